This design comes from an exercise in tuning for small area, a short achievable clock period and few clock cycles per item on the open sky130 flow, not from production work.
Only simulation tests tie the RTL to the original design; equivalence was not proved.
Order is by start time. A run may have started before the one above it ended, and the first run may already hold edits.
Not every run is shown, and edits may drop behaviour that the tests do not exercise.

==> design/flow/design.v <==
module ring_unit (
    input  wire        clk,
    input  wire        rst,
    input  wire        start,
    input  wire [1:0]  op,        
    input  wire [4:0]  klog2,
    input  wire [64:0] rx,
    input  wire [64:0] ry,
    output wire        ready,
    output reg         done,
    output reg  [2:0]  err,       
    output reg  [2:0]  err_src,   
    output reg  [64:0] rz
);
    localparam LKMAX = 6;
    localparam OP_ADD = 2'd0, OP_SUB = 2'd1, OP_MUL = 2'd2, OP_INV = 2'd3;
    localparam ERR_NONE  = 3'd0, ERR_ARG = 3'd2, ERR_RANGE = 3'd3,
               ERR_NOINV = 3'd4;
    localparam S_IDLE = 2'd0, S_CHECK = 2'd1, S_MUL = 2'd2, S_INV = 2'd3;
    reg [1:0]  state;
    reg [1:0]  op_r;
    reg [4:0]  klog2_r;
    reg [64:0] a, b;         
    reg [64:0] acc;          
    reg [6:0]  cnt;          
    reg [64:0] u, v, x1, x2;  
    assign ready = (state == S_IDLE);
    wire [6:0]  kval = 7'd1 << klog2_r[2:0];
    wire [64:0] p    = (65'd1 << kval) + 65'd1;
    function [64:0] mod_add(input [64:0] x, input [64:0] y, input [64:0] m);
        reg [65:0] s;
        begin
            s = {1'b0, x} + {1'b0, y};
            if (s >= {1'b0, m})
                s = s - {1'b0, m};
            mod_add = s[64:0];
        end
    endfunction
    function [64:0] mod_sub(input [64:0] x, input [64:0] y, input [64:0] m);
        begin
            if (x >= y)
                mod_sub = x - y;
            else
                mod_sub = x + m - y;
        end
    endfunction
    function [64:0] mod_half(input [64:0] x, input [64:0] m);
        reg [65:0] s;
        begin
            if (x[0])
                s = {1'b0, x} + {1'b0, m};
            else
                s = {1'b0, x};
            mod_half = s[65:1];
        end
    endfunction
    wire [64:0] acc_dbl  = mod_add(acc, acc, p);
    wire [64:0] mul_next = b[cnt] ? mod_add(acc_dbl, a, p) : acc_dbl;
    always @(posedge clk) begin
        if (rst) begin
            state   <= S_IDLE;
            done    <= 1'b0;
            err     <= ERR_NONE;
            err_src <= 3'd0;
        end else begin
            done <= 1'b0;
            case (state)
            S_IDLE: begin
                if (start) begin
                    op_r    <= op;
                    klog2_r <= klog2;
                    a       <= rx;
                    b       <= ry;
                    state   <= S_CHECK;
                end
            end
            S_CHECK: begin
                err     <= ERR_NONE;
                err_src <= 3'd0;
                if (klog2_r > LKMAX) begin
                    err   <= ERR_ARG;
                    done  <= 1'b1;
                    state <= S_IDLE;
                end else if (a >= p) begin
                    err     <= ERR_RANGE;
                    err_src <= 3'd3;
                    done    <= 1'b1;
                    state   <= S_IDLE;
                end else if (op_r != OP_INV && b >= p) begin
                    err     <= ERR_RANGE;
                    err_src <= 3'd4;
                    done    <= 1'b1;
                    state   <= S_IDLE;
                end else begin
                    case (op_r)
                    OP_ADD: begin
                        rz    <= mod_add(a, b, p);
                        done  <= 1'b1;
                        state <= S_IDLE;
                    end
                    OP_SUB: begin
                        rz    <= mod_sub(a, b, p);
                        done  <= 1'b1;
                        state <= S_IDLE;
                    end
                    OP_MUL: begin
                        acc   <= 65'd0;
                        cnt   <= 7'd64;
                        state <= S_MUL;
                    end
                    default: begin
                        u     <= a;
                        v     <= p;
                        x1    <= 65'd1;
                        x2    <= 65'd0;
                        state <= S_INV;
                    end
                    endcase
                end
            end
            S_MUL: begin
                acc <= mul_next;
                cnt <= cnt - 7'd1;
                if (cnt == 7'd0) begin
                    rz    <= mul_next;
                    done  <= 1'b1;
                    state <= S_IDLE;
                end
            end
            S_INV: begin
                if (u == 65'd1) begin
                    rz    <= x1;
                    done  <= 1'b1;
                    state <= S_IDLE;
                end else if (v == 65'd1) begin
                    rz    <= x2;
                    done  <= 1'b1;
                    state <= S_IDLE;
                end else if (u == 65'd0) begin
                    err   <= ERR_NOINV;
                    done  <= 1'b1;
                    state <= S_IDLE;
                end else if (!u[0]) begin
                    u  <= u >> 1;
                    x1 <= mod_half(x1, p);
                end else if (!v[0]) begin
                    v  <= v >> 1;
                    x2 <= mod_half(x2, p);
                end else if (u >= v) begin
                    u  <= u - v;
                    x1 <= mod_sub(x1, x2, p);
                end else begin
                    v  <= v - u;
                    x2 <= mod_sub(x2, x1, p);
                end
            end
            endcase
        end
    end
endmodule
==> design/flow/run.sh <==
#!/bin/bash
# synth_recipe.tcl (not shown) runs the flow's synth.tcl, then flattens the netlist and writes it again
# the make line also repeats each setting of config.mk as NAME=value (left out here)
make -C /OpenROAD-flow-scripts/flow DESIGN_CONFIG=/design/flow/config.mk WORK_HOME=/design/flow/orfs CLKGATE_MAP_FILE= SYNTH_SCRIPT=/design/flow/synth_recipe.tcl finish
==> design/flow/config.mk <==
export PLATFORM = sky130hd
export DESIGN_NAME = ring_unit
export DESIGN_NICKNAME = ring_unit
export VERILOG_FILES = /design/flow/design.v
export SDC_FILE = /design/flow/constraint.sdc
export NUM_CORES = 4
export LEC_CHECK = 0
export CAP_MARGIN = 20
export CORE_MARGIN = 2
export CORE_UTILIZATION = 30
export SLEW_MARGIN = 20
==> design/flow/constraint.sdc <==
create_clock -name core_clock -period 11.0 [get_ports {clk}]
set_input_delay 2.2000 -clock core_clock [delete_from_list [all_inputs] [get_ports {clk}]]
set_output_delay 2.2000 -clock core_clock [all_outputs]
set_load 0.01 [all_outputs]
==> results.yml, run 1 <==
setup_path:
  end_kind: "flop"
  reg2reg_from: "klog2_r[1]"
  crit_start: "klog2_r[1]"
  crit_path_start_kind: "flop"
  r2r_end: "rz[62]"
  cp_slowest_stage_delay_ns: 0.65
  required_ns: 11.49
  crit_arrival_ns: 10.89
  r2r_slack_ns: 0.61
  cpMostUsedCell: "buf_4"
  crit_type: "flop to flop"
  cp-endpoint: "rz[62]"
  rr_worst_depth: 45
  cp_max_fo: 6
  slowest_stage: "or4b_2"
sta:
  tns_ns: 0
  timing.final.crit_period_ns: 10.39
  worstMarginPinSlew_ns: 1.28
  final_max_slew_viol_count: 0
  clock_skew_ns: 0.0600
  max-slew-margin-rel: 0.139
  fmax_ghz: 0.0962
  period_share: 0.945
  final-setup-viol-count: 0
  finalHoldViolations: 0
  rsz0062_at_grt: "false"
clocking:
  ctsHtreeMaxLevel: 3
  cts_hold_buf: 0
  clk_latency_ns: 0.77
  cts_buffers: 78
  numClockSinks: 542
  clkTransAtPathRegs_ns: 0.07
  clockRootBuffer: "clkbuf_16"
  cts_buffer_depth: 3
  cts_tree: "done"
yosys:
  synth_edf_count: 534
  syn_avg_cell_area_um2: 7.90
  yosysWarnings: 1
  yosysTopAreaCellShare: 0.193
  synth.largest_area_cell: "edfxtp_1"
  synth_top_flop_cell: "edfxtp_1"
  ys_seq_elements: 542
  async_flop_share: 0
  postSynthCellCount: 10540
  synth.area.top_cells: "edfxtp_1 (19%), ha_1 (14%), a21oi_1 (6.8%), xnor2_1 (5.8%), fa_1 (4.5%)"
  synth_cell_types: 101
  ys_seq_area_frac: 0.195
  syn-cell-area_um2: 83300
global_route:
  grt_overflow_total: 0
  grt_antenna_before_repair: 17
  first_global_vias: 79763
  grtUsageTotal: 0.252
  grt_max_degree: 90
  grt_pass1_wl_um: 531000
route:
  wl_per_cell_um: 25.5
  route.vias.total: 84784
  drcViolationCount: 0
  drt-total-wl_um: 370000
  drt-pass1-iter-count: 7
  drt_iter0_drc: 10146
  antenna_left: 0
  routed_via_density: 5.85
layout:
  postLayoutCellArea_um2: 93400
  postLayoutCoreUtil: 0.338
  nets: 11975
  drive_above_1_share: 0.0463
  area.growth.synth_to_final_pct: 12.2
floorplanning:
  start_util: 0.301
  die-area_um2: 282000
  die_w_um: 531
  ios: 213
  rows: 193
  die_y_um: 531
  core_um2: 276000
flow_run:
  cap_viol_max_count: 0
placed_design:
  port_buffers: 212
  routabilityCongestion: 1.02
  placed_area_um2: 90500
  hpwl_um: 299000
outcome:
  status: "finished clean"
min_path:
  hold_path.class: "flop to flop"
==> sequential cells by signal (all words and copies together), names as in the netlist <==
name     flops
x1          65
b           65
a           65
x2          65
state        2
err_src      2
v           65
rz          65
err          3
klog2_r      5
acc         65
cnt          7
done         1
op_r         2
u           65
==> how the worst min path moves through the flow <==
stage                      start      to  slack [ns]  cells after the start
after CTS                 err[0]  err[0]        0.46                      2
after global routing      err[0]  err[0]        0.48                      2
after detailed placement  err[0]  err[0]        0.46                      2
after global placement    err[0]  err[0]        0.46                      2
after floorplan           err[0]  err[0]        0.48                      2
final                     err[0]  err[0]        0.46                      2
==> timing repair <==
item | in CTS | in global routing
endpoints found under the setup margin | 0 | 125
resized for setup | 0 | 20
setup buffers | 0 | 2
==> logic make-up (layout without fill, tap and decap cells) <==
logic type,Yosys count,count (layout),share of synthesized area
DFF,542,542,0.195
and+or+nand+nor,2992,2992,0.170
muxes,112,112,0.0165
AOI/OAI and AO/OA,3709,3709,0.285
xor gates and xnor gates,900,900,0.0948
buffers and inverters,1152,1148,0.0521
other,2,245,0.0000902
adders and majority gates,1131,1131,0.187
==> cell usage after synthesis (all sizes together), types with 48 or more instances <==
cell type	number
a21oi	1130
nand2	1001
ha	938
nor2	757
o21ai	742
inv	603
xnor2	549
edfxtp	534
clkbuf	502
a21o	352
xor2	351
nand4	225
a31oi	200
fa	188
nor3	176
nand3	172
o21bai	170
a211oi	144
nor4	136
nor2b	112
o221ai	98
o31ai	95
mux2i	87
nand2b	85
o21a	82
o211ai	80
a221oi	67
and3	63
and2	61
or3	61
o22ai	60
a221o	58
a211o	48
==> through the flow <==
step	hold slack, ns	setup slack (ns)	instances
after floorplan	0.476	0.821	10776
after global placement	0.458	0.233	14330
after detailed placement	0.458	0.157	14331
after CTS	0.465	0.116	14474
after global routing	0.485	0.0268	14478
final	0.458	0.605	14484
==> worst max-delay path, delay by kind of cell, from the launching register on <==
family,cells,cell delay (ns)
compound gates,14,2.71
xor+xnor,3,0.43
fa+ha+maj,5,1.68
buf+inv,7,1.06
flops,1,0.39
simple gates,16,3.87
==> cells in the final DEF (no fill, tap or decap), types with 83 or more instances in the layout <==
cell type        netlist  routed
a211oi_1             144     142
a21o_1               352     352
a21oi_1             1130    1124
a31oi_1              200     199
buf_4                  1     180
clkbuf_16              0      83
clkdlybuf4s50_1        0     212
conb_1                 2     238
edfxtp_1             534     534
fa_1                 188     188
ha_1                 938     934
inv_1                598     598
mux2i_1               87      87
nand2_1             1000     995
nand2b_1              84      84
nand3_1              172     172
nand4_1              225     225
nor2_1               757     754
nor2b_1              112     111
nor3_1               176     171
nor4_1               135     133
o21ai_0              740     737
o21bai_1             170     170
o221ai_1              98      98
o31ai_1               95      95
xnor2_1              549     549
xor2_1               350     350
==> per-layer routing <==
metal	global-route usage	share of wire	wire (um)
met3	0.0365	0.090	33300
met1	0.341	0.42	155000
met4	0.135	0.061	22600
met5	0	0.00011	42
met2	0.387	0.43	158000
==> layout make-up <==
cell class | instances | area (um2)
Multi-Input combinational cell | 9082 | 63900
Inverter | 608 | 2290
Timing Repair Buffer | 397 | 3570
Clock inverter | 53 | 707
Sequential cell | 542 | 16200
Antenna cell | 7 | 17.5
Fill cell | 29407 | 183000
Clock buffer | 90 | 2080
Tap cell | 3705 | 4640
Testbench counts, summed over its fixed seeds: cycles 66,477, items 1,600.
Power of run 1 is not shown: the default activity estimate is doubtful for this run.
==> run 2, diff against run 1 <==
==> design/flow/design.v (replaced) <==
module ring_unit (
    input  wire        clk,
    input  wire        rst,
    input  wire        start,
    input  wire [1:0]  op,        
    input  wire [4:0]  klog2,
    input  wire [64:0] rx,
    input  wire [64:0] ry,
    output wire        ready,
    output reg         done,
    output reg  [2:0]  err,       
    output reg  [2:0]  err_src,   
    output wire [64:0] rz
);
    localparam OP_ADD = 2'd0, OP_SUB = 2'd1, OP_MUL = 2'd2, OP_INV = 2'd3;
    localparam ERR_NONE  = 3'd0, ERR_ARG = 3'd2, ERR_RANGE = 3'd3,
               ERR_NOINV = 3'd4;
    localparam S_IDLE = 3'd0, S_CHK = 3'd1, S_MUL = 3'd2, S_HSUM = 3'd3,
               S_FIN  = 3'd4, S_INIT = 3'd5, S_INV = 3'd6, S_COR = 3'd7;
    reg [2:0]  state;
    reg        ready_q;
    reg [1:0]  op_r;
    reg [4:0]  kl_r;
    reg [64:0] ru, rv, rr, rs;
    reg        cin;           
    reg [7:0]  kreg;          
    reg        spec;          
    assign ready = ready_q;
    assign rz    = ru;
    wire [2:0] kl = kl_r[2:0];
    reg  [64:0] kmask;        
    reg  [64:0] konehot;      
    integer i;
    always @* begin
        for (i = 0; i < 65; i = i + 1) begin
            kmask[i]   = (i < (1 << kl));
            konehot[i] = (i == (1 << kl));
        end
    end
    wire [64:0] pvec = konehot | 65'd1;
    function ge_p(input [64:0] x, input [64:0] km, input [64:0] ko);
        ge_p = (|(x & ~km & ~ko)) | ((|(x & ko)) & (|(x & km)));
    endfunction
    wire        corr;         
    wire [71:0] csh;          
    wire [63:0] cA = csh[63:0] & kmask[63:0];
    reg  [7:0]  cB;
    always @* begin
        case (kl)
        3'd0: cB = csh[8:1];
        3'd1: cB = csh[9:2];
        3'd2: cB = csh[11:4];
        3'd3: cB = csh[15:8];
        3'd4: cB = csh[23:16];
        3'd5: cB = csh[39:32];
        default: cB = csh[71:64];
        endcase
    end
    wire        mu_sub = corr | (state == S_FIN) | (op_r == OP_SUB);
    wire [64:0] mu_x = corr ? {1'b0, cA} : ru;
    wire [64:0] mu_y = corr ? {57'd0, cB} : rv;
    wire [66:0] mu_ym = mu_sub ? ~{2'b00, mu_y} : {2'b00, mu_y};
    wire [66:0] mu_pm = mu_sub ? {2'b00, pvec} : ~{2'b00, pvec};
    wire [66:0] mu_s1 = {2'b00, mu_x} + mu_ym + {66'd0, mu_sub};
    wire [66:0] mu_s2 = {2'b00, mu_x} + mu_ym + mu_pm + 67'd1;
    wire [64:0] mu_out = mu_sub ? (mu_s1[66] ? mu_s2[64:0] : mu_s1[64:0])
                                : (mu_s2[66] ? mu_s1[64:0] : mu_s2[64:0]);
    wire [3:0]  cnt = kreg[3:0];
    wire [3:0]  digit = ru[{cnt, 2'b00} +: 4];
    wire [68:0] pp0 = digit[0] ? {4'd0, rv}        : 69'd0;
    wire [68:0] pp1 = digit[1] ? {3'd0, rv, 1'b0}  : 69'd0;
    wire [68:0] pp2 = digit[2] ? {2'd0, rv, 2'b0}  : 69'd0;
    wire [68:0] pp3 = digit[3] ? {1'd0, rv, 3'b0}  : 69'd0;
    wire [68:0] acc_s = {4'd0, rr};
    wire [68:0] acc_c = {4'd0, rs};
    wire [68:0] s1 = acc_s ^ acc_c ^ pp0;
    wire [68:0] c1 = {((acc_s & acc_c) | (acc_s & pp0) | (acc_c & pp0)), cin};
    wire [68:0] s2 = pp1 ^ pp2 ^ pp3;
    wire [68:0] c2 = {((pp1 & pp2) | (pp1 & pp3) | (pp2 & pp3)), 1'b0};
    wire [68:0] s3 = s1 ^ c1 ^ s2;
    wire [68:0] c3 = {((s1 & c1) | (s1 & s2) | (c1 & s2)), 1'b0};
    wire [68:0] s4 = s3 ^ c3 ^ c2;
    wire [68:0] c4 = {((s3 & c3) | (s3 & c2) | (c3 & c2)), 1'b0};
    wire [4:0]  retire = {1'b0, s4[3:0]} + {1'b0, c4[3:0]};
    wire [3:0]  ndig = (kl >= 3'd2) ? ((4'd1 << (kl - 3'd2)) - 4'd1) : 4'd0;
    wire        mul_last = (cnt == ndig);
    wire        ue = ~rv[0];
    wire        ve = ~ru[0];
    wire [64:0] xuv = rv ^ ru;
    wire        eq = ~|xuv;
    wire [65:0] d = {1'b0, rv} - {1'b0, ru};
    wire        neg = d[65];
    wire [64:0] xneg = -xuv;
    wire [64:0] above = {xuv[63:0] | xneg[63:0], 1'b0};   
    wire [64:0] absd = d[64:0] ^ (neg ? above : 65'd0);
    wire [7:0]  tw = ue ? rv[7:0] : (ve ? ru[7:0] : xuv[7:0]);
    reg  [2:0]  tl;
    always @* begin
        casez (tw[6:0])
        7'b??????1: tl = 3'd0;
        7'b?????10: tl = 3'd1;
        7'b????100: tl = 3'd2;
        7'b???1000: tl = 3'd3;
        7'b??10000: tl = 3'd4;
        7'b?100000: tl = 3'd5;
        7'b1000000: tl = 3'd6;
        default:    tl = 3'd7;
        endcase
    end
    wire        uside = ue | (~ve & ~neg);
    wire [64:0] sh_in = ue ? rv : (ve ? ru : absd);
    wire [64:0] sh_out = sh_in >> tl;
    wire [7:0]  nk = -kreg;
    wire        csel_r = nk[kl];                  
    wire [7:0]  mfirst = nk & ((8'd1 << kl) - 8'd1);
    wire [7:0]  mrem = (state == S_INV) ? mfirst : kreg;
    wire [2:0]  tc = (mrem > 8'd7) ? 3'd7 : mrem[2:0];
    wire [7:0]  mnext = mrem - {5'd0, tc};
    wire        cs_s = (state == S_INV) ? (eq ? ~csel_r : uside) : 1'b1;
    wire [64:0] cs_in = cs_s ? rs : rr;
    wire [2:0]  tcs = (state == S_INV && !eq) ? tl : tc;
    assign csh = {7'd0, cs_in} << tcs;
    wire [64:0] radd = rr + rs + {64'd0, (state == S_HSUM) & cin};
    wire        u_one = (rv == 65'd1);
    assign corr = (state == S_COR) || (state == S_INV && eq);
    wire [2:0]  hsmall = (kl == 3'd0) ? ru[3:1] : (kl == 3'd1) ? {1'b0, ru[3:2]} : 3'd0;
    wire err_arg = (kl_r > 5'd6);
    wire rx_bad  = ge_p(ru, kmask, konehot);
    wire ry_bad  = ge_p(rv, kmask, konehot) & (op_r != OP_INV);
    wire rx_topk = |(ru & konehot);
    always @(posedge clk) begin
        done <= 1'b0;
        case (state)
        S_IDLE: begin
            op_r <= op;
            kl_r <= klog2;
            ru   <= rx;
            rv   <= ry;
            rr   <= 65'd0;
            rs   <= 65'd0;
            cin  <= 1'b0;
            kreg <= 8'd0;
            if (start) begin
                state   <= S_CHK;
                ready_q <= 1'b0;
            end
        end
        S_CHK: begin
            err     <= ERR_NONE;
            err_src <= 3'd0;
            spec    <= rx_topk;
            if (err_arg) begin
                err     <= ERR_ARG;
                done    <= 1'b1;
                ready_q <= 1'b1;
                state   <= S_IDLE;
            end else if (rx_bad) begin
                err     <= ERR_RANGE;
                err_src <= 3'd3;
                done    <= 1'b1;
                ready_q <= 1'b1;
                state   <= S_IDLE;
            end else if (ry_bad) begin
                err     <= ERR_RANGE;
                err_src <= 3'd4;
                done    <= 1'b1;
                ready_q <= 1'b1;
                state   <= S_IDLE;
            end else begin
                case (op_r)
                OP_ADD, OP_SUB: begin
                    ru      <= mu_out;
                    done    <= 1'b1;
                    ready_q <= 1'b1;
                    state   <= S_IDLE;
                end
                OP_MUL: begin
                    ru[3:0] <= retire[3:0];
                    rr      <= s4[68:4];
                    rs      <= c4[68:4];
                    cin     <= retire[4];
                    kreg    <= 8'd1;
                    state   <= (rx_topk || mul_last) ? S_HSUM : S_MUL;
                end
                default: begin
                    if (ru == 65'd0) begin
                        err     <= ERR_NOINV;
                        done    <= 1'b1;
                        ready_q <= 1'b1;
                        state   <= S_IDLE;
                    end else begin
                        rv    <= pvec;
                        rr    <= 65'd0;
                        rs    <= 65'd1;
                        kreg  <= 8'd0;
                        state <= S_INV;
                    end
                end
                endcase
            end
        end
        S_MUL: begin
            for (i = 0; i < 16; i = i + 1)
                if (cnt == i) ru[4*i +: 4] <= retire[3:0];
            rr    <= s4[68:4];
            rs    <= c4[68:4];
            cin   <= retire[4];
            kreg  <= kreg + 8'd1;
            if (mul_last)
                state <= S_HSUM;
        end
        S_HSUM: begin
            ru <= ru & kmask;
            if (!spec)
                rv <= radd | {62'd0, hsmall};
            state <= S_FIN;
        end
        S_FIN: begin
            ru      <= mu_out;
            done    <= 1'b1;
            ready_q <= 1'b1;
            state   <= S_IDLE;
        end
        S_INV: begin
            if (eq) begin
                if (!u_one) begin
                    err     <= ERR_NOINV;
                    done    <= 1'b1;
                    ready_q <= 1'b1;
                    state   <= S_IDLE;
                end else begin
                    ru   <= mu_out;
                    rs   <= mu_out;
                    kreg <= mnext;
                    if (mnext == 8'd0) begin
                        done    <= 1'b1;
                        ready_q <= 1'b1;
                        state   <= S_IDLE;
                    end else
                        state <= S_COR;
                end
            end else begin
                kreg <= kreg + {5'd0, tl};
                if (uside) begin
                    rv <= sh_out;
                    rs <= csh[64:0];
                    if (!ue) rr <= radd;
                end else begin
                    ru <= sh_out;
                    rr <= csh[64:0];
                    if (!ve) rs <= radd;
                end
            end
        end
        S_COR: begin
            ru   <= mu_out;
            rs   <= mu_out;
            kreg <= mnext;
            if (mnext == 8'd0) begin
                done    <= 1'b1;
                ready_q <= 1'b1;
                state   <= S_IDLE;
            end
        end
        endcase
        if (rst) begin
            state   <= S_IDLE;
            ready_q <= 1'b1;
            done    <= 1'b0;
        end
    end
endmodule
==> results.yml, run 2 <==
outcome:
  status: "failed layout checks"
  violations: "setup timing"
setup_path:
  slowest_stage: "edfxtp_1"
  crit_buf_inv: 21
  cpLargestDelayFamily: "compound AO/OA/AOI/OAI gates"
  r2r_end: "rs[47]"
  cp_max_fo: 13
  required_ns: 11.40
  cpMostUsedCell: "buf_4"
  cp_slowest_stage_delay_ns: 0.44
  crit_path_start_kind: "flop"
  reg2reg_from: "rv[50]"
  crit_start: "rv[50]"
  rr_worst_depth: 54
  crit_arrival_ns: 11.58
  crit_type: "flop to flop"
  end_kind: "flop"
  r2r_slack_ns: -0.18
yosys:
  postSynthCellCount: 7724
  ys_seq_elements: 287
  synth_top_flop_cell: "edfxtp_1"
  synth.area.top_cells: "edfxtp_1 (15%), fa_1 (9.2%), ha_1 (6.4%), nand2_1 (6.0%), a21oi_1 (5.8%)"
  synth_common_cells: "nand2_1 (915), a21oi_1 (669), nor2_1 (639)"
  syn-cell-area_um2: 57400
  syn_avg_cell_area_um2: 7.43
  synth.largest_area_cell: "edfxtp_1"
  yosysTopAreaCellShare: 0.148
  async_flop_share: 0
  synth.most_common_cell: "nand2_1"
  synth_edf_count: 282
  yosysWarnings: 1
  ys_seq_area_frac: 0.149
  synth_cell_types: 113
floorplanning:
  die-area_um2: 195000
  start_util: 0.302
  ios: 213
  core_um2: 190000
  die_y_um: 441
  rows: 160
  die_w_um: 441
clocking:
  clk_latency_ns: 0.71
  ctsHtreeMaxLevel: 2
  clockRootBuffer: "clkbuf_16"
  cts_hold_buf: 0
  clkTransAtPathRegs_ns: 0.06
  cts_tree: "done"
  cts_buffer_depth: 3
  cts_buffers: 46
  numClockSinks: 287
layout:
  layout_commonest_cell: "buf_4"
  nets: 10296
  drive_above_1_share: 0.294
  area.growth.synth_to_final_pct: 43.8
  postLayoutCellArea_um2: 82500
  most-common-layout-cells: "buf_4 (2,007), nand2_1 (896), a21oi_1 (600), nor2_1 (595), inv_1 (558)"
sta:
  fmax_ghz: 0.0894
  hold_slack_ns: 0.661
  tns_ns: -2.44
  fin_ws_ns: -0.182
  period_share: 1.02
  max-slew-margin-rel: 0.126
  clock_skew_ns: 0.0430
  timing.final.crit_period_ns: 11.18
  final_max_slew_viol_count: 0
  rsz0062_at_grt: "true"
  worstMarginPinSlew_ns: 1.31
  finalHoldViolations: 0
  final-setup-viol-count: 47
placed_design:
  port_buffers: 212
  placed_area_um2: 76500
  hpwl_um: 391000
  routabilityCongestion: 1.13
min_path:
  holdCritStartpoint: "kl_r[3]"
  hold_path.class: "flop to flop"
  whs_path_depth: 3
  worstHoldEndpoint: "err_src[0]"
route:
  drcViolationCount: 0
  routed_via_density: 6.24
  antenna_left: 0
  wl_per_cell_um: 39.4
  drt-pass1-iter-count: 8
  route.vias.total: 75928
  drt_iter0_drc: 10569
  drt-total-wl_um: 479000
global_route:
  first_global_vias: 72131
  grt_antenna_before_repair: 51
  grt_pass1_wl_um: 628000
  grt_max_degree: 67
  grtUsageTotal: 0.472
  grt_overflow_total: 0
flow_run:
  cap_viol_max_count: 0
==> run 2: what timing repair did <==
action,4_1_cts,5_1_grt
resized for setup,261,370
setup endpoints to repair,130,130
pin swaps,64,120
gates cloned,7,4
setup buffers,67,66
==> run 2: worst max path at each step <==
stage / endpoint / depth (start not counted)
5_1_grt: rs[18] / 54
3_5_place_dp: ru[18] / 53
6_report: rs[47] / 54
3_3_place_gp: ru[23] / 49
4_1_cts: rs[61] / 49
2_1_floorplan: rs[61] / 47
==> run 2: area by class of cell <==
class / count / area [um2]
antenna: 23 / 57.6
inverter: 588 / 2210
sequential: 287 / 8570
tap: 2511 / 3140
clock inverter: 28 / 277
multi-input combinational: 6324 / 47600
timing repair buffer: 2354 / 19500
fill: 19595 / 108000
clock buffer: 54 / 1180
==> run 2: cells by family after synthesis <==
| logic type | Yosys count | synth area share |
|---|---|---|
| AND/OR/NAND/NOR | 2627 | 0.216 |
| AO/OA/AOI/OAI | 2418 | 0.278 |
| buffers and inverters | 1114 | 0.0759 |
| adder cells (fa/ha/maj) | 557 | 0.156 |
| XOR/XNOR | 410 | 0.0628 |
| multiplexers | 311 | 0.0623 |
| flip-flops | 287 | 0.149 |
==> run 2: tightest hold or removal path, delay by kind of cell (launching register included) <==
kind             cells  cell delay (ns)
DFF                  1             0.31
and+or+nand+nor      3             0.19
==> run 2: per-layer routing <==
layer  global-route usage  wire (um)
met1                0.594     185000
met2                0.697     197000
met3                0.130      53900
met4                0.328      43200
met5                    0         59
==> run 2: per-stage QoR <==
step                      utilization  setup slack (ns)  cells
after floorplan                     -            0.0835   7724
after detailed placement        0.402             -2.23  11927
after global placement          0.402             -2.64  11925
after global routing            0.434            -0.185  12148
after CTS                       0.421           -0.0185  12082
final                           0.434            -0.182  12169
Testbench counts for the RTL of run 2, summed over its fixed seeds: cycles 20,506, items 1,600.
Power of run 2 is not shown: the default activity estimate is doubtful for this run.
==> run 3, diff against run 2 <==
==> design/flow/design.v (replaced) <==
module ring_unit (
    input  wire        clk,
    input  wire        rst,
    input  wire        start,
    input  wire [1:0]  op,        
    input  wire [4:0]  klog2,
    input  wire [64:0] rx,
    input  wire [64:0] ry,
    output wire        ready,
    output reg         done,
    output reg  [2:0]  err,       
    output reg  [2:0]  err_src,   
    output wire [64:0] rz
);
    localparam ERR_NONE  = 3'd0, ERR_ARG = 3'd2, ERR_RANGE = 3'd3,
               ERR_NOINV = 3'd4;
    reg        st_idle, st_chk, st_mul, st_hsum, st_fin, st_inv, st_cor;
    reg        o_add, o_sub, o_mul, o_inv;
    reg        kbad;          
    reg  [6:0] kh;            
    reg  [6:1] kt;            
    reg [64:0] ru, rv, rr, rs;
    reg        cin;           
    reg [7:0]  kreg;          
    reg        spec;          
    assign ready = st_idle;
    assign rz    = ru;
    integer i;
    function [67:0] padd(input [66:0] a, input [66:0] b, input ci);
        reg [66:0] g, p, gn, pn, x;
        integer l, j;
        begin
            x = a ^ b;
            g = a & b;
            p = x;
            for (l = 1; l < 67; l = l * 2) begin
                for (j = 0; j < 67; j = j + 1) begin
                    if (j >= l) begin
                        gn[j] = g[j] | (p[j] & g[j - l]);
                        pn[j] = p[j] & p[j - l];
                    end else begin
                        gn[j] = g[j];
                        pn[j] = p[j];
                    end
                end
                g = gn;
                p = pn;
            end
            padd[0] = x[0] ^ ci;
            for (j = 1; j < 67; j = j + 1)
                padd[j] = x[j] ^ (g[j - 1] | (p[j - 1] & ci));
            padd[67] = g[66] | (p[66] & ci);
        end
    endfunction
    function [133:0] cadd(input [66:0] a, input [66:0] b);
        reg [66:0] g, p, gn, pn, x;
        integer l, j;
        begin
            x = a ^ b;
            g = a & b;
            p = x;
            for (l = 1; l < 67; l = l * 2) begin
                for (j = 0; j < 67; j = j + 1) begin
                    if (j >= l) begin
                        gn[j] = g[j] | (p[j] & g[j - l]);
                        pn[j] = p[j] & p[j - l];
                    end else begin
                        gn[j] = g[j];
                        pn[j] = p[j];
                    end
                end
                g = gn;
                p = pn;
            end
            cadd[0]  = x[0];
            cadd[67] = ~x[0];
            for (j = 1; j < 67; j = j + 1) begin
                cadd[j]      = x[j] ^ g[j - 1];
                cadd[67 + j] = x[j] ^ (g[j - 1] | p[j - 1]);
            end
        end
    endfunction
    wire [64:0] kmask;        
    wire [64:0] konehot;      
    assign kmask[0] = 1'b1;
    genvar gi;
    generate
        for (gi = 1; gi < 65; gi = gi + 1) begin : g_mask
            if (gi < 2)        assign kmask[gi] = kt[1];
            else if (gi < 4)   assign kmask[gi] = kt[2];
            else if (gi < 8)   assign kmask[gi] = kt[3];
            else if (gi < 16)  assign kmask[gi] = kt[4];
            else if (gi < 32)  assign kmask[gi] = kt[5];
            else if (gi < 64)  assign kmask[gi] = kt[6];
            else               assign kmask[gi] = 1'b0;
        end
        for (gi = 0; gi < 65; gi = gi + 1) begin : g_oh
            if (gi == 1)       assign konehot[gi] = kh[0];
            else if (gi == 2)  assign konehot[gi] = kh[1];
            else if (gi == 4)  assign konehot[gi] = kh[2];
            else if (gi == 8)  assign konehot[gi] = kh[3];
            else if (gi == 16) assign konehot[gi] = kh[4];
            else if (gi == 32) assign konehot[gi] = kh[5];
            else if (gi == 64) assign konehot[gi] = kh[6];
            else               assign konehot[gi] = 1'b0;
        end
    endgenerate
    wire [64:0] pvec = konehot | 65'd1;
    function ge_p(input [64:0] x, input [64:0] km, input [64:0] ko);
        ge_p = (|(x & ~km & ~ko)) | ((|(x & ko)) & (|(x & km)));
    endfunction
    function [64:0] rev65(input [64:0] x);
        integer j;
        for (j = 0; j < 65; j = j + 1)
            rev65[j] = x[64 - j];
    endfunction
    wire        mu_sub = ~o_add;
    wire [64:0] mu_x = o_inv ? rs : ru;
    wire [64:0] mu_y = o_inv ? rev65(rv) : rv;
    wire [66:0] mu_a = {2'b00, mu_x};
    wire [66:0] mu_b = mu_sub ? ~{2'b00, mu_y} : {2'b00, mu_y};
    wire [66:0] mu_c = mu_sub ? 67'd1 : {67{1'b1}};
    wire [66:0] mu_cs = mu_a ^ mu_b ^ mu_c;
    wire [66:0] mu_cc = {(mu_a[65:0] & mu_b[65:0]) | (mu_a[65:0] & mu_c[65:0]) |
                         (mu_b[65:0] & mu_c[65:0]), 1'b0};
    wire [133:0] mu_t = cadd(mu_cs, mu_cc);
    wire [66:0] mu_t0 = mu_t[66:0];
    wire [66:0] mu_t1 = mu_t[133:67];
    wire        mu_tk = |(mu_t0[64:0] & konehot);
    wire [64:0] mu_out = mu_sub ?
        (mu_t0[66] ? ((mu_t1[64:0] & (kmask | konehot)) ^ konehot) : mu_t0[64:0]) :
        ((~mu_t0[66] & mu_tk) ? (mu_t0[64:0] ^ konehot) : mu_t1[64:0]);
    wire [3:0]  cnt = kreg[3:0];
    wire [3:0]  digit = ru[{cnt, 2'b00} +: 4];
    wire [68:0] pp0 = digit[0] ? {4'd0, rv}        : 69'd0;
    wire [68:0] pp1 = digit[1] ? {3'd0, rv, 1'b0}  : 69'd0;
    wire [68:0] pp2 = digit[2] ? {2'd0, rv, 2'b0}  : 69'd0;
    wire [68:0] pp3 = digit[3] ? {1'd0, rv, 3'b0}  : 69'd0;
    wire [68:0] acc_s = {4'd0, rr};
    wire [68:0] acc_c = {4'd0, rs};
    wire [68:0] s1 = acc_s ^ acc_c ^ pp0;
    wire [68:0] c1 = {((acc_s & acc_c) | (acc_s & pp0) | (acc_c & pp0)), cin};
    wire [68:0] s2 = pp1 ^ pp2 ^ pp3;
    wire [68:0] c2 = {((pp1 & pp2) | (pp1 & pp3) | (pp2 & pp3)), 1'b0};
    wire [68:0] s3 = s1 ^ c1 ^ s2;
    wire [68:0] c3 = {((s1 & c1) | (s1 & s2) | (c1 & s2)), 1'b0};
    wire [68:0] s4 = s3 ^ c3 ^ c2;
    wire [68:0] c4 = {((s3 & c3) | (s3 & c2) | (c3 & c2)), 1'b0};
    wire [4:0]  retire = {1'b0, s4[3:0]} + {1'b0, c4[3:0]};
    wire [3:0]  ndig = {kh[6], kh[6] | kh[5], kh[6] | kh[5] | kh[4],
                        kh[6] | kh[5] | kh[4] | kh[3]};
    wire        mul_last = (cnt == ndig);
    wire        ue = ~rv[0];
    wire        ve = ~ru[0];
    wire [64:0] xuv = rv ^ ru;
    wire        eq = ~|xuv;
    wire [65:0] d = {1'b0, rv} - {1'b0, ru};
    wire        neg = d[65];
    wire [64:0] xneg = -xuv;
    wire [64:0] above = {xuv[63:0] | xneg[63:0], 1'b0};   
    wire [64:0] absd = d[64:0] ^ (neg ? above : 65'd0);
    wire [7:0]  tw = ue ? rv[7:0] : (ve ? ru[7:0] : xuv[7:0]);
    reg  [2:0]  tl;
    always @* begin
        casez (tw[6:0])
        7'b??????1: tl = 3'd0;
        7'b?????10: tl = 3'd1;
        7'b????100: tl = 3'd2;
        7'b???1000: tl = 3'd3;
        7'b??10000: tl = 3'd4;
        7'b?100000: tl = 3'd5;
        7'b1000000: tl = 3'd6;
        default:    tl = 3'd7;
        endcase
    end
    wire        uside = ue | (~ve & ~neg);
    wire        csel_r = |(kreg[6:0] & kh);              
    wire [7:0]  mrem = st_cor ? kreg : (kreg & {2'b00, kt[6], kt[5], kt[4], kt[3], kt[2], kt[1]});
    wire [2:0]  tc = (|mrem[7:3]) ? 3'd7 : mrem[2:0];
    wire [7:0]  mnext = mrem - {5'd0, tc};
    wire [2:0]  tsh = st_cor ? tc : tl;
    wire [64:0] sh_in = (ue | st_cor) ? rv : (ve ? ru : absd);
    wire [64:0] sh_out = sh_in >> tsh;
    wire        cs_s = st_cor | (eq ? ~csel_r : uside);
    wire [64:0] cs_in = cs_s ? rs : rr;
    wire [2:0]  tcs = (st_cor || eq) ? tc : tl;
    wire [71:0] csh = {7'd0, cs_in} << tcs;
    wire [64:0] cA = {1'b0, csh[63:0] & kmask[63:0]};
    wire [7:0]  cB = ({8{kh[0]}} & csh[8:1])   | ({8{kh[1]}} & csh[9:2]) |
                     ({8{kh[2]}} & csh[11:4])  | ({8{kh[3]}} & csh[15:8]) |
                     ({8{kh[4]}} & csh[23:16]) | ({8{kh[5]}} & csh[39:32]) |
                     ({8{kh[6]}} & csh[71:64]);
    wire [64:0] brev = sh_out | {cB[0], cB[1], cB[2], cB[3], cB[4], cB[5],
                                 cB[6], cB[7], 57'd0};
    wire [67:0] radd_w = padd({2'b00, rr}, {2'b00, rs}, cin);
    wire [64:0] radd = radd_w[64:0];
    wire        u_one = (rv == 65'd1);
    wire [2:0]  hsmall = kh[0] ? ru[3:1] : (kh[1] ? {1'b0, ru[3:2]} : 3'd0);
    wire rx_bad  = ge_p(ru, kmask, konehot);
    wire ry_bad  = ge_p(rv, kmask, konehot) & ~o_inv;
    wire rx_topk = |(ru & konehot);
    always @(posedge clk) begin
        done    <= 1'b0;
        st_chk  <= 1'b0;
        st_hsum <= 1'b0;
        st_fin  <= 1'b0;
        if (st_idle) begin
            o_add <= (op == 2'd0);
            o_sub <= (op == 2'd1);
            o_mul <= (op == 2'd2);
            o_inv <= (op == 2'd3);
            kbad  <= (klog2 > 5'd6);
            for (i = 0; i < 7; i = i + 1)
                kh[i] <= (klog2 == i);
            for (i = 1; i < 7; i = i + 1)
                kt[i] <= (klog2 >= i) && (klog2 <= 5'd6);
            ru   <= rx;
            rv   <= ry;
            rr   <= 65'd0;
            rs   <= 65'd0;
            cin  <= 1'b0;
            kreg <= 8'd0;
            if (start) begin
                st_idle <= 1'b0;
                st_chk  <= 1'b1;
            end
        end
        if (st_chk) begin
            err     <= ERR_NONE;
            err_src <= 3'd0;
            spec    <= rx_topk;
            if (kbad) begin
                err     <= ERR_ARG;
                done    <= 1'b1;
                st_idle <= 1'b1;
            end else if (rx_bad) begin
                err     <= ERR_RANGE;
                err_src <= 3'd3;
                done    <= 1'b1;
                st_idle <= 1'b1;
            end else if (ry_bad) begin
                err     <= ERR_RANGE;
                err_src <= 3'd4;
                done    <= 1'b1;
                st_idle <= 1'b1;
            end else if (o_add | o_sub) begin
                ru      <= mu_out;
                done    <= 1'b1;
                st_idle <= 1'b1;
            end else if (o_mul) begin
                ru[3:0] <= retire[3:0];
                rr      <= s4[68:4];
                rs      <= c4[68:4];
                cin     <= retire[4];
                kreg    <= 8'd1;
                if (rx_topk || mul_last)
                    st_hsum <= 1'b1;
                else
                    st_mul  <= 1'b1;
            end else begin
                if (ru == 65'd0) begin
                    err     <= ERR_NOINV;
                    done    <= 1'b1;
                    st_idle <= 1'b1;
                end else begin
                    rv     <= pvec;
                    rr     <= 65'd0;
                    rs     <= 65'd1;
                    kreg   <= 8'd0;
                    st_inv <= 1'b1;
                end
            end
        end
        if (st_mul) begin
            for (i = 0; i < 16; i = i + 1)
                if (cnt == i) ru[4*i +: 4] <= retire[3:0];
            rr    <= s4[68:4];
            rs    <= c4[68:4];
            cin   <= retire[4];
            kreg  <= kreg + 8'd1;
            if (mul_last) begin
                st_mul  <= 1'b0;
                st_hsum <= 1'b1;
            end
        end
        if (st_hsum) begin
            ru <= ru & kmask;
            if (!spec)
                rv <= radd | {62'd0, hsmall};
            st_fin <= 1'b1;
        end
        if (st_fin) begin
            ru      <= mu_out;
            done    <= 1'b1;
            st_idle <= 1'b1;
        end
        if (st_inv) begin
            if (eq) begin
                st_inv <= 1'b0;
                if (!u_one) begin
                    err     <= ERR_NOINV;
                    done    <= 1'b1;
                    st_idle <= 1'b1;
                end else begin
                    rs    <= cA;
                    rv    <= brev;
                    kreg  <= mnext;
                    if (mnext == 8'd0)
                        st_fin <= 1'b1;
                    else
                        st_cor <= 1'b1;
                end
            end else begin
                kreg <= kreg - {5'd0, tl};
                if (uside) begin
                    rv <= sh_out;
                    rs <= csh[64:0];
                    if (!ue) rr <= radd;
                end else begin
                    ru <= sh_out;
                    rr <= csh[64:0];
                    if (!ve) rs <= radd;
                end
            end
        end
        if (st_cor) begin
            rs   <= cA;
            rv   <= brev;
            kreg <= mnext;
            if (mnext == 8'd0) begin
                st_cor <= 1'b0;
                st_fin <= 1'b1;
            end
        end
        if (rst) begin
            st_idle <= 1'b1;
            st_chk  <= 1'b0;
            st_mul  <= 1'b0;
            st_hsum <= 1'b0;
            st_fin  <= 1'b0;
            st_inv  <= 1'b0;
            st_cor  <= 1'b0;
            done    <= 1'b0;
        end
    end
endmodule
==> results.yml, run 3 <==
outcome:
  status: "finished clean"
setup_path:
  r2r_slack_ns: 2.50
  reg2reg_from: "o_inv"
  end_kind: "flop"
  slowest_stage: "a2111oi_0"
  required_ns: 11.61
  rr_worst_depth: 28
  crit_buf_inv: 5
  cpLargestDelayFamily: "compound AO/OA/AOI/OAI gates"
  crit_arrival_ns: 9.11
  r2r_end: "ru[28]"
  cp_slowest_stage_delay_ns: 0.57
  crit_type: "flop to flop"
  crit_path_start_kind: "flop"
  cp_max_fo: 45
yosys:
  synth.largest_area_cell: "dfxtp_1"
  async_flop_share: 0
  synth_edf_count: 20
  synth_common_cells: "a21oi_1 (809), nor2_1 (752), nand2_1 (710)"
  syn-cell-area_um2: 56000
  yosysTopAreaCellShare: 0.100
  postSynthCellCount: 7969
  ys_seq_area_frac: 0.111
  synth.most_common_cell: "a21oi_1"
  syn_avg_cell_area_um2: 7.03
  ys_seq_elements: 300
  synth_top_flop_cell: "dfxtp_1"
  synth.area.top_cells: "dfxtp_1 (10%), fa_1 (9.4%), mux2i_1 (8.8%), a21oi_1 (7.2%), nor2_1 (5.0%)"
  synth_cell_types: 112
  yosysWarnings: 1
route:
  drt_iter0_drc: 11321
  drt-pass1-iter-count: 7
  drcViolationCount: 0
  antenna_left: 0
  wl_per_cell_um: 39.3
  route.vias.total: 68836
  routed_via_density: 6.65
  drt-total-wl_um: 407000
global_route:
  grt_antenna_before_repair: 45
  grtUsageTotal: 0.412
  grt_overflow_total: 0
  first_global_vias: 63506
  grt_max_degree: 92
  grt_pass1_wl_um: 549000
sta:
  period_share: 0.773
  tns_ns: 0
  final-setup-viol-count: 0
  timing.final.crit_period_ns: 8.50
  fmax_ghz: 0.118
  finalHoldViolations: 0
  worstMarginPinSlew_ns: 1.31
  final_max_slew_viol_count: 0
  clock_skew_ns: 0.0632
  max-slew-margin-rel: 0.118
  rsz0062_at_grt: "false"
clocking:
  clkTransAtPathRegs_ns: 0.07
  cts_tree: "done"
  cts_buffers: 45
  cts_buffer_depth: 3
  post_cts_buffers: 0
  clockRootBuffer: "clkbuf_16"
  ctsHtreeMaxLevel: 2
  cts_hold_buf: 0
  ctsResizeCount: 0
  numClockSinks: 300
  clk_latency_ns: 0.73
min_path:
  worstHoldEndpoint: "st_fin"
  whs_path_depth: 2
  hold_path.class: "flop to flop"
  holdCritStartpoint: "st_hsum"
layout:
  area.growth.synth_to_final_pct: 11.8
  postLayoutCellArea_um2: 62600
  drive_above_1_share: 0.0741
  most-common-layout-cells: "a21oi_1 (806), nor2_1 (742), nand2_1 (706), mux2i_1 (485), inv_1 (478)"
  nets: 8443
  layout_commonest_cell: "a21oi_1"
  postLayoutCoreUtil: 0.338
  fin_cells: 10357
  fillers: 20037
floorplanning:
  die-area_um2: 190000
  die_w_um: 436
  die_y_um: 436
  rows: 158
  core_um2: 185000
  ios: 213
  start_util: 0.302
placed_design:
  routabilityCongestion: 1.12
  hpwl_um: 320000
  dp.cells: 10248
  placed_area_um2: 60900
  port_buffers: 212
flow_run:
  cap_viol_max_count: 0
==> run 3: changes by cell type in the layout (fill, tap and decap cells not counted), moves of 93 or more <==
cell / change
a21oi_1: +206
buf_4: -1711
dfxtp_1: +250
edfxtp_1: -262
mux2i_1: +297
nand2_1: -190
nor2_1: +147
nor3_1: +138
o21ai_0: +101
xnor2_1: -93
==> run 3: worst reg2reg max path: cells and delay by family, from the launching register on <==
kind	cells	cell delay, ns
simple gates	4	0.67
buf+inv	5	2.06
fa+ha+maj	2	0.65
compound gates	15	4.19
flops	1	0.41
mux	1	0.16
xor+xnor	1	0.23
==> run 3: how the worst max path moves through the flow <==
stage,start,end,slack [ns],cells past startpoint
2_1_floorplan,o_inv,ru[39],4.89,29
3_3_place_gp,o_inv,ru[30],2.93,28
3_5_place_dp,o_inv,ru[28],2.90,28
4_1_cts,o_inv,ru[28],2.83,28
5_1_grt,o_inv,ru[35],2.09,28
6_report,o_inv,ru[28],2.50,28
==> run 3: final cells by class <==
type                    count  area, um2  share of cell area
multi-input cells        6476      45400               0.725
flip-flops and latches    300       6250              0.0997
clock buffers              56       1270              0.0203
inverters                 482       1810              0.0289
clock inverters            20        243             0.00388
repair buffers            515       4460              0.0712
well taps                2480       3100              0.0495
diodes                     28       70.1             0.00112
==> run 3: metal layers <==
metal / wire length, um / vias to the layer above / global-route usage
li1: - / 28409 / -
met1: 153000 / 33606 / 0.514
met2: 163000 / 5507 / 0.585
met3: 51100 / 1290 / 0.127
met4: 40200 / 24 / 0.320
met5: 201 / - / 0
==> run 3: per-stage QoR <==
stage / hold WS (ns) / worst slack, ns
2_1_floorplan: 0.492 / 4.89
3_3_place_gp: 0.438 / 2.93
3_5_place_dp: 0.460 / 2.90
4_1_cts: 0.455 / 2.83
5_1_grt: 0.521 / 2.09
6_report: 0.460 / 2.50
==> run 3: logic make-up after synthesis <==
logic type / Yosys count / synth area share
AOI/OAI and AO/OA: 2563 / 0.292
buffers and inverters: 1193 / 0.0849
muxes: 551 / 0.104
xor gates and xnor gates: 328 / 0.0518
adders and majority gates: 483 / 0.143
and+or+nand+nor: 2551 / 0.213
DFF: 300 / 0.111
Testbench counts for the RTL of run 3, summed over its fixed seeds: cycles 20,845, items 1,600.
Power of run 3 is not shown: the default activity estimate is doubtful for this run.
==> run 4, diff against run 3 <==
--- a/design/flow/design.v
+++ b/design/flow/design.v
@@ -23,6 +23,8 @@
     reg        cin;           
     reg [7:0]  kreg;          
     reg        spec;          
+    reg        uev, vev;      
+    reg [3:0]  dg;            
     assign ready = st_idle;
     assign rz    = ru;
     integer i;
@@ -115,8 +117,8 @@
             rev65[j] = x[64 - j];
     endfunction
     wire        mu_sub = ~o_add;
-    wire [64:0] mu_x = o_inv ? rs : ru;
-    wire [64:0] mu_y = o_inv ? rev65(rv) : rv;
+    wire [64:0] mu_x = ru;
+    wire [64:0] mu_y = rv;
     wire [66:0] mu_a = {2'b00, mu_x};
     wire [66:0] mu_b = mu_sub ? ~{2'b00, mu_y} : {2'b00, mu_y};
     wire [66:0] mu_c = mu_sub ? 67'd1 : {67{1'b1}};
@@ -131,7 +133,9 @@
         (mu_t0[66] ? ((mu_t1[64:0] & (kmask | konehot)) ^ konehot) : mu_t0[64:0]) :
         ((~mu_t0[66] & mu_tk) ? (mu_t0[64:0] ^ konehot) : mu_t1[64:0]);
     wire [3:0]  cnt = kreg[3:0];
-    wire [3:0]  digit = ru[{cnt, 2'b00} +: 4];
+    wire [3:0]  digit = dg;
+    wire [3:0]  cnt1 = cnt + 4'd1;
+    wire [3:0]  dg_next = ru[{cnt1, 2'b00} +: 4];
     wire [68:0] pp0 = digit[0] ? {4'd0, rv}        : 69'd0;
     wire [68:0] pp1 = digit[1] ? {3'd0, rv, 1'b0}  : 69'd0;
     wire [68:0] pp2 = digit[2] ? {2'd0, rv, 2'b0}  : 69'd0;
@@ -150,15 +154,13 @@
     wire [3:0]  ndig = {kh[6], kh[6] | kh[5], kh[6] | kh[5] | kh[4],
                         kh[6] | kh[5] | kh[4] | kh[3]};
     wire        mul_last = (cnt == ndig);
-    wire        ue = ~rv[0];
-    wire        ve = ~ru[0];
+    wire        ue = uev;
+    wire        ve = vev;
     wire [64:0] xuv = rv ^ ru;
     wire        eq = ~|xuv;
-    wire [65:0] d = {1'b0, rv} - {1'b0, ru};
-    wire        neg = d[65];
-    wire [64:0] xneg = -xuv;
-    wire [64:0] above = {xuv[63:0] | xneg[63:0], 1'b0};   
-    wire [64:0] absd = d[64:0] ^ (neg ? above : 65'd0);
+    wire [133:0] dd = cadd({2'b00, rv}, ~{2'b00, ru});
+    wire        neg = dd[133];
+    wire [64:0] absd = neg ? ~dd[64:0] : dd[131:67];
     wire [7:0]  tw = ue ? rv[7:0] : (ve ? ru[7:0] : xuv[7:0]);
     reg  [2:0]  tl;
     always @* begin
@@ -179,10 +181,10 @@
     wire [2:0]  tc = (|mrem[7:3]) ? 3'd7 : mrem[2:0];
     wire [7:0]  mnext = mrem - {5'd0, tc};
     wire [2:0]  tsh = st_cor ? tc : tl;
-    wire [64:0] sh_in = (ue | st_cor) ? rv : (ve ? ru : absd);
+    wire [64:0] sh_in = st_cor ? rev65(rv) : (ue ? rv : (ve ? ru : absd));
     wire [64:0] sh_out = sh_in >> tsh;
     wire        cs_s = st_cor | (eq ? ~csel_r : uside);
-    wire [64:0] cs_in = cs_s ? rs : rr;
+    wire [64:0] cs_in = st_cor ? ru : (cs_s ? rs : rr);
     wire [2:0]  tcs = (st_cor || eq) ? tc : tl;
     wire [71:0] csh = {7'd0, cs_in} << tcs;
     wire [64:0] cA = {1'b0, csh[63:0] & kmask[63:0]};
@@ -190,8 +192,7 @@
                      ({8{kh[2]}} & csh[11:4])  | ({8{kh[3]}} & csh[15:8]) |
                      ({8{kh[4]}} & csh[23:16]) | ({8{kh[5]}} & csh[39:32]) |
                      ({8{kh[6]}} & csh[71:64]);
-    wire [64:0] brev = sh_out | {cB[0], cB[1], cB[2], cB[3], cB[4], cB[5],
-                                 cB[6], cB[7], 57'd0};
+    wire [64:0] bnext = rev65(sh_out) | {57'd0, cB};
     wire [67:0] radd_w = padd({2'b00, rr}, {2'b00, rs}, cin);
     wire [64:0] radd = radd_w[64:0];
     wire        u_one = (rv == 65'd1);
@@ -199,11 +200,67 @@
     wire rx_bad  = ge_p(ru, kmask, konehot);
     wire ry_bad  = ge_p(rv, kmask, konehot) & ~o_inv;
     wire rx_topk = |(ru & konehot);
+    wire chk_err   = kbad | rx_bad | ry_bad;
+    wire chk_addsub = st_chk & ~chk_err & (o_add | o_sub);
+    wire chk_mul   = st_chk & ~chk_err & o_mul;
+    wire chk_inv0  = st_chk & ~chk_err & o_inv & (ru == 65'd0);
+    wire chk_inv   = st_chk & ~chk_err & o_inv & ~(ru == 65'd0);
+    wire loop_inv  = st_inv & ~eq;
+    wire mul_step  = chk_mul | st_mul;
+    wire loop      = (st_inv | (st_chk & o_inv)) & ~eq;    
+    wire wu        = loop & uside;           
+    wire wv        = loop & ~uside;          
+    wire inv_end   = st_inv & eq;
+    wire cor_step  = (inv_end & u_one) | st_cor;
+    wire cor_last  = cor_step & (mnext == 8'd0);
+    wire fin_go    = (st_mul & mul_last) | (chk_mul & (rx_topk | mul_last));
+    reg [64:0] ru_mul;
+    always @* begin
+        ru_mul = ru;
+        for (i = 0; i < 16; i = i + 1)
+            if (cnt == i) ru_mul[4*i +: 4] = retire[3:0];
+    end
+    wire [64:0] ru_o = st_idle ? rx :
+                       (chk_addsub | st_fin) ? mu_out :
+                       mul_step ? ru_mul :
+                       st_hsum ? (ru & kmask) :
+                       cor_step ? cA : ru;
+    wire [64:0] ru_d = wv ? sh_out : ru_o;
+    wire        in_inv = (op == 2'd3);
+    wire [64:0] pvec_in;
+    assign pvec_in[0] = 1'b1;
+    generate
+        for (gi = 1; gi < 65; gi = gi + 1) begin : g_pin
+            if (gi == 1)       assign pvec_in[gi] = (klog2 == 5'd0);
+            else if (gi == 2)  assign pvec_in[gi] = (klog2 == 5'd1);
+            else if (gi == 4)  assign pvec_in[gi] = (klog2 == 5'd2);
+            else if (gi == 8)  assign pvec_in[gi] = (klog2 == 5'd3);
+            else if (gi == 16) assign pvec_in[gi] = (klog2 == 5'd4);
+            else if (gi == 32) assign pvec_in[gi] = (klog2 == 5'd5);
+            else if (gi == 64) assign pvec_in[gi] = (klog2 == 5'd6);
+            else
+                assign pvec_in[gi] = 1'b0;
+        end
+    endgenerate
+    wire [64:0] rv_o = st_idle ? (in_inv ? pvec_in : ry) :
+                       (st_hsum & ~spec) ? (radd | {62'd0, hsmall}) :
+                       cor_step ? bnext : rv;
+    wire [64:0] rv_d = wu ? sh_out : rv_o;
+    wire [64:0] rr_o = st_idle ? 65'd0 :
+                       mul_step ? s4[68:4] : rr;
+    wire [64:0] rr_d = (wu & ~ue) ? radd : wv ? csh[64:0] : rr_o;
+    wire [64:0] rs_o = st_idle ? {64'd0, in_inv} :
+                       mul_step ? c4[68:4] : rs;
+    wire [64:0] rs_d = wu ? csh[64:0] : (wv & ~ve) ? radd : rs_o;
+    wire        done_d = (st_chk & (chk_err | ~o_mul & ~o_inv | chk_inv0)) |
+                         st_fin | (inv_end & ~u_one);
     always @(posedge clk) begin
-        done    <= 1'b0;
-        st_chk  <= 1'b0;
-        st_hsum <= 1'b0;
-        st_fin  <= 1'b0;
+        ru  <= ru_d;
+        rv  <= rv_d;
+        rr  <= rr_d;
+        rs  <= rs_d;
+        uev <= ~rv_d[0];
+        vev <= ~ru_d[0];
         if (st_idle) begin
             o_add <= (op == 2'd0);
             o_sub <= (op == 2'd1);
@@ -214,133 +271,39 @@
                 kh[i] <= (klog2 == i);
             for (i = 1; i < 7; i = i + 1)
                 kt[i] <= (klog2 >= i) && (klog2 <= 5'd6);
-            ru   <= rx;
-            rv   <= ry;
-            rr   <= 65'd0;
-            rs   <= 65'd0;
-            cin  <= 1'b0;
-            kreg <= 8'd0;
-            if (start) begin
-                st_idle <= 1'b0;
-                st_chk  <= 1'b1;
-            end
         end
+        if (st_idle)
+            dg <= rx[3:0];
+        else if (mul_step)
+            dg <= dg_next;
+        if (st_idle)
+            cin <= 1'b0;
+        else if (mul_step)
+            cin <= retire[4];
+        if (st_idle)
+            kreg <= 8'd0;
+        else if (chk_mul)
+            kreg <= 8'd1;
+        else if (st_mul)
+            kreg <= kreg + 8'd1;
+        else if (loop)
+            kreg <= kreg - {5'd0, tl};
+        else if (cor_step)
+            kreg <= mnext;
         if (st_chk) begin
-            err     <= ERR_NONE;
-            err_src <= 3'd0;
             spec    <= rx_topk;
-            if (kbad) begin
-                err     <= ERR_ARG;
-                done    <= 1'b1;
-                st_idle <= 1'b1;
-            end else if (rx_bad) begin
-                err     <= ERR_RANGE;
-                err_src <= 3'd3;
-                done    <= 1'b1;
-                st_idle <= 1'b1;
-            end else if (ry_bad) begin
-                err     <= ERR_RANGE;
-                err_src <= 3'd4;
-                done    <= 1'b1;
-                st_idle <= 1'b1;
-            end else if (o_add | o_sub) begin
-                ru      <= mu_out;
-                done    <= 1'b1;
-                st_idle <= 1'b1;
-            end else if (o_mul) begin
-                ru[3:0] <= retire[3:0];
-                rr      <= s4[68:4];
-                rs      <= c4[68:4];
-                cin     <= retire[4];
-                kreg    <= 8'd1;
-                if (rx_topk || mul_last)
-                    st_hsum <= 1'b1;
-                else
-                    st_mul  <= 1'b1;
-            end else begin
-                if (ru == 65'd0) begin
-                    err     <= ERR_NOINV;
-                    done    <= 1'b1;
-                    st_idle <= 1'b1;
-                end else begin
-                    rv     <= pvec;
-                    rr     <= 65'd0;
-                    rs     <= 65'd1;
-                    kreg   <= 8'd0;
-                    st_inv <= 1'b1;
-                end
-            end
-        end
-        if (st_mul) begin
-            for (i = 0; i < 16; i = i + 1)
-                if (cnt == i) ru[4*i +: 4] <= retire[3:0];
-            rr    <= s4[68:4];
-            rs    <= c4[68:4];
-            cin   <= retire[4];
-            kreg  <= kreg + 8'd1;
-            if (mul_last) begin
-                st_mul  <= 1'b0;
-                st_hsum <= 1'b1;
-            end
-        end
-        if (st_hsum) begin
-            ru <= ru & kmask;
-            if (!spec)
-                rv <= radd | {62'd0, hsmall};
-            st_fin <= 1'b1;
-        end
-        if (st_fin) begin
-            ru      <= mu_out;
-            done    <= 1'b1;
-            st_idle <= 1'b1;
-        end
-        if (st_inv) begin
-            if (eq) begin
-                st_inv <= 1'b0;
-                if (!u_one) begin
-                    err     <= ERR_NOINV;
-                    done    <= 1'b1;
-                    st_idle <= 1'b1;
-                end else begin
-                    rs    <= cA;
-                    rv    <= brev;
-                    kreg  <= mnext;
-                    if (mnext == 8'd0)
-                        st_fin <= 1'b1;
-                    else
-                        st_cor <= 1'b1;
-                end
-            end else begin
-                kreg <= kreg - {5'd0, tl};
-                if (uside) begin
-                    rv <= sh_out;
-                    rs <= csh[64:0];
-                    if (!ue) rr <= radd;
-                end else begin
-                    ru <= sh_out;
-                    rr <= csh[64:0];
-                    if (!ve) rs <= radd;
-                end
-            end
-        end
-        if (st_cor) begin
-            rs   <= cA;
-            rv   <= brev;
-            kreg <= mnext;
-            if (mnext == 8'd0) begin
-                st_cor <= 1'b0;
-                st_fin <= 1'b1;
-            end
-        end
-        if (rst) begin
-            st_idle <= 1'b1;
-            st_chk  <= 1'b0;
-            st_mul  <= 1'b0;
-            st_hsum <= 1'b0;
-            st_fin  <= 1'b0;
-            st_inv  <= 1'b0;
-            st_cor  <= 1'b0;
-            done    <= 1'b0;
-        end
+            err     <= kbad ? ERR_ARG : (rx_bad | ry_bad) ? ERR_RANGE :
+                       chk_inv0 ? ERR_NOINV : ERR_NONE;
+            err_src <= kbad ? 3'd0 : rx_bad ? 3'd3 : ry_bad ? 3'd4 : 3'd0;
+        end else if (inv_end & ~u_one)
+            err     <= ERR_NOINV;
+        done    <= done_d & ~rst;
+        st_idle <= rst | (st_idle & ~start) | done_d;
+        st_chk  <= ~rst & st_idle & start;
+        st_mul  <= ~rst & ((chk_mul & ~(rx_topk | mul_last)) | (st_mul & ~mul_last));
+        st_hsum <= ~rst & fin_go;
+        st_fin  <= ~rst & (st_hsum | cor_last);
+        st_inv  <= ~rst & (chk_inv | loop_inv);
+        st_cor  <= ~rst & cor_step & ~cor_last;
     end
 endmodule
--- a/design/flow/config.mk
+++ b/design/flow/config.mk
@@ -7,5 +7,7 @@
 export LEC_CHECK = 0
 export CAP_MARGIN = 20
 export CORE_MARGIN = 2
-export CORE_UTILIZATION = 30
+export CORE_UTILIZATION = 50
+export SETUP_SLACK_MARGIN = 5
 export SLEW_MARGIN = 20
+export TNS_END_PERCENT = 100
==> results.yml, run 4 <==
outcome:
  status: "stopped before the end"
  failing_step: "global routing (5_1_grt)"
  error: "[ERROR GRT-0116] Global routing finished with congestion. Check the congestion regions in the DRC Viewer."
floorplanning:
  start_util: 0.504
  rows: 122
  die_w_um: 338
  die_y_um: 338
  ios: 213
clocking:
  clockRootBuffer: "clkbuf_16"
  cts_buffer_depth: 3
  numClockSinks: 306
  cts_buffers: 39
  cts_hold_buf: 0
  ctsHtreeMaxLevel: 2
global_route:
  first_global_vias: 66537
  grtUsageTotal: 0.681
  grt_pass1_wl_um: 538000
  grt_overflow_total: 1
  grt_max_degree: 104
placed_design:
  routabilityCongestion: 1.29
  dp.cells: 8884
  port_buffers: 212
  hpwl_um: 304000
  place_ws_ns: 2.74
yosys:
  synth.most_common_cell: "nand2_1"
  synth_edf_count: 286
  ys_seq_elements: 306
  synth.area.top_cells: "edfxtp_1 (15%), fa_1 (9.4%), a21oi_1 (6.3%), nand2_1 (5.3%), ha_1 (5.0%)"
  synth_common_cells: "nand2_1 (781), a21oi_1 (704), inv_1 (602)"
  synth_top_flop_cell: "edfxtp_1"
  yosysWarnings: 1
  ys_seq_area_frac: 0.162
  yosysTopAreaCellShare: 0.154
  postSynthCellCount: 7552
  async_flop_share: 0
  syn_avg_cell_area_um2: 7.37
  synth_cell_types: 109
  synth.largest_area_cell: "edfxtp_1"
  syn-cell-area_um2: 55600
-- run 4: cell types whose count changed after synthesis, moves of 75 or more --
cell	delta
clkbuf_1	-89
nor2_1	-178
edfxtp_1	+266
nor3_1	-81
dfxtp_1	-260
inv_1	+124
mux2i_1	-302
xnor2_1	-75
a21oi_1	-105
-- run 4: metrics by stage --
| step | instance area [um2] | hold slack (ns) |
|---|---|---|
| floorplan | 55700 | 0.452 |
| global placement | 59200 | 0.505 |
| detailed placement | 59200 | 0.532 |
| CTS | 62700 | 0.546 |
-- run 4: cell families after synthesis --
logic type	Yosys count	share of synthesized area
DFF	306	0.162
adders and majority gates	483	0.144
buffers and inverters	1206	0.0852
xor gates and xnor gates	184	0.0290
and+or+nand+nor	2437	0.210
AOI/OAI and AO/OA	2641	0.308
muxes	295	0.0628
-- run 4: how the worst min path moves through the flow --
stage	slack [ns]	startpoint	cells past startpoint	to
CTS	0.55	st_inv	2	st_inv
detailed placement	0.53	st_fin	2	st_idle
global placement	0.51	st_inv	2	st_inv
floorplan	0.45	st_fin	2	done
-- run 4: repair_timing --
| action | CTS |
|---|---|
| endpoints found under the setup margin | 519 |
| gates resized for setup | 285 |
| gates cloned | 3 |
| pin swaps | 21 |
| setup buffers | 103 |
-- run 4: per-layer routing --
layer  GRT overflow  track usage
met5              0        0.229
met4              0        0.624
met3              1        0.497
met2              0        0.818
met1              0        0.744
Testbench counts for the RTL of run 4, summed over its fixed seeds: cycles 20,506, items 1,600.
==> run 5, diff against run 4 <==
--- a/design/flow/config.mk
+++ b/design/flow/config.mk
@@ -7,7 +7,7 @@
 export LEC_CHECK = 0
 export CAP_MARGIN = 20
 export CORE_MARGIN = 2
-export CORE_UTILIZATION = 50
+export CORE_UTILIZATION = 35
 export SETUP_SLACK_MARGIN = 5
 export SLEW_MARGIN = 20
 export TNS_END_PERCENT = 100
==> results.yml, run 5 <==
outcome:
  status: "finished clean"
setup_path:
  cp_slowest_stage_delay_ns: 0.79
  r2r_end: "rv[11]"
  crit_type: "flop to flop"
  crit_arrival_ns: 6.60
  crit_chain: "clkinvlp_4, ha_4, buf_4, nand4_1, nor3_4, nand4_1, a31oi_4, or3_4, buf_6, or4_1, a311oi_1, a211oi_1, nand3_1, nand3_1, a21oi_1, a21oi_2, o221ai_1"
  crit_buf_inv: 3
  crit_path_start_kind: "flop"
  crit_start: "ru[12]"
  rr_worst_depth: 17
  end_kind: "flop"
  reg2reg_from: "ru[12]"
  required_ns: 11.34
  cpLargestDelayFamily: "compound AO/OA/AOI/OAI gates"
  r2r_slack_ns: 4.74
  slowest_stage: "a211oi_1"
  cp_max_fo: 29
route:
  dr_wl_met3_um: 76300
  route.vias.total: 72439
  drcViolationCount: 0
  drt-pass1-iter-count: 9
  drt_iter0_drc: 14073
  top_layer_used: "met5"
  drt-total-wl_um: 465000
  wl_per_cell_um: 47.2
  antenna_left: 0
  routed_via_density: 7.35
  wl_met1_um: 170000
  met2_length_um: 171000
global_route:
  grt_antenna_before_repair: 59
  grtUsageTotal: 0.544
  grt_max_degree: 109
  grt_pass1_wl_um: 599000
  grt_overflow_total: 0
  first_global_vias: 64952
min_path:
  hold_path.class: "flop to flop"
  whs_path_depth: 2
  holdCritStartpoint: "st_inv"
  worstHoldEndpoint: "st_inv"
yosys:
  synth.area.top_cells: "edfxtp_1 (15%), fa_1 (9.4%), a21oi_1 (6.3%), nand2_1 (5.3%), ha_1 (5.0%)"
  synth_top_flop_cell: "edfxtp_1"
  synth_cell_types: 109
  synth.most_common_cell: "nand2_1"
  postSynthCellCount: 7552
  yosysTopAreaCellShare: 0.154
  synth_common_cells: "nand2_1 (781), a21oi_1 (704), inv_1 (602)"
  synth.largest_area_cell: "edfxtp_1"
  syn_avg_cell_area_um2: 7.37
  syn-cell-area_um2: 55600
  synth_edf_count: 286
  ys_seq_area_frac: 0.162
  yosysWarnings: 1
  async_flop_share: 0
  ys_seq_elements: 306
clocking:
  ctsHtreeMaxLevel: 2
  numClockSinks: 306
  cts_hold_buf: 0
  clk_latency_ns: 0.68
  cts_tree: "done"
  clockRootBuffer: "clkbuf_16"
  clkTransAtPathRegs_ns: 0.06
  cts_buffer_depth: 3
  cts_buffers: 45
sta:
  final_max_slew_viol_count: 0
  timing.final.crit_period_ns: 6.26
  clock_skew_ns: 0.0475
  tns_ns: 0
  period_share: 0.569
  final-setup-viol-count: 0
  worstMarginPinSlew_ns: 1.26
  fmax_ghz: 0.160
  max-slew-margin-rel: 0.150
  finalHoldViolations: 0
  rsz0062_at_grt: "true"
floorplanning:
  die-area_um2: 162000
  die_w_um: 403
  start_util: 0.352
  rows: 146
  ios: 213
  core_um2: 158000
  die_y_um: 403
placed_design:
  port_buffers: 212
  hpwl_um: 364000
  routabilityCongestion: 1.17
layout:
  most-common-layout-cells: "nand2_1 (759), a21oi_1 (656), inv_1 (576), nor2_1 (549), o21ai_0 (489)"
  nets: 8336
  biggestRegsByFlops: "rr: 65 flops, rs: 65 flops, ru: 65 flops"
  multi_input_area_um2: 45200
  fillers: 16223
  drive_above_1_share: 0.159
  final-seq-area_um2: 9000
  layout_commonest_cell: "nand2_1"
  area.growth.synth_to_final_pct: 20.7
flow_run:
  cap_viol_max_count: 0
## run 5: cell counts after synthesis
No cell type changed its count.
## run 5: worst max-delay path by stage
| stage | end | slack, ns | depth (start not counted) |
|---|---|---|---|
| floorplan | ru[46] | 5.07 | 29 |
| global placement | ru[30] | 2.29 | 23 |
| detailed placement | ru[20] | 2.42 | 22 |
| CTS | ru[20] | 4.94 | 18 |
| global route | ru[42] | 4.90 | 18 |
| finish | rv[11] | 4.74 | 17 |
## run 5: worst reg2reg max path: cells and delay by family (launching register included)
kind / cells / cell delay [ns]
flip-flops: 1 / 0.58
buffers and inverters: 3 / 0.98
AND/OR/NAND/NOR: 7 / 1.83
AO/OA/AOI/OAI: 6 / 2.13
adder cells (fa/ha/maj): 1 / 0.43
## run 5: timing repair
action                                  4_1_cts  5_1_grt
gates cloned                                  6        7
endpoints found under the setup margin      521      366
setup buffers                               118       72
pin swaps                                    38       62
gates resized for setup                     416      265
hold endpoints to repair                      0        0
## run 5: final cells by class
| type | count | area share |
|---|---|---|
| timing repair buffer | 710 | 0.0954 |
| multi-input combinational | 6045 | 0.673 |
| inverter | 605 | 0.0349 |
| antenna | 35 | 0.00130 |
| clock inverter | 26 | 0.00469 |
| clock buffer | 55 | 0.0179 |
| sequential | 306 | 0.134 |
| tap | 2072 | 0.0386 |
## run 5: through the flow
step           area (um2)  hold WS (ns)  std cells  setup slack (ns)  utilization
6_report            67200         0.559       9854              4.74        0.425
3_3_place_gp        60500         0.513       9531              2.29        0.383
2_1_floorplan       55700         0.452       7552              5.07            -
3_5_place_dp        60600         0.533       9535              2.42        0.383
5_1_grt             67100         0.590       9821              4.90        0.424
4_1_cts             65100         0.545       9740              4.94        0.411
## run 5: cells by family after synthesis
logic type / count (synthesis) / synth area share
xor gates and xnor gates: 184 / 0.0290
buffers and inverters: 1206 / 0.0852
adders and majority gates: 483 / 0.144
DFF: 306 / 0.162
AOI/OAI and AO/OA: 2641 / 0.308
muxes: 295 / 0.0628
and+or+nand+nor: 2437 / 0.210
## run 5: layer usage
layer	up-vias	GRT usage
met5	-	0.00684
met4	42	0.412
met1	35638	0.669
met2	7031	0.714
li1	27977	-
met3	1751	0.272
Power of run 5 is not shown: the default activity estimate is doubtful for this run.
==> run 6, diff against run 5 <==
==> design/flow/flow/run.sh (new file) <==
#!/bin/bash
# The standard layout, with timing repair aiming further below the
# clock period (a larger setup slack margin); the SDC is unchanged.
set -euo pipefail
sed -e 's/SETUP_SLACK_MARGIN=[0-9.]*/SETUP_SLACK_MARGIN=7.5/' standard.sh > standard_margin.sh
bash standard_margin.sh > standard.log 2>&1
==> design/flow/standard.sh (new file) <==
#!/bin/bash
# synth_recipe.tcl (not shown) runs the flow's synth.tcl, then flattens the netlist and writes it again
# the make line also repeats each setting of config.mk as NAME=value (left out here)
make -C /OpenROAD-flow-scripts/flow DESIGN_CONFIG=/design/flow/config.mk WORK_HOME=/design/flow/orfs CLKGATE_MAP_FILE= SYNTH_SCRIPT=/design/flow/synth_recipe.tcl "${@:-finish}"
removed: design/flow/run.sh
==> results.yml, run 6 <==
yosys:
  ys_seq_elements: 306
  synth.area.mux_share: 0.0628
  ys_seq_area_frac: 0.162
  synth.area.top_cells: "edfxtp_1 (15%), fa_1 (9.4%), a21oi_1 (6.3%), nand2_1 (5.3%), ha_1 (5.0%)"
  async_flop_share: 0
  synthAdderAreaFrac: 0.144
  synth_cell_types: 109
  synthSimpleGateAreaFrac: 0.210
  postSynthCellCount: 7552
  synth_edf_count: 286
  yosysTopAreaCellShare: 0.154
  synth.largest_area_cell: "edfxtp_1"
  synth_xor_area_frac: 0.0290
  synth_common_cells: "nand2_1 (781), a21oi_1 (704), inv_1 (602)"
  synth_top_flop_cell: "edfxtp_1"
  synth.most_common_cell: "nand2_1"
  synth_comb_area_leader: "compound AO/OA/AOI/OAI gates"
  syn-cell-area_um2: 55600
  yosysWarnings: 1
  synth_compound_area_frac: 0.308
  syn_avg_cell_area_um2: 7.37
clocking:
  cts_buffer_depth: 3
  cts_buffers: 43
  ctsHtreeMaxLevel: 2
  clockRootBuffer: "clkbuf_16"
  numClockSinks: 306
  cts_hold_buf: 0
floorplanning:
  rows: 146
  ios: 213
  die_w_um: 403
  start_util: 0.352
  die_y_um: 403
placed_design:
  routabilityCongestion: 1.16
  port_buffers: 212
  placed_area_um2: 62400
  place_ws_ns: 2.05
  hpwl_um: 361000
global_route:
  grtUsageTotal: 0.602
  grt_max_degree: 75
  grt_overflow_total: 1
outcome:
  failing_step: "global routing (5_1_grt)"
  error: "[ERROR GRT-0232] Routing congestion too high. Check the congestion heatmap in the GUI."
  status: "stopped before the end"
==> run 6: how the worst max path moves through the flow <==
stage,start,to,slack (ns),cells after the start
2_1_floorplan,o_add,ru[51],5.48,29
3_3_place_gp,ru[52],rv[1],1.94,18
3_5_place_dp,ru[52],rv[1],2.05,18
4_1_cts,o_add,ru[51],5.08,28
==> run 6: routing by layer <==
metal / track usage / overflow
met5: 0.0833 / 0
met4: 0.503 / 0
met3: 0.396 / 1
met2: 0.738 / 0
met1: 0.699 / 0
==> run 6: logic make-up after synthesis <==
family | Yosys count
AOI/OAI and AO/OA | 2641
and+or+nand+nor | 2437
buffers and inverters | 1206
adders and majority gates | 483
DFF | 306
muxes | 295
xor gates and xnor gates | 184
==> run 6: stage by stage <==
stage          hold WS [ns]  std cells
2_1_floorplan         0.452       7552
4_1_cts               0.520      10438
3_5_place_dp          0.498       9548
3_3_place_gp          0.499       9544
==> run 6: timing repair <==
item	in CTS
pin swaps	384
cloned	56
setup buffers	755
setup endpoints to repair	624
resized for setup	2257
==> run 7, diff against run 6 <==
--- a/design/flow/config.mk
+++ b/design/flow/config.mk
@@ -7,7 +7,7 @@
 export LEC_CHECK = 0
 export CAP_MARGIN = 20
 export CORE_MARGIN = 2
-export CORE_UTILIZATION = 35
+export CORE_UTILIZATION = 25
 export SETUP_SLACK_MARGIN = 5
 export SLEW_MARGIN = 20
 export TNS_END_PERCENT = 100
==> results.yml, run 7 <==
global_route:
  grt_antenna_before_repair: 59
  grt_overflow_total: 0
  grt_max_degree: 90
  grt_pass1_wl_um: 701000
  grtUsageTotal: 0.466
  first_global_vias: 70420
sta:
  clock_skew_ns: 0.0594
  worstMarginPinSlew_ns: 1.29
  finalHoldViolations: 0
  rsz0062_at_grt: "true"
  final_max_slew_viol_count: 0
  period_share: 0.548
  tns_ns: 0
  max-slew-margin-rel: 0.136
  final-setup-viol-count: 0
  fmax_ghz: 0.166
  timing.final.crit_period_ns: 6.03
yosys:
  synth.area.top_cells: "edfxtp_1 (15%), fa_1 (9.4%), a21oi_1 (6.3%), nand2_1 (5.3%), ha_1 (5.0%)"
  ys_seq_elements: 306
  syn_avg_cell_area_um2: 7.37
  syn-cell-area_um2: 55600
  synth_top_flop_cell: "edfxtp_1"
  synth_edf_count: 286
  yosysWarnings: 1
  yosysTopAreaCellShare: 0.154
  synth.largest_area_cell: "edfxtp_1"
  synth_cell_types: 109
  postSynthCellCount: 7552
  synth_common_cells: "nand2_1 (781), a21oi_1 (704), inv_1 (602)"
  async_flop_share: 0
  synth.most_common_cell: "nand2_1"
  ys_seq_area_frac: 0.162
floorplanning:
  die_w_um: 476
  ios: 213
  start_util: 0.251
  die-area_um2: 226000
  rows: 173
  die_y_um: 476
  core_um2: 222000
layout:
  biggestRegsByFlops: "rr: 65 flops, rs: 65 flops, ru: 65 flops"
  drive_above_1_share: 0.360
  layout_commonest_cell: "buf_4"
  nets: 9194
  area.growth.synth_to_final_pct: 57.9
  most-common-layout-cells: "buf_4 (754), nand2_1 (704), inv_1 (551), a21oi_1 (513), nor2_1 (465)"
setup_path:
  cp_max_fo: 9
  required_ns: 11.51
  end_kind: "flop"
  crit_type: "flop to flop"
  crit_arrival_ns: 6.54
  crit_path_start_kind: "flop"
clocking:
  numClockSinks: 306
  clockRootBuffer: "clkbuf_16"
  cts_tree: "done"
  ctsHtreeMaxLevel: 2
  cts_buffer_depth: 3
  clk_latency_ns: 0.71
  cts_buffers: 44
  cts_hold_buf: 0
  clkTransAtPathRegs_ns: 0.07
route:
  drt-total-wl_um: 555000
  drt_iter0_drc: 13260
  antenna_left: 0
  drcViolationCount: 0
  routed_via_density: 6.70
  drt-pass1-iter-count: 10
  route.vias.total: 77867
  wl_per_cell_um: 47.8
outcome:
  status: "finished clean"
min_path:
  hold_path.class: "flop to flop"
placed_design:
  port_buffers: 212
  routabilityCongestion: 1.10
  hpwl_um: 401000
flow_run:
  cap_viol_max_count: 0
[run 7: cell counts after synthesis]
Identical to the previous run, type by type.
[run 7: layer usage]
metal,vias up,share of wire,GRT usage
li1,29800,-,-
met1,39053,0.37,0.592
met2,7124,0.38,0.626
met3,1868,0.14,0.158
met4,22,0.11,0.395
met5,-,0.00074,0
[run 7: worst max-delay path, cell delays in order, from the launching register on]
cell	delay [ns]
edfxtp_1	0.42
clkinvlp_4	0.27
ha_4	0.39
buf_4	0.20
buf_4	0.26
nand2_1	0.19
nor3_1	0.99
nand3_1	0.24
or2_2	0.37
o22ai_1	0.28
o211ai_1	0.18
o31ai_4	0.15
xor2_1	0.15
nor2_2	0.29
o2bb2ai_2	0.15
mux2_2	0.33
nand2_1	0.13
o211ai_1	0.32
buf_4	0.35
a21oi_2	0.16
[run 7: final timing paths]
check | start | slack, ns | to | depth (start not counted)
max | ru[60] | 4.97 | rv[9] | 19
min | st_inv | 0.57 | st_inv | 2
max reg2reg | ru[60] | 4.97 | rv[9] | 19
min reg2reg | st_inv | 0.57 | st_inv | 2
[run 7: cells by family (layout without fill, tap and decap cells)]
family | Yosys count | count (layout) | synth area share
AND/OR/NAND/NOR | 2437 | 2447 | 0.210
other | 0 | 39 | 0
adder cells (fa/ha/maj) | 483 | 483 | 0.144
XOR/XNOR | 184 | 184 | 0.0290
AO/OA/AOI/OAI | 2641 | 2644 | 0.308
multiplexers | 295 | 295 | 0.0628
buffers and inverters | 1206 | 2246 | 0.0852
flip-flops | 306 | 306 | 0.162
[run 7: area by class of cell]
class / count / area [um2]
diodes: 39 / 97.6
multi-input cells: 6053 / 53500
clock buffers: 60 / 1250
well taps: 2975 / 3720
flip-flops and latches: 306 / 9000
fillers: 22494 / 134000
inverters: 605 / 2390
repair buffers: 1561 / 17700
clock inverters: 20 / 156
[run 7: stage by stage]
step                      instance area (um2)  setup WS [ns]  utilization  hold slack (ns)  instances
after floorplan                         58100           5.48            -            0.452       7552
after global placement                  63300           2.38        0.286            0.502      10425
after detailed placement                63400           2.34        0.286            0.505      10429
after CTS                               81800           5.20        0.369            0.547      11307
after global routing                    87800           5.03        0.396            0.608      11596
final                                   87800           4.97        0.396            0.566      11619
[run 7: repair_timing]
item / 4_1_cts / 5_1_grt
endpoints found under the setup margin: 625 / 611
pin swaps: 355 / 353
gates cloned: 54 / 18
gates resized for setup: 2248 / 707
setup buffers: 744 / 253
Power of run 7 is not shown: the default activity estimate is doubtful for this run.
==> run 8, diff against run 7 <==
--- a/design/flow/design.v
+++ b/design/flow/design.v
@@ -14,7 +14,8 @@
 );
     localparam ERR_NONE  = 3'd0, ERR_ARG = 3'd2, ERR_RANGE = 3'd3,
                ERR_NOINV = 3'd4;
-    reg        st_idle, st_chk, st_mul, st_hsum, st_fin, st_inv, st_cor;
+    reg        st_idle, st_chk, st_mul, st_hsum, st_fin, st_inv, st_cf, st_cor;
+    reg        nogcd;         
     reg        o_add, o_sub, o_mul, o_inv;
     reg        kbad;          
     reg  [6:0] kh;            
@@ -25,7 +26,8 @@
     reg        spec;          
     reg        uev, vev;      
     reg [3:0]  dg;            
-    assign ready = st_idle;
+    reg         ready_n;
+    assign ready = ~ready_n;
     assign rz    = ru;
     integer i;
     function [67:0] padd(input [66:0] a, input [66:0] b, input ci);
@@ -158,9 +160,11 @@
     wire        ve = vev;
     wire [64:0] xuv = rv ^ ru;
     wire        eq = ~|xuv;
+    wire        csel_r = |(kreg[6:0] & kh);
     wire [133:0] dd = cadd({2'b00, rv}, ~{2'b00, ru});
-    wire        neg = dd[133];
-    wire [64:0] absd = neg ? ~dd[64:0] : dd[131:67];
+    wire [64:0] dpos = dd[131:67];
+    wire [64:0] dneg = ~dd[64:0];
+    wire        neg = csel_r ? dd[66] : dd[133];
     wire [7:0]  tw = ue ? rv[7:0] : (ve ? ru[7:0] : xuv[7:0]);
     reg  [2:0]  tl;
     always @* begin
@@ -172,30 +176,32 @@
         7'b??10000: tl = 3'd4;
         7'b?100000: tl = 3'd5;
         7'b1000000: tl = 3'd6;
-        default:    tl = 3'd7;
+        default:    tl = (ue | ve) ? 3'd7 : 3'd0;
         endcase
     end
+    wire        sub  = ~ue & ~ve;
     wire        uside = ue | (~ve & ~neg);
-    wire        csel_r = |(kreg[6:0] & kh);              
+    wire        cor_any = st_cf | st_cor;
     wire [7:0]  mrem = st_cor ? kreg : (kreg & {2'b00, kt[6], kt[5], kt[4], kt[3], kt[2], kt[1]});
     wire [2:0]  tc = (|mrem[7:3]) ? 3'd7 : mrem[2:0];
     wire [7:0]  mnext = mrem - {5'd0, tc};
-    wire [2:0]  tsh = st_cor ? tc : tl;
+    wire [2:0]  tt = cor_any ? tc : tl;
+    wire [64:0] absd = neg ? dneg : dpos;
     wire [64:0] sh_in = st_cor ? rev65(rv) : (ue ? rv : (ve ? ru : absd));
-    wire [64:0] sh_out = sh_in >> tsh;
-    wire        cs_s = st_cor | (eq ? ~csel_r : uside);
+    wire [64:0] sh1 = sh_in >> tt;
+    wire [64:0] uvnew = sh1;
+    wire        cs_s = st_cf ? ~csel_r : uside;
     wire [64:0] cs_in = st_cor ? ru : (cs_s ? rs : rr);
-    wire [2:0]  tcs = (st_cor || eq) ? tc : tl;
-    wire [71:0] csh = {7'd0, cs_in} << tcs;
+    wire [71:0] csh = {7'd0, cs_in} << tt;
     wire [64:0] cA = {1'b0, csh[63:0] & kmask[63:0]};
     wire [7:0]  cB = ({8{kh[0]}} & csh[8:1])   | ({8{kh[1]}} & csh[9:2]) |
                      ({8{kh[2]}} & csh[11:4])  | ({8{kh[3]}} & csh[15:8]) |
                      ({8{kh[4]}} & csh[23:16]) | ({8{kh[5]}} & csh[39:32]) |
                      ({8{kh[6]}} & csh[71:64]);
-    wire [64:0] bnext = rev65(sh_out) | {57'd0, cB};
+    wire [64:0] bnext = st_cf ? {57'd0, cB} : (rev65(sh1) | {57'd0, cB});
     wire [67:0] radd_w = padd({2'b00, rr}, {2'b00, rs}, cin);
     wire [64:0] radd = radd_w[64:0];
-    wire        u_one = (rv == 65'd1);
+    wire        g_one = ((ru | rv) == 65'd1);
     wire [2:0]  hsmall = kh[0] ? ru[3:1] : (kh[1] ? {1'b0, ru[3:2]} : 3'd0);
     wire rx_bad  = ge_p(ru, kmask, konehot);
     wire ry_bad  = ge_p(rv, kmask, konehot) & ~o_inv;
@@ -205,14 +211,11 @@
     wire chk_mul   = st_chk & ~chk_err & o_mul;
     wire chk_inv0  = st_chk & ~chk_err & o_inv & (ru == 65'd0);
     wire chk_inv   = st_chk & ~chk_err & o_inv & ~(ru == 65'd0);
-    wire loop_inv  = st_inv & ~eq;
     wire mul_step  = chk_mul | st_mul;
-    wire loop      = (st_inv | (st_chk & o_inv)) & ~eq;    
+    wire loop      = st_inv | (st_chk & o_inv);    
     wire wu        = loop & uside;           
     wire wv        = loop & ~uside;          
-    wire inv_end   = st_inv & eq;
-    wire cor_step  = (inv_end & u_one) | st_cor;
-    wire cor_last  = cor_step & (mnext == 8'd0);
+    wire cor_last  = cor_any & (mnext == 8'd0);
     wire fin_go    = (st_mul & mul_last) | (chk_mul & (rx_topk | mul_last));
     reg [64:0] ru_mul;
     always @* begin
@@ -224,8 +227,8 @@
                        (chk_addsub | st_fin) ? mu_out :
                        mul_step ? ru_mul :
                        st_hsum ? (ru & kmask) :
-                       cor_step ? cA : ru;
-    wire [64:0] ru_d = wv ? sh_out : ru_o;
+                       cor_any ? cA : ru;
+    wire [64:0] ru_d = wv ? uvnew : ru_o;
     wire        in_inv = (op == 2'd3);
     wire [64:0] pvec_in;
     assign pvec_in[0] = 1'b1;
@@ -244,16 +247,16 @@
     endgenerate
     wire [64:0] rv_o = st_idle ? (in_inv ? pvec_in : ry) :
                        (st_hsum & ~spec) ? (radd | {62'd0, hsmall}) :
-                       cor_step ? bnext : rv;
-    wire [64:0] rv_d = wu ? sh_out : rv_o;
+                       cor_any ? bnext : rv;
+    wire [64:0] rv_d = wu ? uvnew : rv_o;
     wire [64:0] rr_o = st_idle ? 65'd0 :
                        mul_step ? s4[68:4] : rr;
-    wire [64:0] rr_d = (wu & ~ue) ? radd : wv ? csh[64:0] : rr_o;
+    wire [64:0] rr_d = loop ? (uside ? (ue ? rr : radd) : csh[64:0]) : rr_o;
     wire [64:0] rs_o = st_idle ? {64'd0, in_inv} :
                        mul_step ? c4[68:4] : rs;
-    wire [64:0] rs_d = wu ? csh[64:0] : (wv & ~ve) ? radd : rs_o;
+    wire [64:0] rs_d = loop ? (uside ? csh[64:0] : (ve ? rs : radd)) : rs_o;
     wire        done_d = (st_chk & (chk_err | ~o_mul & ~o_inv | chk_inv0)) |
-                         st_fin | (inv_end & ~u_one);
+                         st_fin;
     always @(posedge clk) begin
         ru  <= ru_d;
         rv  <= rv_d;
@@ -288,22 +291,26 @@
             kreg <= kreg + 8'd1;
         else if (loop)
             kreg <= kreg - {5'd0, tl};
-        else if (cor_step)
+        else if (cor_any)
             kreg <= mnext;
         if (st_chk) begin
             spec    <= rx_topk;
             err     <= kbad ? ERR_ARG : (rx_bad | ry_bad) ? ERR_RANGE :
                        chk_inv0 ? ERR_NOINV : ERR_NONE;
             err_src <= kbad ? 3'd0 : rx_bad ? 3'd3 : ry_bad ? 3'd4 : 3'd0;
-        end else if (inv_end & ~u_one)
+        end else if (st_fin & o_inv & nogcd)
             err     <= ERR_NOINV;
+        if (st_cf)
+            nogcd <= ~g_one;
         done    <= done_d & ~rst;
+        ready_n <= ~(rst | (st_idle & ~start) | done_d);
         st_idle <= rst | (st_idle & ~start) | done_d;
         st_chk  <= ~rst & st_idle & start;
         st_mul  <= ~rst & ((chk_mul & ~(rx_topk | mul_last)) | (st_mul & ~mul_last));
         st_hsum <= ~rst & fin_go;
         st_fin  <= ~rst & (st_hsum | cor_last);
-        st_inv  <= ~rst & (chk_inv | loop_inv);
-        st_cor  <= ~rst & cor_step & ~cor_last;
+        st_inv  <= ~rst & (chk_inv | (st_inv & ~eq));
+        st_cf   <= ~rst & st_inv & eq;
+        st_cor  <= ~rst & cor_any & ~cor_last;
     end
 endmodule
==> design/flow/run.sh (new file) <==
#!/bin/bash
# synth_recipe.tcl (not shown) runs the flow's synth.tcl, then flattens the netlist and writes it again
# the make line also repeats each setting of config.mk as NAME=value (left out here)
make -C /OpenROAD-flow-scripts/flow DESIGN_CONFIG=/design/flow/config.mk WORK_HOME=/design/flow/orfs CLKGATE_MAP_FILE= SYNTH_SCRIPT=/design/flow/synth_recipe.tcl finish
--- a/design/flow/config.mk
+++ b/design/flow/config.mk
@@ -7,7 +7,7 @@
 export LEC_CHECK = 0
 export CAP_MARGIN = 20
 export CORE_MARGIN = 2
-export CORE_UTILIZATION = 25
+export CORE_UTILIZATION = 35
 export SETUP_SLACK_MARGIN = 5
 export SLEW_MARGIN = 20
 export TNS_END_PERCENT = 100
removed: design/flow/flow/run.sh
removed: design/flow/standard.sh
==> results.yml, run 8 <==
global_route:
  first_global_vias: 69289
  grt_max_degree: 117
  grt_antenna_before_repair: 73
  grt_overflow_total: 0
  grtUsageTotal: 0.568
  grt_pass1_wl_um: 647000
layout:
  nets: 8729
  drive_above_1_share: 0.185
  area.growth.synth_to_final_pct: 23.5
  layout_commonest_cell: "nand2_1"
  most-common-layout-cells: "nand2_1 (787), inv_1 (657), a21oi_1 (583), buf_4 (559), nor2_1 (532)"
  biggestRegsByFlops: "rr: 65 flops, rs: 65 flops, ru: 65 flops"
  fillers: 16575
clocking:
  cts_buffer_depth: 3
  clk_latency_ns: 0.72
  ctsHtreeMaxLevel: 2
  clockRootBuffer: "clkbuf_16"
  clkTransAtPathRegs_ns: 0.06
  cts_hold_buf: 0
  numClockSinks: 309
  cts_tree: "done"
  cts_buffers: 46
yosys:
  async_flop_share: 0
  syn-cell-area_um2: 57500
  yosysWarnings: 1
  ys_seq_area_frac: 0.158
  ys_seq_elements: 309
  syn_avg_cell_area_um2: 7.41
  postSynthCellCount: 7753
  synth_edf_count: 287
  yosysTopAreaCellShare: 0.150
  synth.largest_area_cell: "edfxtp_1"
  synth_cell_types: 119
  synth_common_cells: "nand2_1 (804), inv_1 (714), a21oi_1 (636)"
  synth_top_flop_cell: "edfxtp_1"
  synth.area.top_cells: "edfxtp_1 (15%), fa_1 (9.1%), ha_1 (6.2%), a21oi_1 (5.5%), nand2_1 (5.3%)"
  synth.most_common_cell: "nand2_1"
min_path:
  whs_path_depth: 2
  hold_path.class: "flop to flop"
floorplanning:
  ios: 213
  die_w_um: 409
  die-area_um2: 167000
  core_um2: 163000
  die_y_um: 409
  rows: 148
  start_util: 0.353
route:
  antenna_left: 0
  drt-total-wl_um: 501000
  drt-pass1-iter-count: 13
  routed_via_density: 7.51
  drcViolationCount: 0
  wl_per_cell_um: 48.5
  route.vias.total: 77558
  drt_iter0_drc: 14976
sta:
  final_max_slew_viol_count: 0
  hold_slack_ns: 0.538
  clock_skew_ns: 0.0520
  tns_ns: 0
  final-setup-viol-count: 0
  period_share: 0.596
  rsz0062_at_grt: "true"
  finalHoldViolations: 0
  fmax_ghz: 0.153
  timing.final.crit_period_ns: 6.55
  worstMarginPinSlew_ns: 1.34
  max-slew-margin-rel: 0.0962
setup_path:
  rr_worst_depth: 18
  crit_type: "flop to flop"
  crit_path_start_kind: "flop"
  crit_arrival_ns: 6.99
  end_kind: "flop"
  cp_max_fo: 42
  required_ns: 11.44
placed_design:
  port_buffers: 212
  routabilityCongestion: 1.19
  hpwl_um: 377000
flow_run:
  cap_viol_max_count: 0
outcome:
  status: "finished clean"
run 8: cells by family (layout without fill, tap and decap cells):
| logic type | count (synthesis) | in the layout | share of synthesized area |
|---|---|---|---|
| flip-flops | 309 | 309 | 0.158 |
| other | 0 | 83 | 0 |
| buffers and inverters | 1359 | 1677 | 0.0993 |
| XOR/XNOR | 160 | 160 | 0.0244 |
| AND/OR/NAND/NOR | 2420 | 2422 | 0.202 |
| adder cells (fa/ha/maj) | 548 | 548 | 0.154 |
| AO/OA/AOI/OAI | 2744 | 2747 | 0.321 |
| multiplexers | 213 | 213 | 0.0423 |
run 8: per-stage QoR:
step | cell area, um2 | instances | util | worst slack [ns]
2_1_floorplan | 57500 | 7753 | - | 4.89
3_3_place_gp | 62400 | 9828 | 0.383 | 1.99
3_5_place_dp | 62600 | 9835 | 0.384 | 2.29
4_1_cts | 68800 | 10165 | 0.422 | 4.80
5_1_grt | 70800 | 10276 | 0.435 | 4.76
6_report | 71000 | 10334 | 0.435 | 4.45
run 8: path summary, 6_finish.rpt:
kind,end,slack [ns],start
setup / recovery,flop,4.45,ru[64]
hold / removal,st_inv,0.54,st_inv
setup reg to reg,flop,4.45,ru[64]
hold reg to reg,st_inv,0.54,st_inv
run 8: area by class of cell:
type | instances | area (um2) | share of cell area
Sequential cell | 309 | 9070 | 0.128
Inverter | 726 | 2910 | 0.0410
Clock buffer | 55 | 1180 | 0.0167
Multi-Input combinational cell | 6090 | 46600 | 0.657
Antenna cell | 83 | 208 | 0.00293
Clock inverter | 28 | 322 | 0.00453
Timing Repair Buffer | 868 | 7910 | 0.112
Tap cell | 2175 | 2720 | 0.0384
run 8: what timing repair did:
action,4_1_cts,5_1_grt
resized for setup,579,244
pin swaps,68,39
setup buffers,236,81
gates cloned,11,5
setup endpoints to repair,460,330
run 8: per-layer routing:
layer	up-vias	wire, um	track usage
met5	-	901	0.0641
met4	40	61000	0.523
met3	2557	81100	0.301
met2	8027	184000	0.743
met1	37809	174000	0.650
li1	29125	-	-
run 8: critical path, cell delays in order, from the launching register on:
cell	delay [ns]
edfxtp_1	0.53
inv_1	0.47
ha_1	0.50
nor3_1	0.34
nand2_1	0.25
nor3_4	0.31
nand2_2	0.11
a31oi_4	0.23
a21oi_4	0.07
buf_12	0.15
buf_12	0.18
a21oi_4	0.45
mux2i_1	0.26
a32oi_1	0.80
o21ai_0	0.27
nor3_2	0.58
nor2_1	0.21
o32ai_1	0.43
nor2_1	0.07
Testbench counts for the RTL of run 8, summed over its fixed seeds: cycles 20,995, items 1,600.
Power of run 8 is not shown: the default activity estimate is doubtful for this run.
==> run 9, diff against run 8 <==
--- a/design/flow/design.v
+++ b/design/flow/design.v
@@ -14,8 +14,7 @@
 );
     localparam ERR_NONE  = 3'd0, ERR_ARG = 3'd2, ERR_RANGE = 3'd3,
                ERR_NOINV = 3'd4;
-    reg        st_idle, st_chk, st_mul, st_hsum, st_fin, st_inv, st_cf, st_cor;
-    reg        nogcd;         
+    reg        st_idle, st_chk, st_mul, st_hsum, st_fin, st_inv, st_cor;
     reg        o_add, o_sub, o_mul, o_inv;
     reg        kbad;          
     reg  [6:0] kh;            
@@ -23,11 +22,12 @@
     reg [64:0] ru, rv, rr, rs;
     reg        cin;           
     reg [7:0]  kreg;          
+    reg [2:0]  tlq;           
+    reg        nogcd;         
     reg        spec;          
     reg        uev, vev;      
     reg [3:0]  dg;            
-    reg         ready_n;
-    assign ready = ~ready_n;
+    assign ready = st_idle;
     assign rz    = ru;
     integer i;
     function [67:0] padd(input [66:0] a, input [66:0] b, input ci);
@@ -39,9 +39,9 @@
             p = x;
             for (l = 1; l < 67; l = l * 2) begin
                 for (j = 0; j < 67; j = j + 1) begin
-                    if (j >= l) begin
-                        gn[j] = g[j] | (p[j] & g[j - l]);
-                        pn[j] = p[j] & p[j - l];
+                    if ((j & l) != 0) begin
+                        gn[j] = g[j] | (p[j] & g[(j & ~(l - 1)) - 1]);
+                        pn[j] = p[j] & p[(j & ~(l - 1)) - 1];
                     end else begin
                         gn[j] = g[j];
                         pn[j] = p[j];
@@ -123,7 +123,7 @@
     wire [64:0] mu_y = rv;
     wire [66:0] mu_a = {2'b00, mu_x};
     wire [66:0] mu_b = mu_sub ? ~{2'b00, mu_y} : {2'b00, mu_y};
-    wire [66:0] mu_c = mu_sub ? 67'd1 : {67{1'b1}};
+    wire [66:0] mu_c = o_add ? {67{1'b1}} : {66'd0, ~(o_inv & ~st_fin)};
     wire [66:0] mu_cs = mu_a ^ mu_b ^ mu_c;
     wire [66:0] mu_cc = {(mu_a[65:0] & mu_b[65:0]) | (mu_a[65:0] & mu_c[65:0]) |
                          (mu_b[65:0] & mu_c[65:0]), 1'b0};
@@ -160,11 +160,8 @@
     wire        ve = vev;
     wire [64:0] xuv = rv ^ ru;
     wire        eq = ~|xuv;
-    wire        csel_r = |(kreg[6:0] & kh);
-    wire [133:0] dd = cadd({2'b00, rv}, ~{2'b00, ru});
-    wire [64:0] dpos = dd[131:67];
-    wire [64:0] dneg = ~dd[64:0];
-    wire        neg = csel_r ? dd[66] : dd[133];
+    wire        neg = ~mu_t0[66];
+    wire [64:0] absd = neg ? mu_t1[64:0] : ~mu_t0[64:0];
     wire [7:0]  tw = ue ? rv[7:0] : (ve ? ru[7:0] : xuv[7:0]);
     reg  [2:0]  tl;
     always @* begin
@@ -176,32 +173,31 @@
         7'b??10000: tl = 3'd4;
         7'b?100000: tl = 3'd5;
         7'b1000000: tl = 3'd6;
-        default:    tl = (ue | ve) ? 3'd7 : 3'd0;
+        default:    tl = 3'd7;
         endcase
     end
-    wire        sub  = ~ue & ~ve;
     wire        uside = ue | (~ve & ~neg);
-    wire        cor_any = st_cf | st_cor;
-    wire [7:0]  mrem = st_cor ? kreg : (kreg & {2'b00, kt[6], kt[5], kt[4], kt[3], kt[2], kt[1]});
+    wire [7:0]  kfin = kreg - {5'd0, tlq};
+    wire        csel_r = |(kfin[6:0] & kh);              
+    wire [7:0]  mrem = st_cor ? kreg : (kfin & {2'b00, kt[6], kt[5], kt[4], kt[3], kt[2], kt[1]});
     wire [2:0]  tc = (|mrem[7:3]) ? 3'd7 : mrem[2:0];
     wire [7:0]  mnext = mrem - {5'd0, tc};
-    wire [2:0]  tt = cor_any ? tc : tl;
-    wire [64:0] absd = neg ? dneg : dpos;
+    wire [2:0]  tsh = st_cor ? tc : tl;
     wire [64:0] sh_in = st_cor ? rev65(rv) : (ue ? rv : (ve ? ru : absd));
-    wire [64:0] sh1 = sh_in >> tt;
-    wire [64:0] uvnew = sh1;
-    wire        cs_s = st_cf ? ~csel_r : uside;
+    wire [64:0] sh_out = sh_in >> tsh;
+    wire        cs_s = st_cor | (eq ? ~csel_r : uside);
     wire [64:0] cs_in = st_cor ? ru : (cs_s ? rs : rr);
-    wire [71:0] csh = {7'd0, cs_in} << tt;
+    wire [2:0]  tcs = (st_cor || eq) ? tc : tl;
+    wire [71:0] csh = {7'd0, cs_in} << tcs;
     wire [64:0] cA = {1'b0, csh[63:0] & kmask[63:0]};
     wire [7:0]  cB = ({8{kh[0]}} & csh[8:1])   | ({8{kh[1]}} & csh[9:2]) |
                      ({8{kh[2]}} & csh[11:4])  | ({8{kh[3]}} & csh[15:8]) |
                      ({8{kh[4]}} & csh[23:16]) | ({8{kh[5]}} & csh[39:32]) |
                      ({8{kh[6]}} & csh[71:64]);
-    wire [64:0] bnext = st_cf ? {57'd0, cB} : (rev65(sh1) | {57'd0, cB});
+    wire [64:0] bnext = rev65(sh_out) | {57'd0, cB};
     wire [67:0] radd_w = padd({2'b00, rr}, {2'b00, rs}, cin);
     wire [64:0] radd = radd_w[64:0];
-    wire        g_one = ((ru | rv) == 65'd1);
+    wire        u_one = (rv == 65'd1);
     wire [2:0]  hsmall = kh[0] ? ru[3:1] : (kh[1] ? {1'b0, ru[3:2]} : 3'd0);
     wire rx_bad  = ge_p(ru, kmask, konehot);
     wire ry_bad  = ge_p(rv, kmask, konehot) & ~o_inv;
@@ -211,11 +207,14 @@
     wire chk_mul   = st_chk & ~chk_err & o_mul;
     wire chk_inv0  = st_chk & ~chk_err & o_inv & (ru == 65'd0);
     wire chk_inv   = st_chk & ~chk_err & o_inv & ~(ru == 65'd0);
+    wire loop_inv  = st_inv & ~eq;
     wire mul_step  = chk_mul | st_mul;
-    wire loop      = st_inv | (st_chk & o_inv);    
+    wire loop      = (st_inv | (st_chk & o_inv)) & ~eq;    
     wire wu        = loop & uside;           
     wire wv        = loop & ~uside;          
-    wire cor_last  = cor_any & (mnext == 8'd0);
+    wire inv_end   = st_inv & eq;
+    wire cor_step  = inv_end | st_cor;
+    wire cor_last  = cor_step & (mnext == 8'd0);
     wire fin_go    = (st_mul & mul_last) | (chk_mul & (rx_topk | mul_last));
     reg [64:0] ru_mul;
     always @* begin
@@ -227,8 +226,8 @@
                        (chk_addsub | st_fin) ? mu_out :
                        mul_step ? ru_mul :
                        st_hsum ? (ru & kmask) :
-                       cor_any ? cA : ru;
-    wire [64:0] ru_d = wv ? uvnew : ru_o;
+                       cor_step ? cA : ru;
+    wire [64:0] ru_d = wv ? sh_out : ru_o;
     wire        in_inv = (op == 2'd3);
     wire [64:0] pvec_in;
     assign pvec_in[0] = 1'b1;
@@ -247,14 +246,14 @@
     endgenerate
     wire [64:0] rv_o = st_idle ? (in_inv ? pvec_in : ry) :
                        (st_hsum & ~spec) ? (radd | {62'd0, hsmall}) :
-                       cor_any ? bnext : rv;
-    wire [64:0] rv_d = wu ? uvnew : rv_o;
+                       cor_step ? bnext : rv;
+    wire [64:0] rv_d = wu ? sh_out : rv_o;
     wire [64:0] rr_o = st_idle ? 65'd0 :
                        mul_step ? s4[68:4] : rr;
-    wire [64:0] rr_d = loop ? (uside ? (ue ? rr : radd) : csh[64:0]) : rr_o;
+    wire [64:0] rr_d = (wu & ~ue) ? radd : wv ? csh[64:0] : rr_o;
     wire [64:0] rs_o = st_idle ? {64'd0, in_inv} :
                        mul_step ? c4[68:4] : rs;
-    wire [64:0] rs_d = loop ? (uside ? csh[64:0] : (ve ? rs : radd)) : rs_o;
+    wire [64:0] rs_d = wu ? csh[64:0] : (wv & ~ve) ? radd : rs_o;
     wire        done_d = (st_chk & (chk_err | ~o_mul & ~o_inv | chk_inv0)) |
                          st_fin;
     always @(posedge clk) begin
@@ -280,6 +279,10 @@
         else if (mul_step)
             dg <= dg_next;
         if (st_idle)
+            tlq <= 3'd0;
+        else if (loop)
+            tlq <= tl;
+        if (st_idle)
             cin <= 1'b0;
         else if (mul_step)
             cin <= retire[4];
@@ -290,8 +293,8 @@
         else if (st_mul)
             kreg <= kreg + 8'd1;
         else if (loop)
-            kreg <= kreg - {5'd0, tl};
-        else if (cor_any)
+            kreg <= kfin;
+        else if (cor_step)
             kreg <= mnext;
         if (st_chk) begin
             spec    <= rx_topk;
@@ -300,17 +303,15 @@
             err_src <= kbad ? 3'd0 : rx_bad ? 3'd3 : ry_bad ? 3'd4 : 3'd0;
         end else if (st_fin & o_inv & nogcd)
             err     <= ERR_NOINV;
-        if (st_cf)
-            nogcd <= ~g_one;
+        if (inv_end)
+            nogcd <= ~u_one;
         done    <= done_d & ~rst;
-        ready_n <= ~(rst | (st_idle & ~start) | done_d);
         st_idle <= rst | (st_idle & ~start) | done_d;
         st_chk  <= ~rst & st_idle & start;
         st_mul  <= ~rst & ((chk_mul & ~(rx_topk | mul_last)) | (st_mul & ~mul_last));
         st_hsum <= ~rst & fin_go;
         st_fin  <= ~rst & (st_hsum | cor_last);
-        st_inv  <= ~rst & (chk_inv | (st_inv & ~eq));
-        st_cf   <= ~rst & st_inv & eq;
-        st_cor  <= ~rst & cor_any & ~cor_last;
+        st_inv  <= ~rst & (chk_inv | loop_inv);
+        st_cor  <= ~rst & cor_step & ~cor_last;
     end
 endmodule
==> results.yml, run 9 <==
yosys:
  yosysTopAreaCellShare: 0.165
  synth.largest_area_cell: "edfxtp_1"
  synth_edf_count: 287
  synth_cell_types: 113
  yosysWarnings: 1
  synth.area.top_cells: "edfxtp_1 (16%), fa_1 (10%), a21oi_1 (5.7%), nand2_1 (4.7%), o21ai_0 (4.3%)"
  synth_top_flop_cell: "edfxtp_1"
  postSynthCellCount: 6946
  async_flop_share: 0
  synth.most_common_cell: "nand2_1"
  synth_common_cells: "nand2_1 (661), nor2_1 (602), a21oi_1 (601)"
  ys_seq_elements: 310
  syn_avg_cell_area_um2: 7.53
  ys_seq_area_frac: 0.173
  syn-cell-area_um2: 52300
clocking:
  cts_tree: "done"
  clk_latency_ns: 0.71
  clockRootBuffer: "clkbuf_16"
  ctsHtreeMaxLevel: 2
  clkTransAtPathRegs_ns: 0.06
  cts_hold_buf: 0
  cts_buffers: 46
  numClockSinks: 310
  cts_buffer_depth: 3
setup_path:
  end_kind: "flop"
  crit_start: "ru[13]"
  required_ns: 11.34
  reg2reg_from: "ru[13]"
  crit_path_start_kind: "flop"
  crit_type: "flop to flop"
  cp_max_fo: 55
  crit_arrival_ns: 6.64
layout:
  biggestRegsByFlops: "rr: 65 flops, rs: 65 flops, ru: 65 flops"
  fillers: 14910
  layout_commonest_cell: "nand2_1"
  nets: 7844
  area.growth.synth_to_final_pct: 27.9
  most-common-layout-cells: "nand2_1 (638), buf_4 (593), nor2_1 (568), a21oi_1 (530), inv_1 (513)"
  drive_above_1_share: 0.214
global_route:
  grt_pass1_wl_um: 569000
  grtUsageMet3: 0.246
  grt_max_degree: 87
  first_global_vias: 62282
  gr-usage-met1: 0.650
  use_met2: 0.757
  grt.busiest_layer: "met2"
  grt_overflow_total: 0
  grtUsageTotal: 0.548
  grt_antenna_before_repair: 69
sta:
  timing.final.crit_period_ns: 6.30
  period_share: 0.573
  worstMarginPinSlew_ns: 1.28
  rsz0062_at_grt: "true"
  final-setup-viol-count: 0
  clock_skew_ns: 0.0621
  final_max_slew_viol_count: 0
  tns_ns: 0
  max-slew-margin-rel: 0.145
  finalHoldViolations: 0
  fmax_ghz: 0.159
outcome:
  status: "finished clean"
placed_design:
  port_buffers: 212
  routabilityCongestion: 1.12
  hpwl_um: 327000
floorplanning:
  core_um2: 148000
  rows: 141
  die_y_um: 391
  die_w_um: 391
  die-area_um2: 153000
  start_util: 0.354
  ios: 213
route:
  drt-pass1-iter-count: 14
  drt-total-wl_um: 437000
  drcViolationCount: 0
  wl_per_cell_um: 47.0
  route.vias.total: 68521
  antenna_left: 0
  routed_via_density: 7.37
  drt_iter0_drc: 11910
min_path:
  hold_path.class: "flop to flop"
  holdCritStartpoint: "tlq[1]"
flow_run:
  cap_viol_max_count: 0
-- run 9: logic make-up after synthesis --
family / Yosys count / share of synthesized area
and+or+nand+nor: 2322 / 0.212
adders and majority gates: 418 / 0.138
muxes: 333 / 0.0718
buffers and inverters: 1129 / 0.0869
DFF: 310 / 0.173
xor gates and xnor gates: 238 / 0.0398
AOI/OAI and AO/OA: 2196 / 0.278
-- run 9: final timing paths --
| kind | endpoint | slack (ns) | cells past startpoint |
|---|---|---|---|
| setup / recovery | rs[57] | 4.70 | 16 |
| hold / removal | tlq[1] | 0.47 | 2 |
| hold reg to reg | tlq[1] | 0.47 | 2 |
| setup reg to reg | rs[57] | 4.70 | 16 |
-- run 9: routing by layer --
metal / vias up / wire [um]
li1: 26080 / -
met5: - / 209
met4: 26 / 46600
met1: 33981 / 154000
met2: 6524 / 169000
met3: 1910 / 67000
-- run 9: through the flow --
stage	util	hold slack [ns]	instance area [um2]	setup slack (ns)	instances
after floorplan	-	0.436	52400	5.07	6946
after global placement	0.387	0.447	57300	2.50	8806
after detailed placement	0.387	0.459	57300	2.50	8810
after CTS	0.433	0.467	64100	4.85	9109
after global routing	0.451	0.500	66800	4.83	9257
final	0.452	0.473	66900	4.70	9301
-- run 9: timing repair --
| action | in CTS | in global routing |
|---|---|---|
| gates resized for setup | 611 | 294 |
| setup buffers | 203 | 137 |
| pin swaps | 68 | 115 |
| endpoints found under the setup margin | 503 | 315 |
| cloned | 10 | 7 |
-- run 9: final cells by class --
type | count | area (um2) | area share
Multi-Input combinational cell | 5513 | 43500 | 0.649
Sequential cell | 310 | 9090 | 0.136
Timing Repair Buffer | 894 | 8230 | 0.123
Tap cell | 1930 | 2410 | 0.0361
Inverter | 521 | 1970 | 0.0295
Clock buffer | 53 | 1200 | 0.0179
Clock inverter | 33 | 429 | 0.00641
Antenna cell | 47 | 118 | 0.00176
-- run 9: worst max-delay path: stages (launching register included) --
cell and delay, ns:
edfxtp_1 0.58, xnor2_2 0.59, ha_4 0.35, a21oi_1 0.37, o211ai_1 0.18, nand2_2 0.32, a311oi_4 0.16, buf_4 0.18
a221oi_4 0.21, buf_12 0.19, buf_4 0.28, nand2_8 0.30, buf_4 0.33, a21oi_4 0.56, buf_4 0.42, or3_4 0.35
buf_12 0.34
Testbench counts for the RTL of run 9, summed over its fixed seeds: cycles 20,506, items 1,600.
Power of run 9 is not shown: the default activity estimate is doubtful for this run.
==> run 10, diff against run 9 <==
==> design/flow/flow/run.sh (new file) <==
#!/bin/bash
# The standard layout, but letting the resizer change a cell's
# footprint when it repairs timing (the platform default allows only
# same-footprint swaps). SDC, period and all other settings unchanged.
set -euo pipefail
sed -e 's/ SETUP_SLACK_MARGIN=5 / SETUP_SLACK_MARGIN=5 MATCH_CELL_FOOTPRINT=0 /' standard.sh > standard_fp.sh
grep -q "MATCH_CELL_FOOTPRINT=0" standard_fp.sh
bash standard_fp.sh > standard.log 2>&1
==> design/flow/standard.sh (new file) <==
#!/bin/bash
# synth_recipe.tcl (not shown) runs the flow's synth.tcl, then flattens the netlist and writes it again
# the make line also repeats each setting of config.mk as NAME=value (left out here)
make -C /OpenROAD-flow-scripts/flow DESIGN_CONFIG=/design/flow/config.mk WORK_HOME=/design/flow/orfs CLKGATE_MAP_FILE= SYNTH_SCRIPT=/design/flow/synth_recipe.tcl "${@:-finish}"
removed: design/flow/run.sh
==> results.yml, run 10 <==
route:
  drt-pass1-iter-count: 14
  drt-total-wl_um: 434000
  antenna_left: 0
  met2_length_um: 167000
  drt_iter0_drc: 11832
  routed_via_density: 7.36
  route.vias.total: 68184
  dr_wl_met3_um: 66500
  drcViolationCount: 0
  wl_per_cell_um: 46.8
  wl_met1_um: 153000
  top_layer_used: "met5"
floorplanning:
  start_util: 0.354
  ios: 213
  rows: 141
  core_um2: 148000
  die_w_um: 391
  die-area_um2: 153000
  die_y_um: 391
sta:
  tns_ns: 0
  period_share: 0.580
  rsz0062_at_grt: "true"
  final-setup-viol-count: 0
  clock_skew_ns: 0.0692
  max-slew-margin-rel: 0.0688
  hold_slack_ns: 0.461
  worstMarginPinSlew_ns: 1.38
  timing.final.crit_period_ns: 6.38
  final_max_slew_viol_count: 0
  finalHoldViolations: 0
  fmax_ghz: 0.157
flow_run:
  cap_viol_max_count: 0
yosys:
  yosysTopAreaCellShare: 0.165
  synth.largest_area_cell: "edfxtp_1"
  synth_top_flop_cell: "edfxtp_1"
  synth.area.top_cells: "edfxtp_1 (16%), fa_1 (10%), a21oi_1 (5.7%), nand2_1 (4.7%), o21ai_0 (4.3%)"
  yosysWarnings: 1
  synth_cell_types: 113
  syn-cell-area_um2: 52300
  synth_edf_count: 287
  syn_avg_cell_area_um2: 7.53
  ys_seq_area_frac: 0.173
  ys_seq_elements: 310
  synth.most_common_cell: "nand2_1"
  synth_common_cells: "nand2_1 (661), nor2_1 (602), a21oi_1 (601)"
  postSynthCellCount: 6946
  async_flop_share: 0
setup_path:
  crit_path_start_kind: "flop"
  reg2reg_from: "ru[29]"
  r2r_slack_ns: 4.62
  r2r_end: "ru[63]"
  end_kind: "flop"
  crit_arrival_ns: 6.79
  cp_max_fo: 24
  rr_worst_depth: 17
  cp-endpoint: "ru[63]"
  required_ns: 11.40
  crit_type: "flop to flop"
  crit_start: "ru[29]"
clocking:
  cts_hold_buf: 0
  ctsHtreeMaxLevel: 2
  cts_tree: "done"
  clockRootBuffer: "clkbuf_16"
  clk_latency_ns: 0.71
  clkTransAtPathRegs_ns: 0.07
  cts_buffer_depth: 3
  cts_buffers: 46
  numClockSinks: 310
placed_design:
  port_buffers: 212
  hpwl_um: 330000
  placed_area_um2: 57700
  routabilityCongestion: 1.17
layout:
  drive_above_1_share: 0.205
  most-common-layout-cells: "nand2_1 (640), nor2_1 (569), buf_4 (563), a21oi_1 (532), inv_1 (514)"
  biggestRegsByFlops: "rr: 65 flops, rs: 65 flops, ru: 65 flops"
  postLayoutCellArea_um2: 65900
  nets: 7815
  layout_commonest_cell: "nand2_1"
  area.growth.synth_to_final_pct: 26.0
global_route:
  grt_overflow_total: 0
  grt_antenna_before_repair: 46
  first_global_vias: 62168
  grt_pass1_wl_um: 566000
  grt_max_degree: 86
  grtUsageTotal: 0.545
min_path:
  hold_path.class: "flop to flop"
outcome:
  status: "finished clean"
==> run 10: cell counts after synthesis <==
No cell type changed its count.
==> run 10: cell type report <==
type	instances	area, um2
inverters	521	1960
fillers	15078	82100
diodes	39	97.6
clock buffers	56	1210
repair buffers	864	7830
clock inverters	29	294
multi-input cells	5514	43000
flip-flops and latches	310	9090
well taps	1930	2410
==> run 10: critical path, stage by stage, from the launching register on <==
cell      delay, ns
edfxtp_1       0.42
buf_4          0.25
xnor2_4        0.33
nand4_1        0.75
nor3_2         0.37
buf_4          0.24
and4_4         0.39
nand2_4        0.25
nor2_4         0.22
buf_4          0.46
nor3_1         0.13
a211oi_1       0.59
o32ai_1        0.39
nor2_2         0.37
or3_1          0.16
o21ai_0        0.17
a221oi_2       0.43
a211oi_1       0.08
==> run 10: worst min path at each step <==
stage	startpoint	depth (start not counted)	endpoint
2_1_floorplan	tlq[1]	2	tlq[1]
3_3_place_gp	tlq[1]	2	tlq[1]
3_5_place_dp	tlq[1]	2	tlq[1]
4_1_cts	tlq[1]	2	tlq[1]
5_1_grt	tlq[1]	2	tlq[1]
6_report	tlq[1]	2	tlq[1]
==> run 10: through the flow <==
step           setup slack (ns)  instances   util
5_1_grt                    4.79       9230  0.445
3_5_place_dp               2.72       8856  0.389
3_3_place_gp               2.47       8853  0.389
6_report                   4.62       9263  0.446
4_1_cts                    4.98       9129  0.430
2_1_floorplan              5.07       6946      -
==> run 10: routing by layer <==
layer / global-route usage / up-vias
met1: 0.637 / 33473
met5: 0.0252 / -
li1: - / 25992
met3: 0.255 / 2096
met2: 0.746 / 6599
met4: 0.454 / 24
==> run 10: kinds of logic after synthesis <==
group / share of synthesized area
simple gates: 0.212
compound gates: 0.278
buf+inv: 0.0869
fa+ha+maj: 0.138
mux: 0.0718
flops: 0.173
xor+xnor: 0.0398
==> run 10: repair_timing <==
action                                  4_1_cts  5_1_grt
cloned                                        7        4
gates resized for setup                     556      250
endpoints found under the setup margin      520      259
setup buffers                               181       91
pin swaps                                    82       96
Power of run 10 is not shown: the default activity estimate is doubtful for this run.
==> run 11, diff against run 10 <==
--- a/design/flow/design.v
+++ b/design/flow/design.v
@@ -203,12 +203,13 @@
     wire ry_bad  = ge_p(rv, kmask, konehot) & ~o_inv;
     wire rx_topk = |(ru & konehot);
     wire chk_err   = kbad | rx_bad | ry_bad;
-    wire chk_addsub = st_chk & ~chk_err & (o_add | o_sub);
     wire chk_mul   = st_chk & ~chk_err & o_mul;
     wire chk_inv0  = st_chk & ~chk_err & o_inv & (ru == 65'd0);
     wire chk_inv   = st_chk & ~chk_err & o_inv & ~(ru == 65'd0);
     wire loop_inv  = st_inv & ~eq;
-    wire mul_step  = chk_mul | st_mul;
+    wire chk_as_w  = st_chk & (o_add | o_sub);
+    wire chk_mul_w = st_chk & o_mul;
+    wire mul_step  = chk_mul_w | st_mul;
     wire loop      = (st_inv | (st_chk & o_inv)) & ~eq;    
     wire wu        = loop & uside;           
     wire wv        = loop & ~uside;          
@@ -223,7 +224,7 @@
             if (cnt == i) ru_mul[4*i +: 4] = retire[3:0];
     end
     wire [64:0] ru_o = st_idle ? rx :
-                       (chk_addsub | st_fin) ? mu_out :
+                       (chk_as_w | st_fin) ? mu_out :
                        mul_step ? ru_mul :
                        st_hsum ? (ru & kmask) :
                        cor_step ? cA : ru;
@@ -288,7 +289,7 @@
             cin <= retire[4];
         if (st_idle)
             kreg <= 8'd0;
-        else if (chk_mul)
+        else if (chk_mul_w)
             kreg <= 8'd1;
         else if (st_mul)
             kreg <= kreg + 8'd1;
==> design/flow/run.sh (new file) <==
#!/bin/bash
# synth_recipe.tcl (not shown) runs the flow's synth.tcl, then flattens the netlist and writes it again
# the make line also repeats each setting of config.mk as NAME=value (left out here)
make -C /OpenROAD-flow-scripts/flow DESIGN_CONFIG=/design/flow/config.mk WORK_HOME=/design/flow/orfs CLKGATE_MAP_FILE= SYNTH_SCRIPT=/design/flow/synth_recipe.tcl finish
removed: design/flow/flow/run.sh
removed: design/flow/standard.sh
==> results.yml, run 11 <==
route:
  drcViolationCount: 0
  drt_iter0_drc: 11265
  route.vias.total: 64510
  routed_via_density: 7.13
  antenna_left: 0
  drt-total-wl_um: 386000
  wl_per_cell_um: 42.6
  drt-pass1-iter-count: 12
yosys:
  synth_edf_count: 287
  synth_top_flop_cell: "edfxtp_1"
  ys_seq_elements: 310
  syn-cell-area_um2: 52100
  async_flop_share: 0
  yosysWarnings: 1
  synth.most_common_cell: "nand2_1"
  postSynthCellCount: 6908
  synth_common_cells: "nand2_1 (687), a21oi_1 (625), nor2_1 (536)"
  synth.largest_area_cell: "edfxtp_1"
  syn_avg_cell_area_um2: 7.55
  yosysTopAreaCellShare: 0.165
  ys_seq_area_frac: 0.174
  synth_cell_types: 120
  synth.area.top_cells: "edfxtp_1 (17%), fa_1 (10%), a21oi_1 (6.0%), nand2_1 (4.9%), o21ai_0 (4.8%)"
global_route:
  grt_pass1_wl_um: 513000
  grt_overflow_total: 0
  grt_antenna_before_repair: 26
  first_global_vias: 59371
  grt_max_degree: 92
  grtUsageTotal: 0.487
floorplanning:
  rows: 141
  start_util: 0.353
  die-area_um2: 152000
  die_w_um: 390
  core_um2: 148000
  ios: 213
  die_y_um: 390
sta:
  max-slew-margin-rel: 0.175
  rsz0062_at_grt: "true"
  final-setup-viol-count: 0
  fmax_ghz: 0.160
  timing.final.crit_period_ns: 6.25
  worstMarginPinSlew_ns: 1.23
  tns_ns: 0
  clock_skew_ns: 0.0348
  finalHoldViolations: 0
  final_max_slew_viol_count: 0
  period_share: 0.569
clocking:
  clkTransAtPathRegs_ns: 0.07
  clk_latency_ns: 0.66
  clockRootBuffer: "clkbuf_16"
  cts_buffer_depth: 3
  cts_tree: "done"
  numClockSinks: 310
  cts_buffers: 44
  ctsHtreeMaxLevel: 2
setup_path:
  crit_path_start_kind: "flop"
  cp_max_fo: 43
  required_ns: 11.45
  crit_type: "flop to flop"
  crit_arrival_ns: 6.71
  end_kind: "flop"
layout:
  drive_above_1_share: 0.180
  area.growth.synth_to_final_pct: 21.4
  final-seq-area_um2: 9090
  multi_input_area_um2: 41900
  biggestRegsByFlops: "rr: 65 flops, rs: 65 flops, ru: 65 flops"
  most-common-layout-cells: "nand2_1 (665), a21oi_1 (563), inv_1 (516), nor2_1 (500), o21ai_0 (443)"
  layout_commonest_cell: "nand2_1"
  nets: 7623
  fillers: 15155
placed_design:
  routabilityCongestion: 1.11
  hpwl_um: 292000
  port_buffers: 212
flow_run:
  cap_viol_max_count: 0
min_path:
  hold_path.class: "flop to flop"
outcome:
  status: "finished clean"
run 11: cell families after synthesis:
logic type	Yosys count	synth area share
simple gates	2183	0.200
mux	286	0.0618
xor+xnor	256	0.0439
buf+inv	1123	0.0869
fa+ha+maj	418	0.138
compound gates	2332	0.295
flops	310	0.174
run 11: repair_timing:
action,in CTS,in global routing
endpoints found under the setup margin,500,428
hold buffers,0,0
pin swaps,56,46
gates resized for setup,457,223
gates cloned,9,4
setup buffers,157,63
run 11: worst paths after layout:
| kind | startpoint | to | slack, ns | depth (start not counted) |
|---|---|---|---|---|
| worst max-delay path | ru[62] | rr[58] | 4.75 | 12 |
| worst max register to register | ru[62] | rr[58] | 4.75 | 12 |
| worst min register to register | tlq[1] | tlq[1] | 0.47 | 2 |
| worst min-delay path | tlq[1] | tlq[1] | 0.47 | 2 |
run 11: routing by layer:
| layer | GRT usage | up-vias | wire length [um] |
|---|---|---|---|
| met2 | 0.673 | 5890 | 150000 |
| met3 | 0.196 | 1482 | 59200 |
| met5 | 0.00542 | - | 331 |
| met4 | 0.339 | 22 | 35900 |
| met1 | 0.610 | 31662 | 140000 |
| li1 | - | 25454 | - |
run 11: critical path, stage by stage (launching register included):
cell      delay [ns]
edfxtp_1        0.66
xnor2_4         0.26
buf_12          0.17
nand4_1         0.53
nor3_2          0.10
and3_2          0.33
nand2_1         0.61
o21a_1          0.78
nand2_8         0.37
nor2_4          0.87
buf_4           0.56
nand2_1         0.31
o311ai_0        0.17
run 11: area by class of cell:
class                   count  share of cell area
diodes                     16            0.000633
multi-input cells        5479               0.662
clock buffers              55              0.0185
clock inverters            25             0.00417
well taps                1930              0.0382
inverters                 527              0.0316
flip-flops and latches    310               0.144
repair inverters            2            0.000277
repair buffers            701               0.101
run 11: stage by stage:
step / util / setup WS [ns] / cell area [um2] / instances / hold WS [ns]
detailed placement: 0.382 / 2.86 / 56500 / 8713 / 0.452
finish: 0.428 / 4.75 / 63300 / 9045 / 0.466
global placement: 0.382 / 2.80 / 56400 / 8712 / 0.445
floorplan: - / 5.02 / 52200 / 6908 / 0.436
global route: 0.428 / 4.96 / 63200 / 9029 / 0.488
CTS: 0.416 / 4.88 / 61500 / 8959 / 0.462
Testbench counts for the RTL of run 11, summed over its fixed seeds: cycles 20,506, items 1,600.
Power of run 11 is not shown: the default activity estimate is doubtful for this run.
==> run 12, diff against run 11 <==
--- a/design/flow/config.mk
+++ b/design/flow/config.mk
@@ -10,4 +10,4 @@
 export CORE_UTILIZATION = 35
 export SETUP_SLACK_MARGIN = 5
 export SLEW_MARGIN = 20
-export TNS_END_PERCENT = 100
+export TNS_END_PERCENT = 10
==> results.yml, run 12 <==
yosys:
  synth_xor_area_frac: 0.0439
  syn_avg_cell_area_um2: 7.55
  synth_cell_types: 120
  postSynthCellCount: 6908
  ys_seq_area_frac: 0.174
  synth.most_common_cell: "nand2_1"
  async_flop_share: 0
  synth.area.top_cells: "edfxtp_1 (17%), fa_1 (10%), a21oi_1 (6.0%), nand2_1 (4.9%), o21ai_0 (4.8%)"
  synth_top_flop_cell: "edfxtp_1"
  synth_comb_area_leader: "compound AO/OA/AOI/OAI gates"
  yosysWarnings: 1
  yosysTopAreaCellShare: 0.165
  synth.largest_area_cell: "edfxtp_1"
  synth_common_cells: "nand2_1 (687), a21oi_1 (625), nor2_1 (536)"
  syn-cell-area_um2: 52100
  synth.area.mux_share: 0.0618
  synthSimpleGateAreaFrac: 0.200
  synth_edf_count: 287
  synthAdderAreaFrac: 0.138
  synth_compound_area_frac: 0.295
  ys_seq_elements: 310
placed_design:
  port_buffers: 212
  routabilityCongestion: 1.11
  hpwl_um: 288000
setup_path:
  r2r_end: "rv[58]"
  required_ns: 11.40
  crit_path_start_kind: "flop"
  cp_max_fo: 33
  rr_worst_depth: 15
  crit_type: "flop to flop"
  reg2reg_from: "rv[38]"
  crit_arrival_ns: 6.83
  r2r_slack_ns: 4.57
  end_kind: "flop"
route:
  dr_wl_met3_um: 60400
  drcViolationCount: 0
  drt-pass1-iter-count: 10
  wl_per_cell_um: 42.0
  top_layer_used: "met5"
  wl_met1_um: 136000
  drt_iter0_drc: 11414
  drt-total-wl_um: 380000
  met2_length_um: 147000
  route.vias.total: 64878
  routed_via_density: 7.16
  antenna_left: 0
sta:
  finalHoldViolations: 0
  clock_skew_ns: 0.0444
  period_share: 0.584
  fmax_ghz: 0.156
  final-setup-viol-count: 0
  timing.final.crit_period_ns: 6.43
  worstMarginPinSlew_ns: 1.25
  rsz0062_at_grt: "true"
  max-slew-margin-rel: 0.162
  tns_ns: 0
  final_max_slew_viol_count: 0
clocking:
  cts_tree: "done"
  clk_latency_ns: 0.67
  cts_buffers: 43
  cts_hold_buf: 0
  cts_buffer_depth: 3
  ctsHtreeMaxLevel: 2
  clockRootBuffer: "clkbuf_16"
  clkTransAtPathRegs_ns: 0.06
  numClockSinks: 310
global_route:
  grtUsageTotal: 0.479
  first_global_vias: 59597
  grt_pass1_wl_um: 507000
  grt_overflow_total: 0
  grt_antenna_before_repair: 53
  grt_max_degree: 93
layout:
  drive_above_1_share: 0.170
  final-seq-area_um2: 9090
  most-common-layout-cells: "nand2_1 (666), a21oi_1 (575), inv_1 (513), nor2_1 (508), o21ai_0 (456)"
  fillers: 15158
  multi_input_area_um2: 41500
  nets: 7621
  layout_commonest_cell: "nand2_1"
  biggestRegsByFlops: "rr: 65 flops, rs: 65 flops, ru: 65 flops"
  area.growth.synth_to_final_pct: 20.4
min_path:
  hold_path.class: "flop to flop"
  whs_path_depth: 2
  holdCritStartpoint: "tlq[1]"
  worstHoldEndpoint: "tlq[1]"
floorplanning:
  die_y_um: 390
  die-area_um2: 152000
  ios: 213
  rows: 141
  die_w_um: 390
  core_um2: 148000
  start_util: 0.353
flow_run:
  cap_viol_max_count: 0
outcome:
  status: "finished clean"
-- run 12: worst max path at each step --
| stage | cells past startpoint | startpoint | end |
|---|---|---|---|
| final | 15 | rv[38] | rv[58] |
| after global routing | 16 | rv[38] | rv[4] |
| after CTS | 20 | o_add | rv[34] |
| after detailed placement | 22 | ru[13] | ru[34] |
| after global placement | 17 | ru[2] | rv[4] |
| after floorplan | 25 | o_add | ru[33] |
-- run 12: final cells by class --
| class | instances | share of cell area |
|---|---|---|
| repair buffers | 697 | 0.0996 |
| multi-input cells | 5483 | 0.661 |
| repair inverters | 1 | 0.000140 |
| flip-flops and latches | 310 | 0.145 |
| clock buffers | 53 | 0.0182 |
| clock inverters | 27 | 0.00492 |
| diodes | 28 | 0.00112 |
| inverters | 527 | 0.0321 |
| well taps | 1930 | 0.0385 |
-- run 12: what timing repair did --
item | CTS | global route
cloned | 8 | 3
setup endpoints to repair | 521 | 213
pin swaps | 45 | 54
gates resized for setup | 383 | 203
setup buffers | 153 | 67
-- run 12: cells by family after synthesis --
family	Yosys count
buf+inv	1123
compound gates	2332
fa+ha+maj	418
simple gates	2183
flops	310
mux	286
xor+xnor	256
-- run 12: metrics by stage --
step           cell area [um2]  hold WS (ns)  utilization  worst slack (ns)  instances
2_1_floorplan            52200         0.436            -              4.60       6908
3_3_place_gp             56400         0.448        0.382              2.50       8711
3_5_place_dp             56500         0.451        0.382              2.49       8713
4_1_cts                  61100         0.460        0.413              4.93       8954
5_1_grt                  62700         0.513        0.424              4.88       9031
6_report                 62800         0.466        0.425              4.57       9056
-- run 12: worst max-delay path: stages, from the launching register on --
cell      delay (ns)
edfxtp_1        0.68
xnor2_2         0.48
nand4_1         0.35
or4_4           0.63
nor3_4          0.38
and2_1          0.19
buf_4           0.38
o32a_2          0.35
nand2_1         0.17
o21a_4          0.28
buf_6           0.25
nor2_1          1.00
a221o_1         0.45
nor2_1          0.07
a21oi_1         0.32
a21oi_1         0.12
-- run 12: metal layers --
metal | GRT usage | vias to the layer above
met5 | 0.00510 | -
met4 | 0.355 | 32
met3 | 0.223 | 1703
met2 | 0.658 | 6032
met1 | 0.579 | 31617
li1 | - | 25494
Power of run 12 is not shown: the default activity estimate is doubtful for this run.
==> run 13, diff against run 12 <==
--- a/design/flow/design.v
+++ b/design/flow/design.v
@@ -14,7 +14,7 @@
 );
     localparam ERR_NONE  = 3'd0, ERR_ARG = 3'd2, ERR_RANGE = 3'd3,
                ERR_NOINV = 3'd4;
-    reg        st_idle, st_chk, st_mul, st_hsum, st_fin, st_inv, st_cor;
+    reg        st_idle, st_chk, st_mul, st_hsum, st_fin, st_inv, st_cf, st_cor;
     reg        o_add, o_sub, o_mul, o_inv;
     reg        kbad;          
     reg  [6:0] kh;            
@@ -23,6 +23,7 @@
     reg        cin;           
     reg [7:0]  kreg;          
     reg [2:0]  tlq;           
+    reg [2:0]  tcq;           
     reg        nogcd;         
     reg        spec;          
     reg        uev, vev;      
@@ -160,44 +161,48 @@
     wire        ve = vev;
     wire [64:0] xuv = rv ^ ru;
     wire        eq = ~|xuv;
-    wire        neg = ~mu_t0[66];
+    wire [7:0]  kfin = kreg - {5'd0, tlq};
+    wire        csel_r = |(kfin[6:0] & kh);
+    wire        neg = csel_r ? ~mu_t1[66] : ~mu_t0[66];
     wire [64:0] absd = neg ? mu_t1[64:0] : ~mu_t0[64:0];
-    wire [7:0]  tw = ue ? rv[7:0] : (ve ? ru[7:0] : xuv[7:0]);
-    reg  [2:0]  tl;
-    always @* begin
-        casez (tw[6:0])
-        7'b??????1: tl = 3'd0;
-        7'b?????10: tl = 3'd1;
-        7'b????100: tl = 3'd2;
-        7'b???1000: tl = 3'd3;
-        7'b??10000: tl = 3'd4;
-        7'b?100000: tl = 3'd5;
-        7'b1000000: tl = 3'd6;
-        default:    tl = 3'd7;
+    function [2:0] ctz7(input [6:0] w);
+        casez (w)
+        7'b??????1: ctz7 = 3'd0;
+        7'b?????10: ctz7 = 3'd1;
+        7'b????100: ctz7 = 3'd2;
+        7'b???1000: ctz7 = 3'd3;
+        7'b??10000: ctz7 = 3'd4;
+        7'b?100000: ctz7 = 3'd5;
+        7'b1000000: ctz7 = 3'd6;
+        default:    ctz7 = 3'd7;
         endcase
-    end
+    endfunction
+    wire [2:0]  tu = ctz7(rv[6:0]);
+    wire [2:0]  tv = ctz7(ru[6:0]);
+    wire [2:0]  tx = (xuv[6:0] == 7'd0) ? 3'd0 : ctz7(xuv[6:0]);
+    wire [2:0]  tl = ue ? tu : (ve ? tv : tx);
     wire        uside = ue | (~ve & ~neg);
-    wire [7:0]  kfin = kreg - {5'd0, tlq};
-    wire        csel_r = |(kfin[6:0] & kh);              
-    wire [7:0]  mrem = st_cor ? kreg : (kfin & {2'b00, kt[6], kt[5], kt[4], kt[3], kt[2], kt[1]});
-    wire [2:0]  tc = (|mrem[7:3]) ? 3'd7 : mrem[2:0];
+    wire        cor_any = st_cf | st_cor;
+    wire [7:0]  kmf  = kfin & {2'b00, kt[6], kt[5], kt[4], kt[3], kt[2], kt[1]};
+    wire [7:0]  mrem = st_cor ? kreg : kmf;
+    wire [2:0]  tc = tcq;         
     wire [7:0]  mnext = mrem - {5'd0, tc};
     wire [2:0]  tsh = st_cor ? tc : tl;
     wire [64:0] sh_in = st_cor ? rev65(rv) : (ue ? rv : (ve ? ru : absd));
     wire [64:0] sh_out = sh_in >> tsh;
-    wire        cs_s = st_cor | (eq ? ~csel_r : uside);
+    wire        cs_s = st_cf ? ~csel_r : uside;
     wire [64:0] cs_in = st_cor ? ru : (cs_s ? rs : rr);
-    wire [2:0]  tcs = (st_cor || eq) ? tc : tl;
+    wire [2:0]  tcs = cor_any ? tc : tl;
     wire [71:0] csh = {7'd0, cs_in} << tcs;
     wire [64:0] cA = {1'b0, csh[63:0] & kmask[63:0]};
     wire [7:0]  cB = ({8{kh[0]}} & csh[8:1])   | ({8{kh[1]}} & csh[9:2]) |
                      ({8{kh[2]}} & csh[11:4])  | ({8{kh[3]}} & csh[15:8]) |
                      ({8{kh[4]}} & csh[23:16]) | ({8{kh[5]}} & csh[39:32]) |
                      ({8{kh[6]}} & csh[71:64]);
-    wire [64:0] bnext = rev65(sh_out) | {57'd0, cB};
+    wire [64:0] bnext = st_cf ? {57'd0, cB} : (rev65(sh_out) | {57'd0, cB});
     wire [67:0] radd_w = padd({2'b00, rr}, {2'b00, rs}, cin);
     wire [64:0] radd = radd_w[64:0];
-    wire        u_one = (rv == 65'd1);
+    wire        g_one = ((ru | rv) == 65'd1);
     wire [2:0]  hsmall = kh[0] ? ru[3:1] : (kh[1] ? {1'b0, ru[3:2]} : 3'd0);
     wire rx_bad  = ge_p(ru, kmask, konehot);
     wire ry_bad  = ge_p(rv, kmask, konehot) & ~o_inv;
@@ -206,16 +211,13 @@
     wire chk_mul   = st_chk & ~chk_err & o_mul;
     wire chk_inv0  = st_chk & ~chk_err & o_inv & (ru == 65'd0);
     wire chk_inv   = st_chk & ~chk_err & o_inv & ~(ru == 65'd0);
-    wire loop_inv  = st_inv & ~eq;
     wire chk_as_w  = st_chk & (o_add | o_sub);
     wire chk_mul_w = st_chk & o_mul;
     wire mul_step  = chk_mul_w | st_mul;
-    wire loop      = (st_inv | (st_chk & o_inv)) & ~eq;    
+    wire loop      = st_inv | (st_chk & o_inv);    
     wire wu        = loop & uside;           
     wire wv        = loop & ~uside;          
-    wire inv_end   = st_inv & eq;
-    wire cor_step  = inv_end | st_cor;
-    wire cor_last  = cor_step & (mnext == 8'd0);
+    wire cor_last  = cor_any & (mnext == 8'd0);
     wire fin_go    = (st_mul & mul_last) | (chk_mul & (rx_topk | mul_last));
     reg [64:0] ru_mul;
     always @* begin
@@ -227,7 +229,7 @@
                        (chk_as_w | st_fin) ? mu_out :
                        mul_step ? ru_mul :
                        st_hsum ? (ru & kmask) :
-                       cor_step ? cA : ru;
+                       cor_any ? cA : ru;
     wire [64:0] ru_d = wv ? sh_out : ru_o;
     wire        in_inv = (op == 2'd3);
     wire [64:0] pvec_in;
@@ -247,7 +249,7 @@
     endgenerate
     wire [64:0] rv_o = st_idle ? (in_inv ? pvec_in : ry) :
                        (st_hsum & ~spec) ? (radd | {62'd0, hsmall}) :
-                       cor_step ? bnext : rv;
+                       cor_any ? bnext : rv;
     wire [64:0] rv_d = wu ? sh_out : rv_o;
     wire [64:0] rr_o = st_idle ? 65'd0 :
                        mul_step ? s4[68:4] : rr;
@@ -279,6 +281,10 @@
             dg <= rx[3:0];
         else if (mul_step)
             dg <= dg_next;
+        if (loop)
+            tcq <= (|kmf[7:3]) ? 3'd7 : kmf[2:0];
+        else if (cor_any)
+            tcq <= (|mnext[7:3]) ? 3'd7 : mnext[2:0];
         if (st_idle)
             tlq <= 3'd0;
         else if (loop)
@@ -295,7 +301,7 @@
             kreg <= kreg + 8'd1;
         else if (loop)
             kreg <= kfin;
-        else if (cor_step)
+        else if (cor_any)
             kreg <= mnext;
         if (st_chk) begin
             spec    <= rx_topk;
@@ -304,15 +310,16 @@
             err_src <= kbad ? 3'd0 : rx_bad ? 3'd3 : ry_bad ? 3'd4 : 3'd0;
         end else if (st_fin & o_inv & nogcd)
             err     <= ERR_NOINV;
-        if (inv_end)
-            nogcd <= ~u_one;
+        if (st_cf)
+            nogcd <= ~g_one;
         done    <= done_d & ~rst;
         st_idle <= rst | (st_idle & ~start) | done_d;
         st_chk  <= ~rst & st_idle & start;
         st_mul  <= ~rst & ((chk_mul & ~(rx_topk | mul_last)) | (st_mul & ~mul_last));
         st_hsum <= ~rst & fin_go;
         st_fin  <= ~rst & (st_hsum | cor_last);
-        st_inv  <= ~rst & (chk_inv | loop_inv);
-        st_cor  <= ~rst & cor_step & ~cor_last;
+        st_inv  <= ~rst & (chk_inv | (st_inv & ~eq));
+        st_cf   <= ~rst & st_inv & eq;
+        st_cor  <= ~rst & cor_any & ~cor_last;
     end
 endmodule
--- a/design/flow/config.mk
+++ b/design/flow/config.mk
@@ -10,4 +10,4 @@
 export CORE_UTILIZATION = 35
 export SETUP_SLACK_MARGIN = 5
 export SLEW_MARGIN = 20
-export TNS_END_PERCENT = 10
+export TNS_END_PERCENT = 100
==> results.yml, run 13 <==
route:
  route.vias.total: 68886
  drt-total-wl_um: 412000
  drcViolationCount: 0
  antenna_left: 0
  routed_via_density: 7.14
  wl_per_cell_um: 42.8
  drt_iter0_drc: 12940
  drt-pass1-iter-count: 8
clocking:
  cts_buffers: 44
  ctsHtreeMaxLevel: 2
  numClockSinks: 314
  clockRootBuffer: "clkbuf_16"
  cts_tree: "done"
  clkTransAtPathRegs_ns: 0.07
  cts_buffer_depth: 3
  clk_latency_ns: 0.69
  cts_hold_buf: 0
setup_path:
  crit_type: "flop to flop"
  r2r_slack_ns: 4.75
  required_ns: 11.37
  slowest_stage: "dfxtp_1"
  cp_slowest_stage_delay_ns: 0.82
  cpLargestDelayFamily: "compound AO/OA/AOI/OAI gates"
  crit_chain: "inv_1, ha_1, nor2_1, o21ai_0, o221ai_4, buf_4, mux2_4, buf_6, buf_4, nor3_1, a31oi_1, o311ai_0, o31ai_1, mux2i_1, a311oi_1, o22ai_1"
  crit_path_start_kind: "flop"
  cpMostUsedCell: "buf_4"
  crit_arrival_ns: 6.63
  cp_max_fo: 55
  end_kind: "flop"
  crit_buf_inv: 4
floorplanning:
  start_util: 0.353
  rows: 142
  die_y_um: 393
  die_w_um: 393
  die-area_um2: 155000
  core_um2: 150000
  ios: 213
yosys:
  synth_common_cells: "nand2_1 (764), inv_1 (691), a21oi_1 (620)"
  syn_avg_cell_area_um2: 7.33
  syn-cell-area_um2: 53000
  yosysWarnings: 1
  synth.largest_area_cell: "edfxtp_1"
  postSynthCellCount: 7236
  ys_seq_elements: 314
  synth.most_common_cell: "nand2_1"
  synth_edf_count: 290
  synth_top_flop_cell: "edfxtp_1"
  yosysTopAreaCellShare: 0.164
  ys_seq_area_frac: 0.173
  synth_cell_types: 111
  synth.area.top_cells: "edfxtp_1 (16%), fa_1 (9.9%), a21oi_1 (5.8%), nand2_1 (5.4%), ha_1 (5.2%)"
  async_flop_share: 0
sta:
  fmax_ghz: 0.160
  period_share: 0.569
  worstMarginPinSlew_ns: 1.37
  finalHoldViolations: 0
  timing.final.crit_period_ns: 6.25
  rsz0062_at_grt: "true"
  final-setup-viol-count: 0
  tns_ns: 0
  final_max_slew_viol_count: 0
  clock_skew_ns: 0.0510
  max-slew-margin-rel: 0.0751
min_path:
  hold_path.class: "flop to flop"
placed_design:
  hpwl_um: 307000
  port_buffers: 212
  routabilityCongestion: 1.13
layout:
  nets: 8195
  layout_commonest_cell: "nand2_1"
  area.growth.synth_to_final_pct: 25.2
  biggestRegsByFlops: "rr: 65 flops, rs: 65 flops, ru: 65 flops"
  drive_above_1_share: 0.185
  most-common-layout-cells: "nand2_1 (747), inv_1 (648), a21oi_1 (579), buf_4 (578), nor2_1 (530)"
flow_run:
  cap_viol_max_count: 0
outcome:
  status: "finished clean"
global_route:
  grt_pass1_wl_um: 543000
  first_global_vias: 61769
  grt_max_degree: 117
  grt_overflow_total: 0
  grt_antenna_before_repair: 57
  grtUsageTotal: 0.506
[run 13: cell types whose count changed in the layout (fill, tap and decap cells not counted), sizes merged, moves of 27 or more]
cell    delta
buf      +179
inv      +150
xnor2     -80
nand2     +73
ha        +64
mux2      -54
a211oi    +48
nor3      +45
nand3     +39
nor2      +35
o211ai    -34
nor4      +31
mux2i     -27
[run 13: cell type report]
type                    instances  area (um2)
fillers                     15370       83700
multi-input cells            5637       42600
flip-flops and latches        314        9200
repair buffers                879        7980
inverters                     696        2710
well taps                    2016        2520
clock buffers                  59        1210
clock inverters                16         128
diodes                         29        72.6
[run 13: final timing paths]
check | end | depth (start not counted) | start
max reg2reg | ru[44] | 16 | ru[0]
min | tlq[2] | 2 | tlq[2]
min reg2reg | tlq[2] | 2 | tlq[2]
max | ru[44] | 16 | ru[0]
[run 13: per-layer routing]
layer,global-route usage,share of wire,vias to the layer above
met5,0.00123,0.00079,-
met4,0.391,0.10,28
met3,0.247,0.16,1680
met2,0.681,0.38,6472
met1,0.611,0.36,33787
li1,-,-,26919
[run 13: per-stage QoR]
stage | cell area [um2] | setup slack [ns] | hold slack [ns] | util | cells
6_report | 66400 | 4.75 | 0.497 | 0.442 | 9646
5_1_grt | 66300 | 4.85 | 0.544 | 0.442 | 9620
4_1_cts | 62700 | 4.90 | 0.493 | 0.418 | 9393
3_5_place_dp | 57600 | 2.46 | 0.481 | 0.384 | 9103
3_3_place_gp | 57600 | 2.34 | 0.480 | 0.383 | 9102
2_1_floorplan | 53200 | 4.42 | 0.432 | - | 7236
[run 13: worst min-delay path, cell delays in order, from the launching register on]
cell     delay, ns
dfxtp_1       0.33
a21oi_1       0.06
nor2_1        0.07
[run 13: logic make-up (layout without fill, tap and decap cells)]
group | count (synthesis) | after routing | synth area share
compound gates | 2402 | 2403 | 0.296
xor+xnor | 151 | 151 | 0.0249
fa+ha+maj | 483 | 483 | 0.151
buf+inv | 1287 | 1650 | 0.0935
flops | 314 | 314 | 0.173
mux | 218 | 218 | 0.0499
other cells | 0 | 29 | 0
simple gates | 2381 | 2382 | 0.212
[run 13: repair_timing]
item                                   4_1_cts  5_1_grt
endpoints found under the hold margin        0        0
setup endpoints to repair                  456      370
gates cloned                                 6        5
setup buffers                              209      217
resized for setup                          420      335
pin swaps                                   54      104
Testbench counts for the RTL of run 13, summed over its fixed seeds: cycles 20,995, items 1,600.
Power of run 13 is not shown: the default activity estimate is doubtful for this run.
==> run 14, diff against run 13 <==
==> design/flow/design.v: back to that of run 11 <==
--- a/design/flow/config.mk
+++ b/design/flow/config.mk
@@ -8,6 +8,7 @@
 export CAP_MARGIN = 20
 export CORE_MARGIN = 2
 export CORE_UTILIZATION = 35
+export CTS_BUF_LIST = sky130_fd_sc_hd__clkbuf_4 sky130_fd_sc_hd__clkbuf_8
 export SETUP_SLACK_MARGIN = 5
 export SLEW_MARGIN = 20
 export TNS_END_PERCENT = 100
==> results.yml, run 14 <==
outcome:
  status: "finished clean"
clocking:
  cts_buffers: 70
  numClockSinks: 310
  ctsHtreeMaxLevel: 3
  cts_tree: "done"
  clk_latency_ns: 0.82
  clockRootBuffer: "clkbuf_8"
  clkTransAtPathRegs_ns: 0.07
  cts_buffer_depth: 3
sta:
  final_max_slew_viol_count: 0
  hold_slack_ns: 0.461
  max-slew-margin-rel: 0.176
  period_share: 0.566
  worstMarginPinSlew_ns: 1.23
  tns_ns: 0
  finalHoldViolations: 0
  timing.final.crit_period_ns: 6.22
  rsz0062_at_grt: "true"
  fmax_ghz: 0.161
  final-setup-viol-count: 0
  clock_skew_ns: 0.0632
yosys:
  synthSimpleGateAreaFrac: 0.200
  ys_seq_elements: 310
  synth.most_common_cell: "nand2_1"
  async_flop_share: 0
  synth_edf_count: 287
  synth_top_flop_cell: "edfxtp_1"
  synth.largest_area_cell: "edfxtp_1"
  synth.area.mux_share: 0.0618
  yosysWarnings: 1
  postSynthCellCount: 6908
  synth.area.top_cells: "edfxtp_1 (17%), fa_1 (10%), a21oi_1 (6.0%), nand2_1 (4.9%), o21ai_0 (4.8%)"
  syn_avg_cell_area_um2: 7.55
  ys_seq_area_frac: 0.174
  synth_common_cells: "nand2_1 (687), a21oi_1 (625), nor2_1 (536)"
  synth_compound_area_frac: 0.295
  synth_xor_area_frac: 0.0439
  yosysTopAreaCellShare: 0.165
  synth_comb_area_leader: "compound AO/OA/AOI/OAI gates"
  syn-cell-area_um2: 52100
  synthAdderAreaFrac: 0.138
  synth_cell_types: 120
route:
  route.vias.total: 64863
  routed_via_density: 7.11
  drt-total-wl_um: 386000
  drt_iter0_drc: 11296
  drcViolationCount: 0
  drt-pass1-iter-count: 11
  wl_per_cell_um: 42.3
  antenna_left: 0
placed_design:
  routabilityCongestion: 1.11
  port_buffers: 212
  hpwl_um: 292000
global_route:
  grt_pass1_wl_um: 512000
  use_met2: 0.680
  grt_antenna_before_repair: 28
  gr-usage-met1: 0.610
  first_global_vias: 59459
  grtUsageMet3: 0.191
  grt_max_degree: 92
  grt.busiest_layer: "met2"
  grtUsageTotal: 0.485
  grt_overflow_total: 0
setup_path:
  crit_buf_inv: 5
  end_kind: "flop"
  crit_path_start_kind: "flop"
  cp_max_fo: 28
  cpLargestDelayFamily: "compound AO/OA/AOI/OAI gates"
  crit_arrival_ns: 6.73
  crit_type: "flop to flop"
  crit_chain: "buf_4, xnor2_4, ha_2, a21oi_2, o21ai_1, a21o_2, a221oi_4, a31oi_4, buf_12, buf_12, nor2_4, clkbuf_16, nand2_2, buf_4, nand2_8, nand2_1, a221oi_1, a211oi_1"
  cp_slowest_stage_delay_ns: 0.72
  required_ns: 11.51
  slowest_stage: "a221oi_1"
  r2r_slack_ns: 4.78
layout:
  biggestRegsByFlops: "rr: 65 flops, rs: 65 flops, ru: 65 flops"
  layout_commonest_cell: "nand2_1"
  area.growth.synth_to_final_pct: 22.5
  drive_above_1_share: 0.191
  most-common-layout-cells: "nand2_1 (667), a21oi_1 (563), inv_1 (516), nor2_1 (506), buf_4 (468)"
  nets: 7682
floorplanning:
  core_um2: 148000
  rows: 141
  ios: 213
  die_y_um: 390
  die-area_um2: 152000
  start_util: 0.353
  die_w_um: 390
min_path:
  hold_path.class: "flop to flop"
flow_run:
  cap_viol_max_count: 0
## run 14: metal layers
layer / part of all wire / wire length (um)
met1: 0.36 / 140000
met2: 0.39 / 151000
met3: 0.15 / 59000
met4: 0.091 / 35300
met5: 0.00046 / 179
## run 14: timing repair
item,4_1_cts,5_1_grt
setup buffers,150,102
gates resized for setup,466,253
setup endpoints to repair,500,262
hold buffers,0,0
cloned,8,8
pin swaps,44,82
## run 14: final timing paths
kind              startpoint      to  cells after the start
setup / recovery      rv[37]  ru[28]                     18
setup reg to reg      rv[37]  ru[28]                     18
hold reg to reg       tlq[1]  tlq[1]                      2
hold / removal        tlq[1]  tlq[1]                      2
## run 14: logic make-up after synthesis
| group | Yosys count |
|---|---|
| simple gates | 2183 |
| compound gates | 2332 |
| flops | 310 |
| xor+xnor | 256 |
| buf+inv | 1123 |
| mux | 286 |
| fa+ha+maj | 418 |
## run 14: area by class of cell
cell class / instances / area, um2
Clock buffer: 97 / 1200
Sequential cell: 310 / 9090
Inverter: 527 / 2000
Multi-Input combinational cell: 5481 / 42200
Tap cell: 1930 / 2410
Fill cell: 15133 / 83900
Antenna cell: 17 / 42.5
Clock inverter: 32 / 300
Timing Repair Buffer: 732 / 6580
Timing Repair inverter: 2 / 17.5
## run 14: stage by stage
step           setup slack, ns  std cells  area (um2)  utilization
5_1_grt                   4.94       9112       63900        0.432
6_report                  4.78       9128       63900        0.432
3_5_place_dp              2.86       8713       56500        0.382
3_3_place_gp              2.80       8712       56400        0.382
4_1_cts                   4.90       9000       61500        0.416
2_1_floorplan             5.02       6908       52200            -
## run 14: worst min-delay path: stages, from the launching register on
cell,delay [ns]
dfxtp_1,0.31
nand2_1,0.05
a21oi_1,0.05
Testbench counts for the RTL of run 14, summed over its fixed seeds: cycles 20,506, items 1,600.
Power of run 14 is not shown: the default activity estimate is doubtful for this run.
==> run 15, diff against run 14 <==
==> design/flow/flow/run.sh (new file) <==
#!/bin/bash
# The standard layout, but letting the resizer change a cell's
# footprint when it repairs timing (the platform default allows only
# same-footprint swaps). SDC, period and all other settings unchanged.
set -euo pipefail
sed -e 's/ SETUP_SLACK_MARGIN=5 / SETUP_SLACK_MARGIN=5 MATCH_CELL_FOOTPRINT=0 /' standard.sh > standard_fp.sh
grep -q "MATCH_CELL_FOOTPRINT=0" standard_fp.sh
bash standard_fp.sh > standard.log 2>&1
==> design/flow/standard.sh (new file) <==
#!/bin/bash
# synth_recipe.tcl (not shown) runs the flow's synth.tcl, then flattens the netlist and writes it again
# the make line also repeats each setting of config.mk as NAME=value (left out here)
make -C /OpenROAD-flow-scripts/flow DESIGN_CONFIG=/design/flow/config.mk WORK_HOME=/design/flow/orfs CLKGATE_MAP_FILE= SYNTH_SCRIPT=/design/flow/synth_recipe.tcl "${@:-finish}"
removed: design/flow/run.sh
==> results.yml, run 15 <==
clocking:
  cts_buffers: 69
  clk_latency_ns: 0.83
  cts_buffer_depth: 3
  clkTransAtPathRegs_ns: 0.06
  numClockSinks: 310
  ctsHtreeMaxLevel: 3
  cts_hold_buf: 0
  cts_tree: "done"
  clockRootBuffer: "clkbuf_8"
yosys:
  syn-cell-area_um2: 52100
  synth_top_flop_cell: "edfxtp_1"
  synth_common_cells: "nand2_1 (687), a21oi_1 (625), nor2_1 (536)"
  synth.most_common_cell: "nand2_1"
  synth.area.top_cells: "edfxtp_1 (17%), fa_1 (10%), a21oi_1 (6.0%), nand2_1 (4.9%), o21ai_0 (4.8%)"
  yosysTopAreaCellShare: 0.165
  synth_edf_count: 287
  ys_seq_elements: 310
  syn_avg_cell_area_um2: 7.55
  synth_cell_types: 120
  yosysWarnings: 1
  synth.largest_area_cell: "edfxtp_1"
  postSynthCellCount: 6908
  async_flop_share: 0
  ys_seq_area_frac: 0.174
floorplanning:
  start_util: 0.353
  die_w_um: 390
  die-area_um2: 152000
  core_um2: 148000
  die_y_um: 390
  rows: 141
  ios: 213
placed_design:
  routabilityCongestion: 1.13
  place_ws_ns: 2.24
  hpwl_um: 293000
  dp.cells: 8717
  port_buffers: 212
sta:
  worstMarginPinSlew_ns: 1.35
  fin_ws_ns: 4.78
  period_share: 0.566
  final_max_slew_viol_count: 0
  finalHoldViolations: 0
  timing.final.crit_period_ns: 6.22
  tns_ns: 0
  final-setup-viol-count: 0
  clock_skew_ns: 0.0693
  rsz0062_at_grt: "true"
  max-slew-margin-rel: 0.0863
  fmax_ghz: 0.161
global_route:
  grt_max_degree: 116
  grt_antenna_before_repair: 46
  grt_overflow_total: 0
  grt_pass1_wl_um: 512000
  first_global_vias: 59825
  grtUsageTotal: 0.485
layout:
  final-seq-area_um2: 9090
  biggestRegsByFlops: "rr: 65 flops, rs: 65 flops, ru: 65 flops"
  fin_cells: 9081
  multi_input_area_um2: 41700
  most-common-layout-cells: "nand2_1 (662), a21oi_1 (568), inv_1 (516), nor2_1 (495), o21ai_0 (455)"
  area.growth.synth_to_final_pct: 20.3
  nets: 7632
  drive_above_1_share: 0.177
  fillers: 15239
  layout_commonest_cell: "nand2_1"
  postLayoutCoreUtil: 0.424
route:
  wl_per_cell_um: 42.4
  drt-pass1-iter-count: 9
  route.vias.total: 65018
  drcViolationCount: 0
  routed_via_density: 7.16
  drt-total-wl_um: 385000
  drt_iter0_drc: 12224
  antenna_left: 0
setup_path:
  required_ns: 11.50
  crit_path_start_kind: "flop"
  crit_type: "flop to flop"
  crit_arrival_ns: 6.72
  crit_start: "ru[46]"
  reg2reg_from: "ru[46]"
  cp_max_fo: 23
  end_kind: "flop"
  rr_worst_depth: 19
min_path:
  whs_path_depth: 2
  hold_path.class: "flop to flop"
  holdCritStartpoint: "tlq[1]"
flow_run:
  cap_viol_max_count: 0
outcome:
  status: "finished clean"
## run 15: cell counts after synthesis
No cell type changed its count.
## run 15: worst max-delay path, cell delays in order (launching register included)
cell      delay [ns]
edfxtp_1        0.46
buf_4           0.26
xnor2_4         0.31
nand4_1         0.64
or4_4           0.67
nor3_4          0.24
buf_12          0.16
and2_1          0.14
buf_6           0.30
o22a_4          0.41
buf_6           0.32
nor3_1          0.12
buf_4           0.21
a22oi_1         0.25
nand2_1         0.20
nor3_4          0.32
buf_2           0.26
o21ai_0         0.13
nor4_2          0.28
o221ai_1        0.20
## run 15: worst paths after layout
kind              endpoint  slack (ns)
hold reg to reg     tlq[1]        0.46
hold / removal      tlq[1]        0.46
setup / recovery     rv[6]        4.78
setup reg to reg     rv[6]        4.78
## run 15: cell families after synthesis
family | count (synthesis) | share of synthesized area
buffers and inverters | 1123 | 0.0869
xor gates and xnor gates | 256 | 0.0439
DFF | 310 | 0.174
muxes | 286 | 0.0618
AOI/OAI and AO/OA | 2332 | 0.295
and+or+nand+nor | 2183 | 0.200
adders and majority gates | 418 | 0.138
## run 15: final cells by class
type                            instances  area share
Antenna cell                           29     0.00116
Clock buffer                           98      0.0190
Clock inverter                         21     0.00216
Inverter                              527      0.0319
Multi-Input combinational cell       5484       0.665
Sequential cell                       310       0.145
Tap cell                             1930      0.0385
Timing Repair Buffer                  681      0.0976
Timing Repair inverter                  1    0.000140
## run 15: metal layers
layer	share of wire	GRT usage	wire, um	up-vias
li1	-	-	-	25467
met2	0.39	0.678	150000	6083
met3	0.15	0.205	58200	1732
met1	0.36	0.590	138000	31700
met5	0.00071	0.00670	272	-
met4	0.099	0.358	38200	36
## run 15: timing repair
| item | CTS | global route |
|---|---|---|
| hold endpoints to repair | 0 | 0 |
| setup endpoints to repair | 497 | 371 |
| resized for setup | 384 | 241 |
| setup buffers | 118 | 82 |
| gates cloned | 9 | 7 |
| pin swaps | 41 | 54 |
## run 15: through the flow
step | instance area [um2] | hold WS, ns
2_1_floorplan | 52200 | 0.436
6_report | 62700 | 0.464
5_1_grt | 62600 | 0.495
3_3_place_gp | 56500 | 0.449
3_5_place_dp | 56500 | 0.452
4_1_cts | 60700 | 0.463
Power of run 15 is not shown: the default activity estimate is doubtful for this run.
==> run 16, diff against run 15 <==
==> design/flow/flow/run.sh (replaced) <==
#!/bin/bash
# The standard layout, but letting the resizer change a cell's
# footprint when it repairs timing (the platform default allows only
# same-footprint swaps), and repairing setup toward a slack of 5.5 ns.
# SDC, period and all other settings unchanged.
set -euo pipefail
sed -e 's/ SETUP_SLACK_MARGIN=5 / SETUP_SLACK_MARGIN=5.5 MATCH_CELL_FOOTPRINT=0 /' standard.sh > standard_fp.sh
grep -q "MATCH_CELL_FOOTPRINT=0" standard_fp.sh
bash standard_fp.sh > standard.log 2>&1
==> results.yml, run 16 <==
sta:
  finalHoldViolations: 0
  fmax_ghz: 0.169
  rsz0062_at_grt: "true"
  clock_skew_ns: 0.0596
  final_max_slew_viol_count: 0
  final-setup-viol-count: 0
  worstMarginPinSlew_ns: 1.35
  fin_ws_ns: 5.10
  timing.final.crit_period_ns: 5.90
  tns_ns: 0
  max-slew-margin-rel: 0.0982
  period_share: 0.537
yosys:
  syn-cell-area_um2: 52100
  async_flop_share: 0
  yosysTopAreaCellShare: 0.165
  synth_edf_count: 287
  ys_seq_area_frac: 0.174
  synth.area.top_cells: "edfxtp_1 (17%), fa_1 (10%), a21oi_1 (6.0%), nand2_1 (4.9%), o21ai_0 (4.8%)"
  synth_common_cells: "nand2_1 (687), a21oi_1 (625), nor2_1 (536)"
  postSynthCellCount: 6908
  yosysWarnings: 1
  synth.most_common_cell: "nand2_1"
  synth_top_flop_cell: "edfxtp_1"
  syn_avg_cell_area_um2: 7.55
  synth.largest_area_cell: "edfxtp_1"
  synth_cell_types: 120
  ys_seq_elements: 310
layout:
  layout_commonest_cell: "buf_4"
  nets: 8070
  most-common-layout-cells: "buf_4 (690), nand2_1 (642), inv_1 (513), a21oi_1 (467), nor2_1 (463)"
  biggestRegsByFlops: "rr: 65 flops, rs: 65 flops, ru: 65 flops"
  area.growth.synth_to_final_pct: 39.5
  fin_cells: 9510
  drive_above_1_share: 0.305
min_path:
  hold_path.class: "flop to flop"
clocking:
  cts_hold_buf: 0
  cts_buffers: 70
  ctsHtreeMaxLevel: 3
  clkTransAtPathRegs_ns: 0.08
  numClockSinks: 310
  cts_buffer_depth: 3
  cts_tree: "done"
  clockRootBuffer: "clkbuf_8"
  clk_latency_ns: 0.81
setup_path:
  required_ns: 11.55
  crit_type: "flop to flop"
  r2r_slack_ns: 5.10
  crit_arrival_ns: 6.45
  cp_max_fo: 18
  crit_path_start_kind: "flop"
  end_kind: "flop"
global_route:
  grt_antenna_before_repair: 42
  grt_max_degree: 122
  grt_overflow_total: 0
  grtUsageTotal: 0.517
  grt_pass1_wl_um: 542000
  first_global_vias: 62712
floorplanning:
  start_util: 0.353
  core_um2: 148000
  rows: 141
  die_y_um: 390
  die-area_um2: 152000
  ios: 213
  die_w_um: 390
placed_design:
  place_ws_ns: 2.31
  routabilityCongestion: 1.08
  dp.cells: 8711
  hpwl_um: 299000
  port_buffers: 212
route:
  drt-total-wl_um: 412000
  route.vias.total: 68260
  routed_via_density: 7.18
  drt-pass1-iter-count: 10
  drcViolationCount: 0
  wl_per_cell_um: 43.4
  antenna_left: 0
  drt_iter0_drc: 11669
outcome:
  status: "finished clean"
flow_run:
  cap_viol_max_count: 0
-- run 16: repair_timing --
item	in CTS	in global routing
endpoints found under the setup margin	521	451
gates cloned	36	9
gates resized for setup	1190	648
pin swaps	296	323
setup buffers	399	213
-- run 16: cells by family (layout without fill, tap and decap cells) --
logic type,after synthesis,count (layout),share of synthesized area
adders and majority gates,418,418,0.138
and+or+nand+nor,2183,2187,0.200
DFF,310,310,0.174
xor gates and xnor gates,256,256,0.0439
other,0,18,0
buffers and inverters,1123,1767,0.0869
AOI/OAI and AO/OA,2332,2338,0.295
muxes,286,286,0.0618
-- run 16: layer usage --
| layer | wire, um | track usage | up-vias |
|---|---|---|---|
| met1 | 146000 | 0.631 | 33487 |
| met2 | 160000 | 0.712 | 6492 |
| met4 | 41800 | 0.387 | 30 |
| met3 | 64000 | 0.224 | 1891 |
| met5 | 343 | 0.00510 | - |
| li1 | - | - | 26360 |
-- run 16: layout make-up --
type                    instances  area (um2)
fillers                     14433       75100
multi-input cells            5485       46800
repair buffers               1116       10800
flip-flops and latches        310        9090
well taps                    1930        2410
inverters                     527        2010
clock buffers                  93        1140
clock inverters                29         304
diodes                         18        45.0
repair inverters                2        27.5
-- run 16: worst max-delay path, stage by stage (launching register included) --
cell and delay (ns):
edfxtp_1 0.63, buf_4 0.41, xnor2_1 0.17, ha_2 0.53
nand2_1 0.10, o21ai_0 0.49, a21oi_4 0.14, buf_4 0.17
a21oi_4 0.12, buf_4 0.37, nor2_4 0.17, buf_12 0.18
inv_12 0.09, buf_4 0.13, o211ai_4 0.09, a2111oi_4 0.54
nor4_2 0.13, a31oi_4 0.29, nor2_1 0.11, a21oi_2 0.29
nand3_1 0.18, a221o_1 0.31
-- run 16: per-stage QoR --
step	hold slack, ns	cell area, um2	utilization
6_report	0.466	72700	0.492
4_1_cts	0.468	67400	0.456
3_3_place_gp	0.449	56500	0.382
3_5_place_dp	0.460	56600	0.383
2_1_floorplan	0.436	52300	-
5_1_grt	0.518	72700	0.492
-- run 16: worst paths after layout --
path / cells after the start / end / start
setup reg to reg: 21 / rv[5] / rv[52]
hold / removal: 2 / tlq[1] / tlq[1]
hold reg to reg: 2 / tlq[1] / tlq[1]
setup / recovery: 21 / rv[5] / rv[52]
Power of run 16 is not shown: the default activity estimate is doubtful for this run.
==> run 17, diff against run 16 <==
==> design/flow/flow/run.sh (replaced) <==
#!/bin/bash
# The standard layout, but letting the resizer change a cell's
# footprint when it repairs timing (the platform default allows only
# same-footprint swaps), and repairing setup toward a slack of 4.5 ns.
# SDC, period and all other settings unchanged.
set -euo pipefail
sed -e 's/ SETUP_SLACK_MARGIN=5 / SETUP_SLACK_MARGIN=4.5 MATCH_CELL_FOOTPRINT=0 /' standard.sh > standard_fp.sh
grep -q "MATCH_CELL_FOOTPRINT=0" standard_fp.sh
bash standard_fp.sh > standard.log 2>&1
==> results.yml, run 17 <==
global_route:
  grt_pass1_wl_um: 520000
  grt_antenna_before_repair: 52
  first_global_vias: 59321
  grt_max_degree: 121
  grtUsageTotal: 0.496
  grt_overflow_total: 0
sta:
  fmax_ghz: 0.147
  timing.final.crit_period_ns: 6.81
  rsz0062_at_grt: "true"
  final_max_slew_viol_count: 0
  period_share: 0.619
  fin_ws_ns: 4.19
  final-setup-viol-count: 0
  worstMarginPinSlew_ns: 1.42
  clock_skew_ns: 0.0752
  max-slew-margin-rel: 0.0517
  finalHoldViolations: 0
  tns_ns: 0
setup_path:
  cp-endpoint: "rv[6]"
  crit_buf_inv: 3
  crit_arrival_ns: 7.31
  end_kind: "flop"
  worstSetupPathDepth: 17
  reg2reg_from: "o_add"
  crit_chain: "buf_4, buf_8, mux2_2, ha_1, nand4_1, nor3_1, buf_4, nand4_1, a21oi_1, o21ai_0, a2111oi_4, nor3_1, a2bb2oi_1, a21oi_1, mux2_2, nor4_4, o221ai_2"
  cp_max_fo: 59
  crit_start: "o_add"
  crit_type: "flop to flop"
  required_ns: 11.50
  r2r_end: "rv[6]"
  cpLargestDelayFamily: "compound AO/OA/AOI/OAI gates"
  cp_slowest_stage_delay_ns: 0.67
  r2r_slack_ns: 4.19
  slowest_stage: "a21oi_1"
  crit_path_start_kind: "flop"
  rr_worst_depth: 17
layout:
  biggestRegsByFlops: "rr: 65 flops, rs: 65 flops, ru: 65 flops"
  area.growth.synth_to_final_pct: 17.0
  fillers: 15509
  layout_commonest_cell: "nand2_1"
  drive_above_1_share: 0.151
  nets: 7572
  most-common-layout-cells: "nand2_1 (674), a21oi_1 (593), inv_1 (517), nor2_1 (514), o21ai_0 (459)"
clocking:
  cts_tree: "done"
  clk_latency_ns: 0.82
  numClockSinks: 310
  ctsHtreeMaxLevel: 3
  clkTransAtPathRegs_ns: 0.06
  cts_buffer_depth: 3
  cts_buffers: 72
  clockRootBuffer: "clkbuf_8"
  cts_hold_buf: 0
route:
  wl_per_cell_um: 43.6
  antenna_left: 0
  drcViolationCount: 0
  drt_iter0_drc: 11355
  drt-total-wl_um: 393000
  routed_via_density: 7.13
  route.vias.total: 64390
  drt-pass1-iter-count: 10
outcome:
  status: "finished clean"
yosys:
  yosysWarnings: 1
  synth_edf_count: 287
  ys_seq_area_frac: 0.174
  synth.area.top_cells: "edfxtp_1 (17%), fa_1 (10%), a21oi_1 (6.0%), nand2_1 (4.9%), o21ai_0 (4.8%)"
  syn_avg_cell_area_um2: 7.55
  postSynthCellCount: 6908
  synth.largest_area_cell: "edfxtp_1"
  synth_top_flop_cell: "edfxtp_1"
  syn-cell-area_um2: 52100
  ys_seq_elements: 310
  yosysTopAreaCellShare: 0.165
  synth_common_cells: "nand2_1 (687), a21oi_1 (625), nor2_1 (536)"
  synth_cell_types: 120
  async_flop_share: 0
  synth.most_common_cell: "nand2_1"
min_path:
  whs_path_depth: 2
  hold_path.class: "flop to flop"
  holdCritStartpoint: "tlq[1]"
floorplanning:
  ios: 213
  rows: 141
  die_w_um: 390
  die-area_um2: 152000
  die_y_um: 390
  start_util: 0.353
  core_um2: 148000
placed_design:
  port_buffers: 212
  hpwl_um: 304000
  routabilityCongestion: 1.10
  place_ws_ns: 2.57
flow_run:
  cap_viol_max_count: 0
-- run 17: changes by cell type in the layout (fill, tap and decap cells not counted), moves of 70 or more --
cell,delta
buf_4,-314
a21oi_1,+126
o21ai_0,+122
a21oi_2,-80
buf_6,-78
o21ai_2,-74
mux2i_1,+70
-- run 17: metal layers --
layer	global-route usage	wire, um	up-vias
li1	-	-	25348
met1	0.624	145000	31927
met2	0.697	156000	5715
met3	0.188	57000	1372
met4	0.340	34800	28
met5	0.00447	233	-
-- run 17: logic make-up after synthesis --
| family | after synthesis | share of synthesized area |
|---|---|---|
| flops | 310 | 0.174 |
| buf+inv | 1123 | 0.0869 |
| compound gates | 2332 | 0.295 |
| fa+ha+maj | 418 | 0.138 |
| xor+xnor | 256 | 0.0439 |
| simple gates | 2183 | 0.200 |
| mux | 286 | 0.0618 |
-- run 17: final cells by class --
type / count / area [um2] / share of cell area
repair buffers: 623 / 5530 / 0.0907
inverters: 527 / 2000 / 0.0328
diodes: 30 / 75.1 / 0.00123
well taps: 1930 / 2410 / 0.0396
flip-flops and latches: 310 / 9090 / 0.149
clock inverters: 25 / 164 / 0.00269
multi-input cells: 5480 / 40500 / 0.664
clock buffers: 102 / 1240 / 0.0203
-- run 17: how the worst min path moves through the flow --
| stage | end | slack (ns) |
|---|---|---|
| floorplan | tlq[1] | 0.44 |
| global placement | tlq[1] | 0.45 |
| detailed placement | tlq[1] | 0.45 |
| CTS | tlq[1] | 0.47 |
| global route | tlq[1] | 0.50 |
| finish | tlq[1] | 0.47 |
-- run 17: worst reg2reg max path: cells and delay by family (launching register included) --
kind / cells / cell delay [ns]
AOI/OAI and AO/OA: 6 / 2.07
and+or+nand+nor: 5 / 1.94
muxes: 2 / 0.77
buffers and inverters: 3 / 0.72
adders and majority gates: 1 / 0.60
DFF: 1 / 0.42
-- run 17: stage by stage --
| step | std cells | utilization | hold WS (ns) | cell area, um2 |
|---|---|---|---|---|
| 3_5_place_dp | 8717 | 0.382 | 0.448 | 56500 |
| 4_1_cts | 8927 | 0.403 | 0.472 | 59600 |
| 6_report | 9027 | 0.413 | 0.470 | 61000 |
| 3_3_place_gp | 8717 | 0.382 | 0.449 | 56500 |
| 2_1_floorplan | 6908 | - | 0.436 | 52100 |
| 5_1_grt | 8999 | 0.412 | 0.504 | 60900 |
-- run 17: what timing repair did --
| action | 4_1_cts | 5_1_grt |
|---|---|---|
| setup buffers | 79 | 66 |
| gates resized for setup | 210 | 167 |
| pin swaps | 16 | 28 |
| gates cloned | 4 | 4 |
| setup endpoints to repair | 453 | 225 |
Power of run 17 is not shown: the default activity estimate is doubtful for this run.

-- port drivers added, routing unchanged --
Ports are ideal in the flow. The routed layouts listed here were re-timed in OpenROAD.
Step 1 sets driving cells, clkbuf_16 on the clock port and buf_2 on the other inputs (assumed; they add their load-dependent delay and slew).
Step 2, shift: input delay + t, output delay - t, t = (earliest + latest rising clock arrival at the registers) / 2. This alone moves slack from input paths to output paths.
Slacks: ideal / step 1 / step 2; pairs: ideal / step 1.
run | shift t [ns] | setup WS [ns] | clock arrival spread, ns | worst register clock-pin slew, ns | worst data-port slew with drivers (ns)
run 1 | 0.836 | 0.605 / 0.605 / 0.605 | 0.060 / 0.060 | 0.07 / 0.07 | 0.06
run 2 | 0.770 | -0.182 / -0.182 / -0.182 | 0.043 / 0.043 | 0.07 / 0.07 | 0.14
run 3 | 0.782 | 2.502 / 2.502 / 2.502 | 0.063 / 0.063 | 0.08 / 0.08 | 0.14
run 5 | 0.762 | 4.738 / 4.738 / 4.738 | 0.047 / 0.047 | 0.07 / 0.07 | 0.15
run 7 | 0.795 | 4.970 / 4.970 / 4.970 | 0.060 / 0.059 | 0.09 / 0.09 | 0.30
run 8 | 0.789 | 4.449 / 4.449 / 4.449 | 0.052 / 0.052 | 0.07 / 0.07 | 0.13
run 9 | 0.740 | 4.701 / 4.701 / 4.701 | 0.062 / 0.062 | 0.08 / 0.08 | 0.15
run 10 | 0.748 | 4.616 / 4.616 / 4.616 | 0.069 / 0.070 | 0.07 / 0.07 | 0.18
run 11 | 0.738 | 4.745 / 4.745 / 4.745 | 0.034 / 0.034 | 0.08 / 0.08 | 0.06
run 12 | 0.736 | 4.573 / 4.573 / 4.573 | 0.045 / 0.044 | 0.09 / 0.09 | 0.07
run 13 | 0.750 | 4.745 / 4.745 / 4.745 | 0.051 / 0.051 | 0.07 / 0.07 | 0.08
run 14 | 0.867 | 4.778 / 4.778 / 4.778 | 0.063 / 0.063 | 0.07 / 0.07 | 0.07
run 15 | 0.871 | 4.779 / 4.779 / 4.764 | 0.069 / 0.069 | 0.07 / 0.07 | 0.07
run 16 | 0.871 | 5.097 / 5.097 / 5.097 | 0.060 / 0.059 | 0.08 / 0.08 | 0.08
run 17 | 0.869 | 4.188 / 4.188 / 4.188 | 0.075 / 0.075 | 0.08 / 0.08 | 0.23
The setup slack of run 15, which loses most, moves by 0.000 ns with the drivers and by -0.015 ns with both steps.
